This design comes from an exercise in tuning for small area, a short achievable clock period and few clock cycles per item on the open sky130 flow, not from production work. RTL that was checked went through simulation tests only; none was proved equivalent to the original. Runs are listed by start time; runs that overlapped did not see each other's results, and the first one shown may already differ from the original design. The series may have gaps, and a smaller design here may also do less where the tests do not look. Only the layout flow was run in runs 3 to 7; the RTL was not checked for function there. Power figures rest on the tool's default switching activity, not on a simulated workload.

$ cat flow/run.sh
#!/bin/bash
# synth_recipe.tcl (not shown) runs the flow's synth.tcl, then flattens the netlist and writes it again
# the make line also repeats each setting of config.mk as NAME=value (left out here)
make -C /OpenROAD-flow-scripts/flow DESIGN_CONFIG=/design/flow/config.mk WORK_HOME=/design/flow/orfs CLKGATE_MAP_FILE= SYNTH_SCRIPT=/design/flow/synth_recipe.tcl finish
$ cat flow/config.mk
export PLATFORM = sky130hd
export DESIGN_NAME = msf_decoder
export DESIGN_NICKNAME = msf_decoder
export VERILOG_FILES = /design/flow/design.v
export SDC_FILE = /design/flow/constraint.sdc
export NUM_CORES = 4
export LEC_CHECK = 0
export CAP_MARGIN = 20
export CORE_MARGIN = 2
export CORE_UTILIZATION = 40
export PLACE_DENSITY = 0.6
export SLEW_MARGIN = 20
$ cat flow/constraint.sdc
create_clock -name core_clock -period 30.0 [get_ports {clk}]
set_input_delay 6.0000 -clock core_clock [delete_from_list [all_inputs] [get_ports {clk}]]
set_output_delay 6.0000 -clock core_clock [all_outputs]
set_load 0.01 [all_outputs]
$ cat flow/design.v
module msf_decoder (
    input  wire        clk,
    input  wire        rst,           
    input  wire        start,         
    input  wire [7:0]  count,         
    input  wire [31:0] start_time,    
    output reg  [7:0]  mem_raddr,
    input  wire [7:0]  mem_rdata,
    output reg         done,
    output reg  [8:0]  dstat,         
    output reg  [5:0]  secs,
    output reg  [7:0]  rd_ptr,
    output reg  [59:0] a_bits,        
    output reg  [59:0] b_bits,        
    output reg  [31:0] rec_ticks,
    output reg  [7:0]  rec_year,
    output reg  [7:0]  rec_month,
    output reg  [7:0]  rec_day,
    output reg  [2:0]  rec_dow,
    output reg  [7:0]  rec_hour,
    output reg  [7:0]  rec_minute,
    output reg         rec_bst,
    output reg  [15:0] rec_dut1
);
    localparam [2:0] S_IDLE  = 3'd0,
                     S_CHECK = 3'd1,
                     S_FETCH = 3'd2,
                     S_SCORE = 3'd3,
                     S_FINAL = 3'd4;
    localparam integer CEIL = 300;
    reg [2:0]  state;
    reg [7:0]  cnt;
    reg [31:0] stime;
    reg [2:0]  fidx;
    reg [7:0]  p0, p1, p2, p3;
    reg        have4;
    function [15:0] prop;    
        input [7:0] x;
        input [6:0] m;
        reg [17:0] q;
        begin
            q = ({10'd0, x} * 18'd1000) / {11'd0, m};
            if (q >= 18'd1000) prop = q - 18'd1000;
            else               prop = 18'd1000 - q;
        end
    endfunction
    function [15:0] score2;
        input [7:0] a, b;
        input [6:0] m1, m2;
        reg [9:0]  s;
        reg [9:0]  d;
        reg [17:0] t;
        begin
            s = a + b;
            d = (s >= 10'd100) ? s - 10'd100 : 10'd100 - s;
            t = prop(a, m1) + prop(b, m2) + d * 18'd10;
            score2 = t / 18'd3;
        end
    endfunction
    function [15:0] score4;
        input [7:0] a, b, c, e;
        reg [10:0] s;
        reg [10:0] d;
        reg [17:0] t;
        begin
            s = a + b + c + e;
            d = (s >= 11'd100) ? s - 11'd100 : 11'd100 - s;
            t = prop(a, 7'd10) + prop(b, 7'd10) + prop(c, 7'd10) + prop(e, 7'd70)
                + d * 18'd10;
            score4 = t / 18'd5;
        end
    endfunction
    wire [15:0] e11 = score2(p0, p1, 7'd30, 7'd70);
    wire [15:0] e10 = score2(p0, p1, 7'd20, 7'd80);
    wire [15:0] e00 = score2(p0, p1, 7'd10, 7'd90);
    wire [15:0] e4  = score4(p0, p1, p2, p3);
    wire [16:0] e01 = have4 ? {1'b0, e4} : 17'h1ffff;
    wire acc11 = (e11 < CEIL) && (e11 < e10) && (e11 < e00) && ({1'b0, e11} < e01);
    wire acc10 = (e10 < CEIL) && (e10 < e11) && (e10 < e00) && ({1'b0, e10} < e01);
    wire acc00 = (e00 < CEIL) && (e00 < e11) && (e00 < e10) && ({1'b0, e00} < e01);
    wire acc01 = (e01 < CEIL) && (e01 < {1'b0, e11}) && (e01 < {1'b0, e10})
                 && (e01 < {1'b0, e00});
    function [7:0] bcd;
        input [7:0] v;
        begin
            bcd = v[7:4] * 8'd10 + {4'd0, v[3:0]};
        end
    endfunction
    reg [7:0] w_year, w_month, w_day, w_dow, w_hour, w_minute;
    reg [7:0] w_sync;
    integer   i;
    always @* begin
        for (i = 0; i < 8; i = i + 1) w_year[7-i]   = a_bits[16+i];    
        w_month = 8'd0;
        for (i = 0; i < 5; i = i + 1) w_month[4-i]  = a_bits[24+i];    
        w_day = 8'd0;
        for (i = 0; i < 6; i = i + 1) w_day[5-i]    = a_bits[29+i];    
        w_dow = 8'd0;
        for (i = 0; i < 3; i = i + 1) w_dow[2-i]    = a_bits[35+i];    
        w_hour = 8'd0;
        for (i = 0; i < 6; i = i + 1) w_hour[5-i]   = a_bits[38+i];    
        w_minute = 8'd0;
        for (i = 0; i < 7; i = i + 1) w_minute[6-i] = a_bits[44+i];    
        for (i = 0; i < 8; i = i + 1) w_sync[7-i]   = a_bits[51+i];    
    end
    wire e_sync     = (w_sync != 8'h7E);
    wire e_par_year = ~(^a_bits[23:16] ^ b_bits[53]);
    wire e_par_date = ~(^a_bits[34:24] ^ b_bits[54]);
    wire e_par_dow  = ~(^a_bits[37:35] ^ b_bits[55]);
    wire e_par_time = ~(^a_bits[50:38] ^ b_bits[56]);
    wire frame_ok   = ~(e_sync | e_par_year | e_par_date | e_par_dow | e_par_time);
    function [3:0] lead1;
        input [7:0] w;    
        integer j;
        reg     run;
        begin
            lead1 = 4'd0;
            run   = 1'b1;
            for (j = 0; j < 8; j = j + 1) begin
                if (run && w[j]) lead1 = lead1 + 4'd1;
                else             run   = 1'b0;
            end
        end
    endfunction
    wire [3:0]  npos = lead1(b_bits[7:0]);
    wire [3:0]  nneg = lead1(b_bits[15:8]);
    wire [15:0] dut1 = (npos != 4'd0) ? {12'd0, npos} * 16'd100
                                      : 16'd0 - {12'd0, nneg} * 16'd100;
    always @(posedge clk) begin
        if (rst) begin
            state      <= S_IDLE;
            cnt        <= 8'd0;
            stime      <= 32'd0;
            fidx       <= 3'd0;
            p0         <= 8'd0;
            p1         <= 8'd0;
            p2         <= 8'd0;
            p3         <= 8'd0;
            have4      <= 1'b0;
            mem_raddr  <= 8'd0;
            done       <= 1'b0;
            dstat      <= 9'd0;
            secs       <= 6'd0;
            rd_ptr     <= 8'd0;
            a_bits     <= 60'd0;
            b_bits     <= 60'd0;
            rec_ticks  <= 32'd0;
            rec_year   <= 8'd0;
            rec_month  <= 8'd0;
            rec_day    <= 8'd0;
            rec_dow    <= 3'd0;
            rec_hour   <= 8'd0;
            rec_minute <= 8'd0;
            rec_bst    <= 1'b0;
            rec_dut1   <= 16'd0;
        end else begin
            done <= 1'b0;
            case (state)
                S_IDLE: begin
                    if (start) begin
                        cnt    <= count;
                        stime  <= start_time;
                        dstat  <= 9'd0;
                        secs   <= 6'd0;
                        rd_ptr <= 8'd0;
                        a_bits <= 60'd0;
                        b_bits <= 60'd0;
                        if (count == 8'd0) begin
                            dstat[1] <= 1'b1;           
                            state    <= S_FINAL;
                        end else begin
                            state    <= S_CHECK;
                        end
                    end
                end
                S_CHECK: begin
                    if (secs == 6'd60 || rd_ptr >= cnt) begin
                        state <= S_FINAL;
                    end else if (rd_ptr + 8'd1 >= cnt) begin
                        rd_ptr <= rd_ptr + 8'd1;        
                        state  <= S_FINAL;
                    end else begin
                        have4     <= ({1'b0, rd_ptr} + 9'd4 <= {1'b0, cnt});
                        mem_raddr <= rd_ptr;
                        fidx      <= 3'd0;
                        state     <= S_FETCH;
                    end
                end
                S_FETCH: begin
                    fidx      <= fidx + 3'd1;
                    mem_raddr <= mem_raddr + 8'd1;
                    case (fidx)
                        3'd0: ;
                        3'd1: p0 <= mem_rdata;
                        3'd2: p1 <= mem_rdata;
                        3'd3: p2 <= mem_rdata;
                        default: begin
                            p3    <= mem_rdata;
                            state <= S_SCORE;
                        end
                    endcase
                end
                S_SCORE: begin
                    if (acc11 || acc10 || acc00 || acc01) begin
                        secs               <= secs + 6'd1;
                        a_bits[secs]       <= acc11 | acc10;
                        b_bits[secs]       <= acc11 | acc01;
                        rd_ptr             <= rd_ptr + (acc01 ? 8'd4 : 8'd2);
                        state              <= S_CHECK;
                    end else begin
                        dstat[2] <= 1'b1;                   
                        rd_ptr   <= rd_ptr + 8'd2;
                        state    <= S_FINAL;
                    end
                end
                S_FINAL: begin
                    dstat[3] <= (secs < 6'd59);             
                    if (!dstat[1] && !dstat[2] && secs >= 6'd59) begin
                        dstat[4] <= e_sync;
                        dstat[5] <= e_par_year;
                        dstat[6] <= e_par_date;
                        dstat[7] <= e_par_dow;
                        dstat[8] <= e_par_time;
                        dstat[0] <= frame_ok;
                        if (frame_ok) begin
                            rec_ticks  <= stime;
                            rec_year   <= bcd(w_year);
                            rec_month  <= bcd(w_month);
                            rec_day    <= bcd(w_day);
                            rec_dow    <= w_dow[2:0];
                            rec_hour   <= bcd(w_hour);
                            rec_minute <= bcd(w_minute);
                            rec_bst    <= b_bits[57];
                            rec_dut1   <= dut1;
                        end
                    end
                    done  <= 1'b1;
                    state <= S_IDLE;
                end
                default: state <= S_IDLE;
            endcase
        end
    end
endmodule
==> results of run 1 <==
## path summary, 6_finish.rpt
path,to,cells after the start,from
setup reg to reg,rd_ptr[5],123,p1[2]
setup / recovery,rd_ptr[5],123,p1[2]
hold reg to reg,rec_ticks[1],2,stime[1]
hold / removal,rec_ticks[1],2,stime[1]
## layer usage
metal | up-vias | global-route usage, % | part of all wire (%)
met2 | 2060 | 41.4 | 44
met3 | 276 | 4.93 | 7.8
met1 | 27900 | 37.2 | 46
met4 | 4 | 7.19 | 3.1
li1 | 28300 | - | -
met5 | - | 0 | 0.012
## flip-flops by register name, indices dropped and copies added (netlist names), 5 cells and up
register,cells
a_bits,60
b_bits,60
cnt,8
dstat,9
mem_raddr,8
p0,8
p1,8
p2,8
p3,8
rd_ptr,8
rec_day,6
rec_dut1,10
rec_hour,6
rec_minute,8
rec_month,5
rec_ticks,32
rec_year,8
secs,6
stime,32
## logic make-up after synthesis
kind of cell             after synthesis  share of synthesized area [%]
flip-flops                           310                           11.2
buffers and inverters                782                           5.63
AO/OA/AOI/OAI                       2425                           30.1
adder cells (fa/ha/maj)              752                           19.5
XOR/XNOR                             497                           8.10
other                                  2                         0.0136
multiplexers                         170                           3.24
AND/OR/NAND/NOR                     2618                           22.2
## repair_timing
| action | 4_1_cts | 5_1_grt |
|---|---|---|
| gates resized for setup | 0 | 206 |
| hold endpoints to repair | 0 | 0 |
| setup buffers | 0 | 34 |
| endpoints found under the setup margin | 0 | 136 |
## worst register-to-register path: cells and delay by family (launching register included)
family	cells	cell delay (ps)
DFF	1	660
buffers and inverters	12	1770
and+or+nand+nor	36	6810
AOI/OAI and AO/OA	50	10430
adders and majority gates	18	6680
muxes	4	920
xor gates and xnor gates	3	790
## final cells by class
type,count,area (um^2)
repair buffers,510,4540
clock buffers,51,1070
clock inverters,16,265
flip-flops and latches,310,6220
multi-input cells,6483,47200
well taps,1794,2240
fillers,13800,74400
inverters,431,1620
diodes,2,5.00
## synthesized netlist by cell type, drive strengths merged (32+ instances only)
cell type and number:
mux2 55, o21a 56, a21boi 40, nand4 82, a211oi 119, nor3 198, and2 77, nor2 636
nor4 69, a311oi 33, a22oi 32, a31oi 117, clkbuf 253, o21bai 63, a32o 33, a21oi 621
or2 49, nand2b 66, buf 98, mux2i 114, a211o 43, inv 426, o311ai 34, dfxtp 310
ha 539, a221oi 36, fa 192, o21ai 435, a21o 112, o31ai 62, o211ai 118, xnor2 407
nor2b 55, nand2 907, o22ai 63, and3 72, o2111ai 34, or3 53, nand3 241, o221ai 34
xor2 86
## per-stage QoR
step                setup slack, ps  util (%)  std cells  TNS, ps  instance area (um^2)
floorplan                      2730         -       7573        0                 55500
global placement                455      44.0       9492        0                 60600
detailed placement              273      44.0       9492        0                 60600
CTS                             164      45.0       9559        0                 61900
global route                  -62.5      45.9       9597     -192                 63100
finish                         1760      45.9       9597        0                 63100
==> results.cfg, run 1 <==
[cts]
cts_tree = built
hold_buffers = 0
clk_pin_slew_ps = 70
numCtsBuffers = 37
cts.sinks = 310
clock_latency_ps = 590
root_buffer = clkbuf_16
clockBufferDepth = 3
htree_levels = 2

[drt]
ant_nets = 0
drt-pass1-iter-count = 6
wl_per_cell_um = 20.5
drt_iter0_markers = 4940
vias_per_cell = 6.10
vias = 58500
wl_mm = 197
remaining_drc_errors = 0

[sta]
fmax_mhz = 35.4
slew_viol_final = 0
finalCritPeriodShare_pct = 94.1
slew_headroom_pct = 18.6
skew_ps = 37.0
hold_violations = 0
worst_pin_slew_ps = 1190
setup_viol = 0
holdWs_ps = 422
fin_crit_ps = 28240

[critical_path]
critPathLaunchType = flop
cp_slowest_stage_delay_ps = 680
r2r_setup_slack_ps = 1760
cp-end-kind = flop
crit_buf_inv = 12
critPathKind = flop to flop
cp.required_ps = 30410
worst_path_most_repeated_cell = a21oi_1
cp_slowest_cell = or4b_2
crit_arrival_ps = 28650
path_delay_family = compound AO/OA/AOI/OAI gates
cp_max_fo = 17

[status]
status = complete, no violations

[grt]
track_usage_pct = 26.5
grt_pass1_wl_mm = 307
grt_pass1_vias = 54300
grt_max_degree = 100
globalRoute.totalOverflow = 0
antenna_found_initial = 5

[logic_synthesis]
ys_top_cells_by_area = ha_1, dfxtp_1, fa_1
ys_seq_elements = 310
async_reset_ff_share_pct = 0
yosysTopAreaCell = ha_1
ys_warn_count = 1
syn_inst = 7556
synth.top_cell.area_share_pct = 12.2
synth_cell_types = 143
synth_area_um2 = 55400
syn_avg_cell_area_um2 = 7.33
synth_edf_count = 0
seq_area_frac_synth_pct = 11.2
synth_ff_type = dfxtp_1

[placed_design]
gp_congestion = 0.939
dp_hpwl_mm = 156
port-buffer-count = 285

[final_layout]
layout_common_cells = nand2_1, nor2_1, a21oi_1
drive_above_1_share_pct = 8.70
layout_commonest_cell = nand2_1
syn2layout_area_growth_pct = 14.0
layout.nets = 8555

[die]
fp.dieH_um = 376
chipWidth_um = 376
row_count = 136
coreArea_um2 = 137000
ios = 295
start_util_pct = 40.3
die-area_um2 = 141000

[flow_run]
drv_cap = 0

[worst_hold_path]
hold_path.class = flop to flop
Testbench counts, summed over its fixed seeds: cycles 150,541, decodes 384.
Power of run 1 is left out: the tool's default activity adds up to more than one toggle a clock period on the data nets, which glitch-free logic cannot reach.
==> run 2: changes to the inputs <==
==> flow/design.v (replaced) <==
module msf_decoder (
    input  wire        clk,
    input  wire        rst,           
    input  wire        start,         
    input  wire [7:0]  count,         
    input  wire [31:0] start_time,    
    output reg  [7:0]  mem_raddr,
    input  wire [7:0]  mem_rdata,
    output reg         done,
    output reg  [8:0]  dstat,         
    output reg  [5:0]  secs,
    output reg  [7:0]  rd_ptr,
    output reg  [59:0] a_bits,        
    output reg  [59:0] b_bits,        
    output reg  [31:0] rec_ticks,
    output reg  [7:0]  rec_year,
    output reg  [7:0]  rec_month,
    output reg  [7:0]  rec_day,
    output reg  [2:0]  rec_dow,
    output reg  [7:0]  rec_hour,
    output reg  [7:0]  rec_minute,
    output reg         rec_bst,
    output reg  [15:0] rec_dut1
);
    localparam [1:0] S_IDLE  = 2'd0,
                     S_INIT  = 2'd1,
                     S_RUN   = 2'd2,
                     S_FINAL = 2'd3;
    reg [1:0]  state;
    reg [7:0]  cnt;
    reg [31:0] stime;
    reg [2:0]  cd;               
    reg [7:0]  w0, w1, w2, w3;   
    function [7:0] absd;
        input [7:0] x;
        input [7:0] c;
        absd = (x >= c) ? x - c : c - x;
    endfunction
    function [7:0] divc;
        input [8:0] n;
        input [3:0] d;
        integer i;
        reg [4:0] r;
        begin
            r = 5'd0;
            divc = 8'd0;
            for (i = 8; i >= 0; i = i - 1) begin
                r = {r[3:0], n[i]};
                if (r >= {1'b0, d}) begin
                    r = r - {1'b0, d};
                    if (i < 8) divc[i] = 1'b1;
                end
            end
        end
    endfunction
    function [11:0] p10;    
        input [7:0] x;
        reg [7:0] u;
        begin
            u = absd(x, 8'd10);
            p10 = {(u > 8'd14), {u[3:0], 6'd0} + {1'b0, u[3:0], 5'd0} + {5'd0, u[3:0], 2'd0}};
        end
    endfunction
    function [11:0] p20;    
        input [7:0] x;
        reg [7:0] u;
        begin
            u = absd(x, 8'd20);
            p20 = {(u > 8'd17), {1'b0, u[4:0], 5'd0} + {2'b0, u[4:0], 4'd0} + {5'd0, u[4:0], 1'b0}};
        end
    endfunction
    function [11:0] p30;    
        input [7:0] x;
        reg [7:0] u;
        begin
            u = absd(x, 8'd30);
            p30 = {(u > 8'd26), {1'b0, u[4:0], u[4:0]} +
                   divc({4'd0, u[4:0]} + ((x >= 8'd30) ? 9'd0 : 9'd2), 4'd3)};
        end
    endfunction
    function [11:0] p70;    
        input [7:0] x;
        reg [7:0] u;
        begin
            u = absd(x, 8'd70);
            p70 = {(u > 8'd104), {1'b0, u[6:0], 3'd0} + {2'b0, u[6:0], 2'd0} + {3'b0, u[6:0], 1'b0} +
                   divc({1'b0, u[6:0], 1'b0} + ((x >= 8'd70) ? 9'd0 : 9'd6), 4'd7)};
        end
    endfunction
    function [11:0] p80;    
        input [7:0] x;
        reg [7:0] u;
        begin
            u = absd(x, 8'd80);
            p80 = {(u > 8'd71), {1'b0, u[6:0], 3'd0} + {2'b0, u[6:0], 2'd0} +
                   {5'd0, (u[6:1] + ((x >= 8'd80) ? 6'd0 : {5'd0, u[0]}))}};
        end
    endfunction
    function [11:0] p90;    
        input [7:0] x;
        reg [7:0] u;
        begin
            u = absd(x, 8'd90);
            p90 = {(u > 8'd80), {1'b0, u[6:0], 3'd0} + {3'b0, u[6:0], 1'b0} + {4'd0, u[6:0]} +
                   divc({2'd0, u[6:0]} + ((x >= 8'd90) ? 9'd0 : 9'd8), 4'd9)};
        end
    endfunction
    wire [11:0] a10 = p10(w3), a20 = p20(w3), a30 = p30(w3);
    wire [11:0] b70 = p70(w2), b80 = p80(w2), b90 = p90(w2), b10 = p10(w2);
    wire [11:0] c10 = p10(w1), d70 = p70(w0);
    wire [8:0]  s2  = {1'b0, w3} + {1'b0, w2};
    wire [9:0]  s4  = {1'b0, s2} + {2'b0, w1} + {2'b0, w0};
    wire [9:0]  v2  = (s2 >= 9'd100) ? {1'b0, s2} - 10'd100 : 10'd100 - {1'b0, s2};
    wire [9:0]  v4  = (s4 >= 10'd100) ? s4 - 10'd100 : 10'd100 - s4;
    wire        big2 = (v2 > 10'd89);
    wire        big4 = (v4 > 10'd149);
    wire [10:0] d2  = {v2[6:0], 3'd0} + {2'b0, v2[6:0], 1'b0};    
    wire [10:0] d4  = {v4[7:0], 3'd0} + {2'b0, v4[7:0], 1'b0};    
    wire [12:0] t11 = a30[10:0] + b70[10:0] + d2;
    wire [12:0] t10 = a20[10:0] + b80[10:0] + d2;
    wire [12:0] t00 = a10[10:0] + b90[10:0] + d2;
    wire [13:0] t4  = a10[10:0] + b10[10:0] + c10[10:0] + d70[10:0] + d4;
    wire [9:0]  n11 = (a30[11] | b70[11] | big2 | (t11 > 13'd1023)) ? 10'd1023 : t11[9:0];
    wire [9:0]  n10 = (a20[11] | b80[11] | big2 | (t10 > 13'd1023)) ? 10'd1023 : t10[9:0];
    wire [9:0]  n00 = (a10[11] | b90[11] | big2 | (t00 > 13'd1023)) ? 10'd1023 : t00[9:0];
    wire [10:0] n4  = (a10[11] | b10[11] | c10[11] | d70[11] | big4 | (t4 > 14'd2047))
                      ? 11'd2047 : t4[10:0];
    reg  [9:0]  r11, r10, r00;
    reg  [10:0] r4;
    function [8:0] div3;
        input [9:0] n;
        integer i;
        reg [2:0] r;
        begin
            r = 3'd0;
            div3 = 9'd0;
            for (i = 9; i >= 0; i = i - 1) begin
                r = {r[1:0], n[i]};
                if (r >= 3'd3) begin
                    r = r - 3'd3;
                    if (i < 9) div3[i] = 1'b1;
                end
            end
        end
    endfunction
    function [8:0] div5;
        input [10:0] n;
        integer i;
        reg [3:0] r;
        begin
            r = 4'd0;
            div5 = 9'd0;
            for (i = 10; i >= 0; i = i - 1) begin
                r = {r[2:0], n[i]};
                if (r >= 4'd5) begin
                    r = r - 4'd5;
                    if (i < 9) div5[i] = 1'b1;
                end
            end
        end
    endfunction
    wire [8:0] e11 = div3(r11);
    wire [8:0] e10 = div3(r10);
    wire [8:0] e00 = div3(r00);
    wire [8:0] e01 = div5(r4);
    wire have4 = ({1'b0, rd_ptr} + 9'd4 <= {1'b0, cnt});
    wire acc11 = (e11 < 9'd300) && (e11 < e10) && (e11 < e00) && (!have4 || e11 < e01);
    wire acc10 = (e10 < 9'd300) && (e10 < e11) && (e10 < e00) && (!have4 || e10 < e01);
    wire acc00 = (e00 < 9'd300) && (e00 < e11) && (e00 < e10) && (!have4 || e00 < e01);
    wire acc01 = have4 && (e01 < 9'd300) && (e01 < e11) && (e01 < e10) && (e01 < e00);
    wire acc   = acc11 | acc10 | acc00 | acc01;
    wire [7:0] rd2 = rd_ptr + 8'd2;
    wire [7:0] rd4 = rd_ptr + 8'd4;
    wire [7:0] rdn = acc01 ? rd4 : rd2;
    wire [8:0] rdn1 = {1'b0, rdn} + 9'd1;
    wire       last = (secs == 6'd59) || ({1'b0, rdn} >= {1'b0, cnt});
    wire       lone = (rdn1 >= {1'b0, cnt});
    function [7:0] bcd;
        input [7:0] v;
        begin
            bcd = v[7:4] * 8'd10 + {4'd0, v[3:0]};
        end
    endfunction
    reg [7:0] w_year, w_month, w_day, w_dow, w_hour, w_minute;
    reg [7:0] w_sync;
    integer   i;
    always @* begin
        for (i = 0; i < 8; i = i + 1) w_year[7-i]   = a_bits[16+i];    
        w_month = 8'd0;
        for (i = 0; i < 5; i = i + 1) w_month[4-i]  = a_bits[24+i];    
        w_day = 8'd0;
        for (i = 0; i < 6; i = i + 1) w_day[5-i]    = a_bits[29+i];    
        w_dow = 8'd0;
        for (i = 0; i < 3; i = i + 1) w_dow[2-i]    = a_bits[35+i];    
        w_hour = 8'd0;
        for (i = 0; i < 6; i = i + 1) w_hour[5-i]   = a_bits[38+i];    
        w_minute = 8'd0;
        for (i = 0; i < 7; i = i + 1) w_minute[6-i] = a_bits[44+i];    
        for (i = 0; i < 8; i = i + 1) w_sync[7-i]   = a_bits[51+i];    
    end
    wire e_sync     = (w_sync != 8'h7E);
    wire e_par_year = ~(^a_bits[23:16] ^ b_bits[53]);
    wire e_par_date = ~(^a_bits[34:24] ^ b_bits[54]);
    wire e_par_dow  = ~(^a_bits[37:35] ^ b_bits[55]);
    wire e_par_time = ~(^a_bits[50:38] ^ b_bits[56]);
    wire frame_ok   = ~(e_sync | e_par_year | e_par_date | e_par_dow | e_par_time);
    wire empty      = (cnt == 8'd0);
    wire check      = !empty && !dstat[2] && (secs >= 6'd59);
    function [3:0] lead1;
        input [7:0] w;    
        integer j;
        reg     run;
        begin
            lead1 = 4'd0;
            run   = 1'b1;
            for (j = 0; j < 8; j = j + 1) begin
                if (run && w[j]) lead1 = lead1 + 4'd1;
                else             run   = 1'b0;
            end
        end
    endfunction
    wire [3:0]  npos = lead1(b_bits[7:0]);
    wire [3:0]  nneg = lead1(b_bits[15:8]);
    wire [15:0] dut1 = (npos != 4'd0) ? {12'd0, npos} * 16'd100
                                      : 16'd0 - {12'd0, nneg} * 16'd100;
    always @(posedge clk) begin
        w0  <= mem_rdata;
        w1  <= w0;
        w2  <= w1;
        w3  <= w2;
        r11 <= n11;
        r10 <= n10;
        r00 <= n00;
        r4  <= n4;
        if (state == S_IDLE) begin
            cnt   <= count;
            stime <= start_time;
        end
    end
    always @(posedge clk) begin
        if (rst) begin
            state      <= S_IDLE;
            cd         <= 3'd0;
            mem_raddr  <= 8'd0;
            done       <= 1'b0;
            dstat      <= 9'd0;
            secs       <= 6'd0;
            rd_ptr     <= 8'd0;
            a_bits     <= 60'd0;
            b_bits     <= 60'd0;
            rec_ticks  <= 32'd0;
            rec_year   <= 8'd0;
            rec_month  <= 8'd0;
            rec_day    <= 8'd0;
            rec_dow    <= 3'd0;
            rec_hour   <= 8'd0;
            rec_minute <= 8'd0;
            rec_bst    <= 1'b0;
            rec_dut1   <= 16'd0;
        end else begin
            done <= 1'b0;
            if (cd != 3'd0) cd <= cd - 3'd1;
            case (state)
                S_IDLE: begin
                    mem_raddr <= {7'd0, start};
                    if (start) state <= S_INIT;
                end
                S_INIT: begin
                    mem_raddr <= mem_raddr + 8'd1;
                    dstat     <= 9'd0;
                    secs      <= 6'd0;
                    a_bits    <= 60'd0;
                    b_bits    <= 60'd0;
                    cd        <= 3'd4;
                    if (cnt == 8'd1) rd_ptr <= 8'd1;    
                    else             rd_ptr <= 8'd0;
                    state <= (cnt[7:1] == 7'd0) ? S_FINAL : S_RUN;
                end
                S_RUN: begin
                    mem_raddr <= mem_raddr + 8'd1;
                    if (cd == 3'd0) begin
                        if (acc) begin
                            secs         <= secs + 6'd1;
                            a_bits[secs] <= acc11 | acc10;
                            b_bits[secs] <= acc11 | acc01;
                            cd           <= acc01 ? 3'd3 : 3'd1;
                            if (last) begin
                                rd_ptr <= rdn;
                                state  <= S_FINAL;
                            end else if (lone) begin
                                rd_ptr <= rdn1[7:0];
                                state  <= S_FINAL;
                            end else begin
                                rd_ptr <= rdn;
                            end
                        end else begin
                            dstat[2] <= 1'b1;                   
                            rd_ptr   <= rd2;
                            state    <= S_FINAL;
                        end
                    end
                end
                S_FINAL: begin
                    mem_raddr <= 8'd0;
                    dstat[1]  <= empty;
                    dstat[3]  <= (secs < 6'd59);                
                    if (check) begin
                        dstat[4] <= e_sync;
                        dstat[5] <= e_par_year;
                        dstat[6] <= e_par_date;
                        dstat[7] <= e_par_dow;
                        dstat[8] <= e_par_time;
                        dstat[0] <= frame_ok;
                        if (frame_ok) begin
                            rec_ticks  <= stime;
                            rec_year   <= bcd(w_year);
                            rec_month  <= bcd(w_month);
                            rec_day    <= bcd(w_day);
                            rec_dow    <= w_dow[2:0];
                            rec_hour   <= bcd(w_hour);
                            rec_minute <= bcd(w_minute);
                            rec_bst    <= b_bits[57];
                            rec_dut1   <= dut1;
                        end
                    end
                    done  <= 1'b1;
                    state <= S_IDLE;
                end
            endcase
        end
    end
endmodule
==> run 2 against run 1 <==
Routed wire length fell by 51%. Non-clock buffer count fell by 202. Clock skew fell by 9.2 ps. Synthesized cell count fell by 49%. Sequential share of layout area rose by 9.4 points. Design area fell by 39%. Final cell count fell by 46%. Global-route usage fell by 4.1 points. Critical path depth fell by 53.
==> results.cfg, run 2 <==
[status]
status = complete, no violations

[logic_synthesis]
yosysMostFrequentCell = ha_1
async_reset_ff_share_pct = 0
synth_edf_count = 40
seq_area_frac_synth_pct = 22.5
synth_area_um2 = 32900
ys_seq_elements = 349
syn_avg_cell_area_um2 = 8.51
yosysTopAreaCell = dfxtp_1
synth_ff_type = dfxtp_1
ys_top_cells_by_area = dfxtp_1, ha_1, fa_1
syn_inst = 3865
synth_cell_types = 115
synth_common_cells = ha_1, inv_1, nand2_1
ys_warn_count = 1
synth.top_cell.area_share_pct = 18.8

[sta]
hold_violations = 0
rsz0062_at_grt = no
slew_viol_final = 0
layout_setup_ws_ps = 14740
finalCritPeriodShare_pct = 50.9
worst_pin_slew_ps = 1060
slew_headroom_pct = 28.1
final.setup.tns_ps = 0
setup_viol = 0
skew_ps = 27.8
fmax_mhz = 65.5
fin_crit_ps = 15260

[final_layout]
layout.nets = 4705
fin_area_um2 = 38300
layout_commonest_cell = ha_1
top_regs = a_bits: 60 flops, b_bits: 60 flops
drive_above_1_share_pct = 5.43
layout_common_cells = ha_1, inv_1, nand2_1
syn2layout_area_growth_pct = 16.3

[critical_path]
critPathKind = flop to flop
r2r_cells = 70
cp_slowest_stage_delay_ps = 640
r2r_setup_slack_ps = 14740
critPathLaunchType = flop
cp-end-kind = flop
reg2reg_from = r4[8]
cp.required_ps = 30470
worst_path_most_repeated_cell = ha_1
crit_arrival_ps = 15740
cp_slowest_cell = o21ai_0
r2r_end = rd_ptr[1]
cp_max_fo = 20
crit_start = r4[8]

[cts]
clk_pin_slew_ps = 60
clock_latency_ps = 610
cts.repair.resized = 0
cts_tree = built
root_buffer = clkbuf_16
htree_levels = 2
hold_buffers = 0
cts.sinks = 349
clockBufferDepth = 3
cts_setup_buffers = 0
numCtsBuffers = 44

[die]
coreArea_um2 = 81700
die-area_um2 = 84600
row_count = 105
start_util_pct = 40.3
ios = 295
fp.dieH_um = 291
chipWidth_um = 291

[drt]
wl_mm = 96.8
vias_per_cell = 5.46
drt-pass1-iter-count = 5
remaining_drc_errors = 0
drt_iter0_markers = 1907
wl_per_cell_um = 18.6
vias = 28400
ant_nets = 0

[placed_design]
place_area_um2 = 36700
place_ws_ps = 14900
port-buffer-count = 285
dp_hpwl_mm = 76.8
gp_congestion = 0.897

[grt]
grt_pass1_wl_mm = 153
antenna_found_initial = 0
grt_pass1_vias = 26800
globalRoute.totalOverflow = 0
track_usage_pct = 22.4
grt_max_degree = 89

[flow_run]
drv_cap = 0

[worst_hold_path]
hold_path.class = flop to flop
hold_path.startpoint = w1[7]
min_to = w2[7]
min_path_cells = 0
run 2: cell types whose count changed in the layout (fill, tap and decap cells not counted), moves of 175 or more:
cell	delta
a21oi_1	-260
buf_4	-202
nand2_1	-536
nand3_1	-175
nor2_1	-407
o21ai_0	-217
xnor2_1	-204
run 2: per-stage QoR:
step,utilization (%),std cells,hold WS (ps)
2_1_floorplan,-,3873,326
3_3_place_gp,44.9,5117,409
3_5_place_dp,44.9,5117,411
4_1_cts,46.8,5199,409
5_1_grt,46.8,5199,412
6_report,46.8,5200,407
run 2: worst max-delay path, delay by kind of cell, from the launching register on:
kind,cells,cell delay (ps)
compound gates,26,6540
xor+xnor,10,2050
fa+ha+maj,12,2800
buf+inv,4,450
flops,1,330
simple gates,18,2950
run 2: final cells by class:
type | count | area (um^2)
fill | 8003 | 43500
multi-input combinational | 2996 | 23500
sequential | 349 | 7390
timing repair buffer | 308 | 3030
inverter | 394 | 1480
tap | 1070 | 1340
clock buffer | 58 | 1220
clock inverter | 24 | 323
antenna | 1 | 2.50
run 2: worst max path at each step:
stage | end | slack (ps) | cells past startpoint
after detailed placement | rd_ptr[1] | 14900 | 70
final | rd_ptr[1] | 14740 | 70
after global routing | rd_ptr[1] | 13200 | 70
after CTS | rd_ptr[1] | 14800 | 70
after global placement | rd_ptr[1] | 15230 | 70
after floorplan | rd_ptr[5] | 16950 | 72
run 2: cell families after synthesis:
logic type	Yosys count	share of synthesized area, %
AO/OA/AOI/OAI	1062	21.7
adder cells (fa/ha/maj)	561	24.9
buffers and inverters	528	6.33
AND/OR/NAND/NOR	1040	15.3
flip-flops	349	22.5
other	1	0.0114
multiplexers	85	2.73
XOR/XNOR	239	6.47
run 2: routing by layer:
layer / share of wire (%) / wire, um / vias up / global-route usage (%)
met5: 0 / 0 / - / 0
met4: 2.9 / 2810 / 0 / 6.43
met3: 4.4 / 4250 / 144 / 2.51
met2: 47 / 45400 / 712 / 37.8
met1: 46 / 44300 / 13400 / 30.2
li1: - / - / 14100 / -
Testbench counts for the RTL of run 2, summed over its fixed seeds: cycles 48,359, decodes 384.
Power of run 2 is left out for the same reason.
==> run 3: changes to the inputs <==
--- a/flow/design.v
+++ b/flow/design.v
@@ -32,60 +32,32 @@
     reg [2:0]  cd;               
-    reg [7:0]  w0, w1, w2, w3;   
-    function [7:0] absd;
+    reg [7:0]  R, Re;            
+    function [4:0] f_u10;        
         input [7:0] x;
-        input [7:0] c;
-        absd = (x >= c) ? x - c : c - x;
+        f_u10 = {(x > 8'd24), (x >= 8'd10) ? x[3:0] - 4'd10 : 4'd10 - x[3:0]};
     endfunction
-    function [7:0] divc;
-        input [8:0] n;
-        input [3:0] d;
-        integer i;
-        reg [4:0] r;
-        begin
-            r = 5'd0;
-            divc = 8'd0;
-            for (i = 8; i >= 0; i = i - 1) begin
-                r = {r[3:0], n[i]};
-                if (r >= {1'b0, d}) begin
-                    r = r - {1'b0, d};
-                    if (i < 8) divc[i] = 1'b1;
-                end
-            end
-        end
-    endfunction
-    function [11:0] p10;    
+    function [5:0] f_u20;        
         input [7:0] x;
-        reg [7:0] u;
-        begin
-            u = absd(x, 8'd10);
-            p10 = {(u > 8'd14), {u[3:0], 6'd0} + {1'b0, u[3:0], 5'd0} + {5'd0, u[3:0], 2'd0}};
-        end
-    endfunction
-    function [11:0] p20;    
-        input [7:0] x;
-        reg [7:0] u;
-        begin
-            u = absd(x, 8'd20);
-            p20 = {(u > 8'd17), {1'b0, u[4:0], 5'd0} + {2'b0, u[4:0], 4'd0} + {5'd0, u[4:0], 1'b0}};
-        end
+        f_u20 = {(x > 8'd37), (x >= 8'd20) ? x[4:0] - 5'd20 : 5'd20 - x[4:0]};
     endfunction
-    function [11:0] p30;    
+    function [10:0] f_p30;       
         input [7:0] x;
-        reg [7:0] u;
+        reg [5:0] u;
+        reg [9:0] c;
         begin
-            u = absd(x, 8'd30);
-            p30 = {(u > 8'd26), {1'b0, u[4:0], u[4:0]} +
-                   divc({4'd0, u[4:0]} + ((x >= 8'd30) ? 9'd0 : 9'd2), 4'd3)};
+            u = (x >= 8'd30) ? x[5:0] - 6'd30 : 6'd30 - x[5:0];
+            c = ({5'd0, u[4:0]} * 10'd21 + ((x >= 8'd30) ? 10'd14 : 10'd57)) >> 6;
+            f_p30 = {(x < 8'd4) | (x > 8'd56), {u[4:0], u[4:0]} + c};
         end
     endfunction
-    function [11:0] p70;    
+    function [11:0] f_p70;       
         input [7:0] x;
-        reg [7:0] u;
+        reg [7:0]  u;
+        reg [14:0] c;
         begin
-            u = absd(x, 8'd70);
-            p70 = {(u > 8'd104), {1'b0, u[6:0], 3'd0} + {2'b0, u[6:0], 2'd0} + {3'b0, u[6:0], 1'b0} +
-                   divc({1'b0, u[6:0], 1'b0} + ((x >= 8'd70) ? 9'd0 : 9'd6), 4'd7)};
+            u = (x >= 8'd70) ? x - 8'd70 : 8'd70 - x;
+            c = ({8'd0, u[6:0]} * 15'd73 + ((x >= 8'd70) ? 15'd14 : 15'd234)) >> 8;
+            f_p70 = {(x > 8'd174), {u[6:0], 4'd0} - {3'd0, u[6:0], 1'b0} + c[10:0]};
         end
     endfunction
-    function [11:0] p80;    
+    function [10:0] f_p80;       
         input [7:0] x;
@@ -93,38 +65,57 @@
         begin
-            u = absd(x, 8'd80);
-            p80 = {(u > 8'd71), {1'b0, u[6:0], 3'd0} + {2'b0, u[6:0], 2'd0} +
-                   {5'd0, (u[6:1] + ((x >= 8'd80) ? 6'd0 : {5'd0, u[0]}))}};
+            u = (x >= 8'd80) ? x - 8'd80 : 8'd80 - x;
+            f_p80 = {(x < 8'd9) | (x > 8'd151),
+                     {u[6:0], 3'd0} + {1'b0, u[6:0], 2'd0} +
+                     {4'd0, u[6:1]} + {9'd0, (x < 8'd80) & u[0]}};
         end
     endfunction
-    function [11:0] p90;    
+    function [10:0] f_p90;       
         input [7:0] x;
-        reg [7:0] u;
+        reg [7:0]  u;
+        reg [15:0] c;
         begin
-            u = absd(x, 8'd90);
-            p90 = {(u > 8'd80), {1'b0, u[6:0], 3'd0} + {3'b0, u[6:0], 1'b0} + {4'd0, u[6:0]} +
-                   divc({2'd0, u[6:0]} + ((x >= 8'd90) ? 9'd0 : 9'd8), 4'd9)};
-        end
-    endfunction
-    wire [11:0] a10 = p10(w3), a20 = p20(w3), a30 = p30(w3);
-    wire [11:0] b70 = p70(w2), b80 = p80(w2), b90 = p90(w2), b10 = p10(w2);
-    wire [11:0] c10 = p10(w1), d70 = p70(w0);
-    wire [8:0]  s2  = {1'b0, w3} + {1'b0, w2};
-    wire [9:0]  s4  = {1'b0, s2} + {2'b0, w1} + {2'b0, w0};
-    wire [9:0]  v2  = (s2 >= 9'd100) ? {1'b0, s2} - 10'd100 : 10'd100 - {1'b0, s2};
-    wire [9:0]  v4  = (s4 >= 10'd100) ? s4 - 10'd100 : 10'd100 - s4;
-    wire        big2 = (v2 > 10'd89);
-    wire        big4 = (v4 > 10'd149);
-    wire [10:0] d2  = {v2[6:0], 3'd0} + {2'b0, v2[6:0], 1'b0};    
-    wire [10:0] d4  = {v4[7:0], 3'd0} + {2'b0, v4[7:0], 1'b0};    
-    wire [12:0] t11 = a30[10:0] + b70[10:0] + d2;
-    wire [12:0] t10 = a20[10:0] + b80[10:0] + d2;
-    wire [12:0] t00 = a10[10:0] + b90[10:0] + d2;
-    wire [13:0] t4  = a10[10:0] + b10[10:0] + c10[10:0] + d70[10:0] + d4;
-    wire [9:0]  n11 = (a30[11] | b70[11] | big2 | (t11 > 13'd1023)) ? 10'd1023 : t11[9:0];
-    wire [9:0]  n10 = (a20[11] | b80[11] | big2 | (t10 > 13'd1023)) ? 10'd1023 : t10[9:0];
-    wire [9:0]  n00 = (a10[11] | b90[11] | big2 | (t00 > 13'd1023)) ? 10'd1023 : t00[9:0];
-    wire [10:0] n4  = (a10[11] | b10[11] | c10[11] | d70[11] | big4 | (t4 > 14'd2047))
-                      ? 11'd2047 : t4[10:0];
-    reg  [9:0]  r11, r10, r00;
-    reg  [10:0] r4;
+            u = (x >= 8'd90) ? x - 8'd90 : 8'd90 - x;
+            c = ({9'd0, u[6:0]} * 16'd57 + ((x >= 8'd90) ? 16'd0 : 16'd455)) >> 9;
+            f_p90 = {(x < 8'd10) | (x > 8'd170),
+                     {u[6:0], 3'd0} + {2'b0, u[6:0], 1'b0} + {3'd0, u[6:0]} + c[9:0]};
+        end
+    endfunction
+    wire [4:0]  eu10 = f_u10(R);
+    wire [5:0]  eu20 = f_u20(R);
+    wire [10:0] ep30 = f_p30(R);
+    reg  [4:0]  A10;     
+    reg  [5:0]  A20;     
+    reg  [10:0] A30;     
+    reg  [5:0]  X;       
+    reg  [8:0]  S;       
+    wire [6:0]  zsum = {2'b0, X[4:0]} + {3'b0, eu10[3:0]};
+    wire [9:0]  ssum = {2'b0, S[7:0]} + {2'b0, R};
+    reg  [9:0]  Z10;     
+    reg         Zbig;
+    reg  [8:0]  Sp;      
+    wire [4:0]  ou10 = f_u10(R);
+    wire [11:0] op70 = f_p70(R);
+    wire [10:0] op80 = f_p80(R);
+    wire [10:0] op90 = f_p90(R);
+    wire [8:0]  s2   = {1'b0, Re} + {1'b0, R};
+    wire [8:0]  v2   = (s2 >= 9'd100) ? s2 - 9'd100 : 9'd100 - s2;
+    wire        b2   = (v2 > 9'd89);
+    wire [9:0]  d2   = {v2[6:0], 3'd0} + {2'b0, v2[6:0], 1'b0};
+    wire [9:0]  s4   = {2'b0, Sp[7:0]} + {2'b0, R};
+    wire [9:0]  v4   = (s4 >= 10'd100) ? s4 - 10'd100 : 10'd100 - s4;
+    wire        b4   = (v4 > 10'd149);
+    wire [11:0] t11  = {2'b0, A30[9:0]} + {1'b0, op70[10:0]} + {2'b0, d2};
+    wire [11:0] t10  = {1'b0, A20[4:0], 5'd0} + {2'b0, A20[4:0], 4'd0} + {5'd0, A20[4:0], 1'b0}
+                     + {2'b0, op80[9:0]} + {2'b0, d2};
+    wire [11:0] t00  = {2'b0, A10[3:0], 6'd0} + {3'b0, A10[3:0], 5'd0} + {6'd0, A10[3:0], 2'd0}
+                     + {2'b0, op90[9:0]} + {2'b0, d2};
+    wire [12:0] t4   = {Z10, 3'd0} + {2'b0, Z10, 1'b0} + {2'b0, op70[10:0]}
+                     + {v4[7:0], 3'd0} + {4'd0, v4[7:0], 1'b0};
+    wire [9:0]  n11 = (A30[10] | op70[11] | b2 | (t11 > 12'd1023)) ? 10'd1023 : t11[9:0];
+    wire [9:0]  n10 = (A20[5]  | op80[10] | b2 | (t10 > 12'd1023)) ? 10'd1023 : t10[9:0];
+    wire [9:0]  n00 = (A10[4]  | op90[10] | b2 | (t00 > 12'd1023)) ? 10'd1023 : t00[9:0];
+    wire [10:0] n4  = (Zbig | op70[11] | b4 | Sp[8] | (t4 > 13'd2047)) ? 11'd2047 : t4[10:0];
+    wire [5:0]  xsum = {1'b0, A10[3:0]} + {1'b0, ou10[3:0]};
+    reg  [9:0]  T11, T10, T00;
+    reg  [10:0] T4;
     function [8:0] div3;
@@ -145,28 +136,22 @@
     endfunction
-    function [8:0] div5;
-        input [10:0] n;
-        integer i;
-        reg [3:0] r;
-        begin
-            r = 4'd0;
-            div5 = 9'd0;
-            for (i = 10; i >= 0; i = i - 1) begin
-                r = {r[2:0], n[i]};
-                if (r >= 4'd5) begin
-                    r = r - 4'd5;
-                    if (i < 9) div5[i] = 1'b1;
-                end
-            end
-        end
-    endfunction
-    wire [8:0] e11 = div3(r11);
-    wire [8:0] e10 = div3(r10);
-    wire [8:0] e00 = div3(r00);
-    wire [8:0] e01 = div5(r4);
-    wire have4 = ({1'b0, rd_ptr} + 9'd4 <= {1'b0, cnt});
-    wire acc11 = (e11 < 9'd300) && (e11 < e10) && (e11 < e00) && (!have4 || e11 < e01);
-    wire acc10 = (e10 < 9'd300) && (e10 < e11) && (e10 < e00) && (!have4 || e10 < e01);
-    wire acc00 = (e00 < 9'd300) && (e00 < e11) && (e00 < e10) && (!have4 || e00 < e01);
-    wire acc01 = have4 && (e01 < 9'd300) && (e01 < e11) && (e01 < e10) && (e01 < e00);
-    wire acc   = acc11 | acc10 | acc00 | acc01;
+    wire [8:0] q11 = div3(T11);
+    wire [8:0] q10 = div3(T10);
+    wire [8:0] q00 = div3(T00);
+    wire l1110 = q11 < q10, l1011 = q10 < q11;
+    wire l1100 = q11 < q00, l0011 = q00 < q11;
+    wire l1000 = q10 < q00, l0010 = q00 < q10;
+    wire w11 = l1110 & l1100;
+    wire w10 = l1011 & l1000;
+    wire w00 = l0011 & l0010;
+    wire [8:0] qmin = (l1110 & l1100) ? q11 : (l1000 ? q10 : q00);
+    wire       qlow = (qmin < 9'd300);
+    reg  [8:0] Mm;       
+    reg        Mok, Ma, Mb;
+    wire        have4 = ({1'b0, rd_ptr} + 9'd4 <= {1'b0, cnt});
+    wire [12:0] diff  = {2'b0, T4} - {2'b0, Mm, 2'b0} - {4'b0, Mm};    
+    wire        acc01 = have4 & (T4 < 11'd1500) & diff[12];
+    wire        accw  = Mok & (~have4 | (~diff[12] & (diff >= 13'd5)));
+    wire        acc   = acc01 | accw;
+    wire        abit  = accw & Ma;
+    wire        bbit  = (accw & Mb) | acc01;
     wire [7:0] rd2 = rd_ptr + 8'd2;
@@ -225,11 +210,24 @@
                                       : 16'd0 - {12'd0, nneg} * 16'd100;
+    reg ph;    
     always @(posedge clk) begin
-        w0  <= mem_rdata;
-        w1  <= w0;
-        w2  <= w1;
-        w3  <= w2;
-        r11 <= n11;
-        r10 <= n10;
-        r00 <= n00;
-        r4  <= n4;
+        R   <= mem_rdata;
+        Re  <= R;
+        A10 <= eu10;
+        A20 <= eu20;
+        A30 <= ep30;
+        Z10 <= {zsum[5:0], 3'd0} + {2'b0, zsum[5:0], 1'b0};
+        Zbig <= X[5] | eu10[4];
+        Sp  <= {S[8] | (ssum > 10'd249), ssum[7:0]};
+        T11 <= n11;
+        T10 <= n10;
+        T00 <= n00;
+        T4  <= n4;
+        X   <= {A10[4] | ou10[4], xsum[4:0]};
+        S   <= {(s2 > 9'd249), s2[7:0]};
+        if (ph) begin
+            Mm  <= qlow ? qmin : 9'd300;
+            Mok <= qlow & (w11 | w10 | w00);
+            Ma  <= w11 | w10;
+            Mb  <= w11;
+        end
         if (state == S_IDLE) begin
@@ -242,2 +240,3 @@
             state      <= S_IDLE;
+            ph         <= 1'b0;
             cd         <= 3'd0;
@@ -261,2 +260,3 @@
             done <= 1'b0;
+            ph   <= ~ph;
             if (cd != 3'd0) cd <= cd - 3'd1;
@@ -265,2 +265,3 @@
                     mem_raddr <= {7'd0, start};
+                    ph        <= 1'b0;
                     if (start) state <= S_INIT;
@@ -283,4 +284,4 @@
                             secs         <= secs + 6'd1;
-                            a_bits[secs] <= acc11 | acc10;
-                            b_bits[secs] <= acc11 | acc01;
+                            a_bits[secs] <= abit;
+                            b_bits[secs] <= bbit;
                             cd           <= acc01 ? 3'd3 : 3'd1;
==> run 3 against run 2 <==
Core utilization is 0.74 points higher. Still clean on timing, DRC and antenna. Synthesized area is 7.1% lower. Critical path type unchanged. Worst hold slack worse by 1.8 ps. Flip-flop and latch count grew 49. Largest cell class unchanged. Critical endpoint is now T00[5]. Design area shrank 5.7%. Setup slack improved by 3800 ps.
==> results.cfg, run 3 <==
[die]
coreArea_um2 = 75800
chipWidth_um = 280
fp.dieH_um = 280
row_count = 101
die-area_um2 = 78600
start_util_pct = 40.3
ios = 295

[cts]
clk_pin_slew_ps = 60
cts.repair.resized = 0
cts_tree = built
cts.sinks = 398
numCtsBuffers = 48
clock_latency_ps = 630
hold_buffers = 0
htree_levels = 2
clockBufferDepth = 3
cts_setup_buffers = 0
root_buffer = clkbuf_16

[critical_path]
critPathLaunchType = flop
path_delay_family = adder cells
cp_slowest_stage_delay_ps = 810
cp_max_fo = 14
cp_slowest_cell = a21boi_0
cp.required_ps = 30470
crit_buf_inv = 7
path_depth = 43
cp-end-kind = flop
critPathKind = flop to flop
r2r_setup_slack_ps = 18500
r2r_cells = 43
crit_arrival_ps = 11970

[logic_synthesis]
ys_seq_elements = 398
synth_ff_type = dfxtp_1
synth_common_cells = ha_1, dfxtp_1, inv_1
ys_top_cells_by_area = dfxtp_1, ha_1, fa_1
syn_inst = 3472
ys_warn_count = 1
synth_cell_types = 95
synth_edf_count = 52
yosysTopAreaCell = dfxtp_1
synth_area_um2 = 30600
async_reset_ff_share_pct = 0
yosysMostFrequentCell = ha_1
synth.top_cell.area_share_pct = 22.7
seq_area_frac_synth_pct = 27.8
syn_avg_cell_area_um2 = 8.80

[sta]
finalCritPeriodShare_pct = 38.3
final.setup.tns_ps = 0
skew_ps = 42.6
rsz0062_at_grt = no
slew_viol_final = 0
hold_violations = 0
worst_pin_slew_ps = 1020
fin_crit_ps = 11500
fmax_mhz = 87.0
slew_headroom_pct = 31.9
setup_viol = 0

[placed_design]
dp_hpwl_mm = 71.0
port-buffer-count = 285
gp_congestion = 0.905

[final_layout]
layout_common_cells = ha_1, dfxtp_1, inv_1
antenna_cells = 0
top_regs = a_bits: 60 flops, b_bits: 60 flops
syn2layout_area_growth_pct = 18.0
drive_above_1_share_pct = 4.55
layout.nets = 4294
layout_commonest_cell = ha_1

[drt]
drt_iter0_markers = 1466
ant_nets = 0
vias_per_cell = 5.33
wl_per_cell_um = 18.8
vias = 25300
wl_mm = 89.3
drt-pass1-iter-count = 5
remaining_drc_errors = 0

[worst_hold_path]
hold_path.class = flop to flop
min_path_cells = 1

[grt]
antenna_found_initial = 0
track_usage_pct = 22.3
globalRoute.totalOverflow = 0
grt_pass1_vias = 24200
grt_max_degree = 90
grt_pass1_wl_mm = 138

[status]
status = complete, no violations

[flow_run]
drv_cap = 0
[run 3: cell types whose count changed in the layout (fill, tap and decap cells not counted), sizes merged, moves of 17 or more]
| cell | before | now |
|---|---|---|
| fa | 158 | 112 |
| a21oi | 343 | 246 |
| nand2 | 363 | 333 |
| inv | 393 | 340 |
| dfxtp | 309 | 346 |
| a21o | 36 | 61 |
| a22o | 83 | 51 |
| o21ai | 184 | 163 |
| o211ai | 37 | 20 |
| and2 | 40 | 20 |
| mux2i | 49 | 31 |
| a32o | 11 | 68 |
[run 3: metrics by stage]
stage          util [%]  instances  setup WS (ps)  hold slack [ps]  cell area [um^2]
2_1_floorplan         -       3480          19610              393             30600
3_3_place_gp       45.4       4651          18730              399             34400
3_5_place_dp       45.4       4651          18500              397             34400
4_1_cts            47.6       4740          18470              407             36100
5_1_grt            47.6       4740          17460              417             36100
6_report           47.6       4740          18500              405             36100
[run 3: worst paths after layout]
kind / startpoint / end
max: R[2] / T00[5]
min: X[5] / Zbig
max reg2reg: R[2] / T00[5]
min reg2reg: X[5] / Zbig
[run 3: routing by layer]
layer	vias up	GRT usage [%]	wire, um
li1	12600	-	-
met1	11900	28.4	39000
met2	628	38.2	42400
met3	131	3.40	4710
met4	0	7.99	3190
met5	-	0	0
[run 3: layout make-up]
cell class / count / area, um^2
Clock buffer: 67 / 1340
Clock inverter: 22 / 297
Fill cell: 7368 / 39800
Inverter: 341 / 1280
Multi-Input combinational cell: 2621 / 20400
Sequential cell: 398 / 8490
Tap cell: 978 / 1220
Timing Repair Buffer: 313 / 3060
[run 3: cell families (layout without fill, tap and decap cells)]
family | after synthesis | in the layout | share of synthesized area [%]
and+or+nand+nor | 940 | 940 | 14.5
buffers and inverters | 461 | 743 | 5.85
DFF | 398 | 398 | 27.8
other | 1 | 9 | 0.0123
AOI/OAI and AO/OA | 845 | 845 | 18.6
muxes | 58 | 58 | 2.01
adders and majority gates | 520 | 520 | 24.0
xor gates and xnor gates | 249 | 249 | 7.18
Power of run 3 is left out for the same reason.
==> run 4: changes to the inputs <==
==> flow/design.v (replaced) <==
module msf_decoder (
    input  wire        clk,
    input  wire        rst,           
    input  wire        start,         
    input  wire [7:0]  count,         
    input  wire [31:0] start_time,    
    output reg  [7:0]  mem_raddr,
    input  wire [7:0]  mem_rdata,
    output reg         done,
    output reg  [8:0]  dstat,         
    output reg  [5:0]  secs,
    output reg  [7:0]  rd_ptr,
    output reg  [59:0] a_bits,        
    output reg  [59:0] b_bits,        
    output reg  [31:0] rec_ticks,
    output reg  [7:0]  rec_year,
    output reg  [7:0]  rec_month,
    output reg  [7:0]  rec_day,
    output reg  [2:0]  rec_dow,
    output reg  [7:0]  rec_hour,
    output reg  [7:0]  rec_minute,
    output reg         rec_bst,
    output reg  [15:0] rec_dut1
);
    localparam [1:0] S_IDLE  = 2'd0,
                     S_INIT  = 2'd1,
                     S_RUN   = 2'd2,
                     S_FINAL = 2'd3;
    reg [1:0]  state;
    reg [7:0]  cnt;
    reg [31:0] stime;
    reg [2:0]  cd;               
    reg        ph;               
    reg [7:0]  R;                
    reg [7:0]  E;                
    function [4:0] t_u10;
        input [5:0] i;
        case (i)
            6'd0: t_u10 = 5'd10;
            6'd1: t_u10 = 5'd9;
            6'd2: t_u10 = 5'd8;
            6'd3: t_u10 = 5'd7;
            6'd4: t_u10 = 5'd6;
            6'd5: t_u10 = 5'd5;
            6'd6: t_u10 = 5'd4;
            6'd7: t_u10 = 5'd3;
            6'd8: t_u10 = 5'd2;
            6'd9: t_u10 = 5'd1;
            6'd10: t_u10 = 5'd0;
            6'd11: t_u10 = 5'd1;
            6'd12: t_u10 = 5'd2;
            6'd13: t_u10 = 5'd3;
            6'd14: t_u10 = 5'd4;
            6'd15: t_u10 = 5'd5;
            6'd16: t_u10 = 5'd6;
            6'd17: t_u10 = 5'd7;
            6'd18: t_u10 = 5'd8;
            6'd19: t_u10 = 5'd9;
            6'd20: t_u10 = 5'd10;
            6'd21: t_u10 = 5'd11;
            6'd22: t_u10 = 5'd12;
            6'd23: t_u10 = 5'd13;
            6'd24: t_u10 = 5'd14;
            6'd25: t_u10 = 5'd16;
            6'd26: t_u10 = 5'd16;
            6'd27: t_u10 = 5'd16;
            6'd28: t_u10 = 5'd16;
            6'd29: t_u10 = 5'd16;
            6'd30: t_u10 = 5'd16;
            6'd31: t_u10 = 5'd16;
            6'd32: t_u10 = 5'd16;
            6'd33: t_u10 = 5'd16;
            6'd34: t_u10 = 5'd16;
            6'd35: t_u10 = 5'd16;
            6'd36: t_u10 = 5'd16;
            6'd37: t_u10 = 5'd16;
            6'd38: t_u10 = 5'd16;
            6'd39: t_u10 = 5'd16;
            6'd40: t_u10 = 5'd16;
            6'd41: t_u10 = 5'd16;
            6'd42: t_u10 = 5'd16;
            6'd43: t_u10 = 5'd16;
            6'd44: t_u10 = 5'd16;
            6'd45: t_u10 = 5'd16;
            6'd46: t_u10 = 5'd16;
            6'd47: t_u10 = 5'd16;
            6'd48: t_u10 = 5'd16;
            6'd49: t_u10 = 5'd16;
            6'd50: t_u10 = 5'd16;
            6'd51: t_u10 = 5'd16;
            6'd52: t_u10 = 5'd16;
            6'd53: t_u10 = 5'd16;
            6'd54: t_u10 = 5'd16;
            6'd55: t_u10 = 5'd16;
            6'd56: t_u10 = 5'd16;
            6'd57: t_u10 = 5'd16;
            6'd58: t_u10 = 5'd16;
            6'd59: t_u10 = 5'd16;
            6'd60: t_u10 = 5'd16;
            6'd61: t_u10 = 5'd16;
            6'd62: t_u10 = 5'd16;
            6'd63: t_u10 = 5'd16;
        endcase
    endfunction
    function [10:0] t_a00;
        input [5:0] i;
        case (i)
            6'd0: t_a00 = 11'd1024;
            6'd1: t_a00 = 11'd1024;
            6'd2: t_a00 = 11'd800;
            6'd3: t_a00 = 11'd700;
            6'd4: t_a00 = 11'd600;
            6'd5: t_a00 = 11'd500;
            6'd6: t_a00 = 11'd400;
            6'd7: t_a00 = 11'd300;
            6'd8: t_a00 = 11'd200;
            6'd9: t_a00 = 11'd100;
            6'd10: t_a00 = 11'd0;
            6'd11: t_a00 = 11'd100;
            6'd12: t_a00 = 11'd200;
            6'd13: t_a00 = 11'd300;
            6'd14: t_a00 = 11'd400;
            6'd15: t_a00 = 11'd500;
            6'd16: t_a00 = 11'd600;
            6'd17: t_a00 = 11'd700;
            6'd18: t_a00 = 11'd800;
            6'd19: t_a00 = 11'd1024;
            6'd20: t_a00 = 11'd1024;
            6'd21: t_a00 = 11'd1024;
            6'd22: t_a00 = 11'd1024;
            6'd23: t_a00 = 11'd1024;
            6'd24: t_a00 = 11'd1024;
            6'd25: t_a00 = 11'd1024;
            6'd26: t_a00 = 11'd1024;
            6'd27: t_a00 = 11'd1024;
            6'd28: t_a00 = 11'd1024;
            6'd29: t_a00 = 11'd1024;
            6'd30: t_a00 = 11'd1024;
            6'd31: t_a00 = 11'd1024;
            6'd32: t_a00 = 11'd1024;
            6'd33: t_a00 = 11'd1024;
            6'd34: t_a00 = 11'd1024;
            6'd35: t_a00 = 11'd1024;
            6'd36: t_a00 = 11'd1024;
            6'd37: t_a00 = 11'd1024;
            6'd38: t_a00 = 11'd1024;
            6'd39: t_a00 = 11'd1024;
            6'd40: t_a00 = 11'd1024;
            6'd41: t_a00 = 11'd1024;
            6'd42: t_a00 = 11'd1024;
            6'd43: t_a00 = 11'd1024;
            6'd44: t_a00 = 11'd1024;
            6'd45: t_a00 = 11'd1024;
            6'd46: t_a00 = 11'd1024;
            6'd47: t_a00 = 11'd1024;
            6'd48: t_a00 = 11'd1024;
            6'd49: t_a00 = 11'd1024;
            6'd50: t_a00 = 11'd1024;
            6'd51: t_a00 = 11'd1024;
            6'd52: t_a00 = 11'd1024;
            6'd53: t_a00 = 11'd1024;
            6'd54: t_a00 = 11'd1024;
            6'd55: t_a00 = 11'd1024;
            6'd56: t_a00 = 11'd1024;
            6'd57: t_a00 = 11'd1024;
            6'd58: t_a00 = 11'd1024;
            6'd59: t_a00 = 11'd1024;
            6'd60: t_a00 = 11'd1024;
            6'd61: t_a00 = 11'd1024;
            6'd62: t_a00 = 11'd1024;
            6'd63: t_a00 = 11'd1024;
        endcase
    endfunction
    function [10:0] t_a10;
        input [5:0] i;
        case (i)
            6'd0: t_a10 = 11'd1024;
            6'd1: t_a10 = 11'd1024;
            6'd2: t_a10 = 11'd1024;
            6'd3: t_a10 = 11'd850;
            6'd4: t_a10 = 11'd800;
            6'd5: t_a10 = 11'd750;
            6'd6: t_a10 = 11'd700;
            6'd7: t_a10 = 11'd650;
            6'd8: t_a10 = 11'd600;
            6'd9: t_a10 = 11'd550;
            6'd10: t_a10 = 11'd500;
            6'd11: t_a10 = 11'd450;
            6'd12: t_a10 = 11'd400;
            6'd13: t_a10 = 11'd350;
            6'd14: t_a10 = 11'd300;
            6'd15: t_a10 = 11'd250;
            6'd16: t_a10 = 11'd200;
            6'd17: t_a10 = 11'd150;
            6'd18: t_a10 = 11'd100;
            6'd19: t_a10 = 11'd50;
            6'd20: t_a10 = 11'd0;
            6'd21: t_a10 = 11'd50;
            6'd22: t_a10 = 11'd100;
            6'd23: t_a10 = 11'd150;
            6'd24: t_a10 = 11'd200;
            6'd25: t_a10 = 11'd250;
            6'd26: t_a10 = 11'd300;
            6'd27: t_a10 = 11'd350;
            6'd28: t_a10 = 11'd400;
            6'd29: t_a10 = 11'd450;
            6'd30: t_a10 = 11'd500;
            6'd31: t_a10 = 11'd550;
            6'd32: t_a10 = 11'd600;
            6'd33: t_a10 = 11'd650;
            6'd34: t_a10 = 11'd700;
            6'd35: t_a10 = 11'd750;
            6'd36: t_a10 = 11'd800;
            6'd37: t_a10 = 11'd850;
            6'd38: t_a10 = 11'd1024;
            6'd39: t_a10 = 11'd1024;
            6'd40: t_a10 = 11'd1024;
            6'd41: t_a10 = 11'd1024;
            6'd42: t_a10 = 11'd1024;
            6'd43: t_a10 = 11'd1024;
            6'd44: t_a10 = 11'd1024;
            6'd45: t_a10 = 11'd1024;
            6'd46: t_a10 = 11'd1024;
            6'd47: t_a10 = 11'd1024;
            6'd48: t_a10 = 11'd1024;
            6'd49: t_a10 = 11'd1024;
            6'd50: t_a10 = 11'd1024;
            6'd51: t_a10 = 11'd1024;
            6'd52: t_a10 = 11'd1024;
            6'd53: t_a10 = 11'd1024;
            6'd54: t_a10 = 11'd1024;
            6'd55: t_a10 = 11'd1024;
            6'd56: t_a10 = 11'd1024;
            6'd57: t_a10 = 11'd1024;
            6'd58: t_a10 = 11'd1024;
            6'd59: t_a10 = 11'd1024;
            6'd60: t_a10 = 11'd1024;
            6'd61: t_a10 = 11'd1024;
            6'd62: t_a10 = 11'd1024;
            6'd63: t_a10 = 11'd1024;
        endcase
    endfunction
    function [10:0] t_a11;
        input [5:0] i;
        case (i)
            6'd0: t_a11 = 11'd1024;
            6'd1: t_a11 = 11'd1024;
            6'd2: t_a11 = 11'd1024;
            6'd3: t_a11 = 11'd1024;
            6'd4: t_a11 = 11'd867;
            6'd5: t_a11 = 11'd834;
            6'd6: t_a11 = 11'd800;
            6'd7: t_a11 = 11'd767;
            6'd8: t_a11 = 11'd734;
            6'd9: t_a11 = 11'd700;
            6'd10: t_a11 = 11'd667;
            6'd11: t_a11 = 11'd634;
            6'd12: t_a11 = 11'd600;
            6'd13: t_a11 = 11'd567;
            6'd14: t_a11 = 11'd534;
            6'd15: t_a11 = 11'd500;
            6'd16: t_a11 = 11'd467;
            6'd17: t_a11 = 11'd434;
            6'd18: t_a11 = 11'd400;
            6'd19: t_a11 = 11'd367;
            6'd20: t_a11 = 11'd334;
            6'd21: t_a11 = 11'd300;
            6'd22: t_a11 = 11'd267;
            6'd23: t_a11 = 11'd234;
            6'd24: t_a11 = 11'd200;
            6'd25: t_a11 = 11'd167;
            6'd26: t_a11 = 11'd134;
            6'd27: t_a11 = 11'd100;
            6'd28: t_a11 = 11'd67;
            6'd29: t_a11 = 11'd34;
            6'd30: t_a11 = 11'd0;
            6'd31: t_a11 = 11'd33;
            6'd32: t_a11 = 11'd66;
            6'd33: t_a11 = 11'd100;
            6'd34: t_a11 = 11'd133;
            6'd35: t_a11 = 11'd166;
            6'd36: t_a11 = 11'd200;
            6'd37: t_a11 = 11'd233;
            6'd38: t_a11 = 11'd266;
            6'd39: t_a11 = 11'd300;
            6'd40: t_a11 = 11'd333;
            6'd41: t_a11 = 11'd366;
            6'd42: t_a11 = 11'd400;
            6'd43: t_a11 = 11'd433;
            6'd44: t_a11 = 11'd466;
            6'd45: t_a11 = 11'd500;
            6'd46: t_a11 = 11'd533;
            6'd47: t_a11 = 11'd566;
            6'd48: t_a11 = 11'd600;
            6'd49: t_a11 = 11'd633;
            6'd50: t_a11 = 11'd666;
            6'd51: t_a11 = 11'd700;
            6'd52: t_a11 = 11'd733;
            6'd53: t_a11 = 11'd766;
            6'd54: t_a11 = 11'd800;
            6'd55: t_a11 = 11'd833;
            6'd56: t_a11 = 11'd866;
            6'd57: t_a11 = 11'd1024;
            6'd58: t_a11 = 11'd1024;
            6'd59: t_a11 = 11'd1024;
            6'd60: t_a11 = 11'd1024;
            6'd61: t_a11 = 11'd1024;
            6'd62: t_a11 = 11'd1024;
            6'd63: t_a11 = 11'd1024;
        endcase
    endfunction
    function [5:0] t_c70;
        input [7:0] i;
        case (i)
            8'd0: t_c70 = 6'd0;
            8'd1: t_c70 = 6'd0;
            8'd2: t_c70 = 6'd0;
            8'd3: t_c70 = 6'd0;
            8'd4: t_c70 = 6'd1;
            8'd5: t_c70 = 6'd1;
            8'd6: t_c70 = 6'd1;
            8'd7: t_c70 = 6'd2;
            8'd8: t_c70 = 6'd2;
            8'd9: t_c70 = 6'd2;
            8'd10: t_c70 = 6'd2;
            8'd11: t_c70 = 6'd3;
            8'd12: t_c70 = 6'd3;
            8'd13: t_c70 = 6'd3;
            8'd14: t_c70 = 6'd4;
            8'd15: t_c70 = 6'd4;
            8'd16: t_c70 = 6'd4;
            8'd17: t_c70 = 6'd4;
            8'd18: t_c70 = 6'd5;
            8'd19: t_c70 = 6'd5;
            8'd20: t_c70 = 6'd5;
            8'd21: t_c70 = 6'd6;
            8'd22: t_c70 = 6'd6;
            8'd23: t_c70 = 6'd6;
            8'd24: t_c70 = 6'd6;
            8'd25: t_c70 = 6'd7;
            8'd26: t_c70 = 6'd7;
            8'd27: t_c70 = 6'd7;
            8'd28: t_c70 = 6'd8;
            8'd29: t_c70 = 6'd8;
            8'd30: t_c70 = 6'd8;
            8'd31: t_c70 = 6'd8;
            8'd32: t_c70 = 6'd9;
            8'd33: t_c70 = 6'd9;
            8'd34: t_c70 = 6'd9;
            8'd35: t_c70 = 6'd10;
            8'd36: t_c70 = 6'd10;
            8'd37: t_c70 = 6'd10;
            8'd38: t_c70 = 6'd10;
            8'd39: t_c70 = 6'd11;
            8'd40: t_c70 = 6'd11;
            8'd41: t_c70 = 6'd11;
            8'd42: t_c70 = 6'd12;
            8'd43: t_c70 = 6'd12;
            8'd44: t_c70 = 6'd12;
            8'd45: t_c70 = 6'd12;
            8'd46: t_c70 = 6'd13;
            8'd47: t_c70 = 6'd13;
            8'd48: t_c70 = 6'd13;
            8'd49: t_c70 = 6'd14;
            8'd50: t_c70 = 6'd14;
            8'd51: t_c70 = 6'd14;
            8'd52: t_c70 = 6'd14;
            8'd53: t_c70 = 6'd15;
            8'd54: t_c70 = 6'd15;
            8'd55: t_c70 = 6'd15;
            8'd56: t_c70 = 6'd16;
            8'd57: t_c70 = 6'd16;
            8'd58: t_c70 = 6'd16;
            8'd59: t_c70 = 6'd16;
            8'd60: t_c70 = 6'd17;
            8'd61: t_c70 = 6'd17;
            8'd62: t_c70 = 6'd17;
            8'd63: t_c70 = 6'd18;
            8'd64: t_c70 = 6'd18;
            8'd65: t_c70 = 6'd18;
            8'd66: t_c70 = 6'd18;
            8'd67: t_c70 = 6'd19;
            8'd68: t_c70 = 6'd19;
            8'd69: t_c70 = 6'd19;
            8'd70: t_c70 = 6'd20;
            8'd71: t_c70 = 6'd20;
            8'd72: t_c70 = 6'd20;
            8'd73: t_c70 = 6'd20;
            8'd74: t_c70 = 6'd21;
            8'd75: t_c70 = 6'd21;
            8'd76: t_c70 = 6'd21;
            8'd77: t_c70 = 6'd22;
            8'd78: t_c70 = 6'd22;
            8'd79: t_c70 = 6'd22;
            8'd80: t_c70 = 6'd22;
            8'd81: t_c70 = 6'd23;
            8'd82: t_c70 = 6'd23;
            8'd83: t_c70 = 6'd23;
            8'd84: t_c70 = 6'd24;
            8'd85: t_c70 = 6'd24;
            8'd86: t_c70 = 6'd24;
            8'd87: t_c70 = 6'd24;
            8'd88: t_c70 = 6'd25;
            8'd89: t_c70 = 6'd25;
            8'd90: t_c70 = 6'd25;
            8'd91: t_c70 = 6'd26;
            8'd92: t_c70 = 6'd26;
            8'd93: t_c70 = 6'd26;
            8'd94: t_c70 = 6'd26;
            8'd95: t_c70 = 6'd27;
            8'd96: t_c70 = 6'd27;
            8'd97: t_c70 = 6'd27;
            8'd98: t_c70 = 6'd28;
            8'd99: t_c70 = 6'd28;
            8'd100: t_c70 = 6'd28;
            8'd101: t_c70 = 6'd28;
            8'd102: t_c70 = 6'd29;
            8'd103: t_c70 = 6'd29;
            8'd104: t_c70 = 6'd29;
            8'd105: t_c70 = 6'd0;
            8'd106: t_c70 = 6'd0;
            8'd107: t_c70 = 6'd0;
            8'd108: t_c70 = 6'd0;
            8'd109: t_c70 = 6'd0;
            8'd110: t_c70 = 6'd0;
            8'd111: t_c70 = 6'd0;
            8'd112: t_c70 = 6'd0;
            8'd113: t_c70 = 6'd0;
            8'd114: t_c70 = 6'd0;
            8'd115: t_c70 = 6'd0;
            8'd116: t_c70 = 6'd0;
            8'd117: t_c70 = 6'd0;
            8'd118: t_c70 = 6'd0;
            8'd119: t_c70 = 6'd0;
            8'd120: t_c70 = 6'd0;
            8'd121: t_c70 = 6'd0;
            8'd122: t_c70 = 6'd0;
            8'd123: t_c70 = 6'd0;
            8'd124: t_c70 = 6'd0;
            8'd125: t_c70 = 6'd0;
            8'd126: t_c70 = 6'd0;
            8'd127: t_c70 = 6'd0;
            8'd128: t_c70 = 6'd15;
            8'd129: t_c70 = 6'd15;
            8'd130: t_c70 = 6'd15;
            8'd131: t_c70 = 6'd16;
            8'd132: t_c70 = 6'd16;
            8'd133: t_c70 = 6'd16;
            8'd134: t_c70 = 6'd16;
            8'd135: t_c70 = 6'd17;
            8'd136: t_c70 = 6'd17;
            8'd137: t_c70 = 6'd17;
            8'd138: t_c70 = 6'd18;
            8'd139: t_c70 = 6'd18;
            8'd140: t_c70 = 6'd18;
            8'd141: t_c70 = 6'd18;
            8'd142: t_c70 = 6'd19;
            8'd143: t_c70 = 6'd19;
            8'd144: t_c70 = 6'd19;
            8'd145: t_c70 = 6'd20;
            8'd146: t_c70 = 6'd20;
            8'd147: t_c70 = 6'd20;
            8'd148: t_c70 = 6'd20;
            8'd149: t_c70 = 6'd21;
            8'd150: t_c70 = 6'd21;
            8'd151: t_c70 = 6'd21;
            8'd152: t_c70 = 6'd22;
            8'd153: t_c70 = 6'd22;
            8'd154: t_c70 = 6'd22;
            8'd155: t_c70 = 6'd22;
            8'd156: t_c70 = 6'd23;
            8'd157: t_c70 = 6'd23;
            8'd158: t_c70 = 6'd23;
            8'd159: t_c70 = 6'd24;
            8'd160: t_c70 = 6'd24;
            8'd161: t_c70 = 6'd24;
            8'd162: t_c70 = 6'd24;
            8'd163: t_c70 = 6'd25;
            8'd164: t_c70 = 6'd25;
            8'd165: t_c70 = 6'd25;
            8'd166: t_c70 = 6'd26;
            8'd167: t_c70 = 6'd26;
            8'd168: t_c70 = 6'd26;
            8'd169: t_c70 = 6'd26;
            8'd170: t_c70 = 6'd27;
            8'd171: t_c70 = 6'd27;
            8'd172: t_c70 = 6'd27;
            8'd173: t_c70 = 6'd28;
            8'd174: t_c70 = 6'd28;
            8'd175: t_c70 = 6'd28;
            8'd176: t_c70 = 6'd28;
            8'd177: t_c70 = 6'd29;
            8'd178: t_c70 = 6'd29;
            8'd179: t_c70 = 6'd29;
            8'd180: t_c70 = 6'd30;
            8'd181: t_c70 = 6'd30;
            8'd182: t_c70 = 6'd30;
            8'd183: t_c70 = 6'd30;
            8'd184: t_c70 = 6'd31;
            8'd185: t_c70 = 6'd31;
            8'd186: t_c70 = 6'd31;
            8'd187: t_c70 = 6'd32;
            8'd188: t_c70 = 6'd32;
            8'd189: t_c70 = 6'd32;
            8'd190: t_c70 = 6'd32;
            8'd191: t_c70 = 6'd33;
            8'd192: t_c70 = 6'd33;
            8'd193: t_c70 = 6'd33;
            8'd194: t_c70 = 6'd34;
            8'd195: t_c70 = 6'd34;
            8'd196: t_c70 = 6'd34;
            8'd197: t_c70 = 6'd34;
            8'd198: t_c70 = 6'd35;
            8'd199: t_c70 = 6'd35;
            8'd200: t_c70 = 6'd35;
            8'd201: t_c70 = 6'd36;
            8'd202: t_c70 = 6'd36;
            8'd203: t_c70 = 6'd36;
            8'd204: t_c70 = 6'd36;
            8'd205: t_c70 = 6'd37;
            8'd206: t_c70 = 6'd37;
            8'd207: t_c70 = 6'd37;
            8'd208: t_c70 = 6'd38;
            8'd209: t_c70 = 6'd38;
            8'd210: t_c70 = 6'd38;
            8'd211: t_c70 = 6'd38;
            8'd212: t_c70 = 6'd39;
            8'd213: t_c70 = 6'd39;
            8'd214: t_c70 = 6'd39;
            8'd215: t_c70 = 6'd40;
            8'd216: t_c70 = 6'd40;
            8'd217: t_c70 = 6'd40;
            8'd218: t_c70 = 6'd40;
            8'd219: t_c70 = 6'd41;
            8'd220: t_c70 = 6'd41;
            8'd221: t_c70 = 6'd41;
            8'd222: t_c70 = 6'd42;
            8'd223: t_c70 = 6'd42;
            8'd224: t_c70 = 6'd42;
            8'd225: t_c70 = 6'd42;
            8'd226: t_c70 = 6'd43;
            8'd227: t_c70 = 6'd43;
            8'd228: t_c70 = 6'd43;
            8'd229: t_c70 = 6'd44;
            8'd230: t_c70 = 6'd44;
            8'd231: t_c70 = 6'd44;
            8'd232: t_c70 = 6'd44;
            8'd233: t_c70 = 6'd0;
            8'd234: t_c70 = 6'd0;
            8'd235: t_c70 = 6'd0;
            8'd236: t_c70 = 6'd0;
            8'd237: t_c70 = 6'd0;
            8'd238: t_c70 = 6'd0;
            8'd239: t_c70 = 6'd0;
            8'd240: t_c70 = 6'd0;
            8'd241: t_c70 = 6'd0;
            8'd242: t_c70 = 6'd0;
            8'd243: t_c70 = 6'd0;
            8'd244: t_c70 = 6'd0;
            8'd245: t_c70 = 6'd0;
            8'd246: t_c70 = 6'd0;
            8'd247: t_c70 = 6'd0;
            8'd248: t_c70 = 6'd0;
            8'd249: t_c70 = 6'd0;
            8'd250: t_c70 = 6'd0;
            8'd251: t_c70 = 6'd0;
            8'd252: t_c70 = 6'd0;
            8'd253: t_c70 = 6'd0;
            8'd254: t_c70 = 6'd0;
            8'd255: t_c70 = 6'd0;
        endcase
    endfunction
    function [4:0] t_c90;
        input [7:0] i;
        case (i)
            8'd0: t_c90 = 5'd0;
            8'd1: t_c90 = 5'd0;
            8'd2: t_c90 = 5'd0;
            8'd3: t_c90 = 5'd0;
            8'd4: t_c90 = 5'd0;
            8'd5: t_c90 = 5'd0;
            8'd6: t_c90 = 5'd0;
            8'd7: t_c90 = 5'd0;
            8'd8: t_c90 = 5'd0;
            8'd9: t_c90 = 5'd1;
            8'd10: t_c90 = 5'd1;
            8'd11: t_c90 = 5'd1;
            8'd12: t_c90 = 5'd1;
            8'd13: t_c90 = 5'd1;
            8'd14: t_c90 = 5'd1;
            8'd15: t_c90 = 5'd1;
            8'd16: t_c90 = 5'd1;
            8'd17: t_c90 = 5'd1;
            8'd18: t_c90 = 5'd2;
            8'd19: t_c90 = 5'd2;
            8'd20: t_c90 = 5'd2;
            8'd21: t_c90 = 5'd2;
            8'd22: t_c90 = 5'd2;
            8'd23: t_c90 = 5'd2;
            8'd24: t_c90 = 5'd2;
            8'd25: t_c90 = 5'd2;
            8'd26: t_c90 = 5'd2;
            8'd27: t_c90 = 5'd3;
            8'd28: t_c90 = 5'd3;
            8'd29: t_c90 = 5'd3;
            8'd30: t_c90 = 5'd3;
            8'd31: t_c90 = 5'd3;
            8'd32: t_c90 = 5'd3;
            8'd33: t_c90 = 5'd3;
            8'd34: t_c90 = 5'd3;
            8'd35: t_c90 = 5'd3;
            8'd36: t_c90 = 5'd4;
            8'd37: t_c90 = 5'd4;
            8'd38: t_c90 = 5'd4;
            8'd39: t_c90 = 5'd4;
            8'd40: t_c90 = 5'd4;
            8'd41: t_c90 = 5'd4;
            8'd42: t_c90 = 5'd4;
            8'd43: t_c90 = 5'd4;
            8'd44: t_c90 = 5'd4;
            8'd45: t_c90 = 5'd5;
            8'd46: t_c90 = 5'd5;
            8'd47: t_c90 = 5'd5;
            8'd48: t_c90 = 5'd5;
            8'd49: t_c90 = 5'd5;
            8'd50: t_c90 = 5'd5;
            8'd51: t_c90 = 5'd5;
            8'd52: t_c90 = 5'd5;
            8'd53: t_c90 = 5'd5;
            8'd54: t_c90 = 5'd6;
            8'd55: t_c90 = 5'd6;
            8'd56: t_c90 = 5'd6;
            8'd57: t_c90 = 5'd6;
            8'd58: t_c90 = 5'd6;
            8'd59: t_c90 = 5'd6;
            8'd60: t_c90 = 5'd6;
            8'd61: t_c90 = 5'd6;
            8'd62: t_c90 = 5'd6;
            8'd63: t_c90 = 5'd7;
            8'd64: t_c90 = 5'd7;
            8'd65: t_c90 = 5'd7;
            8'd66: t_c90 = 5'd7;
            8'd67: t_c90 = 5'd7;
            8'd68: t_c90 = 5'd7;
            8'd69: t_c90 = 5'd7;
            8'd70: t_c90 = 5'd7;
            8'd71: t_c90 = 5'd7;
            8'd72: t_c90 = 5'd8;
            8'd73: t_c90 = 5'd8;
            8'd74: t_c90 = 5'd8;
            8'd75: t_c90 = 5'd8;
            8'd76: t_c90 = 5'd8;
            8'd77: t_c90 = 5'd8;
            8'd78: t_c90 = 5'd8;
            8'd79: t_c90 = 5'd8;
            8'd80: t_c90 = 5'd8;
            8'd81: t_c90 = 5'd9;
            8'd82: t_c90 = 5'd9;
            8'd83: t_c90 = 5'd9;
            8'd84: t_c90 = 5'd9;
            8'd85: t_c90 = 5'd9;
            8'd86: t_c90 = 5'd9;
            8'd87: t_c90 = 5'd9;
            8'd88: t_c90 = 5'd9;
            8'd89: t_c90 = 5'd9;
            8'd90: t_c90 = 5'd10;
            8'd91: t_c90 = 5'd10;
            8'd92: t_c90 = 5'd10;
            8'd93: t_c90 = 5'd10;
            8'd94: t_c90 = 5'd10;
            8'd95: t_c90 = 5'd10;
            8'd96: t_c90 = 5'd10;
            8'd97: t_c90 = 5'd10;
            8'd98: t_c90 = 5'd10;
            8'd99: t_c90 = 5'd11;
            8'd100: t_c90 = 5'd11;
            8'd101: t_c90 = 5'd11;
            8'd102: t_c90 = 5'd11;
            8'd103: t_c90 = 5'd11;
            8'd104: t_c90 = 5'd11;
            8'd105: t_c90 = 5'd0;
            8'd106: t_c90 = 5'd0;
            8'd107: t_c90 = 5'd0;
            8'd108: t_c90 = 5'd0;
            8'd109: t_c90 = 5'd0;
            8'd110: t_c90 = 5'd0;
            8'd111: t_c90 = 5'd0;
            8'd112: t_c90 = 5'd0;
            8'd113: t_c90 = 5'd0;
            8'd114: t_c90 = 5'd0;
            8'd115: t_c90 = 5'd0;
            8'd116: t_c90 = 5'd0;
            8'd117: t_c90 = 5'd0;
            8'd118: t_c90 = 5'd0;
            8'd119: t_c90 = 5'd0;
            8'd120: t_c90 = 5'd0;
            8'd121: t_c90 = 5'd0;
            8'd122: t_c90 = 5'd0;
            8'd123: t_c90 = 5'd0;
            8'd124: t_c90 = 5'd0;
            8'd125: t_c90 = 5'd0;
            8'd126: t_c90 = 5'd0;
            8'd127: t_c90 = 5'd0;
            8'd128: t_c90 = 5'd12;
            8'd129: t_c90 = 5'd12;
            8'd130: t_c90 = 5'd12;
            8'd131: t_c90 = 5'd12;
            8'd132: t_c90 = 5'd12;
            8'd133: t_c90 = 5'd12;
            8'd134: t_c90 = 5'd12;
            8'd135: t_c90 = 5'd12;
            8'd136: t_c90 = 5'd12;
            8'd137: t_c90 = 5'd13;
            8'd138: t_c90 = 5'd13;
            8'd139: t_c90 = 5'd13;
            8'd140: t_c90 = 5'd13;
            8'd141: t_c90 = 5'd13;
            8'd142: t_c90 = 5'd13;
            8'd143: t_c90 = 5'd13;
            8'd144: t_c90 = 5'd13;
            8'd145: t_c90 = 5'd13;
            8'd146: t_c90 = 5'd14;
            8'd147: t_c90 = 5'd14;
            8'd148: t_c90 = 5'd14;
            8'd149: t_c90 = 5'd14;
            8'd150: t_c90 = 5'd14;
            8'd151: t_c90 = 5'd14;
            8'd152: t_c90 = 5'd14;
            8'd153: t_c90 = 5'd14;
            8'd154: t_c90 = 5'd14;
            8'd155: t_c90 = 5'd15;
            8'd156: t_c90 = 5'd15;
            8'd157: t_c90 = 5'd15;
            8'd158: t_c90 = 5'd15;
            8'd159: t_c90 = 5'd15;
            8'd160: t_c90 = 5'd15;
            8'd161: t_c90 = 5'd15;
            8'd162: t_c90 = 5'd15;
            8'd163: t_c90 = 5'd15;
            8'd164: t_c90 = 5'd16;
            8'd165: t_c90 = 5'd16;
            8'd166: t_c90 = 5'd16;
            8'd167: t_c90 = 5'd16;
            8'd168: t_c90 = 5'd16;
            8'd169: t_c90 = 5'd16;
            8'd170: t_c90 = 5'd16;
            8'd171: t_c90 = 5'd16;
            8'd172: t_c90 = 5'd16;
            8'd173: t_c90 = 5'd17;
            8'd174: t_c90 = 5'd17;
            8'd175: t_c90 = 5'd17;
            8'd176: t_c90 = 5'd17;
            8'd177: t_c90 = 5'd17;
            8'd178: t_c90 = 5'd17;
            8'd179: t_c90 = 5'd17;
            8'd180: t_c90 = 5'd17;
            8'd181: t_c90 = 5'd17;
            8'd182: t_c90 = 5'd18;
            8'd183: t_c90 = 5'd18;
            8'd184: t_c90 = 5'd18;
            8'd185: t_c90 = 5'd18;
            8'd186: t_c90 = 5'd18;
            8'd187: t_c90 = 5'd18;
            8'd188: t_c90 = 5'd18;
            8'd189: t_c90 = 5'd18;
            8'd190: t_c90 = 5'd18;
            8'd191: t_c90 = 5'd19;
            8'd192: t_c90 = 5'd19;
            8'd193: t_c90 = 5'd19;
            8'd194: t_c90 = 5'd19;
            8'd195: t_c90 = 5'd19;
            8'd196: t_c90 = 5'd19;
            8'd197: t_c90 = 5'd19;
            8'd198: t_c90 = 5'd19;
            8'd199: t_c90 = 5'd19;
            8'd200: t_c90 = 5'd20;
            8'd201: t_c90 = 5'd20;
            8'd202: t_c90 = 5'd20;
            8'd203: t_c90 = 5'd20;
            8'd204: t_c90 = 5'd20;
            8'd205: t_c90 = 5'd20;
            8'd206: t_c90 = 5'd20;
            8'd207: t_c90 = 5'd20;
            8'd208: t_c90 = 5'd20;
            8'd209: t_c90 = 5'd21;
            8'd210: t_c90 = 5'd21;
            8'd211: t_c90 = 5'd21;
            8'd212: t_c90 = 5'd21;
            8'd213: t_c90 = 5'd21;
            8'd214: t_c90 = 5'd21;
            8'd215: t_c90 = 5'd21;
            8'd216: t_c90 = 5'd21;
            8'd217: t_c90 = 5'd21;
            8'd218: t_c90 = 5'd22;
            8'd219: t_c90 = 5'd22;
            8'd220: t_c90 = 5'd22;
            8'd221: t_c90 = 5'd22;
            8'd222: t_c90 = 5'd22;
            8'd223: t_c90 = 5'd22;
            8'd224: t_c90 = 5'd22;
            8'd225: t_c90 = 5'd22;
            8'd226: t_c90 = 5'd22;
            8'd227: t_c90 = 5'd23;
            8'd228: t_c90 = 5'd23;
            8'd229: t_c90 = 5'd23;
            8'd230: t_c90 = 5'd23;
            8'd231: t_c90 = 5'd23;
            8'd232: t_c90 = 5'd23;
            8'd233: t_c90 = 5'd0;
            8'd234: t_c90 = 5'd0;
            8'd235: t_c90 = 5'd0;
            8'd236: t_c90 = 5'd0;
            8'd237: t_c90 = 5'd0;
            8'd238: t_c90 = 5'd0;
            8'd239: t_c90 = 5'd0;
            8'd240: t_c90 = 5'd0;
            8'd241: t_c90 = 5'd0;
            8'd242: t_c90 = 5'd0;
            8'd243: t_c90 = 5'd0;
            8'd244: t_c90 = 5'd0;
            8'd245: t_c90 = 5'd0;
            8'd246: t_c90 = 5'd0;
            8'd247: t_c90 = 5'd0;
            8'd248: t_c90 = 5'd0;
            8'd249: t_c90 = 5'd0;
            8'd250: t_c90 = 5'd0;
            8'd251: t_c90 = 5'd0;
            8'd252: t_c90 = 5'd0;
            8'd253: t_c90 = 5'd0;
            8'd254: t_c90 = 5'd0;
            8'd255: t_c90 = 5'd0;
        endcase
    endfunction
    function [11:0] t_z100;
        input [5:0] i;
        case (i)
            6'd0: t_z100 = 12'd0;
            6'd1: t_z100 = 12'd100;
            6'd2: t_z100 = 12'd200;
            6'd3: t_z100 = 12'd300;
            6'd4: t_z100 = 12'd400;
            6'd5: t_z100 = 12'd500;
            6'd6: t_z100 = 12'd600;
            6'd7: t_z100 = 12'd700;
            6'd8: t_z100 = 12'd800;
            6'd9: t_z100 = 12'd900;
            6'd10: t_z100 = 12'd1000;
            6'd11: t_z100 = 12'd1100;
            6'd12: t_z100 = 12'd1200;
            6'd13: t_z100 = 12'd1300;
            6'd14: t_z100 = 12'd1400;
            6'd15: t_z100 = 12'd2048;
            6'd16: t_z100 = 12'd2048;
            6'd17: t_z100 = 12'd2048;
            6'd18: t_z100 = 12'd2048;
            6'd19: t_z100 = 12'd2048;
            6'd20: t_z100 = 12'd2048;
            6'd21: t_z100 = 12'd2048;
            6'd22: t_z100 = 12'd2048;
            6'd23: t_z100 = 12'd2048;
            6'd24: t_z100 = 12'd2048;
            6'd25: t_z100 = 12'd2048;
            6'd26: t_z100 = 12'd2048;
            6'd27: t_z100 = 12'd2048;
            6'd28: t_z100 = 12'd2048;
            6'd29: t_z100 = 12'd2048;
            6'd30: t_z100 = 12'd2048;
            6'd31: t_z100 = 12'd2048;
            6'd32: t_z100 = 12'd2048;
            6'd33: t_z100 = 12'd2048;
            6'd34: t_z100 = 12'd2048;
            6'd35: t_z100 = 12'd2048;
            6'd36: t_z100 = 12'd2048;
            6'd37: t_z100 = 12'd2048;
            6'd38: t_z100 = 12'd2048;
            6'd39: t_z100 = 12'd2048;
            6'd40: t_z100 = 12'd2048;
            6'd41: t_z100 = 12'd2048;
            6'd42: t_z100 = 12'd2048;
            6'd43: t_z100 = 12'd2048;
            6'd44: t_z100 = 12'd2048;
            6'd45: t_z100 = 12'd2048;
            6'd46: t_z100 = 12'd2048;
            6'd47: t_z100 = 12'd2048;
            6'd48: t_z100 = 12'd2048;
            6'd49: t_z100 = 12'd2048;
            6'd50: t_z100 = 12'd2048;
            6'd51: t_z100 = 12'd2048;
            6'd52: t_z100 = 12'd2048;
            6'd53: t_z100 = 12'd2048;
            6'd54: t_z100 = 12'd2048;
            6'd55: t_z100 = 12'd2048;
            6'd56: t_z100 = 12'd2048;
            6'd57: t_z100 = 12'd2048;
            6'd58: t_z100 = 12'd2048;
            6'd59: t_z100 = 12'd2048;
            6'd60: t_z100 = 12'd2048;
            6'd61: t_z100 = 12'd2048;
            6'd62: t_z100 = 12'd2048;
            6'd63: t_z100 = 12'd2048;
        endcase
    endfunction
    wire [8:0]  d70 = {1'b0, R} - 9'd70;
    wire [8:0]  d80 = {1'b0, R} - 9'd80;
    wire [8:0]  d90 = {1'b0, R} - 9'd90;
    wire        s70 = d70[8], s80 = d80[8], s90 = d90[8];
    wire [6:0]  u70 = d70[6:0] ^ {7{s70}};
    wire [6:0]  u80 = d80[6:0] ^ {7{s80}};
    wire [6:0]  u90 = d90[6:0] ^ {7{s90}};
    wire [10:0] p70 = {1'b0, u70, 3'd0} + {2'b0, u70, 2'd0} + {3'b0, u70, 1'b0}
                    + {5'd0, t_c70({s70, u70})};
    wire [10:0] p80 = {1'b0, u80, 3'd0} + {2'b0, u80, 2'd0} + {5'd0, u80[6:1]}
                    + {7'd0, s80, s80, 1'b0, s80};
    wire [10:0] p90 = {1'b0, u90, 3'd0} + {3'b0, u90, 1'b0} + {4'd0, u90}
                    + {6'd0, t_c90({s90, u90})};
    wire        f70 = (R > 8'd174);
    wire        f80 = (R < 8'd9)  | (R > 8'd151);
    wire        f90 = (R < 8'd10) | (R > 8'd170);
    wire [9:0]  s2  = {2'b0, E} + {2'b0, R} - 10'd100;
    wire        g2  = s2[9];
    wire [6:0]  m2  = s2[6:0] ^ {7{g2}};
    wire [9:0]  d2  = {m2, 3'd0} + {2'b0, m2, 1'b0} + {6'd0, g2, 1'b0, g2, 1'b0};
    wire        f2  = g2 ? (s2 < 10'd935) : (s2 > 10'd89);
    wire [4:0]  ue  = t_u10(E[5:0]);
    wire [4:0]  uo  = t_u10(R[5:0]);
    wire [4:0]  xs  = {1'b0, ue[3:0]} + {1'b0, uo[3:0]};
    reg  [9:0]  Sp;      
    reg  [11:0] Z100;    
    wire [9:0]  s4  = {Sp[8], Sp[8:0]} + {2'b0, R};
    wire        g4  = s4[9];
    wire [7:0]  m4  = s4[7:0] ^ {8{g4}};
    wire        f4  = Sp[9] | (g4 ? (s4 < 10'd875) : (s4 > 10'd149));
    wire [11:0] w4  = {1'b0, Z100[10:0]} + {1'b0, m4, 3'd0} + {3'b0, m4, 1'b0}
                    + {8'd0, g4, 1'b0, g4, 1'b0};
    reg  [11:0] P70;     
    reg  [10:0] P80, P90, D2;
    reg  [9:0]  S2;      
    reg  [5:0]  X;       
    reg  [11:0] W;       
    wire [10:0] a11 = t_a11(E[5:0]);
    wire [10:0] a10 = t_a10(E[5:0]);
    wire [10:0] a00 = t_a00(E[5:0]);
    wire        eh  = |E[7:6];
    wire [11:0] t11 = {2'b0, a11[9:0]} + {1'b0, P70[10:0]} + {2'b0, D2[9:0]};
    wire [11:0] t10 = {2'b0, a10[9:0]} + {2'b0, P80[9:0]} + {2'b0, D2[9:0]};
    wire [11:0] t00 = {2'b0, a00[9:0]} + {2'b0, P90[9:0]} + {2'b0, D2[9:0]};
    wire        b11 = eh | a11[10] | P70[11] | D2[10] | (t11 >= 12'd900);
    wire        b10 = eh | a10[10] | P80[10] | D2[10] | (t10 >= 12'd900);
    wire        b00 = eh | a00[10] | P90[10] | D2[10] | (t00 >= 12'd900);
    wire [12:0] t4  = {1'b0, W[11:0]} + {2'b0, P70[10:0]};
    wire        b4  = W[11] | P70[11] | (t4 > 13'd2047);
    wire [4:0]  ur  = t_u10(R[5:0]);
    wire [5:0]  zs  = {1'b0, X[4:0]} + {2'b0, ur[3:0]};
    wire        zb  = X[5] | ur[4] | (|R[7:6]);
    wire [11:0] z100 = t_z100(zs);
    wire [9:0]  sp  = {S2[8], S2[8:0]} + {2'b0, R};           
    wire        spb = S2[9] | (~sp[9] & (sp > 10'd149));
    reg  [9:0]  T11, T10, T00;
    reg  [10:0] T4;
    function [1:0] mod3;
        input [9:0] n;
        integer k;
        reg [1:0] r;
        begin
            r = 2'd0;
            for (k = 9; k >= 0; k = k - 1)
                case ({r, n[k]})
                    3'b000: r = 2'd0;  3'b001: r = 2'd1;
                    3'b010: r = 2'd2;  3'b011: r = 2'd0;
                    3'b100: r = 2'd1;  3'b101: r = 2'd2;
                    default: r = 2'd0;
                endcase
            mod3 = r;
        end
    endfunction
    function lt3;
        input [10:0] d;
        input [1:0]  ra;
        lt3 = ~d[10] & (d[9:2] != 8'd0 || d[1:0] > 2'd2 - ra);
    endfunction
    wire [1:0]  r11 = mod3(T11), r10 = mod3(T10), r00 = mod3(T00);
    wire [10:0] dA  = {1'b0, T10} - {1'b0, T11};
    wire [10:0] dB  = {1'b0, T00} - {1'b0, T11};
    wire [10:0] dC  = {1'b0, T00} - {1'b0, T10};
    wire l11_10 = lt3(dA, r11), l10_11 = lt3(-dA, r10);
    wire l11_00 = lt3(dB, r11), l00_11 = lt3(-dB, r00);
    wire l10_00 = lt3(dC, r10), l00_10 = lt3(-dC, r00);
    wire w11 = l11_10 & l11_00;
    wire w10 = l10_11 & l10_00;
    wire w00 = l00_11 & l00_10;
    wire sel11 = ~l10_11 & ~l00_11;
    wire sel10 = ~sel11 & ~l00_10;
    wire [9:0] tsel = sel11 ? T11 : (sel10 ? T10 : T00);
    wire [1:0] rsel = sel11 ? r11 : (sel10 ? r10 : r00);
    wire ok2 = (w11 & (T11 != 10'd900)) | (w10 & (T10 != 10'd900)) | (w00 & (T00 != 10'd900));
    reg  [9:0] Mt;
    reg  [1:0] Mr;
    reg        Mok, Ma, Mb;
    wire [13:0] x3 = {2'b0, T4, 1'b0} + {3'b0, T4} - {2'b0, Mt, 2'b0} - {4'b0, Mt}
                   + {9'd0, Mr, 2'b0} + {12'd0, Mr};
    reg        Flt, Fge, Fok, Fa, Fb;
    wire        have4 = ({1'b0, rd_ptr} + 9'd4 <= {1'b0, cnt});
    wire        acc01 = have4 & Flt;
    wire        accw  = Fok & (~have4 | Fge);
    wire        acc   = acc01 | accw;
    wire        abit  = accw & Fa;
    wire        bbit  = (accw & Fb) | acc01;
    wire [7:0] rd2 = rd_ptr + 8'd2;
    wire [7:0] rd4 = rd_ptr + 8'd4;
    wire [7:0] rdn = acc01 ? rd4 : rd2;
    wire [8:0] rdn1 = {1'b0, rdn} + 9'd1;
    wire       last = (secs == 6'd59) || ({1'b0, rdn} >= {1'b0, cnt});
    wire       lone = (rdn1 >= {1'b0, cnt});
    function [7:0] bcd;
        input [7:0] v;
        begin
            bcd = v[7:4] * 8'd10 + {4'd0, v[3:0]};
        end
    endfunction
    reg [7:0] w_year, w_month, w_day, w_dow, w_hour, w_minute;
    reg [7:0] w_sync;
    integer   i;
    always @* begin
        for (i = 0; i < 8; i = i + 1) w_year[7-i]   = a_bits[16+i];    
        w_month = 8'd0;
        for (i = 0; i < 5; i = i + 1) w_month[4-i]  = a_bits[24+i];    
        w_day = 8'd0;
        for (i = 0; i < 6; i = i + 1) w_day[5-i]    = a_bits[29+i];    
        w_dow = 8'd0;
        for (i = 0; i < 3; i = i + 1) w_dow[2-i]    = a_bits[35+i];    
        w_hour = 8'd0;
        for (i = 0; i < 6; i = i + 1) w_hour[5-i]   = a_bits[38+i];    
        w_minute = 8'd0;
        for (i = 0; i < 7; i = i + 1) w_minute[6-i] = a_bits[44+i];    
        for (i = 0; i < 8; i = i + 1) w_sync[7-i]   = a_bits[51+i];    
    end
    wire e_sync     = (w_sync != 8'h7E);
    wire e_par_year = ~(^a_bits[23:16] ^ b_bits[53]);
    wire e_par_date = ~(^a_bits[34:24] ^ b_bits[54]);
    wire e_par_dow  = ~(^a_bits[37:35] ^ b_bits[55]);
    wire e_par_time = ~(^a_bits[50:38] ^ b_bits[56]);
    wire frame_ok   = ~(e_sync | e_par_year | e_par_date | e_par_dow | e_par_time);
    wire empty      = (cnt == 8'd0);
    wire check      = !empty && !dstat[2] && (secs >= 6'd59);
    function [3:0] lead1;
        input [7:0] w;    
        integer j;
        reg     run;
        begin
            lead1 = 4'd0;
            run   = 1'b1;
            for (j = 0; j < 8; j = j + 1) begin
                if (run && w[j]) lead1 = lead1 + 4'd1;
                else             run   = 1'b0;
            end
        end
    endfunction
    wire [3:0]  npos = lead1(b_bits[7:0]);
    wire [3:0]  nneg = lead1(b_bits[15:8]);
    wire [15:0] dut1 = (npos != 4'd0) ? {12'd0, npos} * 16'd100
                                      : 16'd0 - {12'd0, nneg} * 16'd100;
    always @(posedge clk) begin
        R <= mem_rdata;
        if (ph) E <= R;
        P70 <= {f70, p70};
        P80 <= {f80 | (p80 >= 11'd1024), p80[9:0]};
        P90 <= {f90 | (p90 >= 11'd1024), p90[9:0]};
        D2  <= {f2, d2};
        S2  <= {~g2 & (s2 > 10'd249), s2[8:0]};
        X   <= {ue[4] | uo[4] | (|E[7:6]) | (|R[7:6]), xs[4:0]};
        W   <= {f4 | Z100[11] | (w4 >= 12'd1500), w4[10:0]};
        T11 <= b11 ? 10'd900 : t11[9:0];
        T10 <= b10 ? 10'd900 : t10[9:0];
        T00 <= b00 ? 10'd900 : t00[9:0];
        T4  <= b4 ? 11'd2047 : t4[10:0];
        Z100 <= {zb | z100[11], z100[10:0]};
        Sp  <= {spb, sp[8:0]};
        if (!ph) begin
            Mt  <= tsel;
            Mr  <= rsel;
            Mok <= ok2;
            Ma  <= w11 | w10;
            Mb  <= w11;
        end
        Flt <= x3[13];
        Fge <= ~x3[13] & (x3 >= 14'd15);
        Fok <= Mok;
        Fa  <= Ma;
        Fb  <= Mb;
        if (state == S_IDLE) begin
            cnt   <= count;
            stime <= start_time;
        end
    end
    wire clr = rst | (state == S_INIT);
    wire wr  = (state == S_RUN) & (cd == 3'd0) & acc;
    always @(posedge clk) begin
        if (clr) begin
            a_bits <= 60'd0;
            b_bits <= 60'd0;
        end else if (wr) begin
            a_bits[secs] <= abit;
            b_bits[secs] <= bbit;
        end
    end
    always @(posedge clk) begin
        if (rst) begin
            state      <= S_IDLE;
            ph         <= 1'b0;
            cd         <= 3'd0;
            mem_raddr  <= 8'd0;
            done       <= 1'b0;
            dstat      <= 9'd0;
            secs       <= 6'd0;
            rd_ptr     <= 8'd0;
            rec_ticks  <= 32'd0;
            rec_year   <= 8'd0;
            rec_month  <= 8'd0;
            rec_day    <= 8'd0;
            rec_dow    <= 3'd0;
            rec_hour   <= 8'd0;
            rec_minute <= 8'd0;
            rec_bst    <= 1'b0;
            rec_dut1   <= 16'd0;
        end else begin
            done <= 1'b0;
            ph   <= ~ph;
            if (cd != 3'd0) cd <= cd - 3'd1;
            case (state)
                S_IDLE: begin
                    mem_raddr <= {7'd0, start};
                    ph        <= 1'b0;
                    if (start) state <= S_INIT;
                end
                S_INIT: begin
                    mem_raddr <= mem_raddr + 8'd1;
                    dstat     <= 9'd0;
                    secs      <= 6'd0;
                    cd        <= 3'd6;
                    if (cnt == 8'd1) rd_ptr <= 8'd1;    
                    else             rd_ptr <= 8'd0;
                    state <= (cnt[7:1] == 7'd0) ? S_FINAL : S_RUN;
                end
                S_RUN: begin
                    mem_raddr <= mem_raddr + 8'd1;
                    if (cd == 3'd0) begin
                        if (acc) begin
                            secs <= secs + 6'd1;
                            cd   <= acc01 ? 3'd3 : 3'd1;
                            if (last) begin
                                rd_ptr <= rdn;
                                state  <= S_FINAL;
                            end else if (lone) begin
                                rd_ptr <= rdn1[7:0];
                                state  <= S_FINAL;
                            end else begin
                                rd_ptr <= rdn;
                            end
                        end else begin
                            dstat[2] <= 1'b1;                   
                            rd_ptr   <= rd2;
                            state    <= S_FINAL;
                        end
                    end
                end
                S_FINAL: begin
                    mem_raddr <= 8'd0;
                    dstat[1]  <= empty;
                    dstat[3]  <= (secs < 6'd59);                
                    if (check) begin
                        dstat[4] <= e_sync;
                        dstat[5] <= e_par_year;
                        dstat[6] <= e_par_date;
                        dstat[7] <= e_par_dow;
                        dstat[8] <= e_par_time;
                        dstat[0] <= frame_ok;
                        if (frame_ok) begin
                            rec_ticks  <= stime;
                            rec_year   <= bcd(w_year);
                            rec_month  <= bcd(w_month);
                            rec_day    <= bcd(w_day);
                            rec_dow    <= w_dow[2:0];
                            rec_hour   <= bcd(w_hour);
                            rec_minute <= bcd(w_minute);
                            rec_bst    <= b_bits[57];
                            rec_dut1   <= dut1;
                        end
                    end
                    done  <= 1'b1;
                    state <= S_IDLE;
                end
            endcase
        end
    end
endmodule
==> run 4 against run 3 <==
Still clean on timing, DRC and antenna. Register-to-register slack gained 4100 ps. Core utilization down 0.41 points. Die area increased by 10%. Clock-buffer cell count grew 8. Critical path depth shrank 37. Flip-flop and latch count rose by 86. Final cell count increased by 9.4%. Worst hold slack worse by 64 ps. Global-route usage is 0.70 points lower. Design area rose by 9.3%. Synthesized area is 10% higher. Critical path type is now input port to flop. Highest routed layer is now met5.
==> results.cfg, run 4 <==
[die]
die-area_um2 = 86500
ios = 295
start_util_pct = 40.3
chipWidth_um = 294
row_count = 106
coreArea_um2 = 83600
fp.dieH_um = 294

[worst_hold_path]
hold_path.class = flop to flop

[critical_path]
cp_slowest_stage_delay_ps = 820
critPathLaunchType = input port
crit_chain = buf_4 > nor2_4 > nand3_1 > or2_1 > nor3_1 > a22o_1
crit_arrival_ps = 8690
cp_max_fo = 43
cp-end-kind = flop
critPathKind = input port to flop
cp.required_ps = 30560
cp_slowest_cell = nor3_1

[grt]
grt_use_met2_pct = 36.5
antenna_found_initial = 3
gr-usage-met3_pct = 2.30
track_usage_pct = 21.6
grt_pass1_vias = 26000
grt_pass1_wl_mm = 150
globalRoute.totalOverflow = 0
top_usage_layer = met2
grt_max_degree = 100
gr-usage-met1_pct = 28.9

[drt]
vias_per_cell = 5.45
wl_per_cell_um = 18.6
vias = 28300
remaining_drc_errors = 0
ant_nets = 0
drt-pass1-iter-count = 7
drt_iter0_markers = 1962
wl_mm = 96.7

[cts]
clockBufferDepth = 3
clk_pin_slew_ps = 60
htree_levels = 2
cts.repair.resized = 0
cts_tree = built
clock_latency_ps = 620
root_buffer = clkbuf_16
numCtsBuffers = 53
hold_buffers = 0
cts.sinks = 484
cts_setup_buffers = 0

[logic_synthesis]
ys_seq_elements = 484
synth_edf_count = 63
synth_ff_type = dfxtp_1
synth_common_cells = dfxtp_1, ha_1, nand2_1
async_reset_ff_share_pct = 0
syn_inst = 3842
ys_top_cells_by_area = dfxtp_1, ha_1, edfxtp_1
synth_area_um2 = 33700
synth_cell_types = 101
yosysTopAreaCell = dfxtp_1
synth.top_cell.area_share_pct = 25.0
seq_area_frac_synth_pct = 30.6
ys_warn_count = 1
yosysMostFrequentCell = dfxtp_1
syn_avg_cell_area_um2 = 8.76

[sta]
rsz0062_at_grt = no
fmax_mhz = 123
finalCritPeriodShare_pct = 27.1
final.setup.tns_ps = 0
skew_ps = 24.7
slew_headroom_pct = 31.6
holdWs_ps = 341
hold_violations = 0
worst_pin_slew_ps = 1030
layout_setup_ws_ps = 21870
setup_viol = 0
slew_viol_final = 0
fin_crit_ps = 8130

[placed_design]
dp_hpwl_mm = 74.2
port-buffer-count = 285
gp_congestion = 0.908
place_area_um2 = 37600
dp_cells = 5089
place_ws_ps = 21260

[final_layout]
n_fill_cell = 8063
layout_common_cells = dfxtp_1, ha_1, nand2_1
top_regs = a_bits: 60 flops, b_bits: 60 flops
antenna_cells = 0
syn2layout_area_growth_pct = 17.0
drive_above_1_share_pct = 5.21
layout.nets = 4586
utilization_pct = 47.2
fin_area_um2 = 39400
fin_cells = 5185
layout_commonest_cell = dfxtp_1

[power]
peakVddDrop_mv = 0.162
total_leakage_power_nw = 16.2
p_per_area_nw_per_um2 = 109
fin_total_pwr_mw = 4.30

[flow_run]
drv_cap = 0

[status]
status = complete, no violations
-- run 4: power breakdown --
group	internal [mW]	switching, mW
registers	0.813	0.0959
logic	1.11	1.59
clock network	0.402	0.279
-- run 4: logic make-up (layout without fill, tap and decap cells) --
logic type | Yosys count | after routing | synth area share [%]
simple gates | 1151 | 1151 | 16.6
compound gates | 940 | 940 | 18.3
flops | 484 | 484 | 30.6
fa+ha+maj | 476 | 476 | 19.7
buf+inv | 436 | 691 | 5.10
xor+xnor | 279 | 279 | 7.30
mux | 75 | 75 | 2.45
other cells | 1 | 9 | 0.0111
-- run 4: critical path: cells and delay by family --
| kind | cells | cell delay (ps) |
|---|---|---|
| compound gates | 1 | 270 |
| buf+inv | 1 | 260 |
| simple gates | 4 | 2120 |
-- run 4: worst paths after layout --
| kind | startpoint | to | slack (ps) | depth (start not counted) |
|---|---|---|---|---|
| hold reg to reg | Ma | Fa | 340 | 0 |
| setup reg to reg | rd_ptr[3] | state[1] | 22630 | 23 |
| hold / removal | Ma | Fa | 340 | 0 |
| setup / recovery | rst | a_bits[19] | 21870 | 6 |
-- run 4: area by class of cell --
class / count / area [um^2] / share of cell area, %
Inverter: 272 / 1020 / 2.59
Clock inverter: 21 / 262 / 0.664
Sequential cell: 484 / 10300 / 26.2
Tap cell: 1080 / 1350 / 3.43
Timing Repair Buffer: 323 / 3140 / 7.96
Clock buffer: 75 / 1570 / 3.99
Multi-Input combinational cell: 2930 / 21700 / 55.2
-- run 4: metal layers --
layer | wire length, um | vias up | part of all wire [%]
li1 | - | 14100 | -
met1 | 43900 | 13400 | 45
met2 | 45900 | 668 | 47
met3 | 3930 | 142 | 4.1
met4 | 2970 | 4 | 3.1
met5 | 28 | - | 0.029
==> run 5: changes to the inputs <==
==> flow/flow/run.sh (new file) <==
#!/bin/bash
# Standard layout, with the timing repair aiming below the clock period:
# repair_timing works on every path whose setup slack is under the margin.
set -euo pipefail
bash standard.sh finish SETUP_SLACK_MARGIN=22.6 > standard.log 2>&1
==> flow/standard.sh (new file) <==
#!/bin/bash
# synth_recipe.tcl (not shown) runs the flow's synth.tcl, then flattens the netlist and writes it again
# the make line also repeats each setting of config.mk as NAME=value (left out here)
make -C /OpenROAD-flow-scripts/flow DESIGN_CONFIG=/design/flow/config.mk WORK_HOME=/design/flow/orfs CLKGATE_MAP_FILE= SYNTH_SCRIPT=/design/flow/synth_recipe.tcl "${@:-finish}"
removed: flow/run.sh
==> run 5 against run 4 <==
Critical endpoint is now b_bits[54]. Clock power is 1% higher. Still clean. Setup slack better by 760 ps. Total power is 0.20% higher. Non-clock buffer count stayed put. Design area hardly changed.
==> results.cfg, run 5 <==
[logic_synthesis]
yosysTopAreaCell = dfxtp_1
synth_common_cells = dfxtp_1, ha_1, nand2_1
yosysMostFrequentCell = dfxtp_1
ys_warn_count = 1
synth_ff_type = dfxtp_1
ys_top_cells_by_area = dfxtp_1, ha_1, edfxtp_1
synth_area_um2 = 33700
synth-compound-area-share_pct = 18.3
synth.top_cell.area_share_pct = 25.0
ys_seq_elements = 484
synth_edf_count = 63
synth_mux_area_share_pct = 2.45
yosys.area_share.adder_pct = 19.7
async_reset_ff_share_pct = 0
yosys.area_share.simple_pct = 16.6
synth_comb_area_leader = adder cells
synth_cell_types = 101
synth_xor_area_share_pct = 7.30
syn_avg_cell_area_um2 = 8.76
syn_inst = 3842
seq_area_frac_synth_pct = 30.6

[final_layout]
layout_commonest_cell = ha_1
final-seq-area_um2 = 10500
utilization_pct = 47.2
layout_common_cells = ha_1, nand2_1, dfxtp_1
layout.nets = 4586
top_regs = a_bits: 60 flops, b_bits: 60 flops
fin_cells = 5189
fin_area_um2 = 39400
multiInputGateArea_um2 = 21800
n_fill_cell = 8198
syn2layout_area_growth_pct = 17.0
drive_above_1_share_pct = 7.45

[worst_hold_path]
hold_path.startpoint = Mok
min_path_cells = 0
min_to = Fok
hold_path.class = flop to flop

[sta]
finalCritPeriodShare_pct = 24.6
setup_viol = 0
fin_crit_ps = 7370
final.setup.tns_ps = 0
slew_viol_final = 0
rsz0062_at_grt = yes
skew_ps = 19.9
hold_violations = 0
slew_headroom_pct = 31.0
fmax_mhz = 136
worst_pin_slew_ps = 1010

[cts]
cts_tree = built
cts.sinks = 484
hold_buffers = 0
clockBufferDepth = 3
htree_levels = 2
numCtsBuffers = 53
clock_latency_ps = 620
root_buffer = clkbuf_16
clk_pin_slew_ps = 60

[critical_path]
critPathKind = flop to output pin
crit_chain = clkdlybuf4s15_2
cp_slowest_stage_delay_ps = 460
cp_max_fo = 3
r2r_setup_slack_ps = 23070
cp_slowest_cell = dfxtp_1
crit_arrival_ps = 1370
cp.required_ps = 24000
path_delay_family = flip-flops
reg2reg_from = rd_ptr[3]
crit_buf_inv = 1
critPathLaunchType = flop
r2r_cells = 23
r2r_end = state[1]
cp-end-kind = output pin

[grt]
globalRoute.totalOverflow = 0
grt_pass1_wl_mm = 149
track_usage_pct = 21.5
grt_max_degree = 101
grt_pass1_vias = 26200
antenna_found_initial = 2

[placed_design]
dp_cells = 5086
port-buffer-count = 285
place_area_um2 = 37500
dp_hpwl_mm = 73.9
gp_congestion = 0.891

[drt]
vias_per_cell = 5.45
drt_iter0_markers = 1891
wl_per_cell_um = 18.6
drt-pass1-iter-count = 5
wl_mm = 96.3
remaining_drc_errors = 0
ant_nets = 0
vias = 28300

[power]
peakVddDrop_mv = 0.193
fin_total_pwr_mw = 4.30
total_leakage_power_nw = 17.4
p_per_area_nw_per_um2 = 109

[die]
chipWidth_um = 294
row_count = 106
start_util_pct = 40.3
die-area_um2 = 86500
fp.dieH_um = 294
coreArea_um2 = 83600
ios = 295

[status]
status = complete, no violations

[flow_run]
drv_cap = 0
-- run 5: cell count changes in the layout (fill, tap and decap cells not counted), moves of 3 or more --
cell             delta
inv_8               +3
dlygate4sd2_1     +221
clkbuf_8            -3
dfxtp_2            +52
inv_6               +5
clkdlybuf4s50_1   -235
dfxtp_1            -73
buf_4               -3
dfxtp_4            +21
nor3_1              -3
clkdlybuf4s15_1     +8
clkdlybuf4s15_2     +5
-- run 5: cells by family (layout without fill, tap and decap cells) --
family | after synthesis | count (layout)
AOI/OAI and AO/OA | 940 | 940
xor gates and xnor gates | 279 | 279
adders and majority gates | 476 | 476
buffers and inverters | 436 | 694
DFF | 484 | 484
muxes | 75 | 75
other | 1 | 10
and+or+nand+nor | 1151 | 1151
-- run 5: final cells by class --
cell class / instances / area share, %
tap: 1080 / 3.43
multi-input combinational: 2930 / 55.3
inverter: 272 / 2.59
sequential: 484 / 26.6
clock inverter: 30 / 0.949
antenna: 1 / 0.00635
timing repair buffer: 323 / 7.36
clock buffer: 69 / 3.80
-- run 5: report_power, final --
group / switching (mW) / total, mW / internal (mW)
registers: 0.0934 / 0.905 / 0.812
logic: 1.60 / 2.71 / 1.11
clock network: 0.295 / 0.691 / 0.396
total: 1.98 / 4.30 / 2.32
-- run 5: how the worst max path moves through the flow --
| stage | slack, ps | cells after the start | startpoint | to |
|---|---|---|---|---|
| floorplan | 22600 | 6 | rst | a_bits[21] |
| global placement | 21340 | 7 | rst | b_bits[18] |
| detailed placement | 21310 | 7 | rst | b_bits[34] |
| CTS | 22350 | 1 | a_bits[53] | a_bits[53] |
| global route | 22520 | 7 | rst | b_bits[34] |
| finish | 22630 | 1 | b_bits[54] | b_bits[54] |
-- run 5: per-stage QoR --
| step | hold slack (ps) | setup slack, ps |
|---|---|---|
| 5_1_grt | 352 | 22520 |
| 6_report | 342 | 22630 |
| 2_1_floorplan | 323 | 22600 |
| 3_5_place_dp | 329 | 21310 |
| 3_3_place_gp | 326 | 21340 |
| 4_1_cts | 343 | 22350 |
-- run 5: metal layers --
layer	up-vias	wire length [um]	track usage [%]
li1	14100	-	-
met1	13400	43500	28.7
met2	669	45900	36.7
met3	127	3900	1.96
met4	0	3020	6.73
met5	-	0	0
-- run 5: repair_timing --
item	in CTS	in global routing
endpoints found under the setup margin	306	50
resized for setup	349	13
setup buffers	1	0
==> run 6: changes to the inputs <==
--- a/flow/design.v
+++ b/flow/design.v
@@ -29,3 +29,3 @@
     reg [1:0]  state;
-    reg [7:0]  cnt;
+    reg [7:0]  rem;              
     reg [31:0] stime;
@@ -902,2 +902,74 @@
     endfunction
+    function gtc_6_58;    
+        input [5:0] x;
+        gtc_6_58 = (x[2] & x[5] & x[4] & x[3]) | (x[0] & x[5] & x[4] & x[3] & ~x[2] & x[1]);
+    endfunction
+    function gtc_8_2;    
+        input [7:0] x;
+        gtc_8_2 = (x[7]) | (x[6] & ~x[7]) | (x[5] & ~x[7] & ~x[6]) | (x[4] & ~x[7] & ~x[6] & ~x[5]) | (x[3] & ~x[7] & ~x[6] & ~x[5] & ~x[4]) | (x[2] & ~x[7] & ~x[6] & ~x[5] & ~x[4] & ~x[3]) | (x[0] & ~x[7] & ~x[6] & ~x[5] & ~x[4] & ~x[3] & ~x[2] & x[1]);
+    endfunction
+    function gtc_8_3;    
+        input [7:0] x;
+        gtc_8_3 = (x[7]) | (x[6] & ~x[7]) | (x[5] & ~x[7] & ~x[6]) | (x[4] & ~x[7] & ~x[6] & ~x[5]) | (x[3] & ~x[7] & ~x[6] & ~x[5] & ~x[4]) | (x[2] & ~x[7] & ~x[6] & ~x[5] & ~x[4] & ~x[3]);
+    endfunction
+    function gtc_8_4;    
+        input [7:0] x;
+        gtc_8_4 = (x[7]) | (x[6] & ~x[7]) | (x[5] & ~x[7] & ~x[6]) | (x[4] & ~x[7] & ~x[6] & ~x[5]) | (x[3] & ~x[7] & ~x[6] & ~x[5] & ~x[4]) | (x[1] & ~x[7] & ~x[6] & ~x[5] & ~x[4] & ~x[3] & x[2]) | (x[0] & ~x[7] & ~x[6] & ~x[5] & ~x[4] & ~x[3] & x[2] & ~x[1]);
+    endfunction
+    function gtc_8_5;    
+        input [7:0] x;
+        gtc_8_5 = (x[7]) | (x[6] & ~x[7]) | (x[5] & ~x[7] & ~x[6]) | (x[4] & ~x[7] & ~x[6] & ~x[5]) | (x[3] & ~x[7] & ~x[6] & ~x[5] & ~x[4]) | (x[1] & ~x[7] & ~x[6] & ~x[5] & ~x[4] & ~x[3] & x[2]);
+    endfunction
+    function gtc_8_8;    
+        input [7:0] x;
+        gtc_8_8 = (x[7]) | (x[6] & ~x[7]) | (x[5] & ~x[7] & ~x[6]) | (x[4] & ~x[7] & ~x[6] & ~x[5]) | (x[2] & ~x[7] & ~x[6] & ~x[5] & ~x[4] & x[3]) | (x[1] & ~x[7] & ~x[6] & ~x[5] & ~x[4] & x[3] & ~x[2]) | (x[0] & ~x[7] & ~x[6] & ~x[5] & ~x[4] & x[3] & ~x[2] & ~x[1]);
+    endfunction
+    function gtc_8_9;    
+        input [7:0] x;
+        gtc_8_9 = (x[7]) | (x[6] & ~x[7]) | (x[5] & ~x[7] & ~x[6]) | (x[4] & ~x[7] & ~x[6] & ~x[5]) | (x[2] & ~x[7] & ~x[6] & ~x[5] & ~x[4] & x[3]) | (x[1] & ~x[7] & ~x[6] & ~x[5] & ~x[4] & x[3] & ~x[2]);
+    endfunction
+    function gtc_8_151;    
+        input [7:0] x;
+        gtc_8_151 = (x[6] & x[7]) | (x[5] & x[7] & ~x[6]) | (x[3] & x[7] & ~x[6] & ~x[5] & x[4]);
+    endfunction
+    function gtc_8_170;    
+        input [7:0] x;
+        gtc_8_170 = (x[6] & x[7]) | (x[4] & x[7] & ~x[6] & x[5]) | (x[2] & x[7] & ~x[6] & x[5] & ~x[4] & x[3]) | (x[0] & x[7] & ~x[6] & x[5] & ~x[4] & x[3] & ~x[2] & x[1]);
+    endfunction
+    function gtc_8_174;    
+        input [7:0] x;
+        gtc_8_174 = (x[6] & x[7]) | (x[4] & x[7] & ~x[6] & x[5]) | (x[0] & x[7] & ~x[6] & x[5] & ~x[4] & x[3] & x[2] & x[1]);
+    endfunction
+    function gtc_10_89;    
+        input [9:0] x;
+        gtc_10_89 = (x[9]) | (x[8] & ~x[9]) | (x[7] & ~x[9] & ~x[8]) | (x[5] & ~x[9] & ~x[8] & ~x[7] & x[6]) | (x[2] & ~x[9] & ~x[8] & ~x[7] & x[6] & ~x[5] & x[4] & x[3]) | (x[1] & ~x[9] & ~x[8] & ~x[7] & x[6] & ~x[5] & x[4] & x[3] & ~x[2]);
+    endfunction
+    function gtc_10_149;    
+        input [9:0] x;
+        gtc_10_149 = (x[9]) | (x[8] & ~x[9]) | (x[6] & ~x[9] & ~x[8] & x[7]) | (x[5] & ~x[9] & ~x[8] & x[7] & ~x[6]) | (x[3] & ~x[9] & ~x[8] & x[7] & ~x[6] & ~x[5] & x[4]) | (x[1] & ~x[9] & ~x[8] & x[7] & ~x[6] & ~x[5] & x[4] & ~x[3] & x[2]);
+    endfunction
+    function gtc_10_249;    
+        input [9:0] x;
+        gtc_10_249 = (x[9]) | (x[8] & ~x[9]) | (x[2] & ~x[9] & ~x[8] & x[7] & x[6] & x[5] & x[4] & x[3]) | (x[1] & ~x[9] & ~x[8] & x[7] & x[6] & x[5] & x[4] & x[3] & ~x[2]);
+    endfunction
+    function gtc_10_874;    
+        input [9:0] x;
+        gtc_10_874 = (x[7] & x[9] & x[8]) | (x[4] & x[9] & x[8] & ~x[7] & x[6] & x[5]) | (x[2] & x[9] & x[8] & ~x[7] & x[6] & x[5] & ~x[4] & x[3]) | (x[0] & x[9] & x[8] & ~x[7] & x[6] & x[5] & ~x[4] & x[3] & ~x[2] & x[1]);
+    endfunction
+    function gtc_10_934;    
+        input [9:0] x;
+        gtc_10_934 = (x[6] & x[9] & x[8] & x[7]) | (x[4] & x[9] & x[8] & x[7] & ~x[6] & x[5]) | (x[3] & x[9] & x[8] & x[7] & ~x[6] & x[5] & ~x[4]) | (x[0] & x[9] & x[8] & x[7] & ~x[6] & x[5] & ~x[4] & ~x[3] & x[2] & x[1]);
+    endfunction
+    function gtc_12_899;    
+        input [11:0] x;
+        gtc_12_899 = (x[11]) | (x[10] & ~x[11]) | (x[6] & ~x[11] & ~x[10] & x[9] & x[8] & x[7]) | (x[5] & ~x[11] & ~x[10] & x[9] & x[8] & x[7] & ~x[6]) | (x[4] & ~x[11] & ~x[10] & x[9] & x[8] & x[7] & ~x[6] & ~x[5]) | (x[3] & ~x[11] & ~x[10] & x[9] & x[8] & x[7] & ~x[6] & ~x[5] & ~x[4]) | (x[2] & ~x[11] & ~x[10] & x[9] & x[8] & x[7] & ~x[6] & ~x[5] & ~x[4] & ~x[3]);
+    endfunction
+    function gtc_12_1499;    
+        input [11:0] x;
+        gtc_12_1499 = (x[11]) | (x[9] & ~x[11] & x[10]) | (x[5] & ~x[11] & x[10] & ~x[9] & x[8] & x[7] & x[6]) | (x[2] & ~x[11] & x[10] & ~x[9] & x[8] & x[7] & x[6] & ~x[5] & x[4] & x[3]);
+    endfunction
+    function gtc_14_14;    
+        input [13:0] x;
+        gtc_14_14 = (x[13]) | (x[12] & ~x[13]) | (x[11] & ~x[13] & ~x[12]) | (x[10] & ~x[13] & ~x[12] & ~x[11]) | (x[9] & ~x[13] & ~x[12] & ~x[11] & ~x[10]) | (x[8] & ~x[13] & ~x[12] & ~x[11] & ~x[10] & ~x[9]) | (x[7] & ~x[13] & ~x[12] & ~x[11] & ~x[10] & ~x[9] & ~x[8]) | (x[6] & ~x[13] & ~x[12] & ~x[11] & ~x[10] & ~x[9] & ~x[8] & ~x[7]) | (x[5] & ~x[13] & ~x[12] & ~x[11] & ~x[10] & ~x[9] & ~x[8] & ~x[7] & ~x[6]) | (x[4] & ~x[13] & ~x[12] & ~x[11] & ~x[10] & ~x[9] & ~x[8] & ~x[7] & ~x[6] & ~x[5]) | (x[0] & ~x[13] & ~x[12] & ~x[11] & ~x[10] & ~x[9] & ~x[8] & ~x[7] & ~x[6] & ~x[5] & ~x[4] & x[3] & x[2] & x[1]);
+    endfunction
     wire [8:0]  d70 = {1'b0, R} - 9'd70;
@@ -915,5 +987,5 @@
                     + {6'd0, t_c90({s90, u90})};
-    wire        f70 = (R > 8'd174);
-    wire        f80 = (R < 8'd9)  | (R > 8'd151);
-    wire        f90 = (R < 8'd10) | (R > 8'd170);
+    wire        f70 = gtc_8_174(R);
+    wire        f80 = ~gtc_8_8(R)  | gtc_8_151(R);
+    wire        f90 = ~gtc_8_9(R) | gtc_8_170(R);
     wire [9:0]  s2  = {2'b0, E} + {2'b0, R} - 10'd100;
@@ -922,3 +994,3 @@
     wire [9:0]  d2  = {m2, 3'd0} + {2'b0, m2, 1'b0} + {6'd0, g2, 1'b0, g2, 1'b0};
-    wire        f2  = g2 ? (s2 < 10'd935) : (s2 > 10'd89);
+    wire        f2  = g2 ? ~gtc_10_934(s2) : gtc_10_89(s2);
     wire [4:0]  ue  = t_u10(E[5:0]);
@@ -931,3 +1003,3 @@
     wire [7:0]  m4  = s4[7:0] ^ {8{g4}};
-    wire        f4  = Sp[9] | (g4 ? (s4 < 10'd875) : (s4 > 10'd149));
+    wire        f4  = Sp[9] | (g4 ? ~gtc_10_874(s4) : gtc_10_149(s4));
     wire [11:0] w4  = {1'b0, Z100[10:0]} + {1'b0, m4, 3'd0} + {3'b0, m4, 1'b0}
@@ -946,7 +1018,7 @@
     wire [11:0] t00 = {2'b0, a00[9:0]} + {2'b0, P90[9:0]} + {2'b0, D2[9:0]};
-    wire        b11 = eh | a11[10] | P70[11] | D2[10] | (t11 >= 12'd900);
-    wire        b10 = eh | a10[10] | P80[10] | D2[10] | (t10 >= 12'd900);
-    wire        b00 = eh | a00[10] | P90[10] | D2[10] | (t00 >= 12'd900);
+    wire        b11 = eh | a11[10] | P70[11] | D2[10] | gtc_12_899(t11);
+    wire        b10 = eh | a10[10] | P80[10] | D2[10] | gtc_12_899(t10);
+    wire        b00 = eh | a00[10] | P90[10] | D2[10] | gtc_12_899(t00);
     wire [12:0] t4  = {1'b0, W[11:0]} + {2'b0, P70[10:0]};
-    wire        b4  = W[11] | P70[11] | (t4 > 13'd2047);
+    wire        b4  = W[11] | P70[11] | (|t4[12:11]);
     wire [4:0]  ur  = t_u10(R[5:0]);
@@ -956,3 +1028,3 @@
     wire [9:0]  sp  = {S2[8], S2[8:0]} + {2'b0, R};           
-    wire        spb = S2[9] | (~sp[9] & (sp > 10'd149));
+    wire        spb = S2[9] | (~sp[9] & gtc_10_149(sp));
     reg  [9:0]  T11, T10, T00;
@@ -980,2 +1052,7 @@
     endfunction
+    function gt3;
+        input [10:0] d;
+        input [1:0]  rb;
+        gt3 = d[10] & (d[9:2] != 8'hff || {1'b0, d[1:0]} < 3'd2 + {1'b0, rb});
+    endfunction
     wire [1:0]  r11 = mod3(T11), r10 = mod3(T10), r00 = mod3(T00);
@@ -984,5 +1061,5 @@
     wire [10:0] dC  = {1'b0, T00} - {1'b0, T10};
-    wire l11_10 = lt3(dA, r11), l10_11 = lt3(-dA, r10);
-    wire l11_00 = lt3(dB, r11), l00_11 = lt3(-dB, r00);
-    wire l10_00 = lt3(dC, r10), l00_10 = lt3(-dC, r00);
+    wire l11_10 = lt3(dA, r11), l10_11 = gt3(dA, r10);
+    wire l11_00 = lt3(dB, r11), l00_11 = gt3(dB, r00);
+    wire l10_00 = lt3(dC, r10), l00_10 = gt3(dC, r00);
     wire w11 = l11_10 & l11_00;
@@ -994,12 +1071,12 @@
     wire [1:0] rsel = sel11 ? r11 : (sel10 ? r10 : r00);
-    wire ok2 = (w11 & (T11 != 10'd900)) | (w10 & (T10 != 10'd900)) | (w00 & (T00 != 10'd900));
-    reg  [9:0] Mt;
-    reg  [1:0] Mr;
+    wire [9:0] fmin = tsel - {8'd0, rsel};
+    wire ok2 = (w11 | w10 | w00) & (fmin != 10'd900);
+    reg  [9:0] Mf;       
     reg        Mok, Ma, Mb;
-    wire [13:0] x3 = {2'b0, T4, 1'b0} + {3'b0, T4} - {2'b0, Mt, 2'b0} - {4'b0, Mt}
-                   + {9'd0, Mr, 2'b0} + {12'd0, Mr};
-    reg        Flt, Fge, Fok, Fa, Fb;
-    wire        have4 = ({1'b0, rd_ptr} + 9'd4 <= {1'b0, cnt});
+    wire [13:0] x3 = {2'b0, T4, 1'b0} + {3'b0, T4} - {2'b0, Mf, 2'b0} - {4'b0, Mf};
+    reg        Flt, Fgt, Fok, Fa, Fb;
+    reg         Cl2, Cn2, Cl4, Cn4;
+    wire        have4 = ~Cn2;                    
     wire        acc01 = have4 & Flt;
-    wire        accw  = Fok & (~have4 | Fge);
+    wire        accw  = Fok & (~have4 | Fgt);
     wire        acc   = acc01 | accw;
@@ -1010,5 +1087,4 @@
     wire [7:0] rdn = acc01 ? rd4 : rd2;
-    wire [8:0] rdn1 = {1'b0, rdn} + 9'd1;
-    wire       last = (secs == 6'd59) || ({1'b0, rdn} >= {1'b0, cnt});
-    wire       lone = (rdn1 >= {1'b0, cnt});
+    wire       last = acc01 ? Cl4 : Cl2;
+    wire       lone = acc01 ? Cn4 : Cn2;
     function [7:0] bcd;
@@ -1016,3 +1092,3 @@
         begin
-            bcd = v[7:4] * 8'd10 + {4'd0, v[3:0]};
+            bcd = {{1'b0, v[7:4], 2'b0} + {3'b0, v[7:4]} + {4'b0, v[3:1]}, v[0]};
         end
@@ -1042,16 +1118,16 @@
     wire frame_ok   = ~(e_sync | e_par_year | e_par_date | e_par_dow | e_par_time);
-    wire empty      = (cnt == 8'd0);
-    wire check      = !empty && !dstat[2] && (secs >= 6'd59);
-    function [3:0] lead1;
-        input [7:0] w;    
-        integer j;
-        reg     run;
-        begin
-            lead1 = 4'd0;
-            run   = 1'b1;
-            for (j = 0; j < 8; j = j + 1) begin
-                if (run && w[j]) lead1 = lead1 + 4'd1;
-                else             run   = 1'b0;
-            end
-        end
+    wire check      = !dstat[1] && !dstat[2] && gtc_6_58(secs);
+    function [3:0] lead1;    
+        input [7:0] w;
+        casez (w)
+            8'b???????0: lead1 = 4'd0;
+            8'b??????01: lead1 = 4'd1;
+            8'b?????011: lead1 = 4'd2;
+            8'b????0111: lead1 = 4'd3;
+            8'b???01111: lead1 = 4'd4;
+            8'b??011111: lead1 = 4'd5;
+            8'b?0111111: lead1 = 4'd6;
+            8'b01111111: lead1 = 4'd7;
+            default:     lead1 = 4'd8;
+        endcase
     endfunction
@@ -1059,4 +1135,19 @@
     wire [3:0]  nneg = lead1(b_bits[15:8]);
-    wire [15:0] dut1 = (npos != 4'd0) ? {12'd0, npos} * 16'd100
-                                      : 16'd0 - {12'd0, nneg} * 16'd100;
+    function [15:0] x100;    
+        input [3:0] n;
+        case (n)
+            4'd1: x100 = 16'd100;  4'd2: x100 = 16'd200;  4'd3: x100 = 16'd300;
+            4'd4: x100 = 16'd400;  4'd5: x100 = 16'd500;  4'd6: x100 = 16'd600;
+            4'd7: x100 = 16'd700;  4'd8: x100 = 16'd800;  default: x100 = 16'd0;
+        endcase
+    endfunction
+    function [15:0] xm100;   
+        input [3:0] n;
+        case (n)
+            4'd1: xm100 = -16'sd100;  4'd2: xm100 = -16'sd200;  4'd3: xm100 = -16'sd300;
+            4'd4: xm100 = -16'sd400;  4'd5: xm100 = -16'sd500;  4'd6: xm100 = -16'sd600;
+            4'd7: xm100 = -16'sd700;  4'd8: xm100 = -16'sd800;  default: xm100 = 16'd0;
+        endcase
+    endfunction
+    wire [15:0] dut1 = (npos != 4'd0) ? x100(npos) : xm100(nneg);
     always @(posedge clk) begin
@@ -1065,8 +1156,8 @@
         P70 <= {f70, p70};
-        P80 <= {f80 | (p80 >= 11'd1024), p80[9:0]};
-        P90 <= {f90 | (p90 >= 11'd1024), p90[9:0]};
+        P80 <= {f80 | p80[10], p80[9:0]};
+        P90 <= {f90 | p90[10], p90[9:0]};
         D2  <= {f2, d2};
-        S2  <= {~g2 & (s2 > 10'd249), s2[8:0]};
+        S2  <= {~g2 & gtc_10_249(s2), s2[8:0]};
         X   <= {ue[4] | uo[4] | (|E[7:6]) | (|R[7:6]), xs[4:0]};
-        W   <= {f4 | Z100[11] | (w4 >= 12'd1500), w4[10:0]};
+        W   <= {f4 | Z100[11] | gtc_12_1499(w4), w4[10:0]};
         T11 <= b11 ? 10'd900 : t11[9:0];
@@ -1078,4 +1169,3 @@
         if (!ph) begin
-            Mt  <= tsel;
-            Mr  <= rsel;
+            Mf  <= fmin;
             Mok <= ok2;
@@ -1085,3 +1175,3 @@
         Flt <= x3[13];
-        Fge <= ~x3[13] & (x3 >= 14'd15);
+        Fgt <= ~x3[13] & gtc_14_14(x3);
         Fok <= Mok;
@@ -1089,11 +1179,11 @@
         Fb  <= Mb;
-        if (state == S_IDLE) begin
-            cnt   <= count;
-            stime <= start_time;
-        end
+        Cl2 <= (secs == 6'd59) | ~gtc_8_2(rem);
+        Cn2 <= ~gtc_8_3(rem);
+        Cl4 <= (secs == 6'd59) | ~gtc_8_4(rem);
+        Cn4 <= ~gtc_8_5(rem);
+        if (state == S_IDLE) stime <= start_time;
     end
-    wire clr = rst | (state == S_INIT);
     wire wr  = (state == S_RUN) & (cd == 3'd0) & acc;
     always @(posedge clk) begin
-        if (clr) begin
+        if (rst || state == S_INIT) begin
             a_bits <= 60'd0;
@@ -1131,2 +1221,3 @@
                     mem_raddr <= {7'd0, start};
+                    rem       <= count;
                     ph        <= 1'b0;
@@ -1139,5 +1230,6 @@
                     cd        <= 3'd6;
-                    if (cnt == 8'd1) rd_ptr <= 8'd1;    
+                    dstat[1]  <= (rem == 8'd0);         
+                    if (rem == 8'd1) rd_ptr <= 8'd1;    
                     else             rd_ptr <= 8'd0;
-                    state <= (cnt[7:1] == 7'd0) ? S_FINAL : S_RUN;
+                    state <= (rem[7:1] == 7'd0) ? S_FINAL : S_RUN;
                 end
@@ -1148,2 +1240,3 @@
                             secs <= secs + 6'd1;
+                            rem  <= acc01 ? {rem[7:2] - 6'd1, rem[1:0]} : {rem[7:1] - 7'd1, rem[0]};
                             cd   <= acc01 ? 3'd3 : 3'd1;
@@ -1153,3 +1246,3 @@
                             end else if (lone) begin
-                                rd_ptr <= rdn1[7:0];
+                                rd_ptr <= {rdn[7:1], 1'b1};    
                                 state  <= S_FINAL;
@@ -1167,4 +1260,3 @@
                     mem_raddr <= 8'd0;
-                    dstat[1]  <= empty;
-                    dstat[3]  <= (secs < 6'd59);                
+                    dstat[3]  <= ~gtc_6_58(secs);               
                     if (check) begin
==> flow/flow/run.sh (replaced) <==
#!/bin/bash
# Standard layout (standard.sh: the standard flow's own ORFS run, synthesis unchanged) with
# two settings changed:
#  - timing repair aims for setup slack SETUP_SLACK_MARGIN below the clock
#    period, so that it shortens the critical paths instead of stopping as
#    soon as the 30 ns period is met;
#  - ports are buffered with the small buf_1 (the resizer upsizes it where
#    timing needs it) instead of the default delay-cell buffer.
set -euo pipefail
bash standard.sh finish SETUP_SLACK_MARGIN=22.8 \
    "BUFFER_PORTS_ARGS=-buffer_cell sky130_fd_sc_hd__buf_1" > standard.log 2>&1
==> run 6 against run 5 <==
Still clean on timing, DRC and antenna. Flip-flop and latch count stayed put. Die area is 6.5% lower. Worst hold slack better by 13 ps. Setup slack better by 180 ps. Fmax increased by 2.5%. Sequential share of layout area rose by 2.8 points. Critical path type unchanged. Largest power group unchanged.
==> results.cfg, run 6 <==
[final_layout]
n_fill_cell = 7647
fin_area_um2 = 35800
layout_commonest_cell = nand2_1
top_regs = a_bits: 60 flops, b_bits: 60 flops
layout.nets = 4367
final-seq-area_um2 = 10500
multiInputGateArea_um2 = 19600
syn2layout_area_growth_pct = 13.9
layout_common_cells = nand2_1, dfxtp_1, ha_1
drive_above_1_share_pct = 9.70
antenna_cells = 0

[sta]
finalCritPeriodShare_pct = 23.9
hold_violations = 0
skew_ps = 20.4
fmax_mhz = 139
slew_headroom_pct = 33.7
final.setup.tns_ps = 0
fin_crit_ps = 7180
rsz0062_at_grt = no
slew_viol_final = 0
setup_viol = 0
worst_pin_slew_ps = 987

[cts]
htree_levels = 2
clock_latency_ps = 620
cts_tree = built
root_buffer = clkbuf_16
numCtsBuffers = 51
cts.sinks = 484
clk_pin_slew_ps = 60
hold_buffers = 0
clockBufferDepth = 3

[logic_synthesis]
syn_inst = 3664
synth_common_cells = dfxtp_1, nand2_1, ha_1
async_reset_ff_share_pct = 0
syn_avg_cell_area_um2 = 8.59
yosys.area_share.adder_pct = 18.8
ys_top_cells_by_area = dfxtp_1, ha_1, edfxtp_1
synth_cell_types = 99
seq_area_frac_synth_pct = 32.7
synth.top_cell.area_share_pct = 26.9
synth_ff_type = dfxtp_1
yosysMostFrequentCell = dfxtp_1
synth_area_um2 = 31500
synth_edf_count = 61
yosysTopAreaCell = dfxtp_1
ys_seq_elements = 484
synth_comb_area_leader = adder cells
synth_mux_area_share_pct = 1.29
synth-compound-area-share_pct = 18.5
synth_xor_area_share_pct = 7.07
ys_warn_count = 1
yosys.area_share.simple_pct = 16.3

[die]
fp.dieH_um = 284
row_count = 102
chipWidth_um = 284
ios = 295
die-area_um2 = 80900
coreArea_um2 = 77600
start_util_pct = 40.5

[critical_path]
crit_arrival_ps = 1180
cp.required_ps = 24000
cp_slowest_stage_delay_ps = 400
critPathKind = flop to output pin
crit_chain = buf_4
crit_buf_inv = 1
cp_max_fo = 5
critPathLaunchType = flop
r2r_setup_slack_ps = 23460
cp_slowest_cell = dfxtp_4
cp-end-kind = output pin
path_delay_family = flip-flops

[flow_run]
drv_cap = 0

[grt]
antenna_found_initial = 1
track_usage_pct = 21.7
globalRoute.totalOverflow = 0
grt_pass1_vias = 24600
grt_pass1_wl_mm = 141
grt_max_degree = 68

[status]
status = complete, no violations

[placed_design]
port-buffer-count = 284
dp_hpwl_mm = 67.7
gp_congestion = 0.935
place_area_um2 = 33500

[power]
p_per_area_nw_per_um2 = 109
total_leakage_power_nw = 14.6
peakVddDrop_mv = 0.0899

[drt]
vias_per_cell = 5.35
drt-pass1-iter-count = 6
vias = 26700
remaining_drc_errors = 0
drt_iter0_markers = 2147
ant_nets = 0
wl_per_cell_um = 18.2
wl_mm = 90.7

[worst_hold_path]
hold_path.class = flop to flop
-- run 6: layout make-up --
class                      count  area share [%]
multi-input combinational   2781            54.8
sequential                   484            29.3
timing repair buffer         347            4.87
clock buffer                  67            3.98
tap                         1040            3.63
inverter                     232            2.43
clock inverter                29            1.02
-- run 6: cell families after synthesis --
kind of cell	after synthesis
AND/OR/NAND/NOR	1126
AO/OA/AOI/OAI	933
flip-flops	484
adder cells (fa/ha/maj)	420
buffers and inverters	410
XOR/XNOR	254
multiplexers	36
other	1
-- run 6: final timing paths --
check                   from          to  cells past startpoint
hold / removal            Ma          Fa                      0
hold reg to reg           Ma          Fa                      0
setup reg to reg        R[2]       W[11]                     26
setup / recovery  b_bits[10]  b_bits[10]                      1
-- run 6: per-stage QoR --
stage | setup WS [ps] | util (%) | power, mW | cells | hold WS, ps
after floorplan | 22780 | - | 2.70 | 3673 | 323
after global placement | 21850 | 43.1 | 3.23 | 4863 | 324
after detailed placement | 21860 | 43.1 | 3.24 | 4863 | 345
after CTS | 22740 | 46.0 | 3.93 | 4971 | 361
after global routing | 22800 | 46.2 | 4.29 | 4980 | 367
final | 22820 | 46.2 | 3.91 | 4980 | 354
-- run 6: layer usage --
layer  vias up  global-route usage (%)  routed length (um)
li1      13200                       -                   -
met1     12400                    29.7               41400
met2       828                    34.1               40400
met3       166                    2.45                4500
met4         0                    10.1                4440
met5         -                       0                   0
-- run 6: report_power, final --
group	total, mW	switching (mW)	internal [mW]
registers	0.915	0.0996	0.815
logic	2.32	1.34	0.984
clock network	0.669	0.279	0.390
total	3.91	1.72	2.19
-- run 6: timing repair --
action | in CTS | in global routing
cloned | 1 | 1
gates resized for setup | 220 | 33
endpoints found under the setup margin | 169 | 99
setup buffers | 11 | 8
pin swaps | 1 | 0
==> run 7: changes to the inputs <==
==> flow/run.sh (new file) <==
#!/bin/bash
# synth_recipe.tcl (not shown) runs the flow's synth.tcl, then flattens the netlist and writes it again
# the make line also repeats each setting of config.mk as NAME=value (left out here)
make -C /OpenROAD-flow-scripts/flow DESIGN_CONFIG=/design/flow/config.mk WORK_HOME=/design/flow/orfs CLKGATE_MAP_FILE= SYNTH_SCRIPT=/design/flow/synth_recipe.tcl finish
removed: flow/flow/run.sh
removed: flow/standard.sh
==> run 7 against run 6 <==
Still clean. Fmax fell by 11%. Sequential power barely moved. Sequential share of layout area fell by 1.4 points. Register-to-register slack got worse by 540 ps. Clock-buffer cell count rose by 9. First-iteration DRC count fell by 17%. Clock skew rose by 1.5 ps. Critical path depth did not move. Routed wire length rose by 1.6%. Synthesized area did not move. Total power rose by 0.39%. Largest cell class unchanged.
==> results.cfg, run 7 <==
[drt]
drt-pass1-iter-count = 5
wl_mm = 92.1
wl_per_cell_um = 18.6
ant_nets = 0
vias = 26400
remaining_drc_errors = 0
vias_per_cell = 5.33
drt_iter0_markers = 1787

[placed_design]
dp_cells = 4866
dp_hpwl_mm = 70.2
gp_congestion = 0.888
port-buffer-count = 284
place_ws_ps = 22110

[logic_synthesis]
synth_edf_count = 61
yosysTopAreaCell = dfxtp_1
seq_area_frac_synth_pct = 32.7
syn_inst = 3664
synth_cell_types = 99
ys_seq_elements = 484
ys_top_cells_by_area = dfxtp_1, ha_1, edfxtp_1
async_reset_ff_share_pct = 0
ys_warn_count = 1
syn_avg_cell_area_um2 = 8.59
synth_ff_type = dfxtp_1
yosysMostFrequentCell = dfxtp_1
synth.top_cell.area_share_pct = 26.9
synth_common_cells = dfxtp_1, nand2_1, ha_1
synth_area_um2 = 31500

[critical_path]
critPathKind = flop to output pin
crit_end = secs[0]
cp-end-kind = output pin
cp_slowest_cell = clkdlybuf4s50_1
critPathLaunchType = flop
crit_start = secs[0]
path_delay_family = buffers and inverters
path_depth = 1
cp.required_ps = 24000
cp_max_fo = 15
crit_arrival_ps = 2030
r2r_cells = 23
cp_slowest_stage_delay_ps = 730
r2r_setup_slack_ps = 22920
r2r_end = Mok
crit_chain = clkdlybuf4s50_1
reg2reg_from = T10[4]
crit_buf_inv = 1

[die]
start_util_pct = 40.5
coreArea_um2 = 77600
die-area_um2 = 80900
fp.dieH_um = 284
chipWidth_um = 284
ios = 295
row_count = 102

[final_layout]
n_fill_cell = 7725
layout_commonest_cell = dfxtp_1
fin_cells = 4966
drive_above_1_share_pct = 4.56
layout_common_cells = dfxtp_1, nand2_1, ha_1
top_regs = a_bits: 60 flops, b_bits: 60 flops
final-seq-area_um2 = 10300
syn2layout_area_growth_pct = 17.5
antenna_cells = 0
multiInputGateArea_um2 = 19600
layout.nets = 4351

[grt]
grt_use_met2_pct = 36.2
top_usage_layer = met2
antenna_found_initial = 0
gr-usage-met1_pct = 29.4
gr-usage-met3_pct = 2.82
track_usage_pct = 22.2
grt_pass1_vias = 24900
grt_max_degree = 82
globalRoute.totalOverflow = 0
grt_pass1_wl_mm = 144

[power]
p_per_area_nw_per_um2 = 106
fin_total_pwr_mw = 3.92
peakVddDrop_mv = 0.0982
total_leakage_power_nw = 14.6

[cts]
numCtsBuffers = 53
cts.repair.resized = 0
cts_tree = built
hold_buffers = 0
clk_pin_slew_ps = 60
htree_levels = 2
clockBufferDepth = 3
root_buffer = clkbuf_16
cts.sinks = 484
clock_latency_ps = 620
cts_setup_buffers = 0

[sta]
finalCritPeriodShare_pct = 26.8
holdWs_ps = 344
hold_violations = 0
skew_ps = 21.9
rsz0062_at_grt = no
slew_viol_final = 0
fin_crit_ps = 8030
slew_headroom_pct = 27.3
fmax_mhz = 124
setup_viol = 0
layout_setup_ws_ps = 21970
final.setup.tns_ps = 0
worst_pin_slew_ps = 1090

[worst_hold_path]
hold_path.class = flop to flop

[status]
status = complete, no violations

[flow_run]
drv_cap = 0
==> run 7: metal layers <==
metal | vias up | share of wire (%)
met3 | 153 | 5.0
met1 | 12400 | 45
li1 | 13200 | -
met2 | 744 | 46
met5 | - | 0
met4 | 0 | 4.4
==> run 7: cell type report <==
cell class | count | area share [%]
multi-input cells | 2779 | 53.0
flip-flops and latches | 484 | 27.9
repair buffers | 331 | 8.64
clock buffers | 76 | 4.09
well taps | 1040 | 3.52
inverters | 232 | 2.36
clock inverters | 24 | 0.565
==> run 7: worst min path at each step <==
stage               start  end  depth (start not counted)
finish                 Mb   Fb                          0
global route           Mb   Fb                          0
CTS                    Mb   Fb                          0
detailed placement     Mb   Fb                          0
global placement       Mb   Fb                          0
floorplan              Ma   Fa                          0
==> run 7: cells by family after synthesis <==
| logic type | Yosys count | synth area share (%) |
|---|---|---|
| AOI/OAI and AO/OA | 933 | 18.5 |
| xor gates and xnor gates | 254 | 7.07 |
| adders and majority gates | 420 | 18.8 |
| buffers and inverters | 410 | 5.26 |
| DFF | 484 | 32.7 |
| muxes | 36 | 1.29 |
| other | 1 | 0.0119 |
| and+or+nand+nor | 1126 | 16.3 |
==> run 7: where the power goes <==
group | internal (mW) | total, mW | switching, mW
Clock | 0.370 | 0.646 | 0.277
Combinational | 0.995 | 2.36 | 1.36
Sequential | 0.818 | 0.917 | 0.0992
==> run 7: through the flow <==
stage,util [%],instance area [um^2]
after global routing,47.7,37000
after floorplan,-,31500
after global placement,45.4,35300
after CTS,47.7,37000
after detailed placement,45.4,35300
final,47.7,37000
==> run 8: changes to the inputs <==
==> flow/design.v (replaced) <==
module msf_decoder (
    input  wire        clk,
    input  wire        rst,           
    input  wire        start,         
    input  wire [7:0]  count,         
    input  wire [31:0] start_time,    
    output reg  [7:0]  mem_raddr,
    input  wire [7:0]  mem_rdata,
    output reg         done,
    output reg  [8:0]  dstat,         
    output reg  [5:0]  secs,
    output reg  [7:0]  rd_ptr,
    output reg  [59:0] a_bits,        
    output reg  [59:0] b_bits,        
    output reg  [31:0] rec_ticks,
    output reg  [7:0]  rec_year,
    output reg  [7:0]  rec_month,
    output reg  [7:0]  rec_day,
    output reg  [2:0]  rec_dow,
    output reg  [7:0]  rec_hour,
    output reg  [7:0]  rec_minute,
    output reg         rec_bst,
    output reg  [15:0] rec_dut1
);
    localparam [1:0] S_IDLE  = 2'd0,
                     S_INIT  = 2'd1,
                     S_RUN   = 2'd2,
                     S_FINAL = 2'd3;
    reg [1:0]  state;
    reg [7:0]  rem;              
    reg [31:0] stime;
    reg [2:0]  cd;               
    reg        ph;               
    reg [7:0]  R;                
    reg [7:0]  E;                
    localparam [319:0] TAB_T_U10 =
        320'h8421084210842108421084210842108421084210842108420e6b16a4a0e62906208022190a63a12a;
    function [4:0] t_u10;
        input [5:0] i;
        t_u10 = TAB_T_U10[i * 5 +: 5];
    endfunction
    localparam [703:0] TAB_T_A00 =
        704'h8010020040080100200400801002004008010020040080100200400801002004008010020040080100200400801002004008010020040080100200400800c815e2583e8640960c80c8000320c8258640fa258578c8200400;
    function [10:0] t_a00;
        input [5:0] i;
        t_a00 = TAB_T_A00[i * 11 +: 11];
    endfunction
    localparam [703:0] TAB_T_A10 =
        704'h801002004008010020040080100200400801002004008010020040080100200400801001a93205dcaf14525844c7d0e11902bc4b07d0c812c190190000641904b0c81f44b0af1903847d113258514af1773206a500200400;
    function [10:0] t_a10;
        input [5:0] i;
        t_a10 = TAB_T_A10[i * 11 +: 11];
    endfunction
    localparam [703:0] TAB_T_A11 =
        704'h8010020040080100200362682c817f2dd578a693ca5846c854fa1d2362640b714d258428748c814c21432042042000110430c8218538c81d442c9614e2de640d91d33e88591ba584f4a6d5e2de5fec81a136380100200400;
    function [10:0] t_a11;
        input [5:0] i;
        t_a11 = TAB_T_A11[i * 11 +: 11];
    endfunction
    localparam [1535:0] TAB_T_C70 =
        1536'h00000000000000000000000000000000002cb2cb2baebaaaaaaa69a68a28a279e79a69a69659649249238e38a28a286186082081f7df79e79e75d75c71c71b6db69a69a6596586186175d75965965555545145134d349249245145041040f3cf00000000000000000000000000000000001d75d71c71c6db6da69a6996596186185d75d65965955555145144d34d24924914514104103cf3ce38e38d34d30c30c2cb2ca28a2892492082081c71c61861851451041040c30c2082081041000000;
    function [5:0] t_c70;
        input [7:0] i;
        t_c70 = TAB_T_C70[i * 6 +: 6];
    endfunction
    localparam [1279:0] TAB_T_C90 =
        1280'h000000000000000000000000000017bdef7bdad6b5ad6b5ab5ad6b5ad6b4a5294a52949ce739ce739ca5294a5294a318c6318c63084210842107bdef7bdef7b9ce739ce739ad6b5ad6b5ac6318c6318c00000000000000000000000000000b5ad6b5a94a5294a529294a5294a528421084210839ce739ce7398c6318c6318a5294a5294a4210842108418c6318c6318842108421082108421084200000000000;
    function [4:0] t_c90;
        input [7:0] i;
        t_c90 = TAB_T_C90[i * 5 +: 5];
    endfunction
    localparam [767:0] TAB_T_Z100 =
        768'h8008008008008008008008008008008008008008008008008008008008008008008008008008008008008008008008008008008008008008008008008008008008008008008008008005785144b044c3e83843202bc2581f419012c0c8064000;
    function [11:0] t_z100;
        input [5:0] i;
        t_z100 = TAB_T_Z100[i * 12 +: 12];
    endfunction
    function gtc_6_58;    
        input [5:0] x;
        gtc_6_58 = (x[2] & x[5] & x[4] & x[3]) | (x[0] & x[5] & x[4] & x[3] & ~x[2] & x[1]);
    endfunction
    function gtc_8_2;    
        input [7:0] x;
        gtc_8_2 = (x[7]) | (x[6] & ~x[7]) | (x[5] & ~x[7] & ~x[6]) | (x[4] & ~x[7] & ~x[6] & ~x[5]) | (x[3] & ~x[7] & ~x[6] & ~x[5] & ~x[4]) | (x[2] & ~x[7] & ~x[6] & ~x[5] & ~x[4] & ~x[3]) | (x[0] & ~x[7] & ~x[6] & ~x[5] & ~x[4] & ~x[3] & ~x[2] & x[1]);
    endfunction
    function gtc_8_3;    
        input [7:0] x;
        gtc_8_3 = (x[7]) | (x[6] & ~x[7]) | (x[5] & ~x[7] & ~x[6]) | (x[4] & ~x[7] & ~x[6] & ~x[5]) | (x[3] & ~x[7] & ~x[6] & ~x[5] & ~x[4]) | (x[2] & ~x[7] & ~x[6] & ~x[5] & ~x[4] & ~x[3]);
    endfunction
    function gtc_8_4;    
        input [7:0] x;
        gtc_8_4 = (x[7]) | (x[6] & ~x[7]) | (x[5] & ~x[7] & ~x[6]) | (x[4] & ~x[7] & ~x[6] & ~x[5]) | (x[3] & ~x[7] & ~x[6] & ~x[5] & ~x[4]) | (x[1] & ~x[7] & ~x[6] & ~x[5] & ~x[4] & ~x[3] & x[2]) | (x[0] & ~x[7] & ~x[6] & ~x[5] & ~x[4] & ~x[3] & x[2] & ~x[1]);
    endfunction
    function gtc_8_5;    
        input [7:0] x;
        gtc_8_5 = (x[7]) | (x[6] & ~x[7]) | (x[5] & ~x[7] & ~x[6]) | (x[4] & ~x[7] & ~x[6] & ~x[5]) | (x[3] & ~x[7] & ~x[6] & ~x[5] & ~x[4]) | (x[1] & ~x[7] & ~x[6] & ~x[5] & ~x[4] & ~x[3] & x[2]);
    endfunction
    function gtc_8_8;    
        input [7:0] x;
        gtc_8_8 = (x[7]) | (x[6] & ~x[7]) | (x[5] & ~x[7] & ~x[6]) | (x[4] & ~x[7] & ~x[6] & ~x[5]) | (x[2] & ~x[7] & ~x[6] & ~x[5] & ~x[4] & x[3]) | (x[1] & ~x[7] & ~x[6] & ~x[5] & ~x[4] & x[3] & ~x[2]) | (x[0] & ~x[7] & ~x[6] & ~x[5] & ~x[4] & x[3] & ~x[2] & ~x[1]);
    endfunction
    function gtc_8_9;    
        input [7:0] x;
        gtc_8_9 = (x[7]) | (x[6] & ~x[7]) | (x[5] & ~x[7] & ~x[6]) | (x[4] & ~x[7] & ~x[6] & ~x[5]) | (x[2] & ~x[7] & ~x[6] & ~x[5] & ~x[4] & x[3]) | (x[1] & ~x[7] & ~x[6] & ~x[5] & ~x[4] & x[3] & ~x[2]);
    endfunction
    function gtc_8_151;    
        input [7:0] x;
        gtc_8_151 = (x[6] & x[7]) | (x[5] & x[7] & ~x[6]) | (x[3] & x[7] & ~x[6] & ~x[5] & x[4]);
    endfunction
    function gtc_8_170;    
        input [7:0] x;
        gtc_8_170 = (x[6] & x[7]) | (x[4] & x[7] & ~x[6] & x[5]) | (x[2] & x[7] & ~x[6] & x[5] & ~x[4] & x[3]) | (x[0] & x[7] & ~x[6] & x[5] & ~x[4] & x[3] & ~x[2] & x[1]);
    endfunction
    function gtc_8_174;    
        input [7:0] x;
        gtc_8_174 = (x[6] & x[7]) | (x[4] & x[7] & ~x[6] & x[5]) | (x[0] & x[7] & ~x[6] & x[5] & ~x[4] & x[3] & x[2] & x[1]);
    endfunction
    function gtc_10_89;    
        input [9:0] x;
        gtc_10_89 = (x[9]) | (x[8] & ~x[9]) | (x[7] & ~x[9] & ~x[8]) | (x[5] & ~x[9] & ~x[8] & ~x[7] & x[6]) | (x[2] & ~x[9] & ~x[8] & ~x[7] & x[6] & ~x[5] & x[4] & x[3]) | (x[1] & ~x[9] & ~x[8] & ~x[7] & x[6] & ~x[5] & x[4] & x[3] & ~x[2]);
    endfunction
    function gtc_10_149;    
        input [9:0] x;
        gtc_10_149 = (x[9]) | (x[8] & ~x[9]) | (x[6] & ~x[9] & ~x[8] & x[7]) | (x[5] & ~x[9] & ~x[8] & x[7] & ~x[6]) | (x[3] & ~x[9] & ~x[8] & x[7] & ~x[6] & ~x[5] & x[4]) | (x[1] & ~x[9] & ~x[8] & x[7] & ~x[6] & ~x[5] & x[4] & ~x[3] & x[2]);
    endfunction
    function gtc_10_249;    
        input [9:0] x;
        gtc_10_249 = (x[9]) | (x[8] & ~x[9]) | (x[2] & ~x[9] & ~x[8] & x[7] & x[6] & x[5] & x[4] & x[3]) | (x[1] & ~x[9] & ~x[8] & x[7] & x[6] & x[5] & x[4] & x[3] & ~x[2]);
    endfunction
    function gtc_10_874;    
        input [9:0] x;
        gtc_10_874 = (x[7] & x[9] & x[8]) | (x[4] & x[9] & x[8] & ~x[7] & x[6] & x[5]) | (x[2] & x[9] & x[8] & ~x[7] & x[6] & x[5] & ~x[4] & x[3]) | (x[0] & x[9] & x[8] & ~x[7] & x[6] & x[5] & ~x[4] & x[3] & ~x[2] & x[1]);
    endfunction
    function gtc_10_934;    
        input [9:0] x;
        gtc_10_934 = (x[6] & x[9] & x[8] & x[7]) | (x[4] & x[9] & x[8] & x[7] & ~x[6] & x[5]) | (x[3] & x[9] & x[8] & x[7] & ~x[6] & x[5] & ~x[4]) | (x[0] & x[9] & x[8] & x[7] & ~x[6] & x[5] & ~x[4] & ~x[3] & x[2] & x[1]);
    endfunction
    function gtc_12_899;    
        input [11:0] x;
        gtc_12_899 = (x[11]) | (x[10] & ~x[11]) | (x[6] & ~x[11] & ~x[10] & x[9] & x[8] & x[7]) | (x[5] & ~x[11] & ~x[10] & x[9] & x[8] & x[7] & ~x[6]) | (x[4] & ~x[11] & ~x[10] & x[9] & x[8] & x[7] & ~x[6] & ~x[5]) | (x[3] & ~x[11] & ~x[10] & x[9] & x[8] & x[7] & ~x[6] & ~x[5] & ~x[4]) | (x[2] & ~x[11] & ~x[10] & x[9] & x[8] & x[7] & ~x[6] & ~x[5] & ~x[4] & ~x[3]);
    endfunction
    function gtc_12_1499;    
        input [11:0] x;
        gtc_12_1499 = (x[11]) | (x[9] & ~x[11] & x[10]) | (x[5] & ~x[11] & x[10] & ~x[9] & x[8] & x[7] & x[6]) | (x[2] & ~x[11] & x[10] & ~x[9] & x[8] & x[7] & x[6] & ~x[5] & x[4] & x[3]);
    endfunction
    function gtc_14_14;    
        input [13:0] x;
        gtc_14_14 = (x[13]) | (x[12] & ~x[13]) | (x[11] & ~x[13] & ~x[12]) | (x[10] & ~x[13] & ~x[12] & ~x[11]) | (x[9] & ~x[13] & ~x[12] & ~x[11] & ~x[10]) | (x[8] & ~x[13] & ~x[12] & ~x[11] & ~x[10] & ~x[9]) | (x[7] & ~x[13] & ~x[12] & ~x[11] & ~x[10] & ~x[9] & ~x[8]) | (x[6] & ~x[13] & ~x[12] & ~x[11] & ~x[10] & ~x[9] & ~x[8] & ~x[7]) | (x[5] & ~x[13] & ~x[12] & ~x[11] & ~x[10] & ~x[9] & ~x[8] & ~x[7] & ~x[6]) | (x[4] & ~x[13] & ~x[12] & ~x[11] & ~x[10] & ~x[9] & ~x[8] & ~x[7] & ~x[6] & ~x[5]) | (x[0] & ~x[13] & ~x[12] & ~x[11] & ~x[10] & ~x[9] & ~x[8] & ~x[7] & ~x[6] & ~x[5] & ~x[4] & x[3] & x[2] & x[1]);
    endfunction
    wire [8:0]  d70 = {1'b0, R} - 9'd70;
    wire [8:0]  d80 = {1'b0, R} - 9'd80;
    wire [8:0]  d90 = {1'b0, R} - 9'd90;
    wire        s70 = d70[8], s80 = d80[8], s90 = d90[8];
    wire [6:0]  u70 = d70[6:0] ^ {7{s70}};
    wire [6:0]  u80 = d80[6:0] ^ {7{s80}};
    wire [6:0]  u90 = d90[6:0] ^ {7{s90}};
    wire [10:0] p70 = {1'b0, u70, 3'd0} + {2'b0, u70, 2'd0} + {3'b0, u70, 1'b0}
                    + {5'd0, t_c70({s70, u70})};
    wire [10:0] p80 = {1'b0, u80, 3'd0} + {2'b0, u80, 2'd0} + {5'd0, u80[6:1]}
                    + {7'd0, s80, s80, 1'b0, s80};
    wire [10:0] p90 = {1'b0, u90, 3'd0} + {3'b0, u90, 1'b0} + {4'd0, u90}
                    + {6'd0, t_c90({s90, u90})};
    wire        f70 = gtc_8_174(R);
    wire        f80 = ~gtc_8_8(R)  | gtc_8_151(R);
    wire        f90 = ~gtc_8_9(R) | gtc_8_170(R);
    wire [9:0]  s2  = {2'b0, E} + {2'b0, R} - 10'd100;
    wire        g2  = s2[9];
    wire [6:0]  m2  = s2[6:0] ^ {7{g2}};
    wire [9:0]  d2  = {m2, 3'd0} + {2'b0, m2, 1'b0} + {6'd0, g2, 1'b0, g2, 1'b0};
    wire        f2  = g2 ? ~gtc_10_934(s2) : gtc_10_89(s2);
    wire [4:0]  ue  = t_u10(E[5:0]);
    wire [4:0]  uo  = t_u10(R[5:0]);
    wire [4:0]  xs  = {1'b0, ue[3:0]} + {1'b0, uo[3:0]};
    reg  [9:0]  Sp;      
    reg  [11:0] Z100;    
    wire [9:0]  s4  = {Sp[8], Sp[8:0]} + {2'b0, R};
    wire        g4  = s4[9];
    wire [7:0]  m4  = s4[7:0] ^ {8{g4}};
    wire        f4  = Sp[9] | (g4 ? ~gtc_10_874(s4) : gtc_10_149(s4));
    wire [11:0] w4  = {1'b0, Z100[10:0]} + {1'b0, m4, 3'd0} + {3'b0, m4, 1'b0}
                    + {8'd0, g4, 1'b0, g4, 1'b0};
    reg  [11:0] P70;     
    reg  [10:0] P80, P90, D2;
    reg  [9:0]  S2;      
    reg  [5:0]  X;       
    reg  [11:0] W;       
    wire [10:0] a11 = t_a11(E[5:0]);
    wire [10:0] a10 = t_a10(E[5:0]);
    wire [10:0] a00 = t_a00(E[5:0]);
    wire        eh  = |E[7:6];
    wire [11:0] t11 = {2'b0, a11[9:0]} + {1'b0, P70[10:0]} + {2'b0, D2[9:0]};
    wire [11:0] t10 = {2'b0, a10[9:0]} + {2'b0, P80[9:0]} + {2'b0, D2[9:0]};
    wire [11:0] t00 = {2'b0, a00[9:0]} + {2'b0, P90[9:0]} + {2'b0, D2[9:0]};
    wire        b11 = eh | a11[10] | P70[11] | D2[10] | gtc_12_899(t11);
    wire        b10 = eh | a10[10] | P80[10] | D2[10] | gtc_12_899(t10);
    wire        b00 = eh | a00[10] | P90[10] | D2[10] | gtc_12_899(t00);
    wire [12:0] t4  = {1'b0, W[11:0]} + {2'b0, P70[10:0]};
    wire        b4  = W[11] | P70[11] | (|t4[12:11]);
    wire [4:0]  ur  = t_u10(R[5:0]);
    wire [5:0]  zs  = {1'b0, X[4:0]} + {2'b0, ur[3:0]};
    wire        zb  = X[5] | ur[4] | (|R[7:6]);
    wire [11:0] z100 = t_z100(zs);
    wire [9:0]  sp  = {S2[8], S2[8:0]} + {2'b0, R};           
    wire        spb = S2[9] | (~sp[9] & gtc_10_149(sp));
    reg  [9:0]  T11, T10, T00;
    reg  [10:0] T4;
    function [1:0] mod3;
        input [9:0] n;
        integer k;
        reg [1:0] r;
        begin
            r = 2'd0;
            for (k = 9; k >= 0; k = k - 1)
                case ({r, n[k]})
                    3'b000: r = 2'd0;  3'b001: r = 2'd1;
                    3'b010: r = 2'd2;  3'b011: r = 2'd0;
                    3'b100: r = 2'd1;  3'b101: r = 2'd2;
                    default: r = 2'd0;
                endcase
            mod3 = r;
        end
    endfunction
    function lt3;
        input [10:0] d;
        input [1:0]  ra;
        lt3 = ~d[10] & (d[9:2] != 8'd0 || d[1:0] > 2'd2 - ra);
    endfunction
    function gt3;
        input [10:0] d;
        input [1:0]  rb;
        gt3 = d[10] & (d[9:2] != 8'hff || {1'b0, d[1:0]} < 3'd2 + {1'b0, rb});
    endfunction
    wire [1:0]  r11 = mod3(T11), r10 = mod3(T10), r00 = mod3(T00);
    wire [10:0] dA  = {1'b0, T10} - {1'b0, T11};
    wire [10:0] dB  = {1'b0, T00} - {1'b0, T11};
    wire [10:0] dC  = {1'b0, T00} - {1'b0, T10};
    wire l11_10 = lt3(dA, r11), l10_11 = gt3(dA, r10);
    wire l11_00 = lt3(dB, r11), l00_11 = gt3(dB, r00);
    wire l10_00 = lt3(dC, r10), l00_10 = gt3(dC, r00);
    wire w11 = l11_10 & l11_00;
    wire w10 = l10_11 & l10_00;
    wire w00 = l00_11 & l00_10;
    wire sel11 = ~l10_11 & ~l00_11;
    wire sel10 = ~sel11 & ~l00_10;
    wire [9:0] tsel = sel11 ? T11 : (sel10 ? T10 : T00);
    wire [1:0] rsel = sel11 ? r11 : (sel10 ? r10 : r00);
    wire [9:0] fmin = tsel - {8'd0, rsel};
    wire ok2 = (w11 | w10 | w00) & (fmin != 10'd900);
    reg  [9:0] Mf;       
    reg        Mok, Ma, Mb;
    wire [13:0] x3 = {2'b0, T4, 1'b0} + {3'b0, T4} - {2'b0, Mf, 2'b0} - {4'b0, Mf};
    reg        Flt, Fgt, Fok, Fa, Fb;
    reg         Cl2, Cn2, Cl4, Cn4;
    wire        have4 = ~Cn2;                    
    wire        acc01 = have4 & Flt;
    wire        accw  = Fok & (~have4 | Fgt);
    wire        acc   = acc01 | accw;
    wire        abit  = accw & Fa;
    wire        bbit  = (accw & Fb) | acc01;
    wire [7:0] rd2 = rd_ptr + 8'd2;
    wire [7:0] rd4 = rd_ptr + 8'd4;
    wire [7:0] rdn = acc01 ? rd4 : rd2;
    wire       last = acc01 ? Cl4 : Cl2;
    wire       lone = acc01 ? Cn4 : Cn2;
    function [7:0] bcd;
        input [7:0] v;
        begin
            bcd = {{1'b0, v[7:4], 2'b0} + {3'b0, v[7:4]} + {4'b0, v[3:1]}, v[0]};
        end
    endfunction
    reg [7:0] w_year, w_month, w_day, w_dow, w_hour, w_minute;
    reg [7:0] w_sync;
    integer   i;
    always @* begin
        for (i = 0; i < 8; i = i + 1) w_year[7-i]   = a_bits[16+i];    
        w_month = 8'd0;
        for (i = 0; i < 5; i = i + 1) w_month[4-i]  = a_bits[24+i];    
        w_day = 8'd0;
        for (i = 0; i < 6; i = i + 1) w_day[5-i]    = a_bits[29+i];    
        w_dow = 8'd0;
        for (i = 0; i < 3; i = i + 1) w_dow[2-i]    = a_bits[35+i];    
        w_hour = 8'd0;
        for (i = 0; i < 6; i = i + 1) w_hour[5-i]   = a_bits[38+i];    
        w_minute = 8'd0;
        for (i = 0; i < 7; i = i + 1) w_minute[6-i] = a_bits[44+i];    
        for (i = 0; i < 8; i = i + 1) w_sync[7-i]   = a_bits[51+i];    
    end
    wire e_sync     = (w_sync != 8'h7E);
    wire e_par_year = ~(^a_bits[23:16] ^ b_bits[53]);
    wire e_par_date = ~(^a_bits[34:24] ^ b_bits[54]);
    wire e_par_dow  = ~(^a_bits[37:35] ^ b_bits[55]);
    wire e_par_time = ~(^a_bits[50:38] ^ b_bits[56]);
    wire frame_ok   = ~(e_sync | e_par_year | e_par_date | e_par_dow | e_par_time);
    wire check      = !dstat[1] && !dstat[2] && gtc_6_58(secs);
    function [3:0] lead1;    
        input [7:0] w;
        casez (w)
            8'b???????0: lead1 = 4'd0;
            8'b??????01: lead1 = 4'd1;
            8'b?????011: lead1 = 4'd2;
            8'b????0111: lead1 = 4'd3;
            8'b???01111: lead1 = 4'd4;
            8'b??011111: lead1 = 4'd5;
            8'b?0111111: lead1 = 4'd6;
            8'b01111111: lead1 = 4'd7;
            default:     lead1 = 4'd8;
        endcase
    endfunction
    wire [3:0]  npos = lead1(b_bits[7:0]);
    wire [3:0]  nneg = lead1(b_bits[15:8]);
    function [15:0] x100;    
        input [3:0] n;
        case (n)
            4'd1: x100 = 16'd100;  4'd2: x100 = 16'd200;  4'd3: x100 = 16'd300;
            4'd4: x100 = 16'd400;  4'd5: x100 = 16'd500;  4'd6: x100 = 16'd600;
            4'd7: x100 = 16'd700;  4'd8: x100 = 16'd800;  default: x100 = 16'd0;
        endcase
    endfunction
    function [15:0] xm100;   
        input [3:0] n;
        case (n)
            4'd1: xm100 = -16'sd100;  4'd2: xm100 = -16'sd200;  4'd3: xm100 = -16'sd300;
            4'd4: xm100 = -16'sd400;  4'd5: xm100 = -16'sd500;  4'd6: xm100 = -16'sd600;
            4'd7: xm100 = -16'sd700;  4'd8: xm100 = -16'sd800;  default: xm100 = 16'd0;
        endcase
    endfunction
    wire [15:0] dut1 = (npos != 4'd0) ? x100(npos) : xm100(nneg);
    always @(posedge clk) begin
        R <= mem_rdata;
        if (ph) E <= R;
        P70 <= {f70, p70};
        P80 <= {f80 | p80[10], p80[9:0]};
        P90 <= {f90 | p90[10], p90[9:0]};
        D2  <= {f2, d2};
        S2  <= {~g2 & gtc_10_249(s2), s2[8:0]};
        X   <= {ue[4] | uo[4] | (|E[7:6]) | (|R[7:6]), xs[4:0]};
        W   <= {f4 | Z100[11] | gtc_12_1499(w4), w4[10:0]};
        T11 <= b11 ? 10'd900 : t11[9:0];
        T10 <= b10 ? 10'd900 : t10[9:0];
        T00 <= b00 ? 10'd900 : t00[9:0];
        T4  <= b4 ? 11'd2047 : t4[10:0];
        Z100 <= {zb | z100[11], z100[10:0]};
        Sp  <= {spb, sp[8:0]};
        if (!ph) begin
            Mf  <= fmin;
            Mok <= ok2;
            Ma  <= w11 | w10;
            Mb  <= w11;
        end
        Flt <= x3[13];
        Fgt <= ~x3[13] & gtc_14_14(x3);
        Fok <= Mok;
        Fa  <= Ma;
        Fb  <= Mb;
        Cl2 <= (secs == 6'd59) | ~gtc_8_2(rem);
        Cn2 <= ~gtc_8_3(rem);
        Cl4 <= (secs == 6'd59) | ~gtc_8_4(rem);
        Cn4 <= ~gtc_8_5(rem);
        if (state == S_IDLE) stime <= start_time;
    end
    wire wr  = (state == S_RUN) & (cd == 3'd0) & acc;
    always @(posedge clk) begin
        if (rst || state == S_INIT) begin
            a_bits <= 60'd0;
            b_bits <= 60'd0;
        end else if (wr) begin
            a_bits[secs] <= abit;
            b_bits[secs] <= bbit;
        end
    end
    always @(posedge clk) begin
        if (rst) begin
            state      <= S_IDLE;
            ph         <= 1'b0;
            cd         <= 3'd0;
            mem_raddr  <= 8'd0;
            done       <= 1'b0;
            dstat      <= 9'd0;
            secs       <= 6'd0;
            rd_ptr     <= 8'd0;
            rec_ticks  <= 32'd0;
            rec_year   <= 8'd0;
            rec_month  <= 8'd0;
            rec_day    <= 8'd0;
            rec_dow    <= 3'd0;
            rec_hour   <= 8'd0;
            rec_minute <= 8'd0;
            rec_bst    <= 1'b0;
            rec_dut1   <= 16'd0;
        end else begin
            done <= 1'b0;
            ph   <= ~ph;
            if (cd != 3'd0) cd <= cd - 3'd1;
            case (state)
                S_IDLE: begin
                    mem_raddr <= {7'd0, start};
                    rem       <= count;
                    ph        <= 1'b0;
                    if (start) state <= S_INIT;
                end
                S_INIT: begin
                    mem_raddr <= mem_raddr + 8'd1;
                    dstat     <= 9'd0;
                    secs      <= 6'd0;
                    cd        <= 3'd6;
                    dstat[1]  <= (rem == 8'd0);         
                    if (rem == 8'd1) rd_ptr <= 8'd1;    
                    else             rd_ptr <= 8'd0;
                    state <= (rem[7:1] == 7'd0) ? S_FINAL : S_RUN;
                end
                S_RUN: begin
                    mem_raddr <= mem_raddr + 8'd1;
                    if (cd == 3'd0) begin
                        if (acc) begin
                            secs <= secs + 6'd1;
                            rem  <= acc01 ? {rem[7:2] - 6'd1, rem[1:0]} : {rem[7:1] - 7'd1, rem[0]};
                            cd   <= acc01 ? 3'd3 : 3'd1;
                            if (last) begin
                                rd_ptr <= rdn;
                                state  <= S_FINAL;
                            end else if (lone) begin
                                rd_ptr <= {rdn[7:1], 1'b1};    
                                state  <= S_FINAL;
                            end else begin
                                rd_ptr <= rdn;
                            end
                        end else begin
                            dstat[2] <= 1'b1;                   
                            rd_ptr   <= rd2;
                            state    <= S_FINAL;
                        end
                    end
                end
                S_FINAL: begin
                    mem_raddr <= 8'd0;
                    dstat[3]  <= ~gtc_6_58(secs);               
                    if (check) begin
                        dstat[4] <= e_sync;
                        dstat[5] <= e_par_year;
                        dstat[6] <= e_par_date;
                        dstat[7] <= e_par_dow;
                        dstat[8] <= e_par_time;
                        dstat[0] <= frame_ok;
                        if (frame_ok) begin
                            rec_ticks  <= stime;
                            rec_year   <= bcd(w_year);
                            rec_month  <= bcd(w_month);
                            rec_day    <= bcd(w_day);
                            rec_dow    <= w_dow[2:0];
                            rec_hour   <= bcd(w_hour);
                            rec_minute <= bcd(w_minute);
                            rec_bst    <= b_bits[57];
                            rec_dut1   <= dut1;
                        end
                    end
                    done  <= 1'b1;
                    state <= S_IDLE;
                end
            endcase
        end
    end
endmodule
==> run 8 against run 7 <==
Synthesized cell count rose by 1.6%. Non-clock buffer count fell by 9. Largest cell class unchanged. Highest routed layer unchanged. Final cell count increased by 0.77%. Clock power shrank 2%. Via count increased by 1.6%. Routed wire length up 0.86%. Core utilization is 0.33 points lower. Synthesized area shrank 1.2%. Clock skew shrank 2.9 ps. Global-route usage rose by 0.30 points. First-iteration DRC count up 32%. Combinational power shrank 2%.
==> results.cfg, run 8 <==
[status]
status = complete, no violations

[placed_design]
gp_congestion = 0.931
port-buffer-count = 284
place_area_um2 = 34800
dp_hpwl_mm = 71.7

[logic_synthesis]
ys_top_cells_by_area = dfxtp_1, ha_1, edfxtp_1
synth_cell_types = 91
synth_edf_count = 61
ys_warn_count = 1
yosysMostFrequentCell = nand2_1
syn_inst = 3721
syn_avg_cell_area_um2 = 8.35
seq_area_frac_synth_pct = 30.6
async_reset_ff_share_pct = 0
yosysTopAreaCell = dfxtp_1
ys_seq_elements = 444
synth_area_um2 = 31100
synth_ff_type = dfxtp_1
synth_common_cells = nand2_1, dfxtp_1, nor2_1
synth.top_cell.area_share_pct = 24.7

[critical_path]
cp_slowest_cell = clkdlybuf4s50_1
cp.required_ps = 24000
crit_arrival_ps = 2000
path_delay_family = buffers and inverters
critPathKind = flop to output pin
reg2reg_from = T10[8]
critPathLaunchType = flop
cp_max_fo = 16
crit_start = secs[0]
crit_chain = clkdlybuf4s50_1
cp-end-kind = output pin
cp_slowest_stage_delay_ps = 710
crit_buf_inv = 1

[cts]
htree_levels = 2
hold_buffers = 0
root_buffer = clkbuf_16
cts.sinks = 444
numCtsBuffers = 49
clk_pin_slew_ps = 60
clock_latency_ps = 600
cts.repair.resized = 0
clockBufferDepth = 3
cts_setup_buffers = 0
cts_tree = built

[power]
p_per_area_nw_per_um2 = 103
p_seq_share_pct = 21.9
switching_share_pct = 45.0
peakVddDrop_mv = 0.131
total_leakage_power_nw = 14.8
internal_power_mw = 2.08
power.net_switching_mw = 1.70
power_frac_clock_pct = 16.8
comb_power_share_pct = 61.3

[grt]
track_usage_pct = 22.5
grt_max_degree = 98
grt_pass1_wl_mm = 142
globalRoute.totalOverflow = 0
antenna_found_initial = 0
grt_pass1_vias = 24700

[sta]
final.setup.tns_ps = 0
rsz0062_at_grt = no
finalCritPeriodShare_pct = 26.7
slew_viol_final = 0
setup_viol = 0
worst_pin_slew_ps = 1060
fin_crit_ps = 8000
fmax_mhz = 125
hold_violations = 0
slew_headroom_pct = 28.5
skew_ps = 19.0

[die]
chipWidth_um = 283
fp.dieH_um = 283
row_count = 102
start_util_pct = 40.2
ios = 295
die-area_um2 = 79900
coreArea_um2 = 77200

[worst_hold_path]
hold_path.startpoint = Mok
hold_path.class = flop to flop

[final_layout]
utilization_pct = 47.3
drive_above_1_share_pct = 4.54
antenna_cells = 0
layout_commonest_cell = nand2_1
fin_area_um2 = 36500
syn2layout_area_growth_pct = 17.6
layout.nets = 4396
n_fill_cell = 7617
top_regs = a_bits: 60 flops, b_bits: 60 flops
layout_common_cells = nand2_1, dfxtp_1, nor2_1

[drt]
drt_iter0_markers = 2353
remaining_drc_errors = 0
ant_nets = 0
vias = 26900
wl_per_cell_um = 18.6
wl_mm = 92.9
vias_per_cell = 5.37
drt-pass1-iter-count = 5

[flow_run]
drv_cap = 0
run 8: power groups by stage:
stage | registers, mW | logic, mW | clock network (mW)
2_1_floorplan | 0.795 | 1.75 | 0
3_3_place_gp | 0.838 | 2.27 | 0
3_5_place_dp | 0.840 | 2.29 | 0
4_1_cts | 0.827 | 2.31 | 0.650
5_1_grt | 0.835 | 2.60 | 0.673
6_report | 0.825 | 2.31 | 0.635
run 8: layout make-up:
type                    count  area (um^2)  area share (%)
inverters                 297         1110            3.05
flip-flops and latches    444         9500            26.0
clock inverters            18          208           0.568
well taps                1040         1300            3.56
repair buffers            322         3130            8.55
multi-input cells        2810        19800            54.1
clock buffers              73         1510            4.13
run 8: through the flow:
step | instances | worst slack (ps) | power (mW) | hold WS [ps]
final | 5004 | 22000 | 3.77 | 353
after global placement | 4912 | 21980 | 3.11 | 330
after CTS | 5003 | 21980 | 3.79 | 360
after floorplan | 3730 | 22780 | 2.55 | 323
after global routing | 5004 | 21920 | 4.11 | 364
after detailed placement | 4912 | 21980 | 3.13 | 344
run 8: worst paths after layout:
kind	end	slack (ps)	cells after the start
setup / recovery	secs[0]	22000	1
hold / removal	Fok	350	0
setup reg to reg	Mok	22900	22
hold reg to reg	Fok	350	0
run 8: cell families after synthesis:
kind of cell,count (synthesis),share of synthesized area (%)
AND/OR/NAND/NOR,1165,17.3
XOR/XNOR,228,6.43
AO/OA/AOI/OAI,934,18.8
other,1,0.0121
flip-flops,444,30.6
buffers and inverters,476,6.00
multiplexers,52,1.85
adder cells (fa/ha/maj),421,19.1
run 8: layer usage:
| layer | vias up | part of all wire (%) | global-route usage (%) |
|---|---|---|---|
| li1 | 13300 | - | - |
| met1 | 12700 | 45 | 30.1 |
| met2 | 736 | 46 | 36.9 |
| met3 | 154 | 5.0 | 2.58 |
| met4 | 0 | 4.3 | 8.90 |
| met5 | - | 0 | 0 |
Testbench counts for the RTL of run 8, summed over its fixed seeds: cycles 49,125, decodes 384.
==> run 9: changes to the inputs <==
==> flow/flow/run.sh (new file) <==
#!/bin/bash
# Standard layout (standard.sh: the standard flow's own ORFS run, synthesis unchanged) with
# two settings changed:
#  - timing repair aims for setup slack SETUP_SLACK_MARGIN below the clock
#    period, so that it shortens the critical paths instead of stopping as
#    soon as the 30 ns period is met;
#  - ports are buffered with the small buf_1 (the resizer upsizes it where
#    timing needs it) instead of the default delay-cell buffer.
set -euo pipefail
bash standard.sh finish SETUP_SLACK_MARGIN=23.0 \
    "BUFFER_PORTS_ARGS=-buffer_cell sky130_fd_sc_hd__buf_1" > standard.log 2>&1
==> flow/standard.sh (new file) <==
#!/bin/bash
# synth_recipe.tcl (not shown) runs the flow's synth.tcl, then flattens the netlist and writes it again
# the make line also repeats each setting of config.mk as NAME=value (left out here)
make -C /OpenROAD-flow-scripts/flow DESIGN_CONFIG=/design/flow/config.mk WORK_HOME=/design/flow/orfs CLKGATE_MAP_FILE= SYNTH_SCRIPT=/design/flow/synth_recipe.tcl "${@:-finish}"
removed: flow/run.sh
==> run 9 against run 8 <==
Synthesized cell count unchanged. Global-route usage is 0.55 points higher. Non-clock buffer count is 116 higher. Sequential power barely moved. Total power shrank 2.2%. Critical endpoint is now a_bits[24]. Critical path depth unchanged. Core utilization up 1.7 points. Clock power is 1% lower. First-iteration DRC count up 9.8%. Flip-flop and latch count unchanged.
==> results.cfg, run 9 <==
[worst_hold_path]
hold_path.class = flop to flop
min_to = Fb
hold_path.startpoint = Mb
min_path_cells = 0

[critical_path]
crit_buf_inv = 1
r2r_end = Mok
crit_chain = buf_6
cp.required_ps = 24000
critPathLaunchType = flop
cp_slowest_cell = dfxtp_4
reg2reg_from = T10[7]
path_delay_family = flip-flops
cp-end-kind = output pin
cp_max_fo = 2
cp_slowest_stage_delay_ps = 400
r2r_setup_slack_ps = 23360
r2r_cells = 23
crit_arrival_ps = 1150
critPathKind = flop to output pin

[drt]
wl_mm = 96.3
ant_nets = 0
drt-pass1-iter-count = 6
remaining_drc_errors = 0
wl_per_cell_um = 18.8
vias = 27800
drt_iter0_markers = 2583
vias_per_cell = 5.43

[die]
coreArea_um2 = 77200
die-area_um2 = 79900
row_count = 102
chipWidth_um = 283
start_util_pct = 40.2
ios = 295
fp.dieH_um = 283

[final_layout]
utilization_pct = 49.0
drive_above_1_share_pct = 18.9
layout.nets = 4513
layout_commonest_cell = nand2_1
top_regs = a_bits: 60 flops, b_bits: 60 flops
layout_common_cells = nand2_1, nor2_1, a21oi_1
antenna_cells = 0
syn2layout_area_growth_pct = 21.9

[sta]
rsz0062_at_grt = yes
layout_setup_ws_ps = 22850
setup_viol = 0
slew_viol_final = 0
worst_pin_slew_ps = 1080
fin_crit_ps = 7150
fmax_mhz = 140
finalCritPeriodShare_pct = 23.8
final.setup.tns_ps = 0
skew_ps = 41.2
slew_headroom_pct = 27.4
hold_violations = 0

[cts]
cts.sinks = 444
numCtsBuffers = 48
clk_pin_slew_ps = 60
clockBufferDepth = 3
root_buffer = clkbuf_16
htree_levels = 2
clock_latency_ps = 630
hold_buffers = 0
cts_tree = built

[placed_design]
dp_hpwl_mm = 69.2
place_ws_ps = 21950
port-buffer-count = 284
gp_congestion = 0.941

[logic_synthesis]
synth_ff_type = dfxtp_1
syn_inst = 3721
synth_area_um2 = 31100
yosys.area_share.adder_pct = 19.1
synth.top_cell.area_share_pct = 24.7
synth_mux_area_share_pct = 1.85
synth_edf_count = 61
synth_xor_area_share_pct = 6.43
synth_comb_area_leader = adder cells
syn_avg_cell_area_um2 = 8.35
synth_cell_types = 91
ys_seq_elements = 444
ys_top_cells_by_area = dfxtp_1, ha_1, edfxtp_1
yosysTopAreaCell = dfxtp_1
yosysMostFrequentCell = nand2_1
synth_common_cells = nand2_1, dfxtp_1, nor2_1
yosys.area_share.simple_pct = 17.3
seq_area_frac_synth_pct = 30.6
ys_warn_count = 1
async_reset_ff_share_pct = 0
synth-compound-area-share_pct = 18.8

[grt]
grt_max_degree = 77
globalRoute.totalOverflow = 0
grt_pass1_wl_mm = 146
grt_pass1_vias = 25700
antenna_found_initial = 1
track_usage_pct = 23.0

[status]
status = complete, no violations

[power]
total_leakage_power_nw = 16.1
p_per_area_nw_per_um2 = 97.5
peakVddDrop_mv = 0.102

[flow_run]
drv_cap = 0
-- run 9: how the worst max path moves through the flow --
stage                          start    endpoint  slack (ps)  depth (start not counted)
after floorplan                  rst  a_bits[34]       23000                          6
after global placement           rst  b_bits[49]       21960                          4
after detailed placement         rst  a_bits[59]       21950                          4
after CTS                 a_bits[24]  a_bits[24]       22830                          1
after global routing      a_bits[24]  a_bits[24]       22820                          1
final                     a_bits[24]  a_bits[24]       22850                          1
-- run 9: cell type report --
cell class / instances / area, um^2
clock inverters: 27 / 312
multi-input cells: 2812 / 19900
repair buffers: 438 / 3970
well taps: 1040 / 1300
flip-flops and latches: 444 / 9940
inverters: 297 / 1110
clock buffers: 63 / 1370
fillers: 7227 / 39300
-- run 9: layer usage --
metal | GRT usage, % | share of wire, %
met4 | 9.88 | 4.6
met5 | 0 | 0.011
met2 | 36.9 | 45
met3 | 3.45 | 6.6
met1 | 30.9 | 44
-- run 9: what timing repair did --
action / in CTS / in global routing
cloned: 1 / 1
setup buffers: 100 / 22
gates resized for setup: 823 / 8
pin swaps: 1 / 1
endpoints found under the setup margin: 310 / 308
-- run 9: cell families after synthesis --
kind of cell | count (synthesis)
compound gates | 934
xor+xnor | 228
fa+ha+maj | 421
buf+inv | 476
flops | 444
mux | 52
other cells | 1
simple gates | 1165
-- run 9: through the flow --
| step | cell area, um^2 | power, mW | instances | hold WS (ps) |
|---|---|---|---|---|
| after floorplan | 31200 | 2.55 | 3730 | 323 |
| after global placement | 33000 | 3.03 | 4906 | 326 |
| after detailed placement | 33000 | 3.05 | 4906 | 330 |
| after CTS | 37600 | 3.70 | 5097 | 346 |
| after global routing | 37900 | 4.03 | 5121 | 350 |
| final | 37900 | 3.69 | 5121 | 345 |
-- run 9: power breakdown --
group / total (mW) / leakage (nW) / switching [mW] / internal (mW)
clock: 0.628 / 0.826 / 0.267 / 0.361
sequential: 0.824 / 3.87 / 0.0851 / 0.739
combinational: 2.24 / 11.4 / 1.29 / 0.951
==> run 10: changes to the inputs <==
--- a/flow/design.v
+++ b/flow/design.v
@@ -137,2 +137,6 @@
     endfunction
+    function gtc_12_4;    
+        input [11:0] x;
+        gtc_12_4 = (x[11]) | (x[10] & ~x[11]) | (x[9] & ~x[11] & ~x[10]) | (x[8] & ~x[11] & ~x[10] & ~x[9]) | (x[7] & ~x[11] & ~x[10] & ~x[9] & ~x[8]) | (x[6] & ~x[11] & ~x[10] & ~x[9] & ~x[8] & ~x[7]) | (x[5] & ~x[11] & ~x[10] & ~x[9] & ~x[8] & ~x[7] & ~x[6]) | (x[4] & ~x[11] & ~x[10] & ~x[9] & ~x[8] & ~x[7] & ~x[6] & ~x[5]) | (x[3] & ~x[11] & ~x[10] & ~x[9] & ~x[8] & ~x[7] & ~x[6] & ~x[5] & ~x[4]) | (x[1] & ~x[11] & ~x[10] & ~x[9] & ~x[8] & ~x[7] & ~x[6] & ~x[5] & ~x[4] & ~x[3] & x[2]) | (x[0] & ~x[11] & ~x[10] & ~x[9] & ~x[8] & ~x[7] & ~x[6] & ~x[5] & ~x[4] & ~x[3] & x[2] & ~x[1]);
+    endfunction
     function gtc_12_899;    
@@ -145,6 +149,2 @@
     endfunction
-    function gtc_14_14;    
-        input [13:0] x;
-        gtc_14_14 = (x[13]) | (x[12] & ~x[13]) | (x[11] & ~x[13] & ~x[12]) | (x[10] & ~x[13] & ~x[12] & ~x[11]) | (x[9] & ~x[13] & ~x[12] & ~x[11] & ~x[10]) | (x[8] & ~x[13] & ~x[12] & ~x[11] & ~x[10] & ~x[9]) | (x[7] & ~x[13] & ~x[12] & ~x[11] & ~x[10] & ~x[9] & ~x[8]) | (x[6] & ~x[13] & ~x[12] & ~x[11] & ~x[10] & ~x[9] & ~x[8] & ~x[7]) | (x[5] & ~x[13] & ~x[12] & ~x[11] & ~x[10] & ~x[9] & ~x[8] & ~x[7] & ~x[6]) | (x[4] & ~x[13] & ~x[12] & ~x[11] & ~x[10] & ~x[9] & ~x[8] & ~x[7] & ~x[6] & ~x[5]) | (x[0] & ~x[13] & ~x[12] & ~x[11] & ~x[10] & ~x[9] & ~x[8] & ~x[7] & ~x[6] & ~x[5] & ~x[4] & x[3] & x[2] & x[1]);
-    endfunction
     wire [8:0]  d70 = {1'b0, R} - 9'd70;
@@ -186,2 +186,20 @@
     reg  [11:0] W;       
+    function [14:0] rca;         
+        input [13:0] a, b;
+        input        ci;
+        integer k;
+        reg c;
+        begin
+            c = ci;
+            for (k = 0; k < 14; k = k + 1) begin
+                rca[k] = a[k] ^ b[k] ^ c;
+                c = (a[k] & b[k]) | (c & (a[k] ^ b[k]));
+            end
+            rca[14] = c;
+        end
+    endfunction
+    function [14:0] rca3;        
+        input [13:0] a, b, c;
+        rca3 = rca(a ^ b ^ c, {(a[12:0] & b[12:0]) | (a[12:0] & c[12:0]) | (b[12:0] & c[12:0]), 1'b0}, 1'b0);
+    endfunction
     wire [10:0] a11 = t_a11(E[5:0]);
@@ -190,5 +208,6 @@
     wire        eh  = |E[7:6];
-    wire [11:0] t11 = {2'b0, a11[9:0]} + {1'b0, P70[10:0]} + {2'b0, D2[9:0]};
-    wire [11:0] t10 = {2'b0, a10[9:0]} + {2'b0, P80[9:0]} + {2'b0, D2[9:0]};
-    wire [11:0] t00 = {2'b0, a00[9:0]} + {2'b0, P90[9:0]} + {2'b0, D2[9:0]};
+    wire [14:0] t11w = rca3({4'd0, a11[9:0]}, {3'd0, P70[10:0]}, {4'd0, D2[9:0]});
+    wire [14:0] t10w = rca3({4'd0, a10[9:0]}, {4'd0, P80[9:0]}, {4'd0, D2[9:0]});
+    wire [14:0] t00w = rca3({4'd0, a00[9:0]}, {4'd0, P90[9:0]}, {4'd0, D2[9:0]});
+    wire [11:0] t11 = t11w[11:0], t10 = t10w[11:0], t00 = t00w[11:0];
     wire        b11 = eh | a11[10] | P70[11] | D2[10] | gtc_12_899(t11);
@@ -196,3 +215,4 @@
     wire        b00 = eh | a00[10] | P90[10] | D2[10] | gtc_12_899(t00);
-    wire [12:0] t4  = {1'b0, W[11:0]} + {2'b0, P70[10:0]};
+    wire [14:0] t4w = rca({2'd0, W[11:0]}, {3'd0, P70[10:0]}, 1'b0);
+    wire [12:0] t4  = t4w[12:0];
     wire        b4  = W[11] | P70[11] | (|t4[12:11]);
@@ -202,3 +222,4 @@
     wire [11:0] z100 = t_z100(zs);
-    wire [9:0]  sp  = {S2[8], S2[8:0]} + {2'b0, R};           
+    wire [14:0] spw = rca({4'd0, S2[8], S2[8:0]}, {6'd0, R}, 1'b0);
+    wire [9:0]  sp  = spw[9:0];                               
     wire        spb = S2[9] | (~sp[9] & gtc_10_149(sp));
@@ -206,17 +227,18 @@
     reg  [10:0] T4;
+    function [1:0] madd3;        
+        input [1:0] a, b;
+        case ({a, b})
+            4'b0000: madd3 = 2'd0; 4'b0001: madd3 = 2'd1; 4'b0010: madd3 = 2'd2;
+            4'b0100: madd3 = 2'd1; 4'b0101: madd3 = 2'd2; 4'b0110: madd3 = 2'd0;
+            4'b1000: madd3 = 2'd2; 4'b1001: madd3 = 2'd0; 4'b1010: madd3 = 2'd1;
+            default: madd3 = 2'd0;
+        endcase
+    endfunction
+    function [1:0] m3d;          
+        input [1:0] d;
+        m3d = (d == 2'd3) ? 2'd0 : d;
+    endfunction
     function [1:0] mod3;
         input [9:0] n;
-        integer k;
-        reg [1:0] r;
-        begin
-            r = 2'd0;
-            for (k = 9; k >= 0; k = k - 1)
-                case ({r, n[k]})
-                    3'b000: r = 2'd0;  3'b001: r = 2'd1;
-                    3'b010: r = 2'd2;  3'b011: r = 2'd0;
-                    3'b100: r = 2'd1;  3'b101: r = 2'd2;
-                    default: r = 2'd0;
-                endcase
-            mod3 = r;
-        end
+        mod3 = madd3(madd3(madd3(m3d(n[1:0]), m3d(n[3:2])), madd3(m3d(n[5:4]), m3d(n[7:6]))), m3d(n[9:8]));
     endfunction
@@ -232,6 +254,24 @@
     endfunction
+    function [8:0] div3;         
+        input [9:0] n;
+        integer k;
+        reg [1:0] r;
+        begin
+            r = 2'd0;
+            for (k = 9; k >= 0; k = k - 1)
+                case ({r, n[k]})
+                    3'b000: begin if (k < 9) div3[k] = 1'b0; r = 2'd0; end
+                    3'b001: begin if (k < 9) div3[k] = 1'b0; r = 2'd1; end
+                    3'b010: begin if (k < 9) div3[k] = 1'b0; r = 2'd2; end
+                    3'b011: begin if (k < 9) div3[k] = 1'b1; r = 2'd0; end
+                    3'b100: begin if (k < 9) div3[k] = 1'b1; r = 2'd1; end
+                    default: begin if (k < 9) div3[k] = 1'b1; r = 2'd2; end
+                endcase
+        end
+    endfunction
     wire [1:0]  r11 = mod3(T11), r10 = mod3(T10), r00 = mod3(T00);
-    wire [10:0] dA  = {1'b0, T10} - {1'b0, T11};
-    wire [10:0] dB  = {1'b0, T00} - {1'b0, T11};
-    wire [10:0] dC  = {1'b0, T00} - {1'b0, T10};
+    wire [14:0] dAw = rca({4'd0, 1'b0, T10}, {4'hf, 1'b1, ~T11}, 1'b1);
+    wire [14:0] dBw = rca({4'd0, 1'b0, T00}, {4'hf, 1'b1, ~T11}, 1'b1);
+    wire [14:0] dCw = rca({4'd0, 1'b0, T00}, {4'hf, 1'b1, ~T10}, 1'b1);
+    wire [10:0] dA = dAw[10:0], dB = dBw[10:0], dC = dCw[10:0];
     wire l11_10 = lt3(dA, r11), l10_11 = gt3(dA, r10);
@@ -245,8 +285,10 @@
     wire [9:0] tsel = sel11 ? T11 : (sel10 ? T10 : T00);
-    wire [1:0] rsel = sel11 ? r11 : (sel10 ? r10 : r00);
-    wire [9:0] fmin = tsel - {8'd0, rsel};
-    wire ok2 = (w11 | w10 | w00) & (fmin != 10'd900);
-    reg  [9:0] Mf;       
+    reg  [9:0] Ts;       
+    reg        Wany, Wa, Wb;
+    wire [8:0] mq   = div3(Ts);              
+    reg  [8:0] Mm;       
     reg        Mok, Ma, Mb;
-    wire [13:0] x3 = {2'b0, T4, 1'b0} + {3'b0, T4} - {2'b0, Mf, 2'b0} - {4'b0, Mf};
+    wire [14:0] m5w = rca({3'd0, Mm, 2'b0}, {5'd0, Mm}, 1'b0);
+    wire [14:0] yw  = rca({3'd0, T4}, ~{3'd0, m5w[10:0]}, 1'b1);
+    wire [11:0] y   = yw[11:0];               
     reg        Flt, Fgt, Fok, Fa, Fb;
@@ -343,10 +385,14 @@
         Sp  <= {spb, sp[8:0]};
-        if (!ph) begin
-            Mf  <= fmin;
-            Mok <= ok2;
-            Ma  <= w11 | w10;
-            Mb  <= w11;
+        Ts   <= tsel;
+        Wany <= w11 | w10 | w00;
+        Wa   <= w11 | w10;
+        Wb   <= w11;
+        if (ph) begin
+            Mm  <= mq;
+            Mok <= Wany & (Ts != 10'd900);
+            Ma  <= Wa;
+            Mb  <= Wb;
         end
-        Flt <= x3[13];
-        Fgt <= ~x3[13] & gtc_14_14(x3);
+        Flt <= y[11];
+        Fgt <= ~y[11] & gtc_12_4(y);
         Fok <= Mok;
==> flow/flow/run.sh (replaced) <==
#!/bin/bash
# Standard layout (standard.sh: the standard flow's own ORFS run, synthesis unchanged) with
# some settings changed:
#  - timing repair aims for setup slack SETUP_SLACK_MARGIN below the clock
#    period, so that it shortens the critical paths instead of stopping as
#    soon as the 30 ns period is met;
#  - ports are buffered with the small buf_1 (the resizer upsizes it where
#    timing needs it) instead of the default delay-cell buffer;
#  - the clock tree is built from smaller clock buffers.
set -euo pipefail
bash standard.sh finish SETUP_SLACK_MARGIN=23.0 \
    "BUFFER_PORTS_ARGS=-buffer_cell sky130_fd_sc_hd__buf_1" \
    "CTS_BUF_LIST=sky130_fd_sc_hd__clkbuf_4 sky130_fd_sc_hd__clkbuf_8" > standard.log 2>&1
==> run 10 against run 9 <==
Flip-flop and latch count up 12. Synthesized cell count shrank 10%. Setup slack lost 96 ps. Critical path type unchanged.
==> results.cfg, run 10 <==
[drt]
vias = 25600
drt_iter0_markers = 2366
wl_mm = 90.9
remaining_drc_errors = 0
vias_per_cell = 5.40
drt-pass1-iter-count = 7
ant_nets = 0
wl_per_cell_um = 19.2

[cts]
clk_pin_slew_ps = 60
clockBufferDepth = 3
cts.sinks = 456
hold_buffers = 0
cts_tree = built
clock_latency_ps = 720
htree_levels = 3
root_buffer = clkbuf_8
numCtsBuffers = 78

[final_layout]
syn2layout_area_growth_pct = 24.2
utilization_pct = 50.1
top_regs = a_bits: 60 flops, b_bits: 60 flops
layout_common_cells = nand2_1, nor2_1, a21oi_1
layout_commonest_cell = nand2_1
drive_above_1_share_pct = 22.5
final-seq-area_um2 = 10200
multiInputGateArea_um2 = 18100
n_fill_cell = 6767
layout.nets = 4184
fin_cells = 4747

[sta]
setup_viol = 0
fmax_mhz = 138
worst_pin_slew_ps = 1000
slew_viol_final = 0
slew_headroom_pct = 32.8
final.setup.tns_ps = 0
hold_violations = 0
finalCritPeriodShare_pct = 24.2
layout_setup_ws_ps = 22750
skew_ps = 38.7
rsz0062_at_grt = yes
fin_crit_ps = 7250

[critical_path]
cp_slowest_stage_delay_ps = 420
critPathKind = flop to output pin
cp.required_ps = 24000
cp_slowest_cell = dfxtp_4
cp_max_fo = 2
path_delay_family = flip-flops
crit_chain = buf_6
crit_arrival_ps = 1250
cp-end-kind = output pin
critPathLaunchType = flop
crit_buf_inv = 1

[logic_synthesis]
ys_seq_elements = 456
synth_ff_type = dfxtp_1
ys_top_cells_by_area = dfxtp_1, ha_1, fa_1
async_reset_ff_share_pct = 0
synth_cell_types = 93
yosysMostFrequentCell = dfxtp_1
seq_area_frac_synth_pct = 33.1
synth_common_cells = dfxtp_1, nand2_1, nor2_1
synth.top_cell.area_share_pct = 27.0
synth_area_um2 = 29400
syn_inst = 3335
syn_avg_cell_area_um2 = 8.80
ys_warn_count = 1
synth_edf_count = 60
yosysTopAreaCell = dfxtp_1

[power]
power_frac_clock_pct = 20.6
power.net_switching_mw = 1.29
comb_power_share_pct = 53.7
internal_power_mw = 1.83
fin_total_pwr_mw = 3.13
p_seq_share_pct = 25.7
peakVddDrop_mv = 0.0901
p_per_area_nw_per_um2 = 85.7
total_leakage_power_nw = 15.6
switching_share_pct = 41.4

[placed_design]
dp_hpwl_mm = 65.8
port-buffer-count = 284
dp_cells = 4471
place_ws_ps = 22080
gp_congestion = 0.968

[die]
ios = 295
die-area_um2 = 75600
fp.dieH_um = 275
row_count = 99
coreArea_um2 = 72800
start_util_pct = 40.3
chipWidth_um = 275

[grt]
grt_pass1_wl_mm = 138
track_usage_pct = 23.1
antenna_found_initial = 1
grt_pass1_vias = 24400
globalRoute.totalOverflow = 0
grt_max_degree = 84

[worst_hold_path]
hold_path.class = flop to flop

[status]
status = complete, no violations

[flow_run]
drv_cap = 0
[run 10: changes by cell type after synthesis, sizes merged, moves of 25 or more]
| cell | previous run | this run |
|---|---|---|
| ha | 333 | 267 |
| fa | 88 | 143 |
| nor2 | 358 | 304 |
| a21oi | 349 | 297 |
| xnor2 | 170 | 129 |
| nand2 | 396 | 366 |
| o21bai | 48 | 22 |
| nor3 | 74 | 49 |
[run 10: timing repair]
item / in CTS / in global routing
endpoints found under the setup margin: 305 / 313
cloned: 1 / 2
gates resized for setup: 839 / 34
hold endpoints to repair: 0 / 0
setup buffers: 95 / 33
pin swaps: 0 / 4
[run 10: final cells by class]
cell class | count | share of cell area [%]
Antenna cell | 4 | 0.0274
Clock buffer | 119 | 4.08
Clock inverter | 22 | 0.865
Inverter | 276 | 2.92
Multi-Input combinational cell | 2455 | 49.5
Sequential cell | 456 | 28.0
Tap cell | 959 | 3.29
Timing Repair Buffer | 455 | 11.3
Timing Repair inverter | 1 | 0.0137
[run 10: metrics by stage]
stage	instance area [um^2]	hold WS, ps
finish	36500	341
global route	36500	366
CTS	36100	344
detailed placement	31300	327
global placement	31300	326
floorplan	29400	323
[run 10: layer usage]
layer  vias up  part of all wire, %  global-route usage, %
met5         -                    0                      0
met4         0                  5.0                   11.4
met3       271                  6.8                   4.15
met2       992                   46                   37.3
met1     12100                   42                   29.9
li1      12300                    -                      -
[run 10: path summary, 6_finish.rpt]
| kind | end | from | cells past startpoint | slack, ps |
|---|---|---|---|---|
| min | Fok | Mok | 0 | 340 |
| max | a_bits[59] | a_bits[59] | 1 | 22750 |
| max reg2reg | T11[4] | E[1] | 24 | 23280 |
| min reg2reg | Fok | Mok | 0 | 340 |
[run 10: cell families (layout without fill, tap and decap cells)]
| group | count (synthesis) | count (layout) | share of synthesized area, % |
|---|---|---|---|
| simple gates | 1009 | 1010 | 15.6 |
| compound gates | 791 | 791 | 16.9 |
| flops | 456 | 456 | 33.1 |
| buf+inv | 434 | 873 | 5.86 |
| fa+ha+maj | 410 | 410 | 21.1 |
| xor+xnor | 170 | 170 | 5.07 |
| mux | 64 | 64 | 2.32 |
| other cells | 1 | 14 | 0.0128 |
[run 10: worst register-to-register path, cell delays in order, from the launching register on]
cell and delay [ps]:
edfxtp_1 430, clkinv_4 120, ha_4 330, nor2_2 40
a21oi_1 170, o211ai_1 100, nor3b_2 190, a21oi_2 120
fa_1 420, ha_1 220, fa_1 380, fa_2 350
fa_1 390, fa_2 360, fa_2 350, fa_1 380
fa_1 360, inv_1 70, fa_1 170, inv_1 50
fa_1 430, or4_4 530, a211oi_4 270, o31a_1 270
and2_1 150
[run 10: power by group through the flow]
stage	Sequential (mW)	Combinational, mW	Clock, mW
floorplan	0.799	1.28	0
global placement	0.823	1.63	0
detailed placement	0.825	1.64	0
CTS	0.804	1.66	0.657
global route	0.814	1.93	0.685
finish	0.803	1.68	0.644
Testbench counts for the RTL of run 10, summed over its fixed seeds: cycles 49,125, decodes 384.
==> run 11: changes to the inputs <==
==> flow/flow/run.sh (replaced) <==
#!/bin/bash
# Standard layout (standard.sh: the standard flow's own ORFS run, synthesis unchanged) with
# two settings changed:
#  - timing repair aims for setup slack SETUP_SLACK_MARGIN below the clock
#    period, so that it shortens the critical paths instead of stopping as
#    soon as the 30 ns period is met;
#  - ports are buffered with the small buf_1 (the resizer upsizes it where
#    timing needs it) instead of the default delay-cell buffer.
set -euo pipefail
bash standard.sh finish SETUP_SLACK_MARGIN=22.7 \
    "BUFFER_PORTS_ARGS=-buffer_cell sky130_fd_sc_hd__buf_1" > standard.log 2>&1
==> run 11 against run 10 <==
Still clean. Critical path depth stayed put. Clock-buffer cell count is 42 lower. Setup slack worse by 37 ps. Flip-flop and latch count stayed put. Largest cell class unchanged. Highest routed layer unchanged.
==> results.cfg, run 11 <==
[critical_path]
r2r_end = T11[1]
crit_chain = buf_1
path_depth = 1
critPathLaunchType = flop
cp_max_fo = 4
critPathKind = flop to output pin
cp_slowest_stage_delay_ps = 430
r2r_setup_slack_ps = 23020
cp_slowest_cell = dfxtp_2
path_delay_family = flip-flops
r2r_cells = 24
reg2reg_from = E[1]
crit_arrival_ps = 1280
cp.required_ps = 24000
crit_buf_inv = 1
cp-end-kind = output pin

[logic_synthesis]
synth_common_cells = dfxtp_1, nand2_1, nor2_1
ys_seq_elements = 456
syn_avg_cell_area_um2 = 8.80
synth.top_cell.area_share_pct = 27.0
synth_comb_area_leader = adder cells
synth_cell_types = 93
synth_xor_area_share_pct = 5.07
yosys.area_share.adder_pct = 21.1
syn_inst = 3335
ys_top_cells_by_area = dfxtp_1, ha_1, fa_1
synth_mux_area_share_pct = 2.32
synth_area_um2 = 29400
yosysMostFrequentCell = dfxtp_1
synth-compound-area-share_pct = 16.9
seq_area_frac_synth_pct = 33.1
yosysTopAreaCell = dfxtp_1
yosys.area_share.simple_pct = 15.6
ys_warn_count = 1
synth_ff_type = dfxtp_1
synth_edf_count = 60
async_reset_ff_share_pct = 0

[final_layout]
utilization_pct = 45.7
layout_common_cells = nand2_1, dfxtp_1, nor2_1
fin_cells = 4573
antenna_cells = 0
fin_area_um2 = 33300
top_regs = a_bits: 60 flops, b_bits: 60 flops
layout.nets = 4033
layout_commonest_cell = nand2_1
drive_above_1_share_pct = 7.58
syn2layout_area_growth_pct = 13.5

[cts]
cts.sinks = 456
clk_pin_slew_ps = 60
root_buffer = clkbuf_16
numCtsBuffers = 52
clock_latency_ps = 640
cts_tree = built
htree_levels = 2
clockBufferDepth = 3

[sta]
fin_crit_ps = 7280
rsz0062_at_grt = no
fmax_mhz = 137
slew_viol_final = 0
skew_ps = 52.6
layout_setup_ws_ps = 22720
worst_pin_slew_ps = 982
final.setup.tns_ps = 0
finalCritPeriodShare_pct = 24.3
setup_viol = 0
slew_headroom_pct = 34.5
hold_violations = 0

[placed_design]
dp_cells = 4469
dp_hpwl_mm = 66.0
gp_congestion = 0.952
place_ws_ps = 21750
port-buffer-count = 284
place_area_um2 = 31300

[drt]
vias_per_cell = 5.34
vias = 24400
wl_per_cell_um = 18.8
drt_iter0_markers = 1803
drt-pass1-iter-count = 6
remaining_drc_errors = 0
ant_nets = 0
wl_mm = 86.2

[die]
ios = 295
start_util_pct = 40.3
die-area_um2 = 75600
row_count = 99
fp.dieH_um = 275
coreArea_um2 = 72800
chipWidth_um = 275

[worst_hold_path]
hold_path.class = flop to flop
min_path_cells = 0
hold_path.startpoint = Ma
min_to = Fa

[grt]
antenna_found_initial = 0
grt_pass1_wl_mm = 132
track_usage_pct = 22.0
grt_max_degree = 87
globalRoute.totalOverflow = 0
grt_pass1_vias = 22900

[power]
p_per_area_nw_per_um2 = 93.2
total_leakage_power_nw = 13.6
peakVddDrop_mv = 0.114

[flow_run]
drv_cap = 0

[status]
status = complete, no violations
run 11: cell counts after synthesis:
Identical to the previous run, type by type.
run 11: how the worst max path moves through the flow:
stage          startpoint         end
6_report       a_bits[48]  a_bits[48]
5_1_grt              E[3]      T11[6]
4_1_cts        b_bits[15]  b_bits[15]
3_5_place_dp          rst  b_bits[12]
3_3_place_gp          rst  b_bits[28]
2_1_floorplan        E[0]      T11[0]
run 11: kinds of logic (layout without fill, tap and decap cells):
| family | after synthesis | in the layout |
|---|---|---|
| and+or+nand+nor | 1009 | 1009 |
| AOI/OAI and AO/OA | 791 | 791 |
| DFF | 456 | 456 |
| buffers and inverters | 434 | 704 |
| adders and majority gates | 410 | 410 |
| xor gates and xnor gates | 170 | 170 |
| muxes | 64 | 64 |
| other | 1 | 10 |
run 11: layer usage:
metal	track usage, %	part of all wire (%)
met1	29.2	44
met3	2.82	5.4
met2	36.5	47
met5	0	0
met4	8.61	3.9
run 11: per-stage QoR:
| stage | hold WS [ps] | power, mW |
|---|---|---|
| after floorplan | 323 | 2.07 |
| after global placement | 327 | 2.45 |
| after detailed placement | 333 | 2.46 |
| after CTS | 357 | 3.11 |
| after global routing | 355 | 3.40 |
| final | 350 | 3.10 |
run 11: layout make-up:
type,instances,area [um^2]
fillers,7158,39500
flip-flops and latches,456,9830
inverters,276,1050
multi-input cells,2454,18000
clock inverters,19,200
repair buffers,332,1500
clock buffers,77,1520
well taps,959,1200
run 11: where the power goes:
part	leakage [nW]	internal (mW)	switching (mW)
clock	0.835	0.363	0.273
combinational	8.96	0.717	0.946
sequential	3.84	0.742	0.0639
run 11: repair_timing:
item,4_1_cts,5_1_grt
gates resized for setup,82,37
hold buffers,0,0
setup buffers,3,5
pin swaps,0,2
gates cloned,0,0
setup endpoints to repair,153,33
==> run 12: changes to the inputs <==
--- a/flow/design.v
+++ b/flow/design.v
@@ -293,3 +293,4 @@
     wire [11:0] y   = yw[11:0];               
-    reg        Flt, Fgt, Fok, Fa, Fb;
+    wire        Flt = y[11];
+    wire        Fgt = ~y[11] & gtc_12_4(y);
     reg         Cl2, Cn2, Cl4, Cn4;
@@ -297,6 +298,6 @@
     wire        acc01 = have4 & Flt;
-    wire        accw  = Fok & (~have4 | Fgt);
+    wire        accw  = Mok & (~have4 | Fgt);
     wire        acc   = acc01 | accw;
-    wire        abit  = accw & Fa;
-    wire        bbit  = (accw & Fb) | acc01;
+    wire        abit  = accw & Ma;
+    wire        bbit  = (accw & Mb) | acc01;
     wire [7:0] rd2 = rd_ptr + 8'd2;
@@ -329,3 +330,9 @@
     end
-    wire e_sync     = (w_sync != 8'h7E);
+    wire       dec     = (state == S_RUN) & (cd == 3'd0);
+    wire       wr      = dec & acc;
+    wire       fin     = (state == S_FINAL) | (dec & (~acc | last | lone));
+    wire       pat_nx  = dstat[2] | (dec & ~acc);
+    wire       a59_nx  = a_bits[58] | (wr & abit & (secs == 6'd58));
+    wire       e_secs  = ~(gtc_6_58(secs) | (wr & (secs == 6'd58)));
+    wire e_sync     = ({w_sync[7:1], a59_nx} != 8'h7E);
     wire e_par_year = ~(^a_bits[23:16] ^ b_bits[53]);
@@ -335,3 +342,3 @@
     wire frame_ok   = ~(e_sync | e_par_year | e_par_date | e_par_dow | e_par_time);
-    wire check      = !dstat[1] && !dstat[2] && gtc_6_58(secs);
+    wire check      = ~dstat[1] & ~pat_nx & ~e_secs;
     function [3:0] lead1;    
@@ -395,7 +402,2 @@
         end
-        Flt <= y[11];
-        Fgt <= ~y[11] & gtc_12_4(y);
-        Fok <= Mok;
-        Fa  <= Ma;
-        Fb  <= Mb;
         Cl2 <= (secs == 6'd59) | ~gtc_8_2(rem);
@@ -406,3 +408,2 @@
     end
-    wire wr  = (state == S_RUN) & (cd == 3'd0) & acc;
     always @(posedge clk) begin
@@ -450,3 +451,3 @@
                     secs      <= 6'd0;
-                    cd        <= 3'd6;
+                    cd        <= 3'd5;
                     dstat[1]  <= (rem == 8'd0);         
@@ -458,3 +459,3 @@
                     mem_raddr <= mem_raddr + 8'd1;
-                    if (cd == 3'd0) begin
+                    if (dec) begin
                         if (acc) begin
@@ -463,11 +464,5 @@
                             cd   <= acc01 ? 3'd3 : 3'd1;
-                            if (last) begin
-                                rd_ptr <= rdn;
-                                state  <= S_FINAL;
-                            end else if (lone) begin
-                                rd_ptr <= {rdn[7:1], 1'b1};    
-                                state  <= S_FINAL;
-                            end else begin
-                                rd_ptr <= rdn;
-                            end
+                            if (last)      rd_ptr <= rdn;
+                            else if (lone) rd_ptr <= {rdn[7:1], 1'b1};    
+                            else           rd_ptr <= rdn;
                         end else begin
@@ -475,3 +470,2 @@
                             rd_ptr   <= rd2;
-                            state    <= S_FINAL;
                         end
@@ -479,28 +473,29 @@
                 end
-                S_FINAL: begin
-                    mem_raddr <= 8'd0;
-                    dstat[3]  <= ~gtc_6_58(secs);               
-                    if (check) begin
-                        dstat[4] <= e_sync;
-                        dstat[5] <= e_par_year;
-                        dstat[6] <= e_par_date;
-                        dstat[7] <= e_par_dow;
-                        dstat[8] <= e_par_time;
-                        dstat[0] <= frame_ok;
-                        if (frame_ok) begin
-                            rec_ticks  <= stime;
-                            rec_year   <= bcd(w_year);
-                            rec_month  <= bcd(w_month);
-                            rec_day    <= bcd(w_day);
-                            rec_dow    <= w_dow[2:0];
-                            rec_hour   <= bcd(w_hour);
-                            rec_minute <= bcd(w_minute);
-                            rec_bst    <= b_bits[57];
-                            rec_dut1   <= dut1;
-                        end
+                default: ;
+            endcase
+            if (fin) begin
+                mem_raddr <= 8'd0;
+                dstat[3]  <= e_secs;                    
+                if (check) begin
+                    dstat[4] <= e_sync;
+                    dstat[5] <= e_par_year;
+                    dstat[6] <= e_par_date;
+                    dstat[7] <= e_par_dow;
+                    dstat[8] <= e_par_time;
+                    dstat[0] <= frame_ok;
+                    if (frame_ok) begin
+                        rec_ticks  <= stime;
+                        rec_year   <= bcd(w_year);
+                        rec_month  <= bcd(w_month);
+                        rec_day    <= bcd(w_day);
+                        rec_dow    <= w_dow[2:0];
+                        rec_hour   <= bcd(w_hour);
+                        rec_minute <= bcd(w_minute);
+                        rec_bst    <= b_bits[57];
+                        rec_dut1   <= dut1;
                     end
-                    done  <= 1'b1;
-                    state <= S_IDLE;
                 end
-            endcase
+                done  <= 1'b1;
+                state <= S_IDLE;
+            end
         end
==> run 12 against run 11 <==
Design area up 1.6%. Largest power group unchanged. Largest cell class unchanged. Clock skew down 23 ps. Clock-buffer cell count down 8. Total power up 1.0%. Register-to-register slack worse by 50 ps. Routed wire length down 4.1%. Non-clock buffer count up 24. Sequential power about the same. Critical path type unchanged. Die area up 1.5%.
==> results.cfg, run 12 <==
[grt]
antenna_found_initial = 0
grt_pass1_vias = 23500
grt_max_degree = 66
globalRoute.totalOverflow = 0
grt_pass1_wl_mm = 131
track_usage_pct = 21.0

[placed_design]
dp_hpwl_mm = 61.3
gp_congestion = 0.913
port-buffer-count = 284

[logic_synthesis]
seq_area_frac_synth_pct = 32.3
async_reset_ff_share_pct = 0
ys_top_cells_by_area = dfxtp_1, ha_1, fa_1
synth_cell_types = 95
synth_edf_count = 60
synth_comb_area_leader = adder cells
synth_common_cells = dfxtp_1, nor2_1, inv_1
syn_avg_cell_area_um2 = 8.98
yosysMostFrequentCell = dfxtp_1
yosysTopAreaCell = dfxtp_1
synth_mux_area_share_pct = 5.12
synth-compound-area-share_pct = 15.8
ys_warn_count = 1
yosys.area_share.simple_pct = 14.6
synth.top_cell.area_share_pct = 26.3
ys_seq_elements = 451
synth_xor_area_share_pct = 5.00
yosys.area_share.adder_pct = 21.0
synth_ff_type = dfxtp_1
synth_area_um2 = 29800
syn_inst = 3321

[sta]
slew_headroom_pct = 27.1
skew_ps = 29.8
finalCritPeriodShare_pct = 24.3
final.setup.tns_ps = 0
slew_viol_final = 0
rsz0062_at_grt = yes
fin_crit_ps = 7280
fmax_mhz = 137
setup_viol = 0
worst_pin_slew_ps = 1090
hold_violations = 0

[final_layout]
antenna_cells = 0
multiInputGateArea_um2 = 18500
layout.nets = 4035
final-seq-area_um2 = 9660
n_fill_cell = 7254
layout_common_cells = dfxtp_1, nor2_1, inv_1
drive_above_1_share_pct = 6.82
layout_commonest_cell = dfxtp_1
syn2layout_area_growth_pct = 13.5
top_regs = a_bits: 60 flops, b_bits: 60 flops

[critical_path]
reg2reg_from = Mm[0]
crit_chain = buf_1
cp.required_ps = 24000
path_delay_family = buffers and inverters
crit_buf_inv = 1
crit_start = rec_year[7]
critPathLaunchType = flop
cp_slowest_stage_delay_ps = 360
cp_max_fo = 2
cp-end-kind = output pin
crit_arrival_ps = 1280
critPathKind = flop to output pin
cp_slowest_cell = buf_1

[worst_hold_path]
hold_path.class = flop to flop
hold_path.startpoint = S2[9]

[power]
total_leakage_power_nw = 14.5
peakVddDrop_mv = 0.113
fin_total_pwr_mw = 3.14
p_per_area_nw_per_um2 = 92.7

[cts]
clk_pin_slew_ps = 60
cts.sinks = 451
htree_levels = 2
root_buffer = clkbuf_16
clockBufferDepth = 3
cts_tree = built
clock_latency_ps = 600
hold_buffers = 0
numCtsBuffers = 48

[die]
chipWidth_um = 277
coreArea_um2 = 74100
start_util_pct = 40.2
row_count = 100
die-area_um2 = 76700
ios = 295
fp.dieH_um = 277

[drt]
wl_mm = 82.6
remaining_drc_errors = 0
wl_per_cell_um = 18.1
vias_per_cell = 5.35
vias = 24500
ant_nets = 0
drt_iter0_markers = 1902
drt-pass1-iter-count = 7

[flow_run]
drv_cap = 0

[status]
status = complete, no violations
[run 12: cell count changes after synthesis, sizes merged, moves of 21 or more]
cell,previous run,this run
nand2,366,257
a22oi,78,49
mux2i,50,137
a21oi,297,232
inv,271,297
nor2,304,325
[run 12: area by class of cell]
class                           count  share of cell area, %
Clock buffer                       69                   4.21
Clock inverter                     17                  0.521
Inverter                          303                   3.41
Multi-Input combinational cell   2411                   54.7
Sequential cell                   451                   28.6
Tap cell                          969                   3.58
Timing Repair Buffer              356                   4.95
Timing Repair inverter              1                 0.0148
[run 12: metal layers]
layer	vias to the layer above	part of all wire (%)	track usage [%]	wire, um
met4	0	4.4	8.85	3670
met2	795	46	34.0	37700
li1	12000	-	-	-
met3	189	5.5	3.02	4530
met1	11500	45	28.0	36800
met5	-	0	0	0
[run 12: what timing repair did]
| action | in CTS | in global routing |
|---|---|---|
| gates resized for setup | 36 | 39 |
| setup endpoints to repair | 175 | 203 |
| pin swaps | 0 | 5 |
| gates cloned | 1 | 2 |
| setup buffers | 2 | 22 |
[run 12: where the power goes]
group          switching [mW]  internal (mW)  leakage (nW)  total (mW)
Sequential             0.0677          0.735          3.77       0.802
Combinational           0.992          0.739          9.94        1.73
Clock                   0.254          0.348         0.786       0.602
Total                    1.31           1.82          14.5        3.14
[run 12: cells by family (layout without fill, tap and decap cells)]
logic type,Yosys count,in the layout
xor+xnor,163,163
fa+ha+maj,415,415
mux,149,149
other cells,1,10
buf+inv,469,746
flops,451,451
simple gates,935,936
compound gates,738,738
[run 12: stage by stage]
stage                     std cells  hold slack, ps  instance area, um^2  setup WS, ps  util, %
final                          4577             414                33800         22720     45.7
after global routing           4577             428                33800         22610     45.7
after CTS                      4552             419                33500         22690     45.2
after detailed placement       4463             404                31800         21850     42.9
after global placement         4463             398                31800         21940     42.9
after floorplan                3330             386                29800         22730        -
[run 12: worst paths after layout]
check	to	slack (ps)	depth (start not counted)
setup / recovery	rec_year[7]	22720	1
setup reg to reg	rec_minute[6]	22970	25
hold reg to reg	Sp[9]	410	1
hold / removal	Sp[9]	410	1
Testbench counts for the RTL of run 12, summed over its fixed seeds: cycles 48,359, decodes 384.
==> run 13: changes to the inputs <==
--- a/flow/flow/run.sh
+++ b/flow/flow/run.sh
@@ -10,2 +10,2 @@
 bash standard.sh finish SETUP_SLACK_MARGIN=22.7 \
-    "BUFFER_PORTS_ARGS=-buffer_cell sky130_fd_sc_hd__buf_1" > standard.log 2>&1
+    "BUFFER_PORTS_ARGS=-buffer_cell sky130_fd_sc_hd__buf_1" CORE_UTILIZATION=55 PLACE_DENSITY=0.7 > standard.log 2>&1
==> run 13 against run 12 <==
Still clean. Combinational power up 2%. Routed wire length up 4.1%. Register-to-register slack worse by 120 ps. Sequential share of layout area up 0.23 points. Critical endpoint is now a_bits[36]. Highest routed layer is now met5.
==> results.cfg, run 13 <==
[drt]
wl_per_cell_um = 20.0
ant_nets = 0
drt_iter0_markers = 2317
vias = 25300
wl_mm = 86.1
vias_per_cell = 5.88
remaining_drc_errors = 0
drt-pass1-iter-count = 6

[critical_path]
critPathLaunchType = flop
cp_max_fo = 4
r2r_setup_slack_ps = 22850
r2r_cells = 23
cp.required_ps = 24000
cp_slowest_cell = dfxtp_2
critPathKind = flop to output pin
path_delay_family = flip-flops
cp-end-kind = output pin
reg2reg_from = Mm[0]
crit_buf_inv = 1
cp_slowest_stage_delay_ps = 500
r2r_end = b_bits[23]
crit_chain = buf_1
crit_arrival_ps = 1280

[grt]
grt_pass1_vias = 24200
antenna_found_initial = 1
grt_max_degree = 121
globalRoute.totalOverflow = 0
grt_pass1_wl_mm = 133
track_usage_pct = 29.7

[cts]
clk_pin_slew_ps = 60
hold_buffers = 0
htree_levels = 2
cts_tree = built
cts.sinks = 451
clockBufferDepth = 3
clock_latency_ps = 610
root_buffer = clkbuf_16
numCtsBuffers = 49

[flow_run]
drv_cap = 0

[logic_synthesis]
seq_area_frac_synth_pct = 32.3
synth-compound-area-share_pct = 15.8
synth_comb_area_leader = adder cells
synth.top_cell.area_share_pct = 26.3
yosysMostFrequentCell = dfxtp_1
synth_xor_area_share_pct = 5.00
synth_common_cells = dfxtp_1, nor2_1, inv_1
synth_mux_area_share_pct = 5.12
syn_avg_cell_area_um2 = 8.98
ys_top_cells_by_area = dfxtp_1, ha_1, fa_1
synth_edf_count = 60
ys_seq_elements = 451
async_reset_ff_share_pct = 0
synth_area_um2 = 29800
yosysTopAreaCell = dfxtp_1
syn_inst = 3321
ys_warn_count = 1
synth_ff_type = dfxtp_1
yosys.area_share.adder_pct = 21.0
synth_cell_types = 95
yosys.area_share.simple_pct = 14.6

[sta]
holdWs_ps = 407
rsz0062_at_grt = yes
finalCritPeriodShare_pct = 24.3
setup_viol = 0
fin_crit_ps = 7280
skew_ps = 28.4
slew_headroom_pct = 24.1
fmax_mhz = 137
hold_violations = 0
slew_viol_final = 0
worst_pin_slew_ps = 1130
final.setup.tns_ps = 0

[final_layout]
fin_area_um2 = 33600
layout.nets = 4034
layout_commonest_cell = dfxtp_1
syn2layout_area_growth_pct = 12.7
layout_common_cells = dfxtp_1, nor2_1, inv_1
multiInputGateArea_um2 = 18500
drive_above_1_share_pct = 7.17
antenna_cells = 0
top_regs = a_bits: 60 flops, b_bits: 60 flops
fin_cells = 4308
final-seq-area_um2 = 9670
n_fill_cell = 4579

[power]
peakVddDrop_mv = 0.102
fin_total_pwr_mw = 3.20
total_leakage_power_nw = 14.6
p_per_area_nw_per_um2 = 95.3

[status]
status = complete, no violations

[placed_design]
dp_hpwl_mm = 64.2
port-buffer-count = 284
place_area_um2 = 31400
dp_cells = 4190
gp_congestion = 0.970

[worst_hold_path]
min_to = Ma
min_path_cells = 0
hold_path.class = flop to flop
hold_path.startpoint = Wa

[die]
fp.dieH_um = 237
die-area_um2 = 56100
ios = 295
coreArea_um2 = 53700
start_util_pct = 55.5
chipWidth_um = 237
row_count = 85
[run 13: cell counts after synthesis]
Identical to the previous run, type by type.
[run 13: cell type report]
| class | instances | area share (%) |
|---|---|---|
| sequential | 451 | 28.8 |
| timing repair buffer | 356 | 5.02 |
| clock buffer | 69 | 4.36 |
| multi-input combinational | 2410 | 55.1 |
| tap | 696 | 2.59 |
| inverter | 303 | 3.43 |
| clock inverter | 23 | 0.715 |
[run 13: worst max-delay path by stage]
stage                     depth (start not counted)  slack, ps  startpoint            end
after global routing                             25      22630       Mm[0]  rec_minute[6]
after floorplan                                  28      22730        E[1]         T11[3]
after CTS                                         1      22700  a_bits[24]     a_bits[24]
final                                             1      22720  a_bits[36]     a_bits[36]
after detailed placement                         27      21760        E[1]         T11[1]
after global placement                           27      21900        E[1]         T11[3]
[run 13: report_power, final]
| group | internal (mW) | total (mW) | switching [mW] |
|---|---|---|---|
| registers | 0.735 | 0.806 | 0.0706 |
| logic | 0.750 | 1.77 | 1.02 |
| clock network | 0.370 | 0.629 | 0.259 |
[run 13: layer usage]
metal	track usage, %	up-vias	wire length [um]
met5	0	-	51
met4	12.0	2	3340
met3	4.43	204	5870
met2	48.7	1029	40300
met1	39.5	12100	36500
li1	-	12000	-
[run 13: cells by family after synthesis]
kind of cell | after synthesis
compound gates | 738
fa+ha+maj | 415
flops | 451
other cells | 1
mux | 149
buf+inv | 469
xor+xnor | 163
simple gates | 935
[run 13: what timing repair did]
action | CTS | global route
gates resized for setup | 43 | 45
endpoints found under the setup margin | 130 | 154
gates cloned | 0 | 2
endpoints found under the hold margin | 0 | 0
pin swaps | 1 | 4
setup buffers | 3 | 21
[run 13: metrics by stage]
step	worst slack [ps]	util, %
after floorplan	22730	-
after CTS	22700	62.0
after global routing	22630	62.5
after global placement	21900	58.5
final	22720	62.5
after detailed placement	21760	58.5
==> run 14: changes to the inputs <==
==> flow/flow/run.sh (replaced) <==
#!/bin/bash
# Standard layout (standard.sh: the standard flow's own ORFS run, synthesis unchanged) with
# some settings changed:
#  - timing repair aims for setup slack SETUP_SLACK_MARGIN below the clock
#    period, so that it shortens the critical paths instead of stopping as
#    soon as the 30 ns period is met;
#  - ports are buffered with the small buf_1 (the resizer upsizes it where
#    timing needs it) instead of the default delay-cell buffer;
#  - the clock tree uses larger sink clusters (fewer buffers).
set -euo pipefail
bash standard.sh finish SETUP_SLACK_MARGIN=22.7 \
    "BUFFER_PORTS_ARGS=-buffer_cell sky130_fd_sc_hd__buf_1" \
    CTS_CLUSTER_SIZE=24 CTS_CLUSTER_DIAMETER=100 > standard.log 2>&1
==> run 14 against run 13 <==
Synthesized cell count unchanged. Clock-buffer cell count decreased by 41. Critical path depth unchanged. Critical endpoint is now a_bits[22]. Still clean on timing, DRC and antenna. Synthesized area unchanged.
==> results.cfg, run 14 <==
[grt]
track_usage_pct = 20.7
globalRoute.totalOverflow = 0
antenna_found_initial = 0
grt_max_degree = 66
grt_pass1_vias = 23100
grt_pass1_wl_mm = 129

[cts]
clockBufferDepth = 3
clock_latency_ps = 590
clk_pin_slew_ps = 100
cts.sinks = 451
cts_tree = built
root_buffer = clkbuf_16
hold_buffers = 0
numCtsBuffers = 23
htree_levels = 1

[critical_path]
cp_slowest_stage_delay_ps = 500
critPathKind = flop to output pin
path_delay_family = flip-flops
cp_slowest_cell = dfxtp_1
crit_chain = buf_1
crit_buf_inv = 1
cp-end-kind = output pin
cp_max_fo = 4
critPathLaunchType = flop
cp.required_ps = 24000
crit_arrival_ps = 1260

[final_layout]
layout_commonest_cell = dfxtp_1
n_fill_cell = 7322
drive_above_1_share_pct = 5.63
syn2layout_area_growth_pct = 10.3
antenna_cells = 0
top_regs = a_bits: 60 flops, b_bits: 60 flops
layout_common_cells = dfxtp_1, nor2_1, inv_1
utilization_pct = 44.4
layout.nets = 4009

[power]
fin_total_pwr_mw = 2.88
peakVddDrop_mv = 0.126
p_per_area_nw_per_um2 = 87.5
total_leakage_power_nw = 14.0

[placed_design]
port-buffer-count = 284
dp_hpwl_mm = 61.3
gp_congestion = 0.913

[logic_synthesis]
synth_common_cells = dfxtp_1, nor2_1, inv_1
syn_inst = 3321
synth.top_cell.area_share_pct = 26.3
yosysTopAreaCell = dfxtp_1
seq_area_frac_synth_pct = 32.3
async_reset_ff_share_pct = 0
yosysMostFrequentCell = dfxtp_1
synth_cell_types = 95
synth_ff_type = dfxtp_1
synth_area_um2 = 29800
ys_warn_count = 1
synth_edf_count = 60
syn_avg_cell_area_um2 = 8.98
ys_seq_elements = 451
ys_top_cells_by_area = dfxtp_1, ha_1, fa_1

[die]
die-area_um2 = 76700
ios = 295
coreArea_um2 = 74100
start_util_pct = 40.2
fp.dieH_um = 277
chipWidth_um = 277
row_count = 100

[drt]
wl_per_cell_um = 18.1
remaining_drc_errors = 0
vias_per_cell = 5.35
wl_mm = 82.0
drt-pass1-iter-count = 6
drt_iter0_markers = 1964
vias = 24200
ant_nets = 0

[sta]
hold_violations = 0
finalCritPeriodShare_pct = 24.2
fmax_mhz = 138
slew_headroom_pct = 26.6
holdWs_ps = 421
fin_crit_ps = 7260
setup_viol = 0
skew_ps = 21.3
rsz0062_at_grt = yes
worst_pin_slew_ps = 1100
slew_viol_final = 0
final.setup.tns_ps = 0

[worst_hold_path]
hold_path.class = flop to flop

[flow_run]
drv_cap = 0

[status]
status = complete, no violations
run 14: through the flow:
| step | instance area (um^2) | std cells | setup WS (ps) |
|---|---|---|---|
| after floorplan | 29800 | 3330 | 22730 |
| after global placement | 31800 | 4463 | 21940 |
| after detailed placement | 31800 | 4463 | 21850 |
| after CTS | 32500 | 4500 | 22710 |
| after global routing | 32900 | 4524 | 22630 |
| final | 32900 | 4524 | 22740 |
run 14: layout make-up:
class	instances	area [um^2]	share of cell area [%]
Timing Repair Buffer	355	1670	5.08
Clock buffer	28	604	1.84
Multi-Input combinational cell	2411	18500	56.3
Sequential cell	451	9670	29.4
Inverter	303	1150	3.51
Timing Repair inverter	1	5.00	0.0152
Clock inverter	6	43.8	0.133
Tap cell	969	1210	3.69
run 14: cells by family after synthesis:
| group | after synthesis | share of synthesized area [%] |
|---|---|---|
| AND/OR/NAND/NOR | 935 | 14.6 |
| AO/OA/AOI/OAI | 738 | 15.8 |
| buffers and inverters | 469 | 6.21 |
| flip-flops | 451 | 32.3 |
| adder cells (fa/ha/maj) | 415 | 21.0 |
| XOR/XNOR | 163 | 5.00 |
| multiplexers | 149 | 5.12 |
| other | 1 | 0.0126 |
run 14: routing by layer:
layer	GRT usage [%]	up-vias	wire, um
li1	-	11900	-
met4	7.18	0	3190
met5	0	-	0
met1	28.1	11500	37100
met2	34.1	687	37700
met3	2.41	157	3990
run 14: final timing paths:
check,start,end,slack [ps],cells past startpoint
max,a_bits[22],a_bits[22],22740,1
max reg2reg,Mm[0],rec_ticks[11],22940,28
min reg2reg,S2[9],Sp[9],420,1
min,S2[9],Sp[9],420,1
run 14: power by group:
part | total (mW) | switching (mW) | internal, mW
Sequential | 0.803 | 0.0696 | 0.734
Combinational | 1.72 | 0.985 | 0.739
Clock | 0.350 | 0.204 | 0.146
run 14: timing repair:
item,in CTS,in global routing
pin swaps,0,6
cloned,1,2
setup endpoints to repair,174,210
setup buffers,2,22
resized for setup,36,40
hold endpoints to repair,0,0
run 14: worst reg2reg max path, delay by kind of cell, from the launching register on:
family          cells  cell delay [ps]
compound gates      3              620
fa+ha+maj          11             3960
buf+inv             9             1190
flops               1              410
mux                 1              250
simple gates        4              500
==> run 15: changes to the inputs <==
--- a/flow/flow/run.sh
+++ b/flow/flow/run.sh
@@ -10,3 +10,3 @@
 set -euo pipefail
-bash standard.sh finish SETUP_SLACK_MARGIN=22.7 \
+bash standard.sh finish SETUP_SLACK_MARGIN=22.8 \
     "BUFFER_PORTS_ARGS=-buffer_cell sky130_fd_sc_hd__buf_1" \
==> run 15 against run 14 <==
Die area unchanged. Final cell count is 0.38% higher. Critical path depth stayed put. Design area up 1.3%. Clock-buffer cell count increased by 4. Clock skew increased by 4.0 ps. Worst hold slack improved by 1.9 ps. Synthesized area is the same. Via count increased by 0.62%. Total power grew 0.69%. Highest routed layer unchanged.
==> results.cfg, run 15 <==
[status]
status = complete, no violations

[drt]
remaining_drc_errors = 0
wl_mm = 82.5
drt-pass1-iter-count = 6
ant_nets = 0
drt_iter0_markers = 1862
wl_per_cell_um = 18.2
vias_per_cell = 5.36
vias = 24400

[critical_path]
cp.required_ps = 24000
crit_chain = buf_1
critPathLaunchType = flop
crit_buf_inv = 1
critPathKind = flop to output pin
crit_arrival_ps = 1180
cp_max_fo = 2
cp_slowest_cell = dfxtp_1
path_delay_family = flip-flops
cp-end-kind = output pin
cp_slowest_stage_delay_ps = 340

[sta]
final.setup.tns_ps = 0
worst_pin_slew_ps = 1060
layout_setup_ws_ps = 22820
setup_viol = 0
rsz0062_at_grt = yes
slew_headroom_pct = 29.2
fmax_mhz = 139
slew_viol_final = 0
hold_violations = 0
skew_ps = 25.3
fin_crit_ps = 7180
finalCritPeriodShare_pct = 23.9

[final_layout]
fin_area_um2 = 33300
syn2layout_area_growth_pct = 11.8
multiInputGateArea_um2 = 18500
layout.nets = 4024
final-seq-area_um2 = 9810
top_regs = a_bits: 60 flops, b_bits: 60 flops
layout_commonest_cell = nor2_1
layout_common_cells = nor2_1, dfxtp_1, inv_1
n_fill_cell = 7225
drive_above_1_share_pct = 8.79

[placed_design]
port-buffer-count = 284
place_ws_ps = 21810
dp_hpwl_mm = 61.7
gp_congestion = 0.923
place_area_um2 = 31800

[logic_synthesis]
yosysMostFrequentCell = dfxtp_1
async_reset_ff_share_pct = 0
syn_inst = 3321
synth_mux_area_share_pct = 5.12
synth_cell_types = 95
ys_warn_count = 1
synth_comb_area_leader = adder cells
synth_ff_type = dfxtp_1
synth.top_cell.area_share_pct = 26.3
synth_area_um2 = 29800
synth-compound-area-share_pct = 15.8
yosysTopAreaCell = dfxtp_1
synth_common_cells = dfxtp_1, nor2_1, inv_1
seq_area_frac_synth_pct = 32.3
yosys.area_share.simple_pct = 14.6
ys_seq_elements = 451
synth_edf_count = 60
ys_top_cells_by_area = dfxtp_1, ha_1, fa_1
syn_avg_cell_area_um2 = 8.98
yosys.area_share.adder_pct = 21.0
synth_xor_area_share_pct = 5.00

[grt]
grt_max_degree = 74
grt_pass1_wl_mm = 128
grt_pass1_vias = 22700
track_usage_pct = 20.6
globalRoute.totalOverflow = 0
antenna_found_initial = 0

[die]
ios = 295
fp.dieH_um = 277
row_count = 100
chipWidth_um = 277
die-area_um2 = 76700
coreArea_um2 = 74100
start_util_pct = 40.2

[power]
p_per_area_nw_per_um2 = 86.9
peakVddDrop_mv = 0.130
total_leakage_power_nw = 14.3

[cts]
clk_pin_slew_ps = 100
root_buffer = clkbuf_16
numCtsBuffers = 24
cts_tree = built
cts.sinks = 451
hold_buffers = 0
clock_latency_ps = 580
clockBufferDepth = 3
htree_levels = 1

[flow_run]
drv_cap = 0

[worst_hold_path]
hold_path.class = flop to flop
[run 15: cell counts after synthesis]
No cell type changed its count.
[run 15: worst paths after layout]
check	start	to	slack, ps	depth (start not counted)
worst max-delay path	b_bits[52]	b_bits[52]	22820	1
worst min-delay path	S2[9]	Sp[9]	420	1
worst max register to register	E[1]	T11[1]	23080	27
worst min register to register	S2[9]	Sp[9]	420	1
[run 15: stage by stage]
stage	power [mW]	hold slack, ps	utilization [%]	std cells
2_1_floorplan	2.11	386	-	3330
3_3_place_gp	2.49	397	42.9	4465
3_5_place_dp	2.51	399	42.9	4465
4_1_cts	2.90	423	44.3	4511
5_1_grt	3.18	437	45.0	4540
6_report	2.90	423	45.0	4541
[run 15: per-layer routing]
layer / track usage, % / share of wire [%] / up-vias
met5: 0 / 0 / -
met3: 2.35 / 5.6 / 160
met1: 28.4 / 45 / 11500
met2: 33.5 / 45 / 741
met4: 7.02 / 3.7 / 0
li1: - / - / 11900
[run 15: kinds of logic after synthesis]
kind of cell | after synthesis
compound gates | 738
buf+inv | 469
flops | 451
fa+ha+maj | 415
other cells | 1
xor+xnor | 163
mux | 149
simple gates | 935
[run 15: what timing repair did]
| action | in CTS | in global routing |
|---|---|---|
| cloned | 1 | 3 |
| setup buffers | 9 | 26 |
| resized for setup | 138 | 72 |
| pin swaps | 3 | 6 |
| endpoints found under the setup margin | 251 | 204 |
[run 15: power breakdown]
part           switching [mW]  leakage [nW]  internal, mW  total (mW)
registers              0.0718          3.81         0.732       0.804
logic                   0.984          10.2         0.742        1.73
clock network           0.209         0.347         0.158       0.367
total                    1.27          14.3          1.63        2.90
[run 15: layout make-up]
| cell class | count | area share, % |
|---|---|---|
| Inverter | 303 | 3.45 |
| Sequential cell | 451 | 29.4 |
| Timing Repair Buffer | 370 | 5.66 |
| Multi-Input combinational cell | 2411 | 55.7 |
| Clock buffer | 32 | 1.96 |
| Tap cell | 969 | 3.64 |
| Clock inverter | 4 | 0.180 |
| Antenna cell | 1 | 0.00751 |
==> run 16: changes to the inputs <==
==> flow/flow/run.sh (replaced) <==
#!/bin/bash
# Standard layout (standard.sh: the standard flow's own ORFS run, synthesis unchanged) with
# some settings changed:
#  - timing repair aims for setup slack SETUP_SLACK_MARGIN below the clock
#    period, so that it shortens the critical paths instead of stopping as
#    soon as the 30 ns period is met; it works on the worst path only
#    (TNS_END_PERCENT=0), which sets the period;
#  - ports are buffered with the small buf_1 (the resizer upsizes it where
#    timing needs it) instead of the default delay-cell buffer;
#  - the clock tree uses larger sink clusters (fewer buffers);
#  - no extra margin on the slew and capacitance limits.
set -euo pipefail
bash standard.sh finish SETUP_SLACK_MARGIN=22.7 TNS_END_PERCENT=0 \
    "BUFFER_PORTS_ARGS=-buffer_cell sky130_fd_sc_hd__buf_1" \
    CTS_CLUSTER_SIZE=24 CTS_CLUSTER_DIAMETER=100 \
    CAP_MARGIN=0 SLEW_MARGIN=0 > standard.log 2>&1
==> run 16 against run 15 <==
Routed wire length down 1.6%. Total power fell by 1.5%. Register-to-register slack worse by 250 ps. Clock power down 6.0%. Die area unchanged. Sequential share of layout area grew 0.15 points. Setup slack got worse by 260 ps. Sequential power is essentially flat. Final cell count down 0.84%. Clock-buffer cell count shrank 4. Worst hold slack worse by 2.4 ps. Fmax fell by 3.5%. Largest cell class unchanged.
==> results.cfg, run 16 <==
[critical_path]
crit_chain = buf_1
cp_slowest_cell = dfxtp_1
path_delay_family = flip-flops
cp_slowest_stage_delay_ps = 610
reg2reg_from = Mm[0]
r2r_end = rec_minute[6]
r2r_setup_slack_ps = 22830
crit_buf_inv = 1
critPathLaunchType = flop
critPathKind = flop to output pin
crit_arrival_ps = 1440
cp-end-kind = output pin
r2r_cells = 24
cp.required_ps = 24000
cp_max_fo = 10

[final_layout]
top_regs = a_bits: 60 flops, b_bits: 60 flops
layout_commonest_cell = dfxtp_1
drive_above_1_share_pct = 3.99
antenna_cells = 0
syn2layout_area_growth_pct = 9.21
layout.nets = 3988
layout_common_cells = dfxtp_1, nor2_1, inv_1

[die]
die-area_um2 = 76700
fp.dieH_um = 277
chipWidth_um = 277
start_util_pct = 40.2
coreArea_um2 = 74100
ios = 295
row_count = 100

[grt]
track_usage_pct = 20.7
grt_pass1_wl_mm = 129
globalRoute.totalOverflow = 0
antenna_found_initial = 0
grt_pass1_vias = 23100
grt_max_degree = 66

[power]
p_seq_share_pct = 28.2
internal_power_mw = 1.61
peakVddDrop_mv = 0.109
power_frac_clock_pct = 12.1
switching_share_pct = 43.6
power.net_switching_mw = 1.24
total_leakage_power_nw = 13.8
comb_power_share_pct = 59.7
p_per_area_nw_per_um2 = 87.6
fin_total_pwr_mw = 2.85

[sta]
slew_headroom_pct = 17.7
setup_viol = 0
finalCritPeriodShare_pct = 24.8
worst_pin_slew_ps = 1230
fmax_mhz = 134
hold_violations = 0
final.setup.tns_ps = 0
layout_setup_ws_ps = 22560
holdWs_ps = 421
skew_ps = 19.6
rsz0062_at_grt = yes
slew_viol_final = 0
fin_crit_ps = 7440

[cts]
clock_latency_ps = 580
cts_tree = built
root_buffer = clkbuf_16
cts.sinks = 451
htree_levels = 1
hold_buffers = 0
clockBufferDepth = 3
clk_pin_slew_ps = 100
numCtsBuffers = 23

[worst_hold_path]
hold_path.class = flop to flop
min_to = Sp[9]
min_path_cells = 1
hold_path.startpoint = S2[9]

[drt]
top_layer = met4
drt-pass1-iter-count = 7
wl_per_cell_um = 18.0
vias_per_cell = 5.34
drt_iter0_markers = 1886
wl_met3_mm = 3.92
route.met2.wl_mm = 37.3
wl_met1_mm = 37.0
wl_mm = 81.2
ant_nets = 0
remaining_drc_errors = 0
vias = 24000

[logic_synthesis]
seq_area_frac_synth_pct = 32.3
yosysMostFrequentCell = dfxtp_1
synth_cell_types = 95
synth_area_um2 = 29800
yosysTopAreaCell = dfxtp_1
syn_avg_cell_area_um2 = 8.98
syn_inst = 3321
ys_top_cells_by_area = dfxtp_1, ha_1, fa_1
synth_common_cells = dfxtp_1, nor2_1, inv_1
ys_warn_count = 1
ys_seq_elements = 451
async_reset_ff_share_pct = 0
synth.top_cell.area_share_pct = 26.3
synth_ff_type = dfxtp_1
synth_edf_count = 60

[placed_design]
place_ws_ps = 21860
port-buffer-count = 284
dp_hpwl_mm = 61.4
gp_congestion = 0.913

[flow_run]
drv_cap = 0

[status]
status = complete, no violations
==> run 16: logic make-up after synthesis <==
family | share of synthesized area (%)
DFF | 32.3
adders and majority gates | 21.0
xor gates and xnor gates | 5.00
other | 0.0126
and+or+nand+nor | 14.6
AOI/OAI and AO/OA | 15.8
muxes | 5.12
buffers and inverters | 6.21
==> run 16: how the worst max path moves through the flow <==
stage,from,end,slack [ps],cells past startpoint
after global placement,E[0],T11[3],21940,27
final,secs[2],secs[2],22560,1
after CTS,secs[2],secs[2],22560,1
after detailed placement,E[0],T11[3],21860,27
after global routing,E[1],T11[3],22450,27
after floorplan,E[1],T11[3],22730,28
==> run 16: repair_timing <==
item | 4_1_cts | 5_1_grt
pin swaps | 0 | 1
resized for setup | 10 | 17
cloned | 1 | 1
setup buffers | 2 | 2
setup endpoints to repair | 173 | 223
==> run 16: metrics by stage <==
step / util (%) / area, um^2 / std cells
6_report: 44.0 / 32600 / 4503
5_1_grt: 44.0 / 32600 / 4503
2_1_floorplan: - / 29800 / 3330
3_5_place_dp: 42.9 / 31800 / 4463
4_1_cts: 43.8 / 32500 / 4500
3_3_place_gp: 42.9 / 31800 / 4463
==> run 16: per-layer routing <==
metal / global-route usage (%) / up-vias
met3: 2.47 / 150
met2: 34.1 / 664
met5: 0 / -
met1: 27.9 / 11400
li1: - / 11800
met4: 7.34 / 0
==> run 16: power by group through the flow <==
stage          clock, mW  sequential [mW]  combinational [mW]
3_3_place_gp           0            0.820                1.68
6_report           0.345            0.804                1.70
2_1_floorplan          0            0.790                1.31
3_5_place_dp           0            0.821                1.69
5_1_grt            0.378            0.816                1.95
4_1_cts            0.357            0.805                1.71
==> run 16: cell type report <==
type / instances / area [um^2]
Clock inverter: 6 / 46.3
Inverter: 303 / 1150
Sequential cell: 451 / 9630
Multi-Input combinational cell: 2411 / 18500
Tap cell: 969 / 1210
Clock buffer: 28 / 594
Timing Repair inverter: 1 / 5.00
Timing Repair Buffer: 334 / 1450
Fill cell: 7301 / 41500
==> run 17: changes to the inputs <==
--- a/flow/flow/run.sh
+++ b/flow/flow/run.sh
@@ -5,4 +5,3 @@
 #    period, so that it shortens the critical paths instead of stopping as
-#    soon as the 30 ns period is met; it works on the worst path only
-#    (TNS_END_PERCENT=0), which sets the period;
+#    soon as the 30 ns period is met;
 #  - ports are buffered with the small buf_1 (the resizer upsizes it where
@@ -12,3 +11,3 @@
 set -euo pipefail
-bash standard.sh finish SETUP_SLACK_MARGIN=22.7 TNS_END_PERCENT=0 \
+bash standard.sh finish SETUP_SLACK_MARGIN=22.7 \
     "BUFFER_PORTS_ARGS=-buffer_cell sky130_fd_sc_hd__buf_1" \
==> run 17 against run 16 <==
Routed wire length up 1.4%. Highest routed layer unchanged. Sequential share of layout area down 0.25 points. Worst hold slack hardly changed. Critical path depth did not move. Total power up 0.41%. Synthesized area unchanged. First-iteration DRC count fell by 3.6%. Setup slack improved by 170 ps. Non-clock buffer count up 30. Critical endpoint is now a_bits[36]. Largest cell class unchanged. Global-route usage hardly changed. Still clean. Synthesized cell count stayed put. Clock power barely moved.
==> results.cfg, run 17 <==
[logic_synthesis]
yosysTopAreaCell = dfxtp_1
synth_edf_count = 60
synth_common_cells = dfxtp_1, nor2_1, inv_1
syn_avg_cell_area_um2 = 8.98
ys_warn_count = 1
synth.top_cell.area_share_pct = 26.3
synth_ff_type = dfxtp_1
synth_area_um2 = 29800
yosysMostFrequentCell = dfxtp_1
async_reset_ff_share_pct = 0
ys_top_cells_by_area = dfxtp_1, ha_1, fa_1
seq_area_frac_synth_pct = 32.3
syn_inst = 3321
ys_seq_elements = 451
synth_cell_types = 95

[sta]
worst_pin_slew_ps = 1230
setup_viol = 0
finalCritPeriodShare_pct = 24.2
rsz0062_at_grt = yes
fmax_mhz = 138
hold_violations = 0
slew_viol_final = 0
final.setup.tns_ps = 0
slew_headroom_pct = 17.9
skew_ps = 19.3
fin_crit_ps = 7270

[die]
ios = 295
row_count = 100
chipWidth_um = 277
fp.dieH_um = 277
die-area_um2 = 76700
start_util_pct = 40.2
coreArea_um2 = 74100

[drt]
vias_per_cell = 5.37
ant_nets = 0
drt-pass1-iter-count = 6
wl_mm = 82.3
remaining_drc_errors = 0
drt_iter0_markers = 1819
wl_per_cell_um = 18.2
vias = 24400

[critical_path]
crit_arrival_ps = 1270
crit_buf_inv = 1
cp-end-kind = output pin
cp_slowest_cell = dfxtp_2
cp.required_ps = 24000
path_depth = 1
path_delay_family = flip-flops
cp_slowest_stage_delay_ps = 500
cp_max_fo = 4
crit_chain = buf_1
critPathLaunchType = flop
r2r_cells = 27
critPathKind = flop to output pin

[cts]
clockBufferDepth = 3
clock_latency_ps = 580
clk_pin_slew_ps = 100
root_buffer = clkbuf_16
cts_tree = built
cts.sinks = 451
htree_levels = 1
numCtsBuffers = 23

[placed_design]
place_area_um2 = 31800
gp_congestion = 0.913
port-buffer-count = 284
dp_hpwl_mm = 61.4
dp_cells = 4463

[grt]
grt_pass1_wl_mm = 129
grt_max_degree = 66
track_usage_pct = 20.7
grt_pass1_vias = 23100
globalRoute.totalOverflow = 0
antenna_found_initial = 0

[final_layout]
utilization_pct = 44.5
n_fill_cell = 7261
fin_cells = 4533
drive_above_1_share_pct = 5.64
fin_area_um2 = 33000
top_regs = a_bits: 60 flops, b_bits: 60 flops
layout.nets = 4018
syn2layout_area_growth_pct = 10.5
layout_commonest_cell = dfxtp_1
antenna_cells = 0
layout_common_cells = dfxtp_1, nor2_1, inv_1

[power]
p_per_area_nw_per_um2 = 86.9
fin_total_pwr_mw = 2.86
total_leakage_power_nw = 14.1
peakVddDrop_mv = 0.110

[worst_hold_path]
hold_path.class = flop to flop
min_path_cells = 1

[status]
status = complete, no violations

[flow_run]
drv_cap = 0
[run 17: where the power goes]
group          leakage [nW]  switching (mW)  internal, mW  total, mW
registers              3.77          0.0707         0.734      0.805
clock network         0.316           0.203         0.144      0.346
logic                  9.99           0.976         0.737       1.71
[run 17: worst paths after layout]
path,startpoint,endpoint,slack [ps]
worst max register to register,Mm[0],rec_year[2],22890
worst min register to register,S2[9],Sp[9],420
worst max-delay path,a_bits[36],a_bits[36],22730
worst min-delay path,S2[9],Sp[9],420
[run 17: what timing repair did]
| action | 4_1_cts | 5_1_grt |
|---|---|---|
| setup buffers | 2 | 29 |
| pin swaps | 0 | 7 |
| endpoints found under the setup margin | 173 | 200 |
| hold buffers | 0 | 0 |
| cloned | 1 | 4 |
| resized for setup | 36 | 40 |
[run 17: cell families after synthesis]
kind of cell	Yosys count	share of synthesized area, %
simple gates	935	14.6
compound gates	738	15.8
buf+inv	469	6.21
flops	451	32.3
fa+ha+maj	415	21.0
xor+xnor	163	5.00
mux	149	5.12
other cells	1	0.0126
[run 17: metal layers]
metal,global-route usage [%],vias to the layer above,share of wire (%)
met1,27.9,11600,45
li1,-,11900,-
met4,7.36,0,3.8
met5,0,-,0
met3,2.49,158,5.3
met2,34.1,726,46
[run 17: area by class of cell]
cell class / count / area (um^2) / share of cell area, %
Timing Repair Buffer: 364 / 1780 / 5.39
Timing Repair inverter: 1 / 5.00 / 0.0152
Clock buffer: 28 / 594 / 1.80
Inverter: 303 / 1150 / 3.50
Tap cell: 969 / 1210 / 3.68
Sequential cell: 451 / 9670 / 29.3
Clock inverter: 6 / 46.3 / 0.140
Multi-Input combinational cell: 2411 / 18500 / 56.1
[run 17: stage by stage]
stage / hold WS [ps] / setup slack, ps
floorplan: 386 / 22730
global placement: 398 / 21940
detailed placement: 404 / 21860
CTS: 426 / 22700
global route: 437 / 22570
finish: 421 / 22730
==> run 18: changes to the inputs <==
--- a/flow/design.v
+++ b/flow/design.v
@@ -97,2 +97,6 @@
     endfunction
+    function gtc_8_7;    
+        input [7:0] x;
+        gtc_8_7 = (x[7]) | (x[6] & ~x[7]) | (x[5] & ~x[7] & ~x[6]) | (x[4] & ~x[7] & ~x[6] & ~x[5]) | (x[3] & ~x[7] & ~x[6] & ~x[5] & ~x[4]);
+    endfunction
     function gtc_8_8;    
@@ -295,9 +299,14 @@
     wire        Fgt = ~y[11] & gtc_12_4(y);
-    reg         Cl2, Cn2, Cl4, Cn4;
+    wire        Ce2 = ~gtc_8_5(rem);               
+    wire        Ce4 = ~gtc_8_7(rem);               
+    wire        Cl2 = (secs == 6'd59) | ~gtc_8_2(rem);
+    wire        Cn2 = ~gtc_8_3(rem);
+    wire        Cl4 = (secs == 6'd59) | ~gtc_8_4(rem);
+    wire        Cn4 = ~gtc_8_5(rem);
     wire        have4 = ~Cn2;                    
-    wire        acc01 = have4 & Flt;
-    wire        accw  = Mok & (~have4 | Fgt);
+    wire        acc01 = ~ph & have4 & Flt;
+    wire        accw  = ph ? (Wany & (Ts != 10'd900)) : (Mok & (~have4 | Fgt));
     wire        acc   = acc01 | accw;
-    wire        abit  = accw & Ma;
-    wire        bbit  = (accw & Mb) | acc01;
+    wire        abit  = accw & (ph ? Wa : Ma);
+    wire        bbit  = (accw & (ph ? Wb : Mb)) | acc01;
     wire [7:0] rd2 = rd_ptr + 8'd2;
@@ -402,6 +411,2 @@
         end
-        Cl2 <= (secs == 6'd59) | ~gtc_8_2(rem);
-        Cn2 <= ~gtc_8_3(rem);
-        Cl4 <= (secs == 6'd59) | ~gtc_8_4(rem);
-        Cn4 <= ~gtc_8_5(rem);
         if (state == S_IDLE) stime <= start_time;
@@ -451,3 +456,3 @@
                     secs      <= 6'd0;
-                    cd        <= 3'd5;
+                    cd        <= gtc_8_3(rem) ? 3'd5 : 3'd4;
                     dstat[1]  <= (rem == 8'd0);         
@@ -463,3 +468,3 @@
                             rem  <= acc01 ? {rem[7:2] - 6'd1, rem[1:0]} : {rem[7:1] - 7'd1, rem[0]};
-                            cd   <= acc01 ? 3'd3 : 3'd1;
+                            cd   <= acc01 ? (Ce4 ? 3'd2 : 3'd3) : (Ce2 ? 3'd0 : 3'd1);
                             if (last)      rd_ptr <= rdn;
--- a/flow/flow/run.sh
+++ b/flow/flow/run.sh
@@ -8,4 +8,3 @@
 #    timing needs it) instead of the default delay-cell buffer;
-#  - the clock tree uses larger sink clusters (fewer buffers);
-#  - no extra margin on the slew and capacitance limits.
+#  - the clock tree uses larger sink clusters (fewer buffers).
 set -euo pipefail
@@ -13,3 +12,2 @@
     "BUFFER_PORTS_ARGS=-buffer_cell sky130_fd_sc_hd__buf_1" \
-    CTS_CLUSTER_SIZE=24 CTS_CLUSTER_DIAMETER=100 \
-    CAP_MARGIN=0 SLEW_MARGIN=0 > standard.log 2>&1
+    CTS_CLUSTER_SIZE=24 CTS_CLUSTER_DIAMETER=100 > standard.log 2>&1
==> run 18 against run 17 <==
Register-to-register slack improved by 120 ps. Non-clock buffer count decreased by 24. First-iteration DRC count increased by 27%. Combinational power barely moved. Clock-buffer cell count is 5 higher. Setup slack worse by 4.0 ps. Worst hold slack better by 29 ps. Clock power is 11% higher. Synthesized area decreased by 0.13%. Largest power group unchanged.
==> results.cfg, run 18 <==
[status]
status = complete, no violations

[sta]
rsz0062_at_grt = yes
holdWs_ps = 450
slew_viol_final = 0
skew_ps = 25.6
final.setup.tns_ps = 0
fmax_mhz = 137
slew_headroom_pct = 35.7
worst_pin_slew_ps = 958
setup_viol = 0
finalCritPeriodShare_pct = 24.2
hold_violations = 0
fin_crit_ps = 7270

[critical_path]
path_delay_family = flip-flops
cp_slowest_stage_delay_ps = 470
cp.required_ps = 24000
cp_max_fo = 4
crit_chain = buf_1
crit_arrival_ps = 1280
critPathKind = flop to output pin
r2r_end = T11[9]
reg2reg_from = E[1]
r2r_setup_slack_ps = 23010
cp_slowest_cell = dfxtp_1
critPathLaunchType = flop
r2r_cells = 28
cp-end-kind = output pin
crit_buf_inv = 1

[final_layout]
fin_cells = 4596
layout.nets = 4080
drive_above_1_share_pct = 5.96
layout_commonest_cell = nand2_1
layout_common_cells = nand2_1, dfxtp_1, a21oi_1
syn2layout_area_growth_pct = 9.93
n_fill_cell = 7434
top_regs = a_bits: 60 flops, b_bits: 60 flops

[worst_hold_path]
hold_path.class = flop to flop
min_to = Z100[11]
hold_path.startpoint = X[5]
min_path_cells = 1

[die]
die-area_um2 = 76600
chipWidth_um = 277
start_util_pct = 40.2
row_count = 100
coreArea_um2 = 74100
fp.dieH_um = 277
ios = 295

[logic_synthesis]
async_reset_ff_share_pct = 0
synth_ff_type = dfxtp_1
ys_top_cells_by_area = dfxtp_1, ha_1, fa_1
synth_cell_types = 90
synth_edf_count = 58
synth_common_cells = dfxtp_1, nand2_1, a21oi_1
synth.top_cell.area_share_pct = 26.2
syn_inst = 3415
seq_area_frac_synth_pct = 32.0
synth_area_um2 = 29800
yosysMostFrequentCell = dfxtp_1
syn_avg_cell_area_um2 = 8.72
yosysTopAreaCell = dfxtp_1
ys_seq_elements = 447
ys_warn_count = 1

[grt]
grt_max_degree = 84
grt_pass1_vias = 23400
antenna_found_initial = 0
globalRoute.totalOverflow = 0
grt_pass1_wl_mm = 135
track_usage_pct = 21.7

[placed_design]
port-buffer-count = 284
dp_hpwl_mm = 65.4
dp_cells = 4538
gp_congestion = 0.925

[power]
peakVddDrop_mv = 0.119
total_leakage_power_nw = 13.1
p_per_area_nw_per_um2 = 88.8
fin_total_pwr_mw = 2.90

[cts]
numCtsBuffers = 25
clk_pin_slew_ps = 100
hold_buffers = 0
cts.sinks = 447
clockBufferDepth = 3
root_buffer = clkbuf_16
cts_tree = built
clock_latency_ps = 580
htree_levels = 1

[drt]
vias_per_cell = 5.42
drt_iter0_markers = 2314
remaining_drc_errors = 0
vias = 24900
wl_mm = 86.5
ant_nets = 0
wl_per_cell_um = 18.8
drt-pass1-iter-count = 6

[flow_run]
drv_cap = 0
run 18: what timing repair did:
action                                  in CTS  in global routing
setup buffers                                3                 12
gates resized for setup                     53                 41
endpoints found under the hold margin        0                  0
pin swaps                                    1                  2
endpoints found under the setup margin     162                208
gates cloned                                 0                  3
run 18: how the worst max path moves through the flow:
stage | cells after the start | slack [ps] | start | endpoint
4_1_cts | 1 | 22700 | secs[1] | secs[1]
5_1_grt | 24 | 22700 | R[3] | P70[10]
3_3_place_gp | 4 | 21780 | rst | b_bits[19]
2_1_floorplan | 6 | 22660 | rst | a_bits[54]
3_5_place_dp | 4 | 21790 | rst | b_bits[33]
6_report | 1 | 22730 | a_bits[24] | a_bits[24]
run 18: cell type report:
cell class,instances,area [um^2],share of cell area [%]
diodes,1,2.50,0.00765
clock buffers,33,681,2.08
clock inverters,6,90.1,0.275
inverters,293,1110,3.40
multi-input cells,2506,18500,56.4
flip-flops and latches,447,9600,29.3
well taps,969,1210,3.70
repair buffers,340,1550,4.74
repair inverters,1,5.00,0.0153
run 18: layer usage:
metal / vias up / track usage, % / wire [um]
met3: 132 / 2.58 / 4990
met5: - / 0 / 0
met2: 798 / 35.1 / 39100
li1: 12200 / - / -
met1: 11800 / 30.4 / 39600
met4: 0 / 6.73 / 2800
run 18: kinds of logic (layout without fill, tap and decap cells):
group                      Yosys count  after routing  synth area share (%)
xor gates and xnor gates           164            164                  4.82
buffers and inverters              471            673                  6.35
adders and majority gates          415            415                  21.0
AOI/OAI and AO/OA                  811            811                  17.3
and+or+nand+nor                   1037           1037                  16.0
DFF                                447            447                  32.0
muxes                               69             69                  2.43
other                                1             11                0.0126
run 18: metrics by stage:
stage          utilization [%]  setup slack [ps]  instance area (um^2)
5_1_grt                   44.2             22700                 32700
3_3_place_gp              42.7             21780                 31600
6_report                  44.2             22730                 32700
2_1_floorplan                -             22660                 29800
4_1_cts                   43.9             22700                 32500
3_5_place_dp              42.7             21790                 31600
run 18: power breakdown:
part | switching, mW | internal, mW
sequential | 0.0600 | 0.725
clock | 0.217 | 0.166
combinational | 1.00 | 0.736
Testbench counts for the RTL of run 18, summed over its fixed seeds: cycles 48,153, decodes 384.
==> run 19: changes to the inputs <==
--- a/flow/design.v
+++ b/flow/design.v
@@ -41,7 +41,7 @@
     endfunction
-    localparam [703:0] TAB_T_A00 =
-        704'h8010020040080100200400801002004008010020040080100200400801002004008010020040080100200400801002004008010020040080100200400800c815e2583e8640960c80c8000320c8258640fa258578c8200400;
-    function [10:0] t_a00;
-        input [5:0] i;
-        t_a00 = TAB_T_A00[i * 11 +: 11];
+    localparam [175:0] TAB_T_H100 =
+        176'h8010020040080100200320578960fa19025832032000;
+    function [10:0] t_h100;
+        input [3:0] i;
+        t_h100 = TAB_T_H100[i * 11 +: 11];
     endfunction
@@ -210,3 +210,3 @@
     wire [10:0] a10 = t_a10(E[5:0]);
-    wire [10:0] a00 = t_a00(E[5:0]);
+    wire [10:0] a00 = {ue[4], 10'd0} | t_h100(ue[3:0]);    
     wire        eh  = |E[7:6];
==> run 19 against run 18 <==
Clock power is 2% lower. Register-to-register slack better by 20 ps. Non-clock buffer count rose by 6. Clock-buffer cell count rose by 1. Sequential share of layout area rose by 0.19 points. Critical path depth unchanged. Die area is 0.84% lower. Via count shrank 1.7%. Setup slack improved by 12 ps. Core utilization up 0.46 points. Total power shrank 0.61%. Critical endpoint is now a_bits[33].
==> results.cfg, run 19 <==
[status]
status = complete, no violations

[logic_synthesis]
seq_area_frac_synth_pct = 32.3
syn_inst = 3297
syn_avg_cell_area_um2 = 8.95
async_reset_ff_share_pct = 0
ys_warn_count = 1
ys_seq_elements = 447
yosysMostFrequentCell = dfxtp_1
yosysTopAreaCell = dfxtp_1
synth_area_um2 = 29500
ys_top_cells_by_area = dfxtp_1, ha_1, fa_1
synth.top_cell.area_share_pct = 26.4
synth_common_cells = dfxtp_1, nand2_1, inv_1
synth_cell_types = 103
synth_edf_count = 58
synth_ff_type = dfxtp_1

[grt]
grt_pass1_vias = 22900
grt_max_degree = 76
globalRoute.totalOverflow = 0
track_usage_pct = 22.0
antenna_found_initial = 0
grt_pass1_wl_mm = 132

[cts]
cts_tree = built
clk_pin_slew_ps = 100
numCtsBuffers = 24
root_buffer = clkbuf_16
cts.sinks = 447
htree_levels = 1
clock_latency_ps = 600
clockBufferDepth = 3
hold_buffers = 0

[critical_path]
path_depth = 1
crit_arrival_ps = 1260
cp-end-kind = output pin
r2r_end = b_bits[0]
cp.required_ps = 24000
crit_buf_inv = 1
r2r_cells = 24
critPathKind = flop to output pin
cp_slowest_cell = dfxtp_2
reg2reg_from = Mm[0]
path_delay_family = flip-flops
r2r_setup_slack_ps = 23030
crit_chain = buf_1
crit_start = a_bits[33]
crit_end = a_bits[33]
cp_slowest_stage_delay_ps = 490
critPathLaunchType = flop
cp_max_fo = 4

[sta]
fmax_mhz = 138
hold_violations = 0
final.setup.tns_ps = 0
slew_headroom_pct = 37.8
rsz0062_at_grt = yes
skew_ps = 28.6
worst_pin_slew_ps = 929
fin_crit_ps = 7260
slew_viol_final = 0
holdWs_ps = 453
finalCritPeriodShare_pct = 24.2
setup_viol = 0

[power]
total_leakage_power_nw = 13.4
peakVddDrop_mv = 0.153
p_per_area_nw_per_um2 = 88.6

[die]
coreArea_um2 = 73000
row_count = 99
die-area_um2 = 76000
fp.dieH_um = 276
chipWidth_um = 276
ios = 295
start_util_pct = 40.5

[final_layout]
layout.nets = 3990
top_regs = a_bits: 60 flops, b_bits: 60 flops
drive_above_1_share_pct = 6.71
fin_cells = 4492
syn2layout_area_growth_pct = 10.4
layout_commonest_cell = dfxtp_1
antenna_cells = 0
layout_common_cells = dfxtp_1, nand2_1, inv_1

[worst_hold_path]
hold_path.class = flop to flop

[drt]
remaining_drc_errors = 0
vias_per_cell = 5.45
wl_mm = 87.2
vias = 24500
drt_iter0_markers = 2000
drt-pass1-iter-count = 6
ant_nets = 0
wl_per_cell_um = 19.4

[placed_design]
port-buffer-count = 284
dp_cells = 4442
dp_hpwl_mm = 67.4
gp_congestion = 0.968

[flow_run]
drv_cap = 0
[run 19: cell count changes after synthesis, moves of 18 or more]
| cell | before | now |
|---|---|---|
| nor3_1 | 68 | 41 |
| o21ai_0 | 153 | 134 |
| a21oi_1 | 288 | 270 |
| clkbuf_1 | 119 | 98 |
| inv_1 | 282 | 310 |
| nor2_1 | 287 | 245 |
| a22o_1 | 3 | 24 |
| a22oi_1 | 68 | 27 |
| nand2_1 | 374 | 327 |
| mux2i_1 | 52 | 75 |
[run 19: routing by layer]
metal	track usage [%]	up-vias	part of all wire, %
li1	-	11800	-
met1	29.7	11600	43
met2	35.1	881	45
met3	3.69	175	7.4
met4	8.05	0	4.0
met5	0	-	0
[run 19: repair_timing]
action                     in CTS  in global routing
setup endpoints to repair     175                179
pin swaps                       1                  2
hold endpoints to repair        0                  0
setup buffers                   3                  8
gates resized for setup        72                 33
[run 19: area by class of cell]
type / instances / area, um^2
Sequential cell: 447 / 9620
Fill cell: 7225 / 40400
Clock inverter: 5 / 62.6
Inverter: 318 / 1200
Timing Repair Buffer: 346 / 1590
Clock buffer: 34 / 681
Multi-Input combinational cell: 2383 / 18200
Tap cell: 959 / 1200
[run 19: report_power, final]
group	internal [mW]	switching (mW)	total [mW]	leakage, nW
registers	0.725	0.0648	0.789	3.76
logic	0.735	0.988	1.72	9.30
clock network	0.163	0.212	0.375	0.360
[run 19: how the worst min path moves through the flow]
| stage | from | endpoint | slack [ps] | depth (start not counted) |
|---|---|---|---|---|
| finish | rec_ticks[27] | rec_ticks[27] | 450 | 2 |
| CTS | X[5] | Z100[11] | 450 | 1 |
| detailed placement | X[5] | Z100[11] | 430 | 1 |
| floorplan | S2[9] | Sp[9] | 390 | 1 |
| global route | X[5] | Z100[11] | 470 | 1 |
| global placement | X[5] | Z100[11] | 430 | 1 |
[run 19: stage by stage]
| stage | power [mW] | cell area [um^2] | setup WS (ps) | util, % |
|---|---|---|---|---|
| after floorplan | 2.09 | 29600 | 22820 | - |
| after detailed placement | 2.52 | 31500 | 21770 | 43.2 |
| after global placement | 2.49 | 31500 | 21770 | 43.2 |
| after CTS | 2.91 | 32400 | 22690 | 44.4 |
| after global routing | 3.17 | 32600 | 22680 | 44.6 |
| final | 2.89 | 32600 | 22740 | 44.6 |
[run 19: kinds of logic after synthesis]
kind of cell / count (synthesis) / share of synthesized area (%)
muxes: 93 / 3.31
buffers and inverters: 476 / 6.47
DFF: 447 / 32.3
AOI/OAI and AO/OA: 761 / 16.7
xor gates and xnor gates: 166 / 4.99
adders and majority gates: 420 / 21.4
and+or+nand+nor: 933 / 14.8
other: 1 / 0.0127
Testbench counts for the RTL of run 19, summed over its fixed seeds: cycles 48,153, decodes 384.

-- what the ideal ports hide --
The results above use ideal ports. As a check the final layouts listed here were re-extracted and re-timed, cells and wires unchanged.
Step 1 (the two cells are an assumption about what drives the block):
set clk [get_ports {clk}]
set_driving_cell -lib_cell sky130_fd_sc_hd__clkbuf_16 $clk
set_driving_cell -lib_cell sky130_fd_sc_hd__buf_2 [delete_from_list [all_inputs] $clk]
Step 2 moves the port delays by t, midway between the first and last clock arrival at a register: inputs arrive t later, outputs are due t later. That takes back most of the time a late clock gives input paths.
Slacks: ideal / step 1 / step 2; pairs: ideal / step 1.
run | shift t [ns] | setup WS [ns] | slew at the worst register clock pin (ns) | worst data-port slew with drivers (ns)
run 1 | 0.631 | 1.761 / 1.761 / 1.761 | 0.07 / 0.07 | 0.20
run 2 | 0.660 | 14.736 / 14.736 / 14.736 | 0.06 / 0.06 | 0.08
run 3 | 0.676 | 18.501 / 18.501 / 18.501 | 0.06 / 0.06 | 0.06
run 4 | 0.674 | 21.872 / 21.917 / 21.243 | 0.07 / 0.07 | 0.08
run 5 | 0.680 | 22.633 / 22.565 / 22.005 | 0.07 / 0.07 | 0.09
run 6 | 0.680 | 22.815 / 22.749 / 22.304 | 0.07 / 0.07 | 0.06
run 7 | 0.674 | 21.965 / 21.897 / 22.070 | 0.07 / 0.07 | 0.06
run 8 | 0.653 | 22.002 / 21.942 / 21.889 | 0.06 / 0.06 | 0.06
run 9 | 0.673 | 22.850 / 22.788 / 22.421 | 0.07 / 0.07 | 0.05
run 10 | 0.767 | 22.754 / 22.681 / 22.367 | 0.07 / 0.07 | 0.06
run 11 | 0.675 | 22.717 / 22.648 / 22.247 | 0.06 / 0.06 | 0.06
run 12 | 0.653 | 22.720 / 22.656 / 22.284 | 0.07 / 0.07 | 0.08
run 13 | 0.654 | 22.722 / 22.659 / 22.409 | 0.07 / 0.07 | 0.06
run 14 | 0.636 | 22.738 / 22.674 / 22.284 | 0.11 / 0.11 | 0.08
run 15 | 0.639 | 22.817 / 22.753 / 22.368 | 0.11 / 0.11 | 0.07
run 16 | 0.625 | 22.558 / 22.496 / 22.141 | 0.10 / 0.10 | 0.08
run 17 | 0.627 | 22.729 / 22.667 / 22.293 | 0.10 / 0.10 | 0.07
run 18 | 0.634 | 22.725 / 22.659 / 22.247 | 0.10 / 0.10 | 0.07
run 19 | 0.651 | 22.737 / 22.672 / 22.168 | 0.11 / 0.11 | 0.08
After both steps setup and hold are still met in every run listed. For run 4, which loses most, drivers alone change the setup slack by +0.045 ns; drivers and shift together by -0.629 ns.
